What follows belongs to an exercise in optimizing a design on an open flow for small area, a short achievable clock period and few clock cycles; a production flow would make more cautious choices. Where RTL was checked, it was by simulation tests only, not by an equivalence proof against the original. The runs stand in the order in which they began. Some may have run side by side, so a run need not build on the results above it, and the first need not be the original design. The series may have gaps, and a smaller design here may also do less where the tests do not look. For runs 1 to 3, 7 to 11, 13 and 16 to 19, only the layout was checked, not whether the RTL still works. Power is estimated from default activity; no workload was simulated.

File: design/flow/config.mk
export PLATFORM = sky130hd
export DESIGN_NAME = jvs_relay
export DESIGN_NICKNAME = jvs_relay
export VERILOG_FILES = /design/flow/design.v
export SDC_FILE = /design/flow/constraint.sdc
export NUM_CORES = 4
export LEC_CHECK = 0
export CAP_MARGIN = 20
export CORE_MARGIN = 2
export CORE_UTILIZATION = 40
export SLEW_MARGIN = 20
File: design/flow/constraint.sdc
create_clock -name core_clock -period 10.0 [get_ports {clk}]
set_input_delay 2.0000 -clock core_clock [delete_from_list [all_inputs] [get_ports {clk}]]
set_output_delay 2.0000 -clock core_clock [all_outputs]
set_load 0.01 [all_outputs]
File: design/flow/design.v
module byte_unescaper (
    input  wire       pending,    
    input  wire [7:0] raw,
    output wire       is_prefix,  
    output wire [7:0] value       
);
    assign is_prefix = !pending && (raw == 8'hD0);
    assign value     = pending ? raw + 8'd1 : raw;
endmodule
module byte_escaper (
    input  wire       pending,    
    input  wire [7:0] value,
    output wire       needs_esc,  
    output wire [7:0] raw         
);
    assign needs_esc = (value == 8'hD0) || (value == 8'hE0);
    assign raw = pending   ? value - 8'd1 :
                 needs_esc ? 8'hD0 : value;
endmodule
module jvs_relay (
    input  wire       clk,
    input  wire       rst,
    input  wire       host_rx_valid,
    input  wire [7:0] host_rx_data,
    output wire       host_rx_ready,
    output wire       host_tx_valid,
    output wire [7:0] host_tx_data,
    input  wire       host_tx_ready,
    input  wire       host_tx_idle,
    input  wire       bus_rx_valid,
    input  wire [7:0] bus_rx_data,
    output wire       bus_rx_ready,
    output wire       bus_tx_valid,
    output wire [7:0] bus_tx_data,
    input  wire       bus_tx_ready,
    input  wire       bus_tx_idle,
    output reg        bus_dir,
    input  wire       bus_sense,
    output reg        status,
    output reg        diag_req,
    output reg  [3:0] diag_code,
    input  wire       diag_done
);
    localparam [7:0] SYNC = 8'hE0;
    localparam [7:0] BROADCAST = 8'hFF;
    localparam [7:0] RESET_P0 = 8'hF0;
    localparam [7:0] RESET_P1 = 8'hD9;
    localparam [3:0] DIAG_STARTUP        = 4'd1;
    localparam [3:0] DIAG_HOST_CSUM      = 4'd2;
    localparam [3:0] DIAG_RESET_ABSORBED = 4'd3;
    localparam [3:0] DIAG_BUS_CSUM       = 4'd4;
    localparam [3:0] S_STARTUP         = 4'h0;
    localparam [3:0] S_AWAIT_HOST_SYNC = 4'h1;
    localparam [3:0] S_READ_HOST       = 4'h2;
    localparam [3:0] S_VALIDATE_HOST   = 4'h3;
    localparam [3:0] S_DISCARD         = 4'h4;
    localparam [3:0] S_ABSORB          = 4'h5;
    localparam [3:0] S_TX_BUS_SYNC     = 4'h6;
    localparam [3:0] S_TX_BUS_BODY     = 4'h7;
    localparam [3:0] S_TX_BUS_FLUSH    = 4'h8;
    localparam [3:0] S_AWAIT_BUS_SYNC  = 4'h9;
    localparam [3:0] S_READ_BUS        = 4'hA;
    localparam [3:0] S_VALIDATE_BUS    = 4'hB;
    localparam [3:0] S_REPORT_BUS_CSUM = 4'hC;
    localparam [3:0] S_TX_HOST_SYNC    = 4'hD;
    localparam [3:0] S_TX_HOST_BODY    = 4'hE;
    localparam [3:0] S_TX_HOST_FLUSH   = 4'hF;
    reg [3:0] state;
    reg [8:0] idx;              
    reg [7:0] csum;             
    reg       csum_ok;          
    reg       esc_rx_pending;
    reg       esc_tx_pending;
    reg [7:0] frame_buf [0:256];
    wire [7:0] length = frame_buf[1];
    wire       in_read_host = (state == S_READ_HOST);
    wire       in_read_bus  = (state == S_READ_BUS);
    wire       in_hunt_host = (state == S_AWAIT_HOST_SYNC);
    wire       in_hunt_bus  = (state == S_AWAIT_BUS_SYNC);
    assign host_rx_ready = in_hunt_host || in_read_host;
    assign bus_rx_ready  = in_hunt_bus  || in_read_bus;
    wire       rx_from_bus = in_hunt_bus || in_read_bus;
    wire       rx_fire = rx_from_bus ? (bus_rx_valid && bus_rx_ready)
                                     : (host_rx_valid && host_rx_ready);
    wire [7:0] rx_byte = rx_from_bus ? bus_rx_data : host_rx_data;
    wire       unesc_prefix;
    wire [7:0] unesc_value;
    byte_unescaper u_unesc (
        .pending   (esc_rx_pending),
        .raw       (rx_byte),
        .is_prefix (unesc_prefix),
        .value     (unesc_value)
    );
    wire [7:0] len_now   = (idx == 9'd1) ? unesc_value : length;
    wire       store_last = (idx != 9'd0) && (idx == {1'b0, len_now} + 9'd1);
    wire [7:0] tx_value = frame_buf[idx];
    wire       esc_needs;
    wire [7:0] esc_raw;
    byte_escaper u_esc (
        .pending   (esc_tx_pending),
        .value     (tx_value),
        .needs_esc (esc_needs),
        .raw       (esc_raw)
    );
    wire       send_last = (idx == {1'b0, length} + 9'd1);
    assign bus_tx_valid  = (state == S_TX_BUS_SYNC)  || (state == S_TX_BUS_BODY);
    assign host_tx_valid = (state == S_TX_HOST_SYNC) || (state == S_TX_HOST_BODY);
    assign bus_tx_data   = (state == S_TX_BUS_SYNC)  ? SYNC : esc_raw;
    assign host_tx_data  = (state == S_TX_HOST_SYNC) ? SYNC : esc_raw;
    wire is_reset_broadcast = (frame_buf[0] == BROADCAST) && (frame_buf[1] == 8'h03) &&
                              (frame_buf[2] == RESET_P0)  && (frame_buf[3] == RESET_P1);
    wire do_store = (in_read_host || in_read_bus) && rx_fire && !unesc_prefix;
    always @(posedge clk) begin
        if (do_store)
            frame_buf[idx] <= unesc_value;
    end
    always @(posedge clk) begin
        if (rst) begin
            state          <= S_STARTUP;
            idx            <= 9'd0;
            csum           <= 8'd0;
            csum_ok        <= 1'b0;
            esc_rx_pending <= 1'b0;
            esc_tx_pending <= 1'b0;
            bus_dir        <= 1'b0;
            status         <= 1'b0;
            diag_req       <= 1'b1;
            diag_code      <= DIAG_STARTUP;
        end else begin
            case (state)
                S_STARTUP, S_DISCARD, S_ABSORB: begin
                    if (diag_done) begin
                        diag_req <= 1'b0;
                        state    <= S_AWAIT_HOST_SYNC;
                    end
                end
                S_AWAIT_HOST_SYNC, S_AWAIT_BUS_SYNC: begin
                    if (rx_fire && rx_byte == SYNC) begin
                        idx   <= 9'd0;
                        csum  <= 8'd0;
                        state <= in_hunt_bus ? S_READ_BUS : S_READ_HOST;
                    end
                end
                S_READ_HOST, S_READ_BUS: begin
                    if (rx_fire) begin
                        if (unesc_prefix) begin
                            esc_rx_pending <= 1'b1;
                        end else begin
                            esc_rx_pending <= 1'b0;
                            idx            <= idx + 9'd1;
                            csum           <= csum + unesc_value;
                            if (store_last) begin
                                csum_ok <= (csum == unesc_value);
                                state   <= in_read_bus ? S_VALIDATE_BUS : S_VALIDATE_HOST;
                            end
                        end
                    end
                end
                S_VALIDATE_HOST: begin
                    if (!csum_ok) begin
                        diag_code <= DIAG_HOST_CSUM;
                        diag_req  <= 1'b1;
                        state     <= S_DISCARD;
                    end else if (is_reset_broadcast) begin
                        diag_code <= DIAG_RESET_ABSORBED;
                        diag_req  <= 1'b1;
                        state     <= S_ABSORB;
                    end else begin
                        bus_dir <= 1'b1;
                        status  <= 1'b1;
                        idx     <= 9'd0;
                        state   <= S_TX_BUS_SYNC;
                    end
                end
                S_TX_BUS_SYNC: begin
                    if (bus_tx_ready)
                        state <= S_TX_BUS_BODY;
                end
                S_TX_BUS_BODY, S_TX_HOST_BODY: begin
                    if ((state == S_TX_BUS_BODY) ? bus_tx_ready : host_tx_ready) begin
                        if (!esc_tx_pending && esc_needs) begin
                            esc_tx_pending <= 1'b1;
                        end else begin
                            esc_tx_pending <= 1'b0;
                            idx            <= idx + 9'd1;
                            if (send_last)
                                state <= (state == S_TX_BUS_BODY) ? S_TX_BUS_FLUSH
                                                                  : S_TX_HOST_FLUSH;
                        end
                    end
                end
                S_TX_BUS_FLUSH: begin
                    if (bus_tx_idle) begin
                        bus_dir <= 1'b0;
                        state   <= S_AWAIT_BUS_SYNC;
                    end
                end
                S_VALIDATE_BUS: begin
                    if (csum_ok) begin
                        idx   <= 9'd0;
                        state <= S_TX_HOST_SYNC;
                    end else begin
                        diag_code <= DIAG_BUS_CSUM;
                        diag_req  <= 1'b1;
                        state     <= S_REPORT_BUS_CSUM;
                    end
                end
                S_REPORT_BUS_CSUM: begin
                    if (diag_done) begin
                        diag_req <= 1'b0;
                        idx      <= 9'd0;
                        state    <= S_TX_HOST_SYNC;
                    end
                end
                S_TX_HOST_SYNC: begin
                    if (host_tx_ready)
                        state <= S_TX_HOST_BODY;
                end
                S_TX_HOST_FLUSH: begin
                    if (host_tx_idle) begin
                        status <= 1'b0;
                        state  <= S_AWAIT_HOST_SYNC;
                    end
                end
                default: state <= S_STARTUP;
            endcase
        end
    end
    wire unused_sense = bus_sense;
endmodule
File: design/flow/run.sh
#!/bin/bash
# synth_recipe.tcl (not shown) runs the flow's synth.tcl, then flattens the netlist and writes it again
# the make line also repeats each setting of config.mk as NAME=value (left out here)
make -C /OpenROAD-flow-scripts/flow DESIGN_CONFIG=/design/flow/config.mk WORK_HOME=/design/flow/orfs CLKGATE_MAP_FILE= SYNTH_SCRIPT=/design/flow/synth_recipe.tcl finish
==> impl_results.md, run 1 <==
* Area post-placement at 88800 sq um
* CP required at approximately 8000 ps
* PortBufs at 50
* Hold Fails Final Rpt at 0
* Worst-Margin Slew at around 1100 ps
* Post-route ant nets at 0
* Finished Cell Area at 95500 sq um
* Seq/Total Area, Yosys at 0.743
* Fmax at 113 MHz
* Post-Syn Instances at ~4300
* FILL cells at 17946
* IO Pins at between 50 and 60
* CTS tree: done
* Number of global-route vias before repair at 43441
* Reg clk slew, reported paths at ~60 ps
* Cell area after synthesis at 85100 sq um
* Total chip power at between 15000 and 20000 uW
* Resized Gates After CTS at 0
* Die H at ~470 um
* Max_slew headroom at 0.235
* Inst Count DP at just over 7000
* Clk sink count at 2119
* Synth warn at 1
* WL final at 236 mm
* Synth top area share at 0.734
* Post-CTS Setup Inserts at 0
* CTS buffer count at between 200 and 250
* RSZ-0062 raised after global routing: no
* Iter 0 DRT Violations at around 6000
* Die ar. at 216000 sq um
* H-tree Lvls at 4
* Wire per inst at around 32 um
* Global-route wire length before repair at between 300 and 400 mm
* Syn nets at around 4400
* Floorplan row count at approximately 170
* Period utilization at 0.886
* Area contributors post-synth: edfxtp_1, mux4_2, mux2i_1
* # hold bufs at CTS at 0
* Root buf cell: clkbuf_16
* Post-synth EDFFs at approximately 2100
* Hpwl dp at approximately 150 mm
* Crit start category: flip-flop
* Layout area overhead at 12.2%
* RePlAce Congestion at around 0.90
* Pleak at roughly 0.028 uW
* Largest net degree at the start of global routing at 217
* Slew Limit Fails at 0
* Setup crit end kind: output pin
* Top_reg_cell synth: edfxtp_1
* Worst skew pair latency at ~890 ps
* Distinct cells, synth at 93
* Worst Min Path Start: diag_code[0]
* PwrDens at slightly below 200 nW/um^2
* Clock Tree Buf Depth at 3
* Multi-input combinational cell area at a little over 20000 sq um
* Core Box Area at around 210000 sq um
* Global route overflow at 0
* Synthesized flop and latch total at around 2100
* DRC errors left at 0
* Avg Inst Size Synth at just under 20 sq um
* Via density at between 5 and 6
* Crit path DAT at around 7000 ps
* Setup CP Type: reg -> out
* Die X at around 470 um
* Worst r2r src: state[3]
* Crit-path max FO at 28
* Synth area leader: edfxtp_1
* 1st-pass router iterations at 6
* VDD IR max at 0.198 mV
* DR vias at roughly 44000
* Outcome: complete, no violations
* Starting density of the core at 0.402
* Finished Layout Cells at ~7400
* Final setup fails at 0
* Layout Skew at 67.0 ps
* Initial antenna violation count at 9
* Worst Hold Class: reg -> reg
* Share of cells above drive strength 1 at 0.215
* GR Util All Layers at 0.216
* Asr flop ratio synth at 0
* Max_cap viols at 0
* Nets at about 4500
* Crit path time final at approximately 8900 ps
* Reg area at about 63000 sq um
* Setup TNS at 0 ps
## cell families (layout without fill, tap and decap cells)
group                      after synthesis  in the layout  synth area share
buffers and inverters                  288            570            0.0189
and+or+nand+nor                        819            819            0.0445
AOI/OAI and AO/OA                      344            344            0.0287
xor gates and xnor gates                37             37           0.00381
DFF                                   2119           2119             0.743
other                                    1              6         0.0000441
adders and majority gates               18             18           0.00273
muxes                                  691            691             0.158
## critical path: stages (launching register included)
cell	delay [ps]
dfxtp_4	850
buf_4	630
mux4_2	600
mux4_2	520
mux2i_1	150
mux4_2	350
a211oi_1	130
a211oi_2	630
ha_1	250
inv_1	60
a2111oi_4	460
nand4b_1	250
o211a_1	210
a211oi_1	230
clkdlybuf4s50_1	580
## power by group
group          total, uW  switching [uW]  internal [uW]
combinational        872             536            336
sequential          9790            31.9           9760
clock               7710            3410           4310
## worst paths after layout
path	slack, ps	endpoint	cells past startpoint
max	1140	host_tx_data[4]	14
min	490	diag_code[0]	2
max reg2reg	3690	state[0]	16
min reg2reg	490	diag_code[0]	2
## state kept, by name (all words and copies together), names as in the netlist, named ones only
name,flops
bus_dir,1
csum,8
csum_ok,1
diag_code,3
diag_req,1
esc_rx_pending,1
esc_tx_pending,1
frame_buf,2080
idx,9
state,4
status,1
## layout by cell type (no fill, tap or decap), drive strengths merged, types with 9 or more instances in the layout
master,count
nor2,352
clkinv,93
a211oi,14
clkbuf,260
o22ai,28
mux4,522
o211ai,12
nor4,13
mux2,21
and2,22
and3,13
dfxtp,39
xnor2,25
inv,43
nand4,36
a31oi,17
buf,105
nor3,36
bufinv,17
a22oi,73
edfxtp,2080
clkdlybuf4s50,50
a22o,9
ha,17
o21ai,42
nand2,158
nor2b,32
nand3,91
mux2i,148
a21oi,56
nand2b,21
xor2,12
## cells in the mapped netlist (8+ instances only)
cell type  instances
mux2i_1          148
a22oi_1           73
and2_1            22
nand3_1           90
nor4_1            12
a31o_2             8
buf_6             28
o31ai_1            8
dfxtp_1           39
clkbuf_1         103
a21oi_1           55
a211oi_1          13
nand4_1           35
nand2b_1          21
xor2_1            12
a31oi_1           17
nand2_1          158
o211ai_1          12
buf_2             65
edfxtp_1        2080
mux2_2            19
nor3_1            36
and3_1            13
ha_1              17
o22ai_1           28
o21ai_0           41
buf_4             29
nor2b_1           32
inv_1             33
nand3b_1           8
xnor2_1           25
a22o_1             9
nor2_1           352
mux4_2           522
buf_1             15
## layer usage
layer / GRT usage / up-vias / wire [um]
met5: 0 / - / 20
met4: 0.0658 / 2 / 6970
met3: 0.0399 / 377 / 22000
met2: 0.333 / 2247 / 110000
met1: 0.312 / 23773 / 97000
li1: - / 17996 / -
## stage by stage
step | setup slack [ps] | hold WS, ps | utilization
after detailed placement | 2050 | 478 | 0.419
after CTS | 1120 | 493 | 0.451
after floorplan | 1100 | 472 | -
after global routing | 840 | 509 | 0.451
final | 1140 | 487 | 0.451
after global placement | 2050 | 479 | 0.419
## final cells by class
type / instances / area share
clock buffers: 260 / 0.0569
clock inverters: 118 / 0.0127
diodes: 5 / 0.000131
repair buffers: 155 / 0.0155
inverters: 37 / 0.00172
flip-flops and latches: 2119 / 0.663
well taps: 2821 / 0.0370
multi-input cells: 1910 / 0.213
==> run 2, diff against run 1 <==
==> design/flow/design.v (replaced) <==
module jvs_relay (
    input  wire       clk,
    input  wire       rst,
    input  wire       host_rx_valid,
    input  wire [7:0] host_rx_data,
    output wire       host_rx_ready,
    output wire       host_tx_valid,
    output wire [7:0] host_tx_data,
    input  wire       host_tx_ready,
    input  wire       host_tx_idle,
    input  wire       bus_rx_valid,
    input  wire [7:0] bus_rx_data,
    output wire       bus_rx_ready,
    output wire       bus_tx_valid,
    output wire [7:0] bus_tx_data,
    input  wire       bus_tx_ready,
    input  wire       bus_tx_idle,
    output reg        bus_dir,
    input  wire       bus_sense,
    output reg        status,
    output reg        diag_req,
    output reg  [3:0] diag_code,
    input  wire       diag_done
);
    localparam [7:0] SYNC = 8'hE0;
    localparam [7:0] ESC  = 8'hD0;
    reg        hrx_rdy;       
    reg        brx_rdy;       
    reg        btx_vld;       
    reg        htx_vld;       
    reg        hunting;       
    reg        pend;          
    reg        pos_node;      
    reg        pos_len;       
    reg  [7:0] csum;          
    reg        rb;            
    reg  [7:0] node_q;
    reg  [7:0] len_q;
    reg  [7:0] rem;           
    reg [15:0] row_oh;        
    reg  [7:0] tx_q;          
    reg        half1;         
    reg        esc_e0;        
    reg        last_q;        
    reg  [7:0] head_q;        
    reg        head_last;     
    reg        head_data;     
    assign host_rx_ready = hrx_rdy;
    assign bus_rx_ready  = brx_rdy;
    assign host_tx_valid = htx_vld;
    assign bus_tx_valid  = btx_vld;
    assign host_tx_data  = tx_q;
    assign bus_tx_data   = tx_q;
    wire       rx_fire = (hrx_rdy & host_rx_valid) | (brx_rdy & bus_rx_valid);
    wire [7:0] raw     = ({8{hrx_rdy}} & host_rx_data) | ({8{brx_rdy}} & bus_rx_data);
    wire       is_sync = (raw == SYNC);
    wire       is_pfx  = !pend && (raw == ESC);
    wire [7:0] val     = raw + {7'd0, pend};
    wire       rx_log  = rx_fire && !hunting && !is_pfx;     
    wire       pos_dat = !pos_node && !pos_len;
    wire [7:0] csum_m1 = csum - 8'd1;
    wire       match   = pend ? (raw == csum_m1) : (raw == csum);
    wire       rem_is1 = (rem == 8'd1);
    wire       rx_end  = rx_log && ((pos_len && val == 8'd0) || (pos_dat && rem_is1));
    wire       wr_shift = rx_log && pos_dat;
    wire       tx_fire = (btx_vld & bus_tx_ready) | (htx_vld & host_tx_ready);
    wire       tx_load = tx_fire && !half1 && !last_q;        
    wire       tx_end  = tx_fire && !half1 && last_q;
    wire       rd_shift = tx_load && head_data && (rem != 8'd0);
    wire       shift = wr_shift | rd_shift;
    wire [3:0] tap0  = len_q[3:0] - 4'd1;
    wire [7:0] tap [0:15];
    genvar r;
    generate
        for (r = 0; r < 16; r = r + 1) begin : g_row
            reg [127:0] cells;
            always @(posedge clk)
                if (shift && row_oh[r])
                    cells <= {cells[119:0], val};
            if (r == 0) begin : g_tap0
                assign tap[r] = cells[{tap0, 3'b000} +: 8];
            end else begin : g_tapn
                assign tap[r] = cells[127:120];
            end
        end
    endgenerate
    reg [7:0] arr_out;
    integer k;
    always @(*) begin
        arr_out = 8'd0;
        for (k = 0; k < 16; k = k + 1)
            arr_out = arr_out | ({8{row_oh[k]}} & tap[k]);
    end
    wire [7:0] head_nxt = head_data ? arr_out : len_q;
    wire       head_esc = (head_q == 8'hD0) || (head_q == 8'hE0);
    task start_tx;
        begin
            tx_q      <= SYNC;
            half1     <= 1'b0;
            last_q    <= 1'b0;
            head_q    <= node_q;
            head_last <= 1'b0;
            head_data <= 1'b0;
        end
    endtask
    always @(posedge clk) begin
        if (rst) begin
            hrx_rdy   <= 1'b0;
            brx_rdy   <= 1'b0;
            btx_vld   <= 1'b0;
            htx_vld   <= 1'b0;
            bus_dir   <= 1'b0;
            status    <= 1'b0;
            diag_req  <= 1'b1;
            diag_code <= 4'd1;
            hunting   <= 1'b1;
            pend      <= 1'b0;
        end else begin
            if (diag_req && diag_done) begin
                diag_req <= 1'b0;
                if (diag_code == 4'd4) begin
                    htx_vld <= 1'b1;
                    start_tx;
                end else begin
                    hrx_rdy <= 1'b1;
                end
            end
            if (rx_fire) begin
                if (hunting) begin
                    if (is_sync) begin
                        hunting  <= 1'b0;
                        pend     <= 1'b0;
                        pos_node <= 1'b1;
                        pos_len  <= 1'b0;
                        csum     <= 8'd0;
                    end
                end else if (is_pfx) begin
                    pend <= 1'b1;
                end else begin
                    pend <= 1'b0;
                    csum <= csum + val;
                    if (pos_node) begin
                        node_q   <= val;
                        rb       <= (val == 8'hFF);
                        pos_node <= 1'b0;
                        pos_len  <= 1'b1;
                    end else if (pos_len) begin
                        len_q   <= val;
                        rem     <= val;
                        row_oh  <= 16'd1;
                        rb      <= rb && (val == 8'h03);
                        pos_len <= 1'b0;
                    end else begin
                        rem <= rem - 8'd1;
                        if (rem[3:0] == 4'd1)
                            row_oh <= {row_oh[14:0], 1'b0};
                        if (rem == 8'd3) rb <= rb && (val == 8'hF0);
                        if (rem == 8'd2) rb <= rb && (val == 8'hD9);
                    end
                    if (rx_end) begin
                        hunting <= 1'b1;
                        hrx_rdy <= 1'b0;
                        brx_rdy <= 1'b0;
                        if (hrx_rdy) begin
                            if (!match) begin
                                diag_req  <= 1'b1;
                                diag_code <= 4'd2;
                            end else if (rb && pos_dat) begin
                                diag_req  <= 1'b1;
                                diag_code <= 4'd3;
                            end else begin
                                bus_dir <= 1'b1;
                                status  <= 1'b1;
                                btx_vld <= 1'b1;
                                start_tx;
                            end
                        end else begin
                            if (match) begin
                                htx_vld <= 1'b1;
                                start_tx;
                            end else begin
                                diag_req  <= 1'b1;
                                diag_code <= 4'd4;
                            end
                        end
                    end
                end
            end
            if (tx_fire) begin
                if (half1) begin
                    tx_q  <= {4'hC, 3'b111, 1'b1} | {3'b000, esc_e0, 4'h0};
                    half1 <= 1'b0;
                end else if (last_q) begin
                    btx_vld <= 1'b0;
                    htx_vld <= 1'b0;
                end else begin
                    tx_q      <= head_esc ? ESC : head_q;
                    half1     <= head_esc;
                    esc_e0    <= head_q[5];
                    last_q    <= head_last;
                    head_q    <= head_nxt;
                    head_data <= 1'b1;
                    if (!head_data) begin
                        head_last <= (len_q == 8'd0);
                        rem       <= len_q;
                        row_oh    <= 16'd1;
                    end else begin
                        head_last <= rem_is1;
                        if (rem != 8'd0) begin
                            rem <= rem - 8'd1;
                            if (rem[3:0] == 4'd1)
                                row_oh <= {row_oh[14:0], 1'b0};
                        end
                    end
                end
            end
            if (bus_dir && !btx_vld && bus_tx_idle) begin
                bus_dir <= 1'b0;
                brx_rdy <= 1'b1;
            end
            if (status && !bus_dir && !brx_rdy && !htx_vld && !diag_req && host_tx_idle) begin
                status  <= 1'b0;
                hrx_rdy <= 1'b1;
            end
        end
    end
    wire unused_sense = bus_sense;
endmodule
==> impl_results.md, run 2 <==
* Crit path to: csum[7]
* Max_cap viols at 0
* Distinct cells, synth at 91
* Syn nets at approximately 2900
* Die X at between 400 and 500 um
* Worst skew pair latency at approximately 810 ps
* Crit path DAT at ~5900 ps
* DR vias at 25994
* Post-route ant nets at 0
* Setup TNS at 0 ps
* Final setup fails at 0
* Crit path cell chain: clkdlybuf4s50_1, a22o_2, ha_2, ha_1, buf_4, ha_1, a21o_1, a21oi_1, o21bai_1, a21oi_1, o21ai_0, xnor2_1, nor2_1
* Crit start category: input pin
* RePlAce Congestion at 0.790
* Post-Syn Instances at 2843
* Hold WS at a little under 400 ps
* Reg-to-reg endpoint: csum[7]
* Hpwl dp at approximately 55 mm
* Met1 GRT Util at 0.156
* Worst Hold Class: reg -> reg
* Largest register FFs at slightly above 2000
* CTS tree: done
* Pleak at roughly 0.025 uW
* Reg clk slew, reported paths at around 60 ps
* Resized Gates After CTS at 0
* Wire per inst at between 15 and 20 um
* Root buf cell: clkbuf_16
* Floorplan row count at roughly 150
* Cell area after synthesis at 69100 sq um
* IO Pins at 53
* Max_slew headroom at 0.271
* # hold bufs at CTS at 0
* R2r worst-path depth at 13
* Reg2reg setup slack at between 5000 and 6000 ps
* Area contributors post-synth: edfxtp_1, mux4_2, nand2_1
* Asr flop ratio synth at 0
* Clk sink count at roughly 2100
* Setup crit end kind: flip-flop
* H-tree Lvls at 4
* 1st-pass router iterations at 7
* Avg Inst Size Synth at about 24 sq um
* Top-count cell post-synth: edfxtp_1
* Number of global-route vias before repair at ~25000
* Fmax at 186 MHz
* Synth area leader: edfxtp_1
* Via density at between 4 and 5
* Routing usage on met2 at 0.177
* Most frequent cells in the layout: edfxtp_1, clkbuf_16, nand2_1, clkinv_1, nor2_1
* RSZ-0062 raised after global routing: no
* GR Util All Layers at 0.114
* Seq/Total Area, Yosys at 0.924
* Top reg by flops: g_row.cells
* CP peak stage delay at ~990 ps
* WL final at roughly 100 mm
* PwrDens at approximately 220 nW/um^2
* Most common cell after layout, fill and taps aside: edfxtp_1
* Crit-path max FO at 15
* Layout area overhead at 14.4%
* Largest net degree at the start of global routing at between 100 and 150
* CP required at ~11000 ps
* Initial antenna violation count at 7
* Core Box Area at ~170000 sq um
* Setup CP Type: in -> reg
* Iter 0 DRT Violations at approximately 2400
* Worst-Margin Slew at 1090 ps
* Commonest cells post-synth: edfxtp_1, nand2_1, nor2_1
* DRC errors left at 0
* Share of cells above drive strength 1 at 0.128
* Crit path time final at roughly 5400 ps
* Worst r2r src: hrx_rdy
* Die H at 420 um
* Starting density of the core at 0.403
* CP max-delay cell: ha_1
* Synthesized flop and latch total at around 2100
* Global route overflow at 0
* Period utilization at 0.537
* Post-CTS Setup Inserts at 0
* CTS buffer count at 199
* PortBufs at 50
* Post-synth EDFFs at 2120
* Top_reg_cell synth: edfxtp_1
* GR Layer Usage met3 at 0.0256
* Hold Fails Final Rpt at 0
* Outcome: complete, no violations
* Clock Tree Buf Depth at 3
* GRT Max-Usage Layer: met2
* Die ar. at between 150000 and 200000 sq um
* Slew Limit Fails at 0
* VDD IR max at around 0.20 mV
* Biggest regs: g_row.cells (2048), row_oh (16)
* Critical path startpoint: host_rx_data[0]
* Global-route wire length before repair at about 150 mm
* Synth top area share at 0.921
* Synth warn at 1
* Layout Skew at roughly 50 ps
* Nets at between 3000 and 4000
==> run 2: layer usage <==
| layer | part of all wire | routed length (um) |
|---|---|---|
| met1 | 0.44 | 44000 |
| met2 | 0.47 | 47100 |
| met3 | 0.058 | 5840 |
| met4 | 0.029 | 2880 |
| met5 | 0 | 0 |
==> run 2: worst min-delay path by stage <==
stage,from,endpoint,slack (ps),cells after the start
final,g_row[12].cells[75],g_row[12].cells[83],390,0
after global routing,g_row[12].cells[75],g_row[12].cells[83],400,0
after CTS,g_row[12].cells[54],g_row[12].cells[62],390,0
after detailed placement,g_row[10].cells[107],g_row[10].cells[115],400,0
after global placement,g_row[3].cells[46],g_row[3].cells[54],400,0
after floorplan,g_row[10].cells[92],g_row[10].cells[100],400,0
==> run 2: logic make-up (layout without fill, tap and decap cells) <==
family,count (synthesis),count (layout),synth area share
buffers and inverters,90,488,0.00601
XOR/XNOR,29,29,0.00387
flip-flops,2132,2132,0.924
multiplexers,54,54,0.0137
AO/OA/AOI/OAI,244,244,0.0285
adder cells (fa/ha/maj),18,18,0.00337
AND/OR/NAND/NOR,275,275,0.0201
other,1,5,0.0000542
==> run 2: report_power, final <==
group,switching (uW),internal [uW]
combinational,92.0,49.6
clock,3140,4130
sequential,21.4,9700
==> run 2: final cells by class <==
| cell class | count | area, sq um |
|---|---|---|
| clock inverters | 139 | 1310 |
| clock buffers | 235 | 5120 |
| inverters | 23 | 86.3 |
| multi-input cells | 621 | 4960 |
| well taps | 2310 | 2890 |
| fillers | 13870 | 92600 |
| repair buffers | 91 | 812 |
| diodes | 4 | 10.0 |
| flip-flops and latches | 2132 | 63900 |
==> run 2: through the flow <==
stage / utilization / total power, uW / std cells / setup slack [ps] / instance area, sq um
after detailed placement: 0.423 / 10100 / 5177 / 3750 / 72600
after floorplan: - / 9970 / 2843 / 3220 / 69100
after global routing: 0.461 / 17700 / 5552 / 4390 / 79100
final: 0.461 / 17100 / 5555 / 4630 / 79100
after global placement: 0.423 / 10100 / 5177 / 3710 / 72600
after CTS: 0.461 / 17400 / 5551 / 4610 / 79100
==> run 2: critical path: cells and delay by family <==
family / cells / cell delay [ps]
xor+xnor: 1 / 200
buf+inv: 2 / 940
simple gates: 1 / 60
fa+ha+maj: 3 / 1490
compound gates: 6 / 1170
==> run 3, diff against run 2 <==
--- a/design/flow/config.mk
+++ b/design/flow/config.mk
@@ -5,7 +5,10 @@
 export SDC_FILE = /design/flow/constraint.sdc
 export NUM_CORES = 4
 export LEC_CHECK = 0
+export ABC_CLOCK_PERIOD_IN_PS = 2500
 export CAP_MARGIN = 20
 export CORE_MARGIN = 2
 export CORE_UTILIZATION = 40
+export SETUP_SLACK_MARGIN = 5
 export SLEW_MARGIN = 20
+export TNS_END_PERCENT = 100
==> impl_results.md, run 3 <==
* Final setup fails at 0
* Crit path DAT at between 5000 and 6000 ps
* Via density at 4.69
* Global route overflow at 0
* IO Pins at 53
* CTS tree: done
* Worst-Margin Slew at 1040 ps
* Outcome: complete, no violations
* Share of cells above drive strength 1 at 0.120
* Worst r2r src: hrx_rdy
* CP required at around 10000 ps
* Commonest cells post-synth: edfxtp_1, nand2_1, nor2_1
* Synth top area share at 0.921
* Root buf cell: clkbuf_16
* Reg-to-reg endpoint: g_row[6].cells[33]
* Finished Layout Cells at 5546
* Post-layout util at 0.459
* Hold endpoint: g_row[6].cells[94]
* Clock power share at 0.414
* Top-count cell post-synth: edfxtp_1
* Number of global-route vias before repair at 25305
* Post-synth EDFFs at about 2100
* Die ar. at about 180000 sq um
* Worst Hold Class: reg -> reg
* Int Power at between 10000 and 15000 uW
* Core Box Area at between 150000 and 200000 sq um
* Largest net degree at the start of global routing at 97
* Clk sink count at around 2100
* Top reg by flops: g_row.cells
* Biggest regs: g_row.cells (2048), row_oh (16)
* # hold bufs at CTS at 0
* Slew Limit Fails at 0
* Post-Syn Instances at 2843
* Most frequent cells in the layout: edfxtp_1, clkbuf_16, nand2_1, clkbuf_1, nor2_1
* CTS buffer count at 198
* PwrDens at between 200 and 250 nW/um^2
* Setup CP Type: in -> reg
* Crit path time final at around 5100 ps
* Crit-path max FO at 65
* Floorplan row count at roughly 150
* Wire per inst at around 18 um
* Clock Tree Buf Depth at 3
* Hpwl dp at between 50 and 60 mm
* 1st-pass router iterations at 5
* Die H at about 420 um
* Reg2reg setup slack at 5680 ps
* Nets at between 3000 and 4000
* DR vias at between 20000 and 30000
* Avg Inst Size Synth at between 20 and 25 sq um
* Pre-CTS setup slack at between 3000 and 4000 ps
* Initial antenna violation count at 8
* Layout Skew at 42.1 ps
* Iter 0 DRT Violations at approximately 2600
* Fmax at a little under 200 MHz
* Period utilization at 0.510
* WL final at about 100 mm
* DRC errors left at 0
* PortBufs at 50
* RSZ-0062 raised after global routing: yes
* Synthesized flop and latch total at roughly 2100
* Sw Share at 0.189
* RePlAce Congestion at between 0.7 and 0.8
* Combinational share of power at 0.008
* Sequential power share at 0.578
* Critical path startpoint: host_rx_data[5]
* Setup TNS at 0 ps
* VDD IR max at ~0.15 mV
* Inst Count DP at slightly above 5000
* Hold Fails Final Rpt at 0
* Max_slew headroom at 0.304
* Largest register FFs at a little over 2000
* GR Util All Layers at 0.114
* Global-route wire length before repair at 153 mm
* Area contributors post-synth: edfxtp_1, mux4_2, nand2_1
* Synth area leader: edfxtp_1
* Cell area after synthesis at between 60000 and 70000 sq um
* Hold Path Depth at 0
* Reg clk slew, reported paths at 60 ps
* Distinct cells, synth at 91
* Asr flop ratio synth at 0
* Post-route setup slack at between 4000 and 5000 ps
* Crit start category: input pin
* Sw power at 3190 uW
* Top_reg_cell synth: edfxtp_1
* Most common cell after layout, fill and taps aside: edfxtp_1
* H-tree Lvls at 4
* Max_cap viols at 0
* Worst Min Path Start: g_row[6].cells[86]
* Seq/Total Area, Yosys at 0.924
* Setup crit end kind: flip-flop
* Syn nets at between 2000 and 3000
* Post-CTS Setup Inserts at 0
* Layout area overhead at 14.1%
* Post-route ant nets at 0
* Pleak at ~0.024 uW
* R2r worst-path depth at 7
* Worst skew pair latency at about 800 ps
* Synth warn at 1
* Die X at roughly 420 um
* Starting density of the core at 0.403
==> run 3: metrics by stage <==
step / hold WS [ps] / cell area [sq um] / total power [uW]
floorplan: 400 / 69200 / 9970
global placement: 400 / 72600 / 10000
detailed placement: 405 / 72600 / 10100
CTS: 378 / 78800 / 17000
global route: 395 / 78900 / 17400
finish: 385 / 78900 / 16800
==> run 3: repair_timing <==
item,4_1_cts,5_1_grt
setup endpoints to repair,1211,1213
gates cloned,2,1
resized for setup,13,25
pin swaps,1,1
==> run 3: worst max-delay path by stage <==
| stage | end | slack [ps] | cells past startpoint |
|---|---|---|---|
| floorplan | g_row[0].cells[0] | 4650 | 6 |
| finish | g_row[6].cells[33] | 4900 | 8 |
| global placement | g_row[13].cells[82] | 4010 | 8 |
| global route | g_row[7].cells[36] | 4730 | 8 |
| CTS | g_row[5].cells[65] | 4840 | 8 |
| detailed placement | g_row[13].cells[4] | 3910 | 8 |
==> run 3: power groups by stage <==
stage	registers, uW	clock network [uW]	logic [uW]
6_report	9720	6970	136
5_1_grt	9720	7540	147
4_1_cts	9720	7190	139
3_5_place_dp	9910	0	139
3_3_place_gp	9910	0	136
2_1_floorplan	9890	0	77.5
==> run 3: per-layer routing <==
| layer | part of all wire | GRT usage | vias up |
|---|---|---|---|
| met1 | 0.45 | 0.159 | 13140 |
| li1 | - | - | 12057 |
| met3 | 0.048 | 0.0251 | 221 |
| met4 | 0.030 | 0.0457 | 0 |
| met5 | 0 | 0 | - |
| met2 | 0.47 | 0.176 | 596 |
==> run 3: worst max-delay path, stage by stage <==
cell	delay (ps)
clkdlybuf4s50_1	580
a22o_1	340
nor3_1	120
a41o_1	380
o41ai_4	230
buf_4	400
and2_4	770
buf_6	560
==> run 3: cell families (layout without fill, tap and decap cells) <==
group | after synthesis | in the layout | share of synthesized area
fa+ha+maj | 18 | 18 | 0.00337
compound gates | 244 | 244 | 0.0285
mux | 54 | 54 | 0.0137
flops | 2132 | 2132 | 0.924
buf+inv | 90 | 476 | 0.00601
xor+xnor | 29 | 29 | 0.00387
simple gates | 275 | 278 | 0.0201
other cells | 1 | 5 | 0.0000542
==> run 3: final cells by class <==
type / instances / area, sq um
Tap cell: 2310 / 2890
Inverter: 23 / 90.1
Clock buffer: 257 / 5240
Timing Repair Buffer: 84 / 860
Sequential cell: 2132 / 63900
Fill cell: 13944 / 92900
Antenna cell: 4 / 10.0
Clock inverter: 112 / 900
Multi-Input combinational cell: 624 / 4980
==> run 4, diff against run 3 <==
--- a/design/flow/design.v
+++ b/design/flow/design.v
@@ -32,7 +32,10 @@
     reg        pend;          
     reg        pos_node;      
     reg        pos_len;       
-    reg  [7:0] csum;          
+    reg  [7:0] sum_q;         
+    reg  [7:0] prev_q;        
+    reg        wr_q;          
+    reg        adv_q;         
     reg        rb;            
     reg  [7:0] node_q;
     reg  [7:0] len_q;
@@ -42,9 +45,10 @@
     reg        half1;         
     reg        esc_e0;        
     reg        last_q;        
-    reg  [7:0] head_q;        
-    reg        head_last;     
-    reg        head_data;     
+    reg  [7:0] h0, h1;
+    reg        h0_last, h1_last;
+    reg  [1:0] cnt;
+    reg        src_len;       
     assign host_rx_ready = hrx_rdy;
     assign bus_rx_ready  = brx_rdy;
     assign host_tx_valid = htx_vld;
@@ -58,16 +62,19 @@
     wire [7:0] val     = raw + {7'd0, pend};
     wire       rx_log  = rx_fire && !hunting && !is_pfx;     
     wire       pos_dat = !pos_node && !pos_len;
+    wire [7:0] csum    = sum_q + prev_q;                      
     wire [7:0] csum_m1 = csum - 8'd1;
     wire       match   = pend ? (raw == csum_m1) : (raw == csum);
     wire       rem_is1 = (rem == 8'd1);
-    wire       rx_end  = rx_log && ((pos_len && val == 8'd0) || (pos_dat && rem_is1));
-    wire       wr_shift = rx_log && pos_dat;
+    wire       len_is0 = pend ? (raw == 8'hFF) : (raw == 8'h00);
+    wire       rx_end  = rx_log && ((pos_len && len_is0) || (pos_dat && rem_is1));
+    wire       tx_act  = btx_vld | htx_vld;
     wire       tx_fire = (btx_vld & bus_tx_ready) | (htx_vld & host_tx_ready);
-    wire       tx_load = tx_fire && !half1 && !last_q;        
-    wire       tx_end  = tx_fire && !half1 && last_q;
-    wire       rd_shift = tx_load && head_data && (rem != 8'd0);
-    wire       shift = wr_shift | rd_shift;
+    wire       pop     = tx_fire && !half1 && !last_q;        
+    wire       more    = src_len || (rem != 8'd0);
+    wire       push    = tx_act && !cnt[1] && more;           
+    wire       rd_shift = push && !src_len;
+    wire       shift = wr_q | rd_shift;
     wire [3:0] tap0  = len_q[3:0] - 4'd1;
     wire [7:0] tap [0:15];
     genvar r;
@@ -76,7 +83,7 @@
             reg [127:0] cells;
             always @(posedge clk)
                 if (shift && row_oh[r])
-                    cells <= {cells[119:0], val};
+                    cells <= {cells[119:0], prev_q};
             if (r == 0) begin : g_tap0
                 assign tap[r] = cells[{tap0, 3'b000} +: 8];
             end else begin : g_tapn
@@ -91,18 +98,9 @@
         for (k = 0; k < 16; k = k + 1)
             arr_out = arr_out | ({8{row_oh[k]}} & tap[k]);
     end
-    wire [7:0] head_nxt = head_data ? arr_out : len_q;
-    wire       head_esc = (head_q == 8'hD0) || (head_q == 8'hE0);
-    task start_tx;
-        begin
-            tx_q      <= SYNC;
-            half1     <= 1'b0;
-            last_q    <= 1'b0;
-            head_q    <= node_q;
-            head_last <= 1'b0;
-            head_data <= 1'b0;
-        end
-    endtask
+    wire [7:0] fetch      = src_len ? len_q : arr_out;
+    wire       fetch_last = src_len ? (len_q == 8'd0) : rem_is1;
+    wire       h0_esc     = (h0 == 8'hD0) || (h0 == 8'hE0);
     always @(posedge clk) begin
         if (rst) begin
             hrx_rdy   <= 1'b0;
@@ -115,16 +113,19 @@
             diag_code <= 4'd1;
             hunting   <= 1'b1;
             pend      <= 1'b0;
+            wr_q      <= 1'b0;
+            tx_q      <= SYNC;
+            half1     <= 1'b0;
+            last_q    <= 1'b0;
         end else begin
             if (diag_req && diag_done) begin
                 diag_req <= 1'b0;
-                if (diag_code == 4'd4) begin
+                if (diag_code == 4'd4)
                     htx_vld <= 1'b1;
-                    start_tx;
-                end else begin
+                else
                     hrx_rdy <= 1'b1;
-                end
-            end
+            end
+            wr_q <= 1'b0;
             if (rx_fire) begin
                 if (hunting) begin
                     if (is_sync) begin
@@ -132,13 +133,15 @@
                         pend     <= 1'b0;
                         pos_node <= 1'b1;
                         pos_len  <= 1'b0;
-                        csum     <= 8'd0;
+                        sum_q    <= 8'd0;
+                        prev_q   <= 8'd0;
                     end
                 end else if (is_pfx) begin
                     pend <= 1'b1;
                 end else begin
-                    pend <= 1'b0;
-                    csum <= csum + val;
+                    pend   <= 1'b0;
+                    sum_q  <= csum;
+                    prev_q <= val;
                     if (pos_node) begin
                         node_q   <= val;
                         rb       <= (val == 8'hFF);
@@ -151,9 +154,9 @@
                         rb      <= rb && (val == 8'h03);
                         pos_len <= 1'b0;
                     end else begin
-                        rem <= rem - 8'd1;
-                        if (rem[3:0] == 4'd1)
-                            row_oh <= {row_oh[14:0], 1'b0};
+                        rem   <= rem - 8'd1;
+                        wr_q  <= 1'b1;
+                        adv_q <= (rem[3:0] == 4'd1);
                         if (rem == 8'd3) rb <= rb && (val == 8'hF0);
                         if (rem == 8'd2) rb <= rb && (val == 8'hD9);
                     end
@@ -172,12 +175,10 @@
                                 bus_dir <= 1'b1;
                                 status  <= 1'b1;
                                 btx_vld <= 1'b1;
-                                start_tx;
                             end
                         end else begin
                             if (match) begin
                                 htx_vld <= 1'b1;
-                                start_tx;
                             end else begin
                                 diag_req  <= 1'b1;
                                 diag_code <= 4'd4;
@@ -186,31 +187,56 @@
                     end
                 end
             end
-            if (tx_fire) begin
-                if (half1) begin
-                    tx_q  <= {4'hC, 3'b111, 1'b1} | {3'b000, esc_e0, 4'h0};
-                    half1 <= 1'b0;
-                end else if (last_q) begin
-                    btx_vld <= 1'b0;
-                    htx_vld <= 1'b0;
-                end else begin
-                    tx_q      <= head_esc ? ESC : head_q;
-                    half1     <= head_esc;
-                    esc_e0    <= head_q[5];
-                    last_q    <= head_last;
-                    head_q    <= head_nxt;
-                    head_data <= 1'b1;
-                    if (!head_data) begin
-                        head_last <= (len_q == 8'd0);
-                        rem       <= len_q;
-                        row_oh    <= 16'd1;
-                    end else begin
-                        head_last <= rem_is1;
-                        if (rem != 8'd0) begin
-                            rem <= rem - 8'd1;
-                            if (rem[3:0] == 4'd1)
-                                row_oh <= {row_oh[14:0], 1'b0};
-                        end
+            if (wr_q && adv_q)
+                row_oh <= {row_oh[14:0], 1'b0};
+            if (!tx_act) begin
+                h0      <= node_q;
+                h0_last <= 1'b0;
+                cnt     <= 2'd1;
+                src_len <= 1'b1;
+            end else begin
+                if (tx_fire) begin
+                    if (half1) begin
+                        tx_q  <= {3'b110, esc_e0, 4'hF};
+                        half1 <= 1'b0;
+                    end else if (last_q) begin
+                        btx_vld <= 1'b0;
+                        htx_vld <= 1'b0;
+                        tx_q    <= SYNC;
+                        last_q  <= 1'b0;
+                    end else begin
+                        tx_q   <= h0_esc ? ESC : h0;
+                        half1  <= h0_esc;
+                        esc_e0 <= h0[5];
+                        last_q <= h0_last;
+                    end
+                end
+                if (pop) begin
+                    if (push && cnt == 2'd1) begin
+                        h0 <= fetch; h0_last <= fetch_last;
+                    end else begin
+                        h0 <= h1; h0_last <= h1_last;
+                    end
+                    if (push) begin
+                        h1 <= fetch; h1_last <= fetch_last;
+                    end
+                end else if (push) begin
+                    if (cnt == 2'd0) begin
+                        h0 <= fetch; h0_last <= fetch_last;
+                    end else begin
+                        h1 <= fetch; h1_last <= fetch_last;
+                    end
+                end
+                cnt <= cnt + {1'b0, push} - {1'b0, pop};
+                if (push) begin
+                    src_len <= 1'b0;
+                    if (src_len) begin
+                        rem    <= len_q;
+                        row_oh <= 16'd1;
+                    end else begin
+                        rem <= rem - 8'd1;
+                        if (rem[3:0] == 4'd1)
+                            row_oh <= {row_oh[14:0], 1'b0};
                     end
                 end
             end
==> design/flow/flow/run.sh (new file) <==
#!/bin/bash
set -euo pipefail
bash standard.sh SETUP_SLACK_MARGIN=6.5 finish > standard_flow.log 2>&1
==> design/flow/standard.sh (new file) <==
#!/bin/bash
# synth_recipe.tcl (not shown) runs the flow's synth.tcl, then flattens the netlist and writes it again
# the make line also repeats each setting of config.mk as NAME=value (left out here)
make -C /OpenROAD-flow-scripts/flow DESIGN_CONFIG=/design/flow/config.mk WORK_HOME=/design/flow/orfs CLKGATE_MAP_FILE= SYNTH_SCRIPT=/design/flow/synth_recipe.tcl "${@:-finish}"
--- a/design/flow/config.mk
+++ b/design/flow/config.mk
@@ -9,6 +9,5 @@
 export CAP_MARGIN = 20
 export CORE_MARGIN = 2
 export CORE_UTILIZATION = 40
-export SETUP_SLACK_MARGIN = 5
 export SLEW_MARGIN = 20
 export TNS_END_PERCENT = 100
removed: design/flow/run.sh
==> impl_results.md, run 4 <==
* Crit start category: input pin
* Total chip power at 16900 uW
* DR vias at around 26000
* Die X at roughly 420 um
* Distinct cells, synth at 80
* Largest net degree at the start of global routing at between 90 and 100
* Floorplan row count at ~150
* Clk sink count at around 2200
* Crit path time final at ~3500 ps
* Synth area leader: edfxtp_1
* GR Util All Layers at 0.112
* WL final at approximately 100 mm
* FILL cells at 13919
* Number of global-route vias before repair at 24976
* Top-count cell post-synth: edfxtp_1
* Synth warn at 1
* Post-Syn Instances at 2854
* Asr flop ratio synth at 0
* Outcome: complete, no violations
* Hold Fails Final Rpt at 0
* Crit-path max FO at 8
* Avg Inst Size Synth at ~24 sq um
* Synthesized flop and latch total at around 2200
* PortBufs at 50
* Setup TNS at 0 ps
* Most common cell after layout, fill and taps aside: edfxtp_1
* Most frequent cells in the layout: edfxtp_1, clkbuf_16, a21oi_1, a22oi_1, clkbuf_1
* Top_reg_cell synth: edfxtp_1
* Area contributors post-synth: edfxtp_1, mux4_2, a22oi_1
* Max_slew headroom at 0.294
* Worst-Margin Slew at 1060 ps
* Pleak at between 0.02 and 0.025 uW
* IO Pins at 53
* Fmax at 284 MHz
* Core Box Area at roughly 170000 sq um
* Cell area after synthesis at a little under 70000 sq um
* Hpwl dp at 52.5 mm
* Layout area overhead at 15.4%
* Max_cap viols at 0
* Setup CP Type: in -> reg
* Clock Tree Buf Depth at 3
* Reg clk slew, reported paths at about 60 ps
* CP required at roughly 10000 ps
* Top reg by flops: g_row.cells
* Worst Hold Class: reg -> reg
* Global route overflow at 0
* Starting density of the core at 0.403
* Die H at ~420 um
* Iter 0 DRT Violations at about 2300
* Post-route ant nets at 0
* RePlAce Congestion at between 0.8 and 0.9
* Final setup fails at 0
* Period utilization at 0.352
* Nets at approximately 3200
* CTS buffer count at approximately 200
* Root buf cell: clkbuf_16
* Post-layout util at 0.466
* Setup crit end kind: flip-flop
* Crit path DAT at 3930 ps
* Share of cells above drive strength 1 at 0.153
* Layout Skew at between 15 and 20 ps
* DRC errors left at 0
* VDD IR max at between 0.1 and 0.15 mV
* RSZ-0062 raised after global routing: yes
* Worst skew pair latency at roughly 780 ps
* Via density at about 4.6
* Synth top area share at 0.921
* Seq/Total Area, Yosys at 0.928
* Biggest regs: g_row.cells (2048), row_oh (16)
* H-tree Lvls at 4
* Syn nets at 2899
* Wire per inst at about 18 um
* Post-synth EDFFs at 2130
* Slew Limit Fails at 0
* PwrDens at approximately 210 nW/um^2
* Initial antenna violation count at 9
* Global-route wire length before repair at between 100 and 150 mm
* CTS tree: done
* Commonest cells post-synth: edfxtp_1, a21oi_1, a22oi_1
* 1st-pass router iterations at 5
* Largest register FFs at 2048
* Die ar. at ~180000 sq um
==> run 4: worst max-delay path, stage by stage <==
cell,delay (ps)
dlygate4sd2_1,260
a22o_1,230
a22o_1,210
a32oi_4,270
o21ai_4,140
buf_4,160
buf_4,140
nor3b_2,530
==> run 4: kinds of logic after synthesis <==
group / synth area share
mux: 0.0133
other cells: 0.0000540
compound gates: 0.0278
fa+ha+maj: 0.00353
flops: 0.928
xor+xnor: 0.00443
simple gates: 0.0165
buf+inv: 0.00672
==> run 4: final cells by class <==
| type | count | area, sq um | area share |
|---|---|---|---|
| multi-input cells | 610 | 5250 | 0.0655 |
| diodes | 5 | 12.5 | 0.000156 |
| repair buffers | 129 | 1400 | 0.0174 |
| flip-flops and latches | 2153 | 64400 | 0.804 |
| clock inverters | 108 | 887 | 0.0111 |
| inverters | 31 | 125 | 0.00156 |
| well taps | 2310 | 2890 | 0.0361 |
| clock buffers | 248 | 5160 | 0.0644 |
==> run 4: stage by stage <==
step / setup slack [ps] / hold slack [ps] / cell area [sq um] / instances
6_report: 6480 / 407 / 80200 / 5594
5_1_grt: 6430 / 413 / 80200 / 5592
4_1_cts: 6500 / 402 / 79900 / 5575
3_5_place_dp: 5200 / 405 / 73200 / 5193
3_3_place_gp: 5170 / 400 / 73200 / 5193
2_1_floorplan: 6100 / 400 / 69900 / 2854
==> run 4: worst paths after layout <==
kind,start,to,slack [ps],depth (start not counted)
hold reg to reg,g_row[14].cells[97],g_row[14].cells[105],410,0
hold / removal,g_row[14].cells[97],g_row[14].cells[105],410,0
setup reg to reg,rem[4],g_row[7].cells[20],6580,9
setup / recovery,host_rx_data[7],node_q[3],6480,8
==> run 4: where the power goes <==
group | internal [uW] | total, uW | switching [uW] | leakage, uW
registers | 9770 | 9790 | 20.1 | 0.0193
logic | 37.4 | 87.9 | 50.5 | 0.00262
clock network | 3960 | 6980 | 3020 | 0.00296
total | 13800 | 16900 | 3090 | 0.0249
==> run 4: metal layers <==
| metal | share of wire | global-route usage | wire length (um) | vias to the layer above |
|---|---|---|---|---|
| li1 | - | - | - | 12104 |
| met1 | 0.44 | 0.150 | 43000 | 12856 |
| met2 | 0.47 | 0.171 | 45900 | 604 |
| met3 | 0.054 | 0.0236 | 5300 | 222 |
| met4 | 0.045 | 0.0614 | 4430 | 0 |
| met5 | 0 | 0 | 0 | - |
==> run 4: timing repair <==
action,CTS,global route
pin swaps,10,17
endpoints found under the setup margin,1966,888
cloned,7,1
hold buffers,0,0
resized for setup,156,40
hold endpoints to repair,0,0
setup buffers,19,13
Testbench counts for the RTL of run 4, summed over its fixed seeds: cycles 33,319.
==> run 5, diff against run 4 <==
==> design/flow/run.sh (new file) <==
#!/bin/bash
# synth_recipe.tcl (not shown) runs the flow's synth.tcl, then flattens the netlist and writes it again
# the make line also repeats each setting of config.mk as NAME=value (left out here)
make -C /OpenROAD-flow-scripts/flow DESIGN_CONFIG=/design/flow/config.mk WORK_HOME=/design/flow/orfs CLKGATE_MAP_FILE= SYNTH_SCRIPT=/design/flow/synth_recipe.tcl finish
--- a/design/flow/config.mk
+++ b/design/flow/config.mk
@@ -9,5 +9,6 @@
 export CAP_MARGIN = 20
 export CORE_MARGIN = 2
 export CORE_UTILIZATION = 40
+export SETUP_SLACK_MARGIN = 5
 export SLEW_MARGIN = 20
 export TNS_END_PERCENT = 100
removed: design/flow/flow/run.sh
removed: design/flow/standard.sh
==> impl_results.md, run 5 <==
* Outcome: complete, no violations
* Setup crit end kind: flip-flop
* R2r worst-path depth at 11
* Setup TNS at 0 ps
* Wire per inst at between 15 and 20 um
* CP required at around 10000 ps
* H-tree Lvls at 4
* Most common cell after layout, fill and taps aside: edfxtp_1
* Reg clk slew, reported paths at 60 ps
* Max_cap viols at 0
* Period utilization at 0.468
* Final setup fails at 0
* Synth top area share at 0.921
* Clk sink count at between 2000 and 2500
* Post-route ant nets at 0
* GR Util All Layers at 0.110
* CTS tree: done
* Crit-path max FO at 74
* Post-CTS Setup Inserts at 0
* Cell area after synthesis at between 60000 and 70000 sq um
* Clock Tree Buf Depth at 3
* Asr flop ratio synth at 0
* VDD IR max at approximately 0.18 mV
* Crit path to: g_row[5].cells[97]
* Avg Inst Size Synth at ~24 sq um
* Fmax at 214 MHz
* Floorplan row count at roughly 150
* Biggest regs: g_row.cells (2048), row_oh (16)
* Top-count cell post-synth: edfxtp_1
* Int Power at ~14000 uW
* Worst-Margin Slew at about 1100 ps
* DRC errors left at 0
* Hpwl dp at between 50 and 60 mm
* Die X at about 420 um
* Global-route wire length before repair at 147 mm
* Pleak at about 0.024 uW
* Via density at about 4.6
* Seq/Total Area, Yosys at 0.928
* Crit start category: flip-flop
* Top reg by flops: g_row.cells
* CTS buffer count at between 150 and 200
* Core Box Area at 172000 sq um
* Root buf cell: clkbuf_16
* Sequential power share at 0.584
* Sw power at slightly above 3000 uW
* Total chip power at approximately 17000 uW
* RSZ-0062 raised after global routing: no
* Most frequent cells in the layout: edfxtp_1, clkbuf_16, a21oi_1, a22oi_1, clkbuf_1
* Worst skew pair latency at around 800 ps
* Clock power share at 0.411
* Starting density of the core at 0.403
* PwrDens at between 200 and 250 nW/um^2
* Distinct cells, synth at 80
* IO Pins at 53
* Largest net degree at the start of global routing at just under 100
* Combinational share of power at 0.004
* Layout Skew at 25.1 ps
* WL final at 97.5 mm
* Layout area overhead at 13.8%
* Crit path time final at ~4700 ps
* Max_slew headroom at 0.249
* Iter 0 DRT Violations at 2514
* Crit path DAT at ~5100 ps
* Worst Hold Class: reg -> reg
* Syn nets at 2899
* Post-Syn Instances at between 2000 and 3000
* Share of cells above drive strength 1 at 0.119
* Slew Limit Fails at 0
* Worst r2r src: rem[0]
* Initial antenna violation count at 10
* RePlAce Congestion at 0.819
* Synth area leader: edfxtp_1
* 1st-pass router iterations at 5
* Synthesized flop and latch total at around 2200
* Die ar. at ~180000 sq um
* Nets at 3123
* FILL cells at approximately 14000
* Area contributors post-synth: edfxtp_1, mux4_2, a22oi_1
* Global route overflow at 0
* Sw Share at 0.184
* Reg-to-reg endpoint: g_row[5].cells[97]
* DR vias at around 26000
* Setup CP Type: reg -> reg
* PortBufs at 50
* Synth warn at 1
* Die H at 421 um
* Top_reg_cell synth: edfxtp_1
* Reg2reg setup slack at about 5300 ps
* Hold Fails Final Rpt at 0
* # hold bufs at CTS at 0
* Post-synth EDFFs at 2130
* Number of global-route vias before repair at around 25000
* Critical path startpoint: rem[0]
* Largest register FFs at just over 2000
* Commonest cells post-synth: edfxtp_1, a21oi_1, a22oi_1
run 5: cell counts after synthesis:
No cell type changed its count.
run 5: power by group through the flow:
stage	combinational [uW]	sequential [uW]	clock, uW
after global routing	79.7	9790	7450
after detailed placement	73.0	9990	0
after global placement	72.2	9980	0
after floorplan	50.1	9970	0
final	73.3	9790	6890
after CTS	73.7	9790	7130
run 5: metal layers:
layer / global-route usage / up-vias / wire length, um
met5: 0 / - / 0
met4: 0.0468 / 0 / 3240
met3: 0.0255 / 197 / 4930
met2: 0.175 / 574 / 47200
met1: 0.145 / 12774 / 42100
li1: - / 12014 / -
run 5: worst min-delay path by stage:
stage / startpoint / endpoint / slack (ps) / cells past startpoint
2_1_floorplan: g_row[10].cells[92] / g_row[10].cells[100] / 400 / 0
3_3_place_gp: g_row[7].cells[0] / g_row[7].cells[8] / 400 / 0
3_5_place_dp: g_row[10].cells[94] / g_row[10].cells[102] / 400 / 0
4_1_cts: g_row[13].cells[63] / g_row[13].cells[71] / 390 / 0
5_1_grt: g_row[13].cells[65] / g_row[13].cells[73] / 400 / 0
6_report: g_row[13].cells[80] / g_row[13].cells[88] / 390 / 0
run 5: cells by family after synthesis:
kind of cell / Yosys count / share of synthesized area
AOI/OAI and AO/OA: 280 / 0.0278
xor gates and xnor gates: 29 / 0.00443
adders and majority gates: 19 / 0.00353
buffers and inverters: 97 / 0.00672
DFF: 2153 / 0.928
muxes: 52 / 0.0133
other: 1 / 0.0000540
and+or+nand+nor: 223 / 0.0165
run 5: timing repair:
| action | 4_1_cts | 5_1_grt |
|---|---|---|
| setup endpoints to repair | 46 | 46 |
| gates cloned | 1 | 0 |
| pin swaps | 0 | 0 |
| gates resized for setup | 0 | 1 |
run 5: worst max-delay path, cell delays in order, from the launching register on:
cell and delay [ps]:
edfxtp_1 420, inv_1 130, ha_1 280, nand2_1 170, o31a_1 530, inv_1 330, nor2_1 350, nor2_4 40
buf_4 320, nor2b_4 270, buf_4 540, buf_4 810
run 5: area by class of cell:
type / instances / area (sq um) / share of cell area
clock buffer: 248 / 5060 / 0.0640
tap: 2310 / 2890 / 0.0366
sequential: 2153 / 64400 / 0.816
antenna: 4 / 10.0 / 0.000127
multi-input combinational: 605 / 4740 / 0.0600
inverter: 31 / 116 / 0.00147
timing repair buffer: 96 / 885 / 0.0112
clock inverter: 98 / 873 / 0.0111
run 5: stage by stage:
stage          setup WS (ps)   util  hold WS (ps)  cell area, sq um  std cells
3_5_place_dp            4730  0.424           405             73000       5193
6_report                5320  0.459           394             79000       5545
2_1_floorplan           4430      -           400             69500       2854
3_3_place_gp            4870  0.424           400             73000       5193
4_1_cts                 5050  0.459           390             78900       5540
5_1_grt                 5030  0.459           401             79000       5543
==> run 6, diff against run 5 <==
==> design/flow/flow/run.sh (new file) <==
#!/bin/bash
set -euo pipefail
bash standard.sh SETUP_SLACK_MARGIN=7 finish > standard_flow.log 2>&1
==> design/flow/standard.sh (new file) <==
#!/bin/bash
# synth_recipe.tcl (not shown) runs the flow's synth.tcl, then flattens the netlist and writes it again
# the make line also repeats each setting of config.mk as NAME=value (left out here)
make -C /OpenROAD-flow-scripts/flow DESIGN_CONFIG=/design/flow/config.mk WORK_HOME=/design/flow/orfs CLKGATE_MAP_FILE= SYNTH_SCRIPT=/design/flow/synth_recipe.tcl "${@:-finish}"
--- a/design/flow/config.mk
+++ b/design/flow/config.mk
@@ -9,6 +9,7 @@
 export CAP_MARGIN = 20
 export CORE_MARGIN = 2
 export CORE_UTILIZATION = 40
-export SETUP_SLACK_MARGIN = 5
+export CTS_CLUSTER_DIAMETER = 60
+export CTS_CLUSTER_SIZE = 40
 export SLEW_MARGIN = 20
 export TNS_END_PERCENT = 100
removed: design/flow/run.sh
==> impl_results.md, run 6 <==
* Syn nets at 2899
* Crit path time final at 3430 ps
* Number of global-route vias before repair at around 25000
* Starting density of the core at 0.403
* Area contributors post-synth: edfxtp_1, mux4_2, a22oi_1
* Outcome: complete, no violations
* Most frequent cells in the layout: edfxtp_1, clkbuf_16, buf_4, a22oi_1, buf_6
* Crit-path max FO at 6
* Biggest regs: g_row.cells (2048), row_oh (16)
* Core Box Area at about 170000 sq um
* Wire per inst at ~18 um
* Crit start category: input pin
* Mux share of post-synthesis cell area at 0.0133
* Layout Skew at between 50 and 60 ps
* Synth warn at 1
* Post-route ant nets at 0
* RePlAce Congestion at 0.791
* Post-synthesis compound-gate area fraction at 0.0278
* Distinct cells, synth at 80
* Via density at approximately 4.6
* Hold Fails Final Rpt at 0
* Slew Limit Fails at 0
* Max_slew headroom at 0.437
* Die ar. at approximately 180000 sq um
* Floorplan row count at 152
* Hold WS at roughly 400 ps
* Setup crit end kind: flip-flop
* Global-route wire length before repair at ~150 mm
* Largest net degree at the start of global routing at 98
* Clk sink count at 2153
* DR vias at between 20000 and 30000
* Synth area leader: edfxtp_1
* Seq/Total Area, Yosys at 0.928
* Clock Tree Buf Depth at 3
* PwrDens at roughly 190 nW/um^2
* Area share of fa/ha/maj cells after synthesis at 0.00353
* Share of cells above drive strength 1 at 0.205
* Synth top area share at 0.921
* GR Util All Layers at 0.113
* Pleak at approximately 0.025 uW
* Fmax at about 300 MHz
* IO Pins at 53
* DRC errors left at 0
* Root buf cell: clkbuf_16
* Post-Syn Instances at 2854
* PortBufs at 50
* Largest register FFs at approximately 2000
* CTS buffer count at 114
* Hpwl dp at 52.6 mm
* Worst Hold Class: reg -> reg
* Largest family of logic cells by synthesized area: compound AO/OA/AOI/OAI gates
* Reg clk slew, reported paths at 80 ps
* Crit path DAT at a little under 4000 ps
* H-tree Lvls at 3
* Top_reg_cell synth: edfxtp_1
* Simple-gate share of the synthesized area at 0.0165
* Period utilization at 0.343
* CP required at roughly 11000 ps
* Top reg by flops: g_row.cells
* Commonest cells post-synth: edfxtp_1, a21oi_1, a22oi_1
* Final setup fails at 0
* Nets at 3200
* Top-count cell post-synth: edfxtp_1
* Asr flop ratio synth at 0
* Initial antenna violation count at 6
* Die X at 421 um
* 1st-pass router iterations at 5
* Setup TNS at 0 ps
* Synthesized flop and latch total at ~2200
* WL final at between 100 and 150 mm
* Post-synth EDFFs at about 2100
* Cell area after synthesis at 69400 sq um
* CTS tree: done
* Worst skew pair latency at a little under 800 ps
* Die H at 421 um
* RSZ-0062 raised after global routing: yes
* Post-synthesis xor/xnor area fraction at 0.00443
* Most common cell after layout, fill and taps aside: edfxtp_1
* Worst-Margin Slew at 844 ps
* Iter 0 DRT Violations at between 2000 and 2500
* VDD IR max at 0.133 mV
* Layout area overhead at 15.8%
* Global route overflow at 0
* Max_cap viols at 0
* Avg Inst Size Synth at between 20 and 25 sq um
* Setup CP Type: in -> reg
-- run 6: cell counts after synthesis --
Identical to the previous run, type by type.
-- run 6: final cells by class --
cell class | instances | area (sq um)
antenna | 1 | 2.50
clock buffer | 120 | 2920
clock inverter | 92 | 1190
fill | 13835 | 91700
inverter | 31 | 133
multi-input combinational | 613 | 5690
sequential | 2153 | 64500
tap | 2310 | 2890
timing repair buffer | 242 | 3140
-- run 6: kinds of logic after synthesis --
| family | count (synthesis) |
|---|---|
| multiplexers | 52 |
| adder cells (fa/ha/maj) | 19 |
| AND/OR/NAND/NOR | 223 |
| buffers and inverters | 97 |
| flip-flops | 2153 |
| other | 1 |
| AO/OA/AOI/OAI | 280 |
| XOR/XNOR | 29 |
-- run 6: worst max-delay path, cell delays in order --
cell and delay, ps:
buf_8 100, a22o_1 230, a22o_1 210, a32oi_4 270, o21ai_4 110, buf_6 130, buf_6 120, or2_4 270
o21ai_2 130, o21ai_1 80, a221o_1 290
-- run 6: repair_timing --
action,CTS,global route
endpoints found under the setup margin,2189,700
setup buffers,92,31
hold buffers,0,0
pin swaps,67,44
cloned,28,5
resized for setup,415,93
-- run 6: metal layers --
metal	routed length [um]	up-vias	track usage
met3	4700	148	0.0186
li1	-	12144	-
met2	48600	487	0.182
met5	0	-	0
met1	44400	12896	0.153
met4	3760	0	0.0471
-- run 6: worst paths after layout --
kind              cells after the start  slack [ps]                  end               start
hold reg to reg                       0         400  g_row[8].cells[101]  g_row[8].cells[93]
setup / recovery                     11        6570               rem[4]      bus_rx_data[6]
setup reg to reg                     11        6650              bus_dir           prev_q[0]
hold / removal                        0         400  g_row[8].cells[101]  g_row[8].cells[93]
-- run 6: stage by stage --
stage / total power, uW / utilization / instances / cell area (sq um) / worst slack (ps)
after floorplan: 10000 / - / 2854 / 70000 / 6100
after global placement: 10100 / 0.426 / 5192 / 73400 / 5190
after detailed placement: 10100 / 0.426 / 5192 / 73400 / 5140
after CTS: 15500 / 0.463 / 5524 / 79800 / 6660
after global routing: 15800 / 0.467 / 5561 / 80400 / 6490
final: 15300 / 0.467 / 5562 / 80400 / 6570
-- run 6: power by group --
| part | switching [uW] | internal (uW) |
|---|---|---|
| combinational | 57.7 | 53.1 |
| sequential | 22.4 | 9760 |
| clock | 2970 | 2440 |
==> run 7, diff against run 6 <==
==> design/flow/design.v (replaced) <==
module jvs_relay (
    input  wire       clk,
    input  wire       rst,
    input  wire       host_rx_valid,
    input  wire [7:0] host_rx_data,
    output wire       host_rx_ready,
    output wire       host_tx_valid,
    output wire [7:0] host_tx_data,
    input  wire       host_tx_ready,
    input  wire       host_tx_idle,
    input  wire       bus_rx_valid,
    input  wire [7:0] bus_rx_data,
    output wire       bus_rx_ready,
    output wire       bus_tx_valid,
    output wire [7:0] bus_tx_data,
    input  wire       bus_tx_ready,
    input  wire       bus_tx_idle,
    output reg        bus_dir,
    input  wire       bus_sense,
    output reg        status,
    output reg        diag_req,
    output reg  [3:0] diag_code,
    input  wire       diag_done
);
    localparam [7:0] SYNC = 8'hE0;
    localparam [7:0] ESC  = 8'hD0;
    localparam integer LK = 2;
    localparam integer K  = 1 << LK;
    localparam integer LR = 8 - LK;
    localparam integer NR = 1 << LR;
    localparam integer Q  = 4;           
    reg        hrx_rdy;       
    reg        brx_rdy;       
    reg        btx_on;        
    reg        htx_on;        
    reg        btx_vld;       
    reg        htx_vld;       
    reg        hunting;       
    reg        pend;          
    reg        pos_node;      
    reg        pos_len;       
    reg  [7:0] sum_q;         
    reg  [7:0] prev_q;        
    reg        wr_q;          
    reg        rb;            
    reg  [7:0] node_q;
    reg  [7:0] len_q;
    reg  [7:0] rem;           
    reg [LK-1:0] ph;          
    reg [LK-1:0] tau0;        
    reg  [7:0] wcnt;          
    reg  [7:0] rcnt;          
    reg  [7:0] tx_q;          
    reg        half1;         
    reg        esc_e0;        
    reg        last_q;        
    reg  [1:0] hdr;           
    reg  [2:0] cnt;           
    reg  [7:0] hq [0:Q-1];    
    reg  [Q-1:0] hl;          
    assign host_rx_ready = hrx_rdy;
    assign bus_rx_ready  = brx_rdy;
    assign host_tx_valid = htx_vld;
    assign bus_tx_valid  = btx_vld;
    assign host_tx_data  = tx_q;
    assign bus_tx_data   = tx_q;
    wire       rx_fire = (hrx_rdy & host_rx_valid) | (brx_rdy & bus_rx_valid);
    wire [7:0] raw     = ({8{hrx_rdy}} & host_rx_data) | ({8{brx_rdy}} & bus_rx_data);
    wire       is_sync = (raw == SYNC);
    wire       is_pfx  = !pend && (raw == ESC);
    wire [7:0] val     = raw + {7'd0, pend};
    wire       rx_log  = rx_fire && !hunting && !is_pfx;     
    wire       pos_dat = !pos_node && !pos_len;
    wire [7:0] csum    = sum_q + prev_q;                      
    wire [7:0] csum_m1 = csum - 8'd1;
    wire       match   = pend ? (raw == csum_m1) : (raw == csum);
    wire       rem_is1 = (rem == 8'd1);
    wire       len_is0 = pend ? (raw == 8'hFF) : (raw == 8'h00);
    wire       rx_end  = rx_log && ((pos_len && len_is0) || (pos_dat && rem_is1));
    reg  [7:0]   dl [1:K-1];
    reg  [K-1:1] dv;
    wire [K-1:0] dpend = {dv, wr_q};
    reg  [7:0]   wdata;
    reg  [K-1:0] wtake;       
    integer s;
    always @(*) begin
        wdata = prev_q;
        wtake = {{(K-1){1'b0}}, wr_q};
        for (s = 1; s < K; s = s + 1)
            if (dv[s]) begin
                wdata = dl[s];
                wtake = {{(K-1){1'b0}}, 1'b1} << s;
            end
    end
    wire [LK-1:0] wslot = tau0 + wcnt[LK-1:0];
    wire       wen = (|dpend) && ((wcnt == 8'd0) || (ph == wslot));
    wire [LR-1:0] wrow = wcnt[7:LK];
    wire       tx_on   = btx_on | htx_on;
    wire       tx_full = btx_vld | htx_vld;
    wire       tx_fire = (btx_vld & bus_tx_ready) | (htx_vld & host_tx_ready);
    wire       free    = !tx_full || tx_fire;
    wire       hold2   = tx_full && half1;                
    wire       ending  = tx_full && !half1 && last_q;      
    wire       load    = free && !hold2 && !ending;       
    wire       pop     = load && hdr[1] && (cnt != 3'd0);
    wire       room    = (cnt != Q) || pop;
    wire [LK-1:0] rslot = tau0 + rcnt[LK-1:0] + 1'b1;
    wire       more    = (rcnt != len_q);
    wire       push    = more && room && (rcnt != wcnt) && (ph == rslot);
    wire [7:0] tap [0:NR-1];
    genvar r;
    generate
        for (r = 0; r < NR; r = r + 1) begin : g_ring
            reg [8*K-1:0] cells;
            wire sel = wen && (wrow == r);
            always @(posedge clk)
                cells <= {cells[8*K-9:0], sel ? wdata : cells[8*K-1 -: 8]};
            assign tap[r] = cells[7:0];
        end
    endgenerate
    wire [7:0] arr_out = tap[rcnt[7:LK]];
    wire [7:0] len_m1     = len_q - 8'd1;
    wire       fetch_last = (rcnt == len_m1);
    wire [7:0] h0         = hdr[1] ? hq[0] : (hdr[0] ? len_q : node_q);
    wire       h0_last    = hdr[1] ? hl[0] : (hdr[0] && (len_q == 8'd0));
    wire       h0_esc     = (h0 == 8'hD0) || (h0 == 8'hE0);
    wire [2:0] cnt_pop    = cnt - {2'b00, pop};
    integer i;
    always @(posedge clk) begin
        ph <= ph + 1'b1;
        for (s = 1; s < K; s = s + 1) begin
            dl[s] <= (s == 1) ? prev_q : dl[s-1];
            dv[s] <= dpend[s-1] && !(wen && wtake[s-1]);
        end
        if (wen) begin
            wcnt <= wcnt + 8'd1;
            if (wcnt == 8'd0)
                tau0 <= ph;
        end
        if (rst) begin
            hrx_rdy   <= 1'b0;
            brx_rdy   <= 1'b0;
            btx_on    <= 1'b0;
            htx_on    <= 1'b0;
            btx_vld   <= 1'b0;
            htx_vld   <= 1'b0;
            bus_dir   <= 1'b0;
            status    <= 1'b0;
            diag_req  <= 1'b1;
            diag_code <= 4'd1;
            hunting   <= 1'b1;
            pend      <= 1'b0;
            wr_q      <= 1'b0;
            dv        <= {(K-1){1'b0}};
            ph        <= {LK{1'b0}};
            tx_q      <= SYNC;
            half1     <= 1'b0;
            last_q    <= 1'b0;
        end else begin
            if (diag_req && diag_done) begin
                diag_req <= 1'b0;
                if (diag_code == 4'd4) begin
                    htx_on  <= 1'b1;
                    htx_vld <= 1'b1;
                end else begin
                    hrx_rdy <= 1'b1;
                end
            end
            wr_q <= 1'b0;
            if (rx_fire) begin
                if (hunting) begin
                    if (is_sync) begin
                        hunting  <= 1'b0;
                        pend     <= 1'b0;
                        pos_node <= 1'b1;
                        pos_len  <= 1'b0;
                        sum_q    <= 8'd0;
                        prev_q   <= 8'd0;
                    end
                end else if (is_pfx) begin
                    pend <= 1'b1;
                end else begin
                    pend   <= 1'b0;
                    sum_q  <= csum;
                    prev_q <= val;
                    if (pos_node) begin
                        node_q   <= val;
                        rb       <= (val == 8'hFF);
                        pos_node <= 1'b0;
                        pos_len  <= 1'b1;
                    end else if (pos_len) begin
                        len_q   <= val;
                        rem     <= val;
                        rb      <= rb && (val == 8'h03);
                        pos_len <= 1'b0;
                    end else begin
                        rem  <= rem - 8'd1;
                        wr_q <= 1'b1;
                        if (rem == 8'd3) rb <= rb && (val == 8'hF0);
                        if (rem == 8'd2) rb <= rb && (val == 8'hD9);
                    end
                    if (rx_end) begin
                        hunting <= 1'b1;
                        hrx_rdy <= 1'b0;
                        brx_rdy <= 1'b0;
                        if (hrx_rdy) begin
                            if (!match) begin
                                diag_req  <= 1'b1;
                                diag_code <= 4'd2;
                            end else if (rb && pos_dat) begin
                                diag_req  <= 1'b1;
                                diag_code <= 4'd3;
                            end else begin
                                bus_dir <= 1'b1;
                                status  <= 1'b1;
                                btx_on  <= 1'b1;
                                btx_vld <= 1'b1;
                            end
                        end else begin
                            if (match) begin
                                htx_on  <= 1'b1;
                                htx_vld <= 1'b1;
                            end else begin
                                diag_req  <= 1'b1;
                                diag_code <= 4'd4;
                            end
                        end
                    end
                end
            end
            if (!tx_on)
                hdr <= 2'd0;
            if (free && tx_on) begin
                if (hold2) begin
                    tx_q  <= {3'b110, esc_e0, 4'hF};
                    half1 <= 1'b0;
                end else if (ending) begin
                    btx_on  <= 1'b0;
                    htx_on  <= 1'b0;
                    btx_vld <= 1'b0;
                    htx_vld <= 1'b0;
                    tx_q    <= SYNC;
                    last_q  <= 1'b0;
                end else if (!hdr[1] || cnt != 3'd0) begin
                    tx_q    <= h0_esc ? ESC : h0;
                    half1   <= h0_esc;
                    esc_e0  <= h0[5];
                    last_q  <= h0_last;
                    btx_vld <= btx_on;
                    htx_vld <= htx_on;
                    if (!hdr[1])
                        hdr <= hdr + 2'd1;
                end else begin
                    btx_vld <= 1'b0;
                    htx_vld <= 1'b0;
                end
            end
            for (i = 0; i < Q; i = i + 1) begin
                if (push && cnt_pop == i) begin
                    hq[i] <= arr_out;
                    hl[i] <= fetch_last;
                end else if (pop && i < Q - 1) begin
                    hq[i] <= hq[i+1];
                    hl[i] <= hl[i+1];
                end
            end
            cnt <= cnt_pop + {2'b00, push};
            if (push)
                rcnt <= rcnt + 8'd1;
            if (rx_log && pos_len) begin
                cnt  <= 3'd0;
                rcnt <= 8'd0;
                wcnt <= 8'd0;
            end
            if (bus_dir && !btx_on && bus_tx_idle) begin
                bus_dir <= 1'b0;
                brx_rdy <= 1'b1;
            end
            if (status && !bus_dir && !brx_rdy && !htx_on && !diag_req && host_tx_idle) begin
                status  <= 1'b0;
                hrx_rdy <= 1'b1;
            end
        end
    end
    wire unused_sense = bus_sense;
endmodule
==> design/flow/flow/run.sh (replaced) <==
#!/bin/bash
set -euo pipefail
bash standard.sh SETUP_SLACK_MARGIN=6.5 finish > standard_flow.log 2>&1
--- a/design/flow/config.mk
+++ b/design/flow/config.mk
@@ -9,7 +9,5 @@
 export CAP_MARGIN = 20
 export CORE_MARGIN = 2
 export CORE_UTILIZATION = 40
-export CTS_CLUSTER_DIAMETER = 60
-export CTS_CLUSTER_SIZE = 40
 export SLEW_MARGIN = 20
 export TNS_END_PERCENT = 100
==> impl_results.md, run 7 <==
* Setup CP Type: reg -> reg
* GRT Max-Usage Layer: met2
* Slew Limit Fails at 0
* WL final at around 160 mm
* Max_cap viols at 0
* RSZ-0062 raised after global routing: yes
* Post-Syn Instances at between 4000 and 5000
* IO Pins at 53
* Setup crit end kind: flip-flop
* Post-synth EDFFs at 95
* Global-route wire length before repair at ~230 mm
* Outcome: complete, no violations
* Sw power at approximately 3500 uW
* Hpwl dp at just over 100 mm
* Clock power share at 0.452
* Nets at roughly 4600
* Int Power at 13200 uW
* Crit path time final at approximately 3700 ps
* Post-route setup slack at 6340 ps
* CP required at roughly 11000 ps
* PwrDens at about 240 nW/um^2
* Setup TNS at 0 ps
* DR vias at around 33000
* Clock Tree Buf Depth at 3
* Initial antenna violation count at 8
* Post-route ant nets at 0
* Worst Min Path Start: g_ring[34].cells[21]
* Synth top area share at 0.723
* Largest register FFs at 2048
* Crit-path max FO at 7
* Combinational share of power at 0.017
* CP max-delay cell: a22oi_1
* Die X at between 300 and 400 um
* VDD IR max at between 0.15 and 0.2 mV
* Avg Inst Size Synth at between 10 and 15 sq um
* Distinct cells, synth at 80
* Layout area overhead at 20.4%
* Most frequent CP cell: buf_4
* Reg2reg setup slack at 6340 ps
* Largest net degree at the start of global routing at 38
* Via density at 4.99
* Biggest regs: g_ring.cells (2048), hq (32), dl (24)
* H-tree Lvls at 4
* Seq/Total Area, Yosys at 0.772
* Synth warn at 4
* Crit path DAT at 4200 ps
* CTS buffer count at approximately 200
* Core Box Area at approximately 150000 sq um
* Most frequent cells in the layout: dfxtp_1, mux2_2, nor2_1, a22oi_1, a21oi_1
* Layout Skew at around 68 ps
* Worst Hold Class: reg -> reg
* Cell area after synthesis at approximately 60000 sq um
* DRC errors left at 0
* Floorplan row count at 140
* Top-count cell post-synth: dfxtp_1
* 1st-pass router iterations at 5
* Die ar. at approximately 150000 sq um
* Asr flop ratio synth at 0
* Worst skew pair latency at between 800 and 900 ps
* Pre-CTS setup slack at roughly 5000 ps
* CP peak stage delay at 560 ps
* Hold Path Depth at 0
* Max_slew headroom at 0.199
* CTS tree: done
* Top_reg_cell synth: dfxtp_1
* Clk sink count at roughly 2200
* Global route overflow at 0
* Period utilization at 0.366
* # hold bufs at CTS at 0
* Pleak at about 0.028 uW
* GR Util All Layers at 0.218
* Area contributors post-synth: dfxtp_1, mux2_2, edfxtp_1
* Synthesized flop and latch total at 2205
* RePlAce Congestion at just over 0.9
* Starting density of the core at 0.402
* Hold endpoint: g_ring[34].cells[29]
* Hold WS at roughly 280 ps
* Share of cells above drive strength 1 at 0.224
* Synth area leader: dfxtp_1
* Iter 0 DRT Violations at ~2900
* Worst-Margin Slew at around 1200 ps
* Root buf cell: clkbuf_16
* Reg-to-reg endpoint: hq[2][4]
* Syn nets at 4318
* Met1 GRT Util at 0.306
* Die H at approximately 390 um
* Top reg by flops: g_ring.cells
* Worst r2r src: rcnt[7]
* Hold Fails Final Rpt at 0
* R2r worst-path depth at 11
* PortBufs at 50
* Routing usage on met2 at 0.328
* Fmax at roughly 270 MHz
* Number of global-route vias before repair at ~32000
* Most common cell after layout, fill and taps aside: dfxtp_1
* Crit start category: flip-flop
* Final setup fails at 0
* GR Layer Usage met3 at 0.0392
* Sw Share at 0.209
* Wire per inst at between 20 and 25 um
* Sequential power share at 0.531
* Reg clk slew, reported paths at 60 ps
* Commonest cells post-synth: dfxtp_1, nor2_1, mux2_2
* Crit path cell chain: buf_4, buf_2, nand4bb_2, nor2_1, buf_4, a22oi_1, nand4_1, nor3_2, nand2_1, o22ai_2, mux2i_1
run 7: cell types whose count changed after synthesis, sizes merged, moves of 32 or more:
cell,previous run,this run
o21ai,51,107
mux2,0,299
nor2,50,357
clkbuf,41,89
mux4,32,0
xnor2,14,49
a22oi,66,253
nand2,48,160
dfxtp,23,2110
a21oi,66,212
edfxtp,2130,95
buf,25,63
nand4,17,70
run 7: routing by layer:
| metal | up-vias | part of all wire |
|---|---|---|
| met4 | 0 | 0.045 |
| met3 | 317 | 0.069 |
| met1 | 16317 | 0.45 |
| met5 | - | 0 |
| li1 | 15233 | - |
| met2 | 1195 | 0.43 |
run 7: worst max-delay path, delay by kind of cell, from the launching register on:
family | cells | cell delay, ps
AO/OA/AOI/OAI | 2 | 880
buffers and inverters | 3 | 560
flip-flops | 1 | 510
multiplexers | 1 | 130
AND/OR/NAND/NOR | 5 | 1290
run 7: how the worst max path moves through the flow:
stage	startpoint	end	slack, ps
6_report	rcnt[7]	hq[2][4]	6340
2_1_floorplan	bus_tx_ready	hl[1]	5930
3_5_place_dp	rcnt[2]	hq[2][7]	4960
5_1_grt	wcnt[4]	g_ring[29].cells[3]	6440
4_1_cts	host_rx_data[2]	rb	6360
3_3_place_gp	rcnt[2]	hq[1][7]	4990
run 7: layout make-up:
cell class | count | area [sq um]
Multi-Input combinational cell | 1848 | 13800
Tap cell | 1917 | 2400
Clock buffer | 287 | 5680
Sequential cell | 2205 | 45100
Inverter | 61 | 229
Timing Repair Buffer | 242 | 2220
Antenna cell | 2 | 5.00
Clock inverter | 64 | 918
Fill cell | 12546 | 75100
run 7: repair_timing:
item	4_1_cts	5_1_grt
pin swaps	44	55
setup buffers	48	42
setup endpoints to repair	568	375
gates resized for setup	197	100
gates cloned	0	3
run 7: metrics by stage:
| step | power [uW] | utilization | area (sq um) | std cells |
|---|---|---|---|---|
| floorplan | 9220 | - | 58700 | 4266 |
| global placement | 9310 | 0.426 | 61900 | 6178 |
| detailed placement | 9310 | 0.426 | 61900 | 6178 |
| CTS | 16800 | 0.478 | 69500 | 6577 |
| global route | 17200 | 0.484 | 70300 | 6624 |
| finish | 16800 | 0.484 | 70300 | 6626 |
run 7: kinds of logic (layout without fill, tap and decap cells):
logic type	after synthesis	after routing	synth area share
other cells	1	3	0.0000642
flops	2205	2205	0.772
fa+ha+maj	26	26	0.00570
mux	337	337	0.0642
xor+xnor	73	73	0.0114
compound gates	642	642	0.0698
simple gates	769	769	0.0616
buf+inv	213	654	0.0152
run 7: power groups by stage:
stage / Sequential [uW] / Combinational [uW] / Clock [uW]
final: 8890 / 289 / 7570
after global placement: 9090 / 215 / 0
after detailed placement: 9090 / 218 / 0
after floorplan: 9080 / 148 / 0
after global routing: 8880 / 307 / 8010
after CTS: 8890 / 265 / 7660
==> run 8, diff against run 7 <==
--- a/design/flow/design.v
+++ b/design/flow/design.v
@@ -24,11 +24,11 @@
 );
     localparam [7:0] SYNC = 8'hE0;
     localparam [7:0] ESC  = 8'hD0;
-    localparam integer LK = 2;
+    localparam integer LK = 3;
     localparam integer K  = 1 << LK;
     localparam integer LR = 8 - LK;
     localparam integer NR = 1 << LR;
-    localparam integer Q  = 4;           
+    localparam integer Q  = 8;           
     reg        hrx_rdy;       
     reg        brx_rdy;       
     reg        btx_on;        
@@ -39,9 +39,15 @@
     reg        pend;          
     reg        pos_node;      
     reg        pos_len;       
-    reg  [7:0] sum_q;         
-    reg  [7:0] prev_q;        
-    reg        wr_q;          
+    reg        dlast;         
+    reg  [7:0] raw_q;         
+    reg        lg_q;          
+    reg        pn_q;          
+    reg        at_node_q;     
+    reg        at_len_q;      
+    reg        sync_q;        
+    reg  [7:0] sum;           
+    reg  [1:0] didx;          
     reg        rb;            
     reg  [7:0] node_q;
     reg  [7:0] len_q;
@@ -55,9 +61,12 @@
     reg        esc_e0;        
     reg        last_q;        
     reg  [1:0] hdr;           
-    reg  [2:0] cnt;           
+    reg  [3:0] cnt;           
     reg  [7:0] hq [0:Q-1];    
     reg  [Q-1:0] hl;          
+    reg  [7:0] rd_q;          
+    reg        rl_q;          
+    reg        rdv_q;         
     assign host_rx_ready = hrx_rdy;
     assign bus_rx_ready  = brx_rdy;
     assign host_tx_valid = htx_vld;
@@ -68,15 +77,21 @@
     wire [7:0] raw     = ({8{hrx_rdy}} & host_rx_data) | ({8{brx_rdy}} & bus_rx_data);
     wire       is_sync = (raw == SYNC);
     wire       is_pfx  = !pend && (raw == ESC);
-    wire [7:0] val     = raw + {7'd0, pend};
     wire       rx_log  = rx_fire && !hunting && !is_pfx;     
     wire       pos_dat = !pos_node && !pos_len;
-    wire [7:0] csum    = sum_q + prev_q;                      
-    wire [7:0] csum_m1 = csum - 8'd1;
-    wire       match   = pend ? (raw == csum_m1) : (raw == csum);
-    wire       rem_is1 = (rem == 8'd1);
     wire       len_is0 = pend ? (raw == 8'hFF) : (raw == 8'h00);
-    wire       rx_end  = rx_log && ((pos_len && len_is0) || (pos_dat && rem_is1));
+    wire       len_is1 = pend ? (raw == 8'h00) : (raw == 8'h01);
+    wire       rx_end  = rx_log && ((pos_len && len_is0) || (pos_dat && dlast));
+    wire [7:0] val_q   = raw_q + {7'd0, pn_q};
+    wire       dat_q   = lg_q && !at_node_q && !at_len_q;
+    wire [7:0] sum_now = sum + (lg_q ? val_q : 8'd0);        
+    wire [7:0] want    = sum_now - {7'd0, pend};              
+    wire       match   = (raw == want);
+    wire [7:0] rem_now = (lg_q && at_len_q) ? val_q : (dat_q ? rem - 8'd1 : rem);
+    wire       rb_now  = rb && !(lg_q && at_len_q && val_q != 8'h03)
+                           && !(dat_q && didx == 2'd0 && val_q != 8'hF0)
+                           && !(dat_q && didx == 2'd1 && val_q != 8'hD9);
+    wire       wr_q    = dat_q;
     reg  [7:0]   dl [1:K-1];
     reg  [K-1:1] dv;
     wire [K-1:0] dpend = {dv, wr_q};
@@ -84,7 +99,7 @@
     reg  [K-1:0] wtake;       
     integer s;
     always @(*) begin
-        wdata = prev_q;
+        wdata = val_q;
         wtake = {{(K-1){1'b0}}, wr_q};
         for (s = 1; s < K; s = s + 1)
             if (dv[s]) begin
@@ -102,11 +117,13 @@
     wire       hold2   = tx_full && half1;                
     wire       ending  = tx_full && !half1 && last_q;      
     wire       load    = free && !hold2 && !ending;       
-    wire       pop     = load && hdr[1] && (cnt != 3'd0);
-    wire       room    = (cnt != Q) || pop;
+    wire       pop     = load && hdr[1] && (cnt != 4'd0);
+    wire [3:0] occ     = cnt + {3'b000, rdv_q} - {3'b000, pop};
+    wire       room    = (occ < Q);
     wire [LK-1:0] rslot = tau0 + rcnt[LK-1:0] + 1'b1;
     wire       more    = (rcnt != len_q);
-    wire       push    = more && room && (rcnt != wcnt) && (ph == rslot);
+    wire       cap     = more && room && (rcnt != wcnt) && (ph == rslot);
+    wire       push    = rdv_q;
     wire [7:0] tap [0:NR-1];
     genvar r;
     generate
@@ -124,12 +141,12 @@
     wire [7:0] h0         = hdr[1] ? hq[0] : (hdr[0] ? len_q : node_q);
     wire       h0_last    = hdr[1] ? hl[0] : (hdr[0] && (len_q == 8'd0));
     wire       h0_esc     = (h0 == 8'hD0) || (h0 == 8'hE0);
-    wire [2:0] cnt_pop    = cnt - {2'b00, pop};
+    wire [3:0] cnt_pop    = cnt - {3'b000, pop};
     integer i;
     always @(posedge clk) begin
         ph <= ph + 1'b1;
         for (s = 1; s < K; s = s + 1) begin
-            dl[s] <= (s == 1) ? prev_q : dl[s-1];
+            dl[s] <= (s == 1) ? val_q : dl[s-1];
             dv[s] <= dpend[s-1] && !(wen && wtake[s-1]);
         end
         if (wen) begin
@@ -150,7 +167,9 @@
             diag_code <= 4'd1;
             hunting   <= 1'b1;
             pend      <= 1'b0;
-            wr_q      <= 1'b0;
+            lg_q      <= 1'b0;
+            rdv_q     <= 1'b0;
+            sync_q    <= 1'b0;
             dv        <= {(K-1){1'b0}};
             ph        <= {LK{1'b0}};
             tx_q      <= SYNC;
@@ -166,7 +185,12 @@
                     hrx_rdy <= 1'b1;
                 end
             end
-            wr_q <= 1'b0;
+            lg_q      <= rx_log;
+            raw_q     <= raw;
+            pn_q      <= pend;
+            at_node_q <= pos_node;
+            at_len_q  <= pos_len;
+            sync_q    <= rx_fire && hunting && is_sync;
             if (rx_fire) begin
                 if (hunting) begin
                     if (is_sync) begin
@@ -174,30 +198,19 @@
                         pend     <= 1'b0;
                         pos_node <= 1'b1;
                         pos_len  <= 1'b0;
-                        sum_q    <= 8'd0;
-                        prev_q   <= 8'd0;
                     end
                 end else if (is_pfx) begin
                     pend <= 1'b1;
                 end else begin
-                    pend   <= 1'b0;
-                    sum_q  <= csum;
-                    prev_q <= val;
+                    pend <= 1'b0;
                     if (pos_node) begin
-                        node_q   <= val;
-                        rb       <= (val == 8'hFF);
                         pos_node <= 1'b0;
                         pos_len  <= 1'b1;
                     end else if (pos_len) begin
-                        len_q   <= val;
-                        rem     <= val;
-                        rb      <= rb && (val == 8'h03);
                         pos_len <= 1'b0;
+                        dlast   <= len_is1;
                     end else begin
-                        rem  <= rem - 8'd1;
-                        wr_q <= 1'b1;
-                        if (rem == 8'd3) rb <= rb && (val == 8'hF0);
-                        if (rem == 8'd2) rb <= rb && (val == 8'hD9);
+                        dlast   <= (rem_now == 8'd2);
                     end
                     if (rx_end) begin
                         hunting <= 1'b1;
@@ -207,7 +220,7 @@
                             if (!match) begin
                                 diag_req  <= 1'b1;
                                 diag_code <= 4'd2;
-                            end else if (rb && pos_dat) begin
+                            end else if (rb_now && pos_dat) begin
                                 diag_req  <= 1'b1;
                                 diag_code <= 4'd3;
                             end else begin
@@ -228,6 +241,27 @@
                     end
                 end
             end
+            if (sync_q)
+                sum <= 8'd0;
+            else
+                sum <= sum_now;
+            if (lg_q) begin
+                if (at_node_q) begin
+                    node_q <= val_q;
+                    rb     <= (val_q == 8'hFF);
+                end else if (at_len_q) begin
+                    len_q <= val_q;
+                    rem   <= val_q;
+                    didx  <= 2'd0;
+                    rb    <= rb && (val_q == 8'h03);
+                end else begin
+                    rem <= rem - 8'd1;
+                    if (didx != 2'd2)
+                        didx <= didx + 2'd1;
+                    if (didx == 2'd0) rb <= rb && (val_q == 8'hF0);
+                    if (didx == 2'd1) rb <= rb && (val_q == 8'hD9);
+                end
+            end
             if (!tx_on)
                 hdr <= 2'd0;
             if (free && tx_on) begin
@@ -241,7 +275,7 @@
                     htx_vld <= 1'b0;
                     tx_q    <= SYNC;
                     last_q  <= 1'b0;
-                end else if (!hdr[1] || cnt != 3'd0) begin
+                end else if (!hdr[1] || cnt != 4'd0) begin
                     tx_q    <= h0_esc ? ESC : h0;
                     half1   <= h0_esc;
                     esc_e0  <= h0[5];
@@ -257,20 +291,25 @@
             end
             for (i = 0; i < Q; i = i + 1) begin
                 if (push && cnt_pop == i) begin
-                    hq[i] <= arr_out;
-                    hl[i] <= fetch_last;
+                    hq[i] <= rd_q;
+                    hl[i] <= rl_q;
                 end else if (pop && i < Q - 1) begin
                     hq[i] <= hq[i+1];
                     hl[i] <= hl[i+1];
                 end
             end
-            cnt <= cnt_pop + {2'b00, push};
-            if (push)
+            cnt <= cnt_pop + {3'b000, push};
+            rd_q  <= arr_out;
+            rl_q  <= fetch_last;
+            rdv_q <= cap;
+            if (cap)
                 rcnt <= rcnt + 8'd1;
-            if (rx_log && pos_len) begin
-                cnt  <= 3'd0;
+            if (lg_q && at_len_q) begin
+                cnt  <= 4'd0;
                 rcnt <= 8'd0;
                 wcnt <= 8'd0;
+                dv   <= {(K-1){1'b0}};
+                rdv_q <= 1'b0;
             end
             if (bus_dir && !btx_on && bus_tx_idle) begin
                 bus_dir <= 1'b0;
==> design/flow/flow/run.sh (replaced) <==
#!/bin/bash
set -euo pipefail
bash standard.sh SETUP_SLACK_MARGIN=7 finish > standard_flow.log 2>&1
==> impl_results.md, run 8 <==
* Outcome: complete, no violations
* Layout Skew at about 80 ps
* Asr flop ratio synth at 0
* Final setup fails at 0
* Worst-Margin Slew at ~1100 ps
* Sequential power share at 0.532
* Die ar. at 146000 sq um
* WL final at roughly 120 mm
* Post-route ant nets at 0
* Global route overflow at 0
* Pleak at roughly 0.027 uW
* Die X at 382 um
* Floorplan row count at between 100 and 150
* Post-synth EDFFs at around 150
* Hold WS at between 200 and 300 ps
* Iter 0 DRT Violations at between 1500 and 2000
* # hold bufs at CTS at 0
* Max_cap viols at 0
* Starting density of the core at 0.403
* Crit-path max FO at 5
* Distinct cells, synth at between 70 and 80
* Post-layout util at 0.495
* Reg clk slew, reported paths at ~60 ps
* Area contributors post-synth: dfxtp_1, edfxtp_1, o21ai_0
* Worst Hold Class: reg -> reg
* Fmax at around 270 MHz
* GR Util All Layers at 0.160
* VDD IR max at approximately 0.19 mV
* Via density at around 4.5
* Number of global-route vias before repair at roughly 28000
* Sw power at ~3600 uW
* Layout area overhead at 22.8%
* Crit start category: input pin
* Biggest regs: g_ring.cells (2048), hq (64), dl (56)
* Most frequent cells in the layout: dfxtp_1, nand2_1, o21ai_0, clkbuf_16, edfxtp_1
* Period utilization at 0.371
* Synth top area share at 0.754
* GRT Max-Usage Layer: met2
* Nets at 4280
* CP required at ~11000 ps
* DRC errors left at 0
* Max_slew headroom at 0.244
* Synthesized flop and latch total at ~2300
* Setup TNS at 0 ps
* Largest net degree at the start of global routing at 33
* PortBufs at 50
* Slew Limit Fails at 0
* Die H at 382 um
* Buf/Inv on CP at 4
* Most common cell after layout, fill and taps aside: dfxtp_1
* Delay-heaviest family, CP: simple AND/OR/NAND/NOR gates
* Worst skew pair latency at about 850 ps
* Crit path time final at approximately 3700 ps
* Post-Syn Instances at roughly 3900
* Seq/Total Area, Yosys at 0.832
* Crit path DAT at 4210 ps
* DR vias at 28583
* Crit path cell chain: buf_6, a22o_1, nor2_4, nor2_4, nand3_4, inv_6, ha_4, ha_4, xor2_4, buf_6, or3_4, a21oi_4, buf_6
* Clk sink count at roughly 2300
* Global-route wire length before repair at roughly 170 mm
* Top reg by flops: g_ring.cells
* Core Box Area at 142000 sq um
* Cell area after synthesis at between 50000 and 60000 sq um
* Avg Inst Size Synth at about 15 sq um
* Met1 GRT Util at 0.227
* Routing usage on met2 at 0.245
* Share of cells above drive strength 1 at 0.209
* Clock power share at 0.449
* Setup CP Type: in -> reg
* Commonest cells post-synth: dfxtp_1, nand2_1, o21ai_0
* Hpwl dp at roughly 70 mm
* Clock Tree Buf Depth at 3
* IO Pins at 53
* Top-count cell post-synth: dfxtp_1
* Setup crit end kind: flip-flop
* H-tree Lvls at 4
* Wire per inst at ~19 um
* Sw Share at 0.206
* CTS buffer count at approximately 200
* Largest register FFs at between 2000 and 2500
* Initial antenna violation count at 4
* Root buf cell: clkbuf_16
* RePlAce Congestion at 0.818
* Hold Fails Final Rpt at 0
* Combinational share of power at 0.018
* Synth warn at 4
* 1st-pass router iterations at 5
* CP max-delay cell: or3_4
* GR Layer Usage met3 at 0.0331
* CP peak stage delay at between 400 and 500 ps
* Int Power at ~14000 uW
* CTS tree: done
* Syn nets at between 3000 and 4000
* RSZ-0062 raised after global routing: yes
* PwrDens at 250 nW/um^2
* Most frequent CP cell: buf_6
* Synth area leader: dfxtp_1
* Top_reg_cell synth: dfxtp_1
run 8: logic make-up (layout without fill, tap and decap cells):
logic type,Yosys count,after routing,synth area share
flops,2297,2297,0.832
simple gates,656,660,0.0517
compound gates,528,532,0.0588
buf+inv,171,664,0.0120
mux,121,121,0.0234
xor+xnor,84,84,0.0139
fa+ha+maj,35,35,0.00807
other cells,1,2,0.0000657
run 8: final cells by class:
cell class                      count  area, sq um
Fill cell                       11986        71500
Clock inverter                     91         1230
Multi-Input combinational cell   1433        10700
Clock buffer                      284         5730
Sequential cell                  2297        47500
Antenna cell                        1         2.50
Timing Repair Buffer              239         2330
Inverter                           50          204
Tap cell                         1890         2360
run 8: per-layer routing:
metal,share of wire,up-vias,wire length (um)
met5,0,-,0
met4,0.024,0,2870
met3,0.055,200,6520
met2,0.44,700,52500
met1,0.48,13886,56900
li1,-,13797,-
run 8: path summary, 6_finish.rpt:
| kind | endpoint | slack [ps] | startpoint | cells after the start |
|---|---|---|---|---|
| worst max-delay path | hq[1][6] | 6290 | bus_tx_ready | 13 |
| worst min-delay path | g_ring[2].cells[26] | 280 | g_ring[2].cells[18] | 0 |
| worst max register to register | btx_on | 6290 | raw_q[0] | 15 |
| worst min register to register | g_ring[2].cells[26] | 280 | g_ring[2].cells[18] | 0 |
run 8: power groups by stage:
stage               Clock, uW  Combinational (uW)  Sequential, uW
floorplan                   0                 145            9500
global placement            0                 217            9520
detailed placement          0                 219            9520
CTS                      8020                 288            9310
global route             8390                 341            9310
finish                   7860                 321            9310
run 8: what timing repair did:
| item | in CTS | in global routing |
|---|---|---|
| gates cloned | 12 | 4 |
| pin swaps | 69 | 51 |
| endpoints found under the setup margin | 478 | 432 |
| setup buffers | 89 | 49 |
| hold endpoints to repair | 0 | 0 |
| resized for setup | 423 | 119 |
run 8: per-stage QoR:
stage                     area, sq um  worst slack (ps)  power [uW]  std cells
after global routing            70100              6170       18000       6284
after detailed placement        60200              4750        9740       5755
after floorplan                 57400              5610        9650       3893
final                           70100              6290       17500       6285
after CTS                       69200              6300       17600       6231
after global placement          60200              4730        9740       5755
==> run 9, diff against run 8 <==
--- a/design/flow/config.mk
+++ b/design/flow/config.mk
@@ -9,5 +9,7 @@
 export CAP_MARGIN = 20
 export CORE_MARGIN = 2
 export CORE_UTILIZATION = 40
+export CTS_CLUSTER_DIAMETER = 50
+export CTS_CLUSTER_SIZE = 30
 export SLEW_MARGIN = 20
 export TNS_END_PERCENT = 100
==> impl_results.md, run 9 <==
* Sw Share at 0.221
* Die X at around 380 um
* Die ar. at about 150000 sq um
* Top_reg_cell synth: dfxtp_1
* Combinational share of power at 0.021
* Reg clk slew, reported paths at roughly 100 ps
* GR Util All Layers at 0.157
* Global-route wire length before repair at approximately 170 mm
* Setup TNS at 0 ps
* Number of global-route vias before repair at between 20000 and 30000
* DR vias at 27827
* Die H at around 380 um
* Setup crit end kind: flip-flop
* CP required at 10520 ps
* Hold Fails Final Rpt at 0
* Biggest regs: g_ring.cells (2048), hq (64), dl (56)
* Crit path time final at roughly 3800 ps
* Sequential power share at 0.608
* Largest net degree at the start of global routing at 33
* Commonest cells post-synth: dfxtp_1, nand2_1, o21ai_0
* Clock power share at 0.371
* Most common cell after layout, fill and taps aside: dfxtp_1
* Layout Skew at roughly 55 ps
* Avg Inst Size Synth at approximately 15 sq um
* Asr flop ratio synth at 0
* WL final at about 120 mm
* Hpwl dp at just under 70 mm
* Post-route ant nets at 0
* Sw power at around 3400 uW
* Slew Limit Fails at 0
* Worst Hold Class: reg -> reg
* Global route overflow at 0
* Pleak at roughly 0.026 uW
* Fmax at 266 MHz
* Post-Syn Instances at ~4000
* Synth top area share at 0.754
* Cell area after synthesis at 57000 sq um
* VDD IR max at approximately 0.18 mV
* Area contributors post-synth: dfxtp_1, edfxtp_1, o21ai_0
* Setup CP Type: in -> reg
* Starting density of the core at 0.403
* RePlAce Congestion at slightly above 0.8
* Worst skew pair latency at around 780 ps
* CTS tree: done
* Max_cap viols at 0
* Synth area leader: dfxtp_1
* Layout area overhead at 18.0%
* H-tree Lvls at 3
* Crit path DAT at between 4000 and 5000 ps
* Crit start category: input pin
* Nets at 4200
* Final setup fails at 0
* # hold bufs at CTS at 0
* PortBufs at 50
* IO Pins at between 50 and 60
* Crit-path max FO at 6
* Max_slew headroom at 0.261
* Period utilization at 0.376
* Seq/Total Area, Yosys at 0.832
* Outcome: complete, no violations
* Int Power at 11900 uW
* Core Box Area at between 100000 and 150000 sq um
* Clock Tree Buf Depth at 3
* Largest register FFs at between 2000 and 2500
* Most frequent cells in the layout: dfxtp_1, nand2_1, o21ai_0, edfxtp_1
* 1st-pass router iterations at 5
* Top reg by flops: g_ring.cells
* Clk sink count at around 2300
* Share of cells above drive strength 1 at 0.187
* DRC errors left at 0
* CTS buffer count at 120
* Distinct cells, synth at 76
* Floorplan row count at 138
* Iter 0 DRT Violations at slightly below 2000
* Top-count cell post-synth: dfxtp_1
* Synthesized flop and latch total at about 2300
* Worst-Margin Slew at approximately 1100 ps
* Synth warn at 4
* Syn nets at about 4000
* PwrDens at approximately 230 nW/um^2
* Root buf cell: clkbuf_16
* Hold WS at ~280 ps
* RSZ-0062 raised after global routing: yes
* Wire per inst at ~19 um
* Via density at about 4.5
* Initial antenna violation count at 4
* Post-synth EDFFs at about 150
## run 9: power by group through the flow
| stage | registers [uW] | logic (uW) | clock network, uW |
|---|---|---|---|
| after floorplan | 9500 | 145 | 0 |
| after global placement | 9520 | 217 | 0 |
| after detailed placement | 9520 | 219 | 0 |
| after CTS | 9310 | 295 | 5810 |
| after global routing | 9320 | 342 | 6140 |
| final | 9310 | 322 | 5690 |
## run 9: cell type report
cell class	instances	area, sq um
inverters	50	206
fillers	12234	74300
multi-input cells	1433	10600
flip-flops and latches	2297	47500
repair buffers	237	2360
diodes	1	2.50
clock buffers	140	3210
clock inverters	85	1050
well taps	1890	2360
## run 9: cells by family after synthesis
logic type / Yosys count / synth area share
AND/OR/NAND/NOR: 656 / 0.0517
adder cells (fa/ha/maj): 35 / 0.00807
buffers and inverters: 171 / 0.0120
multiplexers: 121 / 0.0234
other: 1 / 0.0000657
AO/OA/AOI/OAI: 528 / 0.0588
XOR/XNOR: 84 / 0.0139
flip-flops: 2297 / 0.832
## run 9: timing repair
action,4_1_cts,5_1_grt
cloned,13,3
endpoints found under the setup margin,482,397
gates resized for setup,463,75
pin swaps,86,41
setup buffers,104,32
## run 9: worst paths after layout
kind                        start                   end  slack, ps  cells past startpoint
max                  bus_tx_ready              hq[5][1]       6240                     13
min          g_ring[12].cells[46]  g_ring[12].cells[54]        280                      0
max reg2reg                  pn_q          diag_code[2]       6350                     15
min reg2reg  g_ring[12].cells[46]  g_ring[12].cells[54]        280                      0
## run 9: metrics by stage
| step | power, uW | cell area [sq um] | worst slack, ps | std cells | utilization |
|---|---|---|---|---|---|
| after floorplan | 9650 | 57400 | 5610 | 3893 | - |
| after global placement | 9740 | 60200 | 4730 | 5755 | 0.425 |
| after detailed placement | 9740 | 60200 | 4750 | 5755 | 0.425 |
| after CTS | 15400 | 66700 | 6200 | 6097 | 0.471 |
| after global routing | 15800 | 67300 | 6220 | 6132 | 0.476 |
| final | 15300 | 67300 | 6240 | 6133 | 0.476 |
## run 9: routing by layer
| metal | up-vias | part of all wire | GRT usage |
|---|---|---|---|
| met5 | - | 0 | 0 |
| met4 | 0 | 0.026 | 0.0462 |
| met3 | 177 | 0.056 | 0.0353 |
| met2 | 577 | 0.44 | 0.239 |
| met1 | 13492 | 0.48 | 0.223 |
| li1 | 13581 | - | - |
## run 9: worst max-delay path, cell delays in order
cell	delay (ps)
buf_6	90
a22o_1	250
nor2_4	160
nor2_4	60
nand3_4	120
inv_6	50
ha_4	170
ha_4	290
buf_6	110
nand3_4	120
buf_4	190
or3_4	370
mux2_2	290
==> run 10, diff against run 9 <==
--- a/design/flow/design.v
+++ b/design/flow/design.v
@@ -61,7 +61,7 @@
     reg        esc_e0;        
     reg        last_q;        
     reg  [1:0] hdr;           
-    reg  [3:0] cnt;           
+    reg  [Q-1:0] qv;          
     reg  [7:0] hq [0:Q-1];    
     reg  [Q-1:0] hl;          
     reg  [7:0] rd_q;          
@@ -117,9 +117,8 @@
     wire       hold2   = tx_full && half1;                
     wire       ending  = tx_full && !half1 && last_q;      
     wire       load    = free && !hold2 && !ending;       
-    wire       pop     = load && hdr[1] && (cnt != 4'd0);
-    wire [3:0] occ     = cnt + {3'b000, rdv_q} - {3'b000, pop};
-    wire       room    = (occ < Q);
+    wire       pop     = load && hdr[1] && qv[0];
+    wire       room    = pop ? !(qv[Q-1] && rdv_q) : !(qv[Q-1] || (qv[Q-2] && rdv_q));
     wire [LK-1:0] rslot = tau0 + rcnt[LK-1:0] + 1'b1;
     wire       more    = (rcnt != len_q);
     wire       cap     = more && room && (rcnt != wcnt) && (ph == rslot);
@@ -141,7 +140,8 @@
     wire [7:0] h0         = hdr[1] ? hq[0] : (hdr[0] ? len_q : node_q);
     wire       h0_last    = hdr[1] ? hl[0] : (hdr[0] && (len_q == 8'd0));
     wire       h0_esc     = (h0 == 8'hD0) || (h0 == 8'hE0);
-    wire [3:0] cnt_pop    = cnt - {3'b000, pop};
+    wire [Q:0]   qv_lo    = {qv, 1'b1};            
+    wire [Q:0]   qv_hi    = {1'b0, qv};            
     integer i;
     always @(posedge clk) begin
         ph <= ph + 1'b1;
@@ -275,7 +275,7 @@
                     htx_vld <= 1'b0;
                     tx_q    <= SYNC;
                     last_q  <= 1'b0;
-                end else if (!hdr[1] || cnt != 4'd0) begin
+                end else if (!hdr[1] || qv[0]) begin
                     tx_q    <= h0_esc ? ESC : h0;
                     half1   <= h0_esc;
                     esc_e0  <= h0[5];
@@ -290,22 +290,30 @@
                 end
             end
             for (i = 0; i < Q; i = i + 1) begin
-                if (push && cnt_pop == i) begin
+                if (pop) begin
+                    if (push && qv_hi[i] && !qv_hi[i+1]) begin
+                        hq[i] <= rd_q;
+                        hl[i] <= rl_q;
+                    end else if (i < Q - 1) begin
+                        hq[i] <= hq[i+1];
+                        hl[i] <= hl[i+1];
+                    end
+                end else if (push && qv_lo[i] && !qv_hi[i]) begin
                     hq[i] <= rd_q;
                     hl[i] <= rl_q;
-                end else if (pop && i < Q - 1) begin
-                    hq[i] <= hq[i+1];
-                    hl[i] <= hl[i+1];
                 end
             end
-            cnt <= cnt_pop + {3'b000, push};
+            if (pop && !push)
+                qv <= {1'b0, qv[Q-1:1]};
+            else if (push && !pop)
+                qv <= {qv[Q-2:0], 1'b1};
             rd_q  <= arr_out;
             rl_q  <= fetch_last;
             rdv_q <= cap;
             if (cap)
                 rcnt <= rcnt + 8'd1;
             if (lg_q && at_len_q) begin
-                cnt  <= 4'd0;
+                qv   <= {Q{1'b0}};
                 rcnt <= 8'd0;
                 wcnt <= 8'd0;
                 dv   <= {(K-1){1'b0}};
--- a/design/flow/config.mk
+++ b/design/flow/config.mk
@@ -8,7 +8,7 @@
 export ABC_CLOCK_PERIOD_IN_PS = 2500
 export CAP_MARGIN = 20
 export CORE_MARGIN = 2
-export CORE_UTILIZATION = 40
+export CORE_UTILIZATION = 60
 export CTS_CLUSTER_DIAMETER = 50
 export CTS_CLUSTER_SIZE = 30
 export SLEW_MARGIN = 20
==> impl_results.md, run 10 <==
* Outcome: complete, no violations
* Clock power share at 0.402
* Crit path time final at 3610 ps
* Worst-Margin Slew at between 1000 and 1500 ps
* Most common cell after layout, fill and taps aside: dfxtp_1
* # hold bufs at CTS at 0
* Area contributors post-synth: dfxtp_1, edfxtp_1, mux2_2
* Post-synthesis compound-gate area fraction at 0.0464
* Crit path DAT at 4250 ps
* IO Pins at 53
* PwrDens at around 240 nW/um^2
* Largest family of logic cells by synthesized area: multiplexers
* Via density at slightly above 5
* Starting density of the core at 0.603
* Int Power at roughly 13000 uW
* Core Box Area at between 90000 and 100000 sq um
* Reg clk slew, reported paths at 90 ps
* Biggest regs: g_ring.cells (2048), hq (64), dl (56)
* Number of global-route vias before repair at a little under 30000
* Hold Fails Final Rpt at 0
* Period utilization at 0.361
* Final setup fails at 0
* Largest register FFs at just over 2000
* CTS tree: done
* WL final at between 100 and 150 mm
* Clock Tree Buf Depth at 3
* Finished Layout Cells at approximately 5400
* Cell area after synthesis at around 58000 sq um
* Share of cells above drive strength 1 at 0.237
* Combinational share of power at 0.016
* Synth top area share at 0.741
* Nets at 4099
* Layout area overhead at 17.3%
* Synth area leader: dfxtp_1
* Multi-input combinational cell area at between 10000 and 15000 sq um
* Post-synth EDFFs at ~150
* RePlAce Congestion at 0.832
* Most frequent cells in the layout: dfxtp_1, nor2_1, mux2_2, edfxtp_1, clkbuf_16
* Buf/Inv on CP at 2
* Sw Share at 0.218
* Avg Inst Size Synth at roughly 15 sq um
* VDD IR max at 0.158 mV
* Crit path cell chain: ha_4, ha_4, nand2_4, or3_4, and2_4, nor2b_4, ha_4, nor3b_4, a311oi_2, buf_4, nand3_4, xor2_2, xnor2_1, and4bb_2, buf_6, nand3_4, a221oi_2
* CP peak stage delay at 390 ps
* Seq/Total Area, Yosys at 0.820
* Sw power at ~3500 uW
* Area post-placement at roughly 60000 sq um
* Root buf cell: clkbuf_16
* Inst Count DP at 5057
* Simple-gate share of the synthesized area at 0.0462
* Setup CP Type: reg -> reg
* Crit-path max FO at 4
* Setup crit end kind: flip-flop
* Hpwl dp at roughly 73 mm
* Slew Limit Fails at 0
* Area share of fa/ha/maj cells after synthesis at 0.00621
* CP max-delay cell: edfxtp_1
* Worst Hold Class: reg -> reg
* Setup TNS at 0 ps
* RSZ-0062 raised after global routing: yes
* Clk sink count at about 2300
* Global-route wire length before repair at 179 mm
* Post-Syn Instances at 3797
* DR vias at about 28000
* Crit start category: flip-flop
* Initial antenna violation count at 1
* Top_reg_cell synth: dfxtp_1
* DRC errors left at 0
* Sequential power share at 0.583
* Pre-CTS setup slack at between 5000 and 6000 ps
* Iter 0 DRT Violations at between 1500 and 2000
* Worst skew pair latency at about 770 ps
* CP required at around 11000 ps
* Layout Skew at between 60 and 70 ps
* Finished Cell Area at between 60000 and 70000 sq um
* Distinct cells, synth at between 90 and 100
* 1st-pass router iterations at 7
* Die ar. at approximately 99000 sq um
* Post-route ant nets at 0
* Fmax at about 280 MHz
* Floorplan row count at around 110
* Largest net degree at the start of global routing at a little under 50
* Max_slew headroom at 0.252
* Most frequent CP cell: ha_4
* Synth warn at 3
* Max_cap viols at 0
* Post-route setup slack at 6390 ps
* Wire per inst at 22.2 um
* H-tree Lvls at 4
* CTS buffer count at 140
* Mux share of post-synthesis cell area at 0.0589
* Top-count cell post-synth: dfxtp_1
* Post-synthesis xor/xnor area fraction at 0.0107
* Delay-heaviest family, CP: simple AND/OR/NAND/NOR gates
* Die H at 315 um
* Asr flop ratio synth at 0
* GR Util All Layers at 0.243
* Pleak at around 0.027 uW
* Commonest cells post-synth: dfxtp_1, nor2_1, mux2_2
* Syn nets at between 3000 and 4000
* FILL cells at 6354
* Reg area at between 40000 and 50000 sq um
* Synthesized flop and latch total at roughly 2300
* Top reg by flops: g_ring.cells
* Die X at around 310 um
* Global route overflow at 0
* PortBufs at 50
[run 10: cell count changes after synthesis, sizes merged, moves of 8 or more]
cell    change
a22o       -12
a22oi      +24
buf        +16
o21ai     -227
a221oi     -13
clkbuf     -32
o22ai      +55
nand2     -240
ha          -8
nor2      +146
mux2      +181
[run 10: path summary, 6_finish.rpt]
| check | startpoint | endpoint | slack, ps | depth (start not counted) |
|---|---|---|---|---|
| max | pn_q | btx_on | 6390 | 17 |
| min | g_ring[23].cells[41] | g_ring[23].cells[49] | 300 | 0 |
| max reg2reg | pn_q | btx_on | 6390 | 17 |
| min reg2reg | g_ring[23].cells[41] | g_ring[23].cells[49] | 300 | 0 |
[run 10: final cells by class]
class	instances	share of cell area
diodes	1	0.0000368
clock buffers	159	0.0564
clock inverters	100	0.0193
inverters	51	0.00349
multi-input cells	1341	0.168
flip-flops and latches	2301	0.700
well taps	1276	0.0235
repair buffers	210	0.0296
repair inverters	1	0.000129
[run 10: cell families after synthesis]
group / count (synthesis)
flops: 2301
simple gates: 564
compound gates: 372
mux: 305
buf+inv: 157
xor+xnor: 70
fa+ha+maj: 27
other cells: 1
[run 10: layer usage]
layer | routed length [um] | GRT usage | up-vias
li1 | - | - | 13401
met3 | 4280 | 0.0364 | 193
met5 | 0 | 0 | -
met1 | 54800 | 0.326 | 13907
met4 | 3770 | 0.0969 | 0
met2 | 57700 | 0.397 | 584
[run 10: metrics by stage]
step                power [uW]  utilization  hold slack (ps)
CTS                      16100        0.697              296
detailed placement        9760        0.626              312
finish                   16000        0.707              297
global placement          9750        0.626              310
global route             16500        0.707              305
floorplan                 9670            -              310
[run 10: power by group through the flow]
| stage | clock network [uW] | registers [uW] | logic, uW |
|---|---|---|---|
| finish | 6440 | 9350 | 253 |
| global route | 6900 | 9350 | 271 |
| CTS | 6560 | 9340 | 235 |
| detailed placement | 0 | 9560 | 201 |
| global placement | 0 | 9560 | 196 |
| floorplan | 0 | 9530 | 138 |
[run 10: repair_timing]
item	CTS	global route
cloned	3	1
pin swaps	66	64
resized for setup	365	169
setup buffers	74	45
setup endpoints to repair	463	383
==> run 11, diff against run 10 <==
--- a/design/flow/config.mk
+++ b/design/flow/config.mk
@@ -8,7 +8,7 @@
 export ABC_CLOCK_PERIOD_IN_PS = 2500
 export CAP_MARGIN = 20
 export CORE_MARGIN = 2
-export CORE_UTILIZATION = 60
+export CORE_UTILIZATION = 40
 export CTS_CLUSTER_DIAMETER = 50
 export CTS_CLUSTER_SIZE = 30
 export SLEW_MARGIN = 20
==> impl_results.md, run 11 <==
* Biggest regs: g_ring.cells (2048), hq (64), dl (56)
* GRT Max-Usage Layer: met2
* Seq/Total Area, Yosys at 0.820
* Wire per inst at roughly 20 um
* RePlAce Congestion at ~0.8
* Post-synthesis compound-gate area fraction at 0.0464
* Crit path time final at approximately 3500 ps
* Worst Hold Class: reg -> reg
* Finished Layout Cells at slightly above 6000
* Period utilization at 0.354
* Fmax at around 280 MHz
* Crit start category: flip-flop
* VDD IR max at roughly 0.14 mV
* Commonest cells post-synth: dfxtp_1, nor2_1, mux2_2
* CTS tree: done
* Worst skew pair latency at roughly 810 ps
* Multi-input combinational cell area at between 10000 and 15000 sq um
* Inst Count DP at 5681
* Synthesized flop and latch total at ~2300
* DR vias at about 28000
* Starting density of the core at 0.403
* DRC errors left at 0
* Root buf cell: clkbuf_16
* Combinational share of power at 0.016
* Layout Skew at 61.0 ps
* Routing usage on met2 at 0.235
* Clock power share at 0.397
* Share of cells above drive strength 1 at 0.232
* Buf/Inv on CP at 1
* Setup CP Type: reg -> reg
* PwrDens at 231 nW/um^2
* Initial antenna violation count at 1
* Synth top area share at 0.741
* Avg Inst Size Synth at 15.3 sq um
* Nets at between 4000 and 5000
* RSZ-0062 raised after global routing: yes
* 1st-pass router iterations at 5
* WL final at 119 mm
* Via density at around 4.6
* Synth area leader: dfxtp_1
* Post-route setup slack at around 6500 ps
* Post-route ant nets at 0
* Crit-path max FO at 4
* Worst r2r src: raw_q[0]
* Crit path cell chain: ha_4, ha_4, nand2_4, or3_4, and2_4, nor2b_1, ha_1, nor3b_4, a311oi_4, nand3_4, nor3_4, xnor2_2, xnor2_2, buf_6, a31oi_4, mux2_4
* Critical path startpoint: raw_q[0]
* Hpwl dp at a little under 70 mm
* Int Power at roughly 12000 uW
* Post-synthesis xor/xnor area fraction at 0.0107
* Clk sink count at between 2000 and 2500
* Die H at roughly 380 um
* IO Pins at 53
* Global-route wire length before repair at between 150 and 200 mm
* CP max-delay cell: edfxtp_1
* Worst-Margin Slew at approximately 1500 ps
* GR Layer Usage met3 at 0.0267
* PortBufs at 50
* H-tree Lvls at 4
* Reg2reg setup slack at about 6500 ps
* Asr flop ratio synth at 0
* Die ar. at around 150000 sq um
* Area contributors post-synth: dfxtp_1, edfxtp_1, mux2_2
* Slew Limit Fails at 0
* # hold bufs at CTS at 0
* Max_slew headroom at 0.0231
* Reg clk slew, reported paths at 100 ps
* Pleak at around 0.027 uW
* Syn nets at ~3900
* Largest register FFs at approximately 2000
* Sequential power share at 0.587
* Core Box Area at 144000 sq um
* Crit path DAT at ~4200 ps
* Post-Syn Instances at 3797
* Max_cap viols at 0
* Number of global-route vias before repair at 26671
* Setup crit end kind: flip-flop
* CTS buffer count at 131
* Layout area overhead at 19.0%
* Global route overflow at 0
* Synth warn at 3
* Area share of fa/ha/maj cells after synthesis at 0.00621
* FILL cells at ~12000
* Final setup fails at 0
* Largest net degree at the start of global routing at 49
* Met1 GRT Util at 0.226
* Hold WS at 301 ps
* Outcome: complete, no violations
* Pre-CTS setup slack at roughly 5400 ps
* GR Util All Layers at 0.156
* Post-synth EDFFs at about 150
* CP required at ~11000 ps
* Top_reg_cell synth: dfxtp_1
* Mux share of post-synthesis cell area at 0.0589
* CP peak stage delay at between 300 and 400 ps
* Top-count cell post-synth: dfxtp_1
* Clock Tree Buf Depth at 3
* Most common cell after layout, fill and taps aside: dfxtp_1
* Worst Min Path Start: g_ring[17].cells[41]
* Most frequent cells in the layout: dfxtp_1, nor2_1, edfxtp_1, mux2_4, clkbuf_16
* Simple-gate share of the synthesized area at 0.0462
* Cell area after synthesis at roughly 58000 sq um
* Reg area at between 40000 and 50000 sq um
* Top reg by flops: g_ring.cells
* Iter 0 DRT Violations at ~1700
* Largest family of logic cells by synthesized area: multiplexers
* Hold Fails Final Rpt at 0
* Setup TNS at 0 ps
* Die X at roughly 380 um
* Sw Share at 0.220
* Distinct cells, synth at between 90 and 100
* Delay-heaviest family, CP: simple AND/OR/NAND/NOR gates
* Floorplan row count at ~140
* Sw power at ~3500 uW
## run 11: cell count changes in the layout (fill, tap and decap cells not counted), sizes merged, moves of 2 or more
cell	previous run	this run
clkbuf	171	157
inv	107	95
buf	190	185
clkinv	29	34
bufinv	6	10
clkinvlp	10	7
clkdlybuf4s15	0	2
dlygate4sd2	2	4
## run 11: cell families after synthesis
| family | after synthesis |
|---|---|
| buffers and inverters | 157 |
| muxes | 305 |
| adders and majority gates | 27 |
| and+or+nand+nor | 564 |
| xor gates and xnor gates | 70 |
| other | 1 |
| AOI/OAI and AO/OA | 372 |
| DFF | 2301 |
## run 11: worst register-to-register path, delay by kind of cell (launching register included)
kind                     cells  cell delay, ps
adder cells (fa/ha/maj)      3             650
multiplexers                 1             320
flip-flops                   1             380
AND/OR/NAND/NOR              7            1160
XOR/XNOR                     2             270
buffers and inverters        1             140
AO/OA/AOI/OAI                2             520
## run 11: metrics by stage
| stage | utilization | power [uW] | area, sq um |
|---|---|---|---|
| global placement | 0.424 | 9760 | 61000 |
| floorplan | - | 9670 | 58400 |
| CTS | 0.471 | 16000 | 67800 |
| detailed placement | 0.425 | 9760 | 61100 |
| global route | 0.480 | 16400 | 69100 |
| finish | 0.480 | 15900 | 69100 |
## run 11: layout make-up
cell class	count	area share
flip-flops and latches	2301	0.690
multi-input cells	1342	0.171
clock buffers	146	0.0512
well taps	1903	0.0345
repair buffers	208	0.0301
clock inverters	94	0.0199
inverters	51	0.00324
repair inverters	1	0.000127
diodes	1	0.0000362
## run 11: path summary, 6_finish.rpt
check	cells after the start	to
worst min-delay path	0	g_ring[17].cells[49]
worst max-delay path	16	diag_code[2]
worst min register to register	0	g_ring[17].cells[49]
worst max register to register	16	diag_code[2]
## run 11: metal layers
layer  part of all wire  wire, um
met3              0.041      4900
met2               0.43     51400
met4              0.033      3990
met1               0.49     58700
met5                  0         0
## run 11: repair_timing
action | 4_1_cts | 5_1_grt
endpoints found under the hold margin | 0 | 0
cloned | 3 | 3
gates resized for setup | 388 | 229
setup buffers | 79 | 40
setup endpoints to repair | 454 | 332
pin swaps | 61 | 53
## run 11: power groups by stage
stage | combinational (uW) | clock [uW] | sequential (uW)
global placement | 201 | 0 | 9560
CTS | 238 | 6450 | 9340
floorplan | 138 | 0 | 9530
detailed placement | 205 | 0 | 9560
finish | 256 | 6330 | 9350
global route | 275 | 6800 | 9360
==> run 12, diff against run 11 <==
--- a/design/flow/design.v
+++ b/design/flow/design.v
@@ -84,13 +84,18 @@
     wire       rx_end  = rx_log && ((pos_len && len_is0) || (pos_dat && dlast));
     wire [7:0] val_q   = raw_q + {7'd0, pn_q};
     wire       dat_q   = lg_q && !at_node_q && !at_len_q;
-    wire [7:0] sum_now = sum + (lg_q ? val_q : 8'd0);        
-    wire [7:0] want    = sum_now - {7'd0, pend};              
+    function vq_is(input [7:0] c);
+        vq_is = pn_q ? (raw_q == c - 8'd1) : (raw_q == c);
+    endfunction
+    wire [7:0] sum_add = sum + raw_q + {7'd0, pn_q};
+    wire [7:0] sum_now = lg_q ? sum_add : sum;               
+    wire [7:0] sum_m1  = sum - 8'd1;
+    wire [7:0] want    = pend ? sum_m1 : sum_now;
     wire       match   = (raw == want);
-    wire [7:0] rem_now = (lg_q && at_len_q) ? val_q : (dat_q ? rem - 8'd1 : rem);
-    wire       rb_now  = rb && !(lg_q && at_len_q && val_q != 8'h03)
-                           && !(dat_q && didx == 2'd0 && val_q != 8'hF0)
-                           && !(dat_q && didx == 2'd1 && val_q != 8'hD9);
+    wire       dl_data = (lg_q && at_len_q) ? vq_is(8'd2) : (dat_q ? (rem == 8'd3) : (rem == 8'd2));
+    wire       rb_now  = rb && !(lg_q && at_len_q && !vq_is(8'h03))
+                           && !(dat_q && didx == 2'd0 && !vq_is(8'hF0))
+                           && !(dat_q && didx == 2'd1 && !vq_is(8'hD9));
     wire       wr_q    = dat_q;
     reg  [7:0]   dl [1:K-1];
     reg  [K-1:1] dv;
@@ -210,7 +215,7 @@
                         pos_len <= 1'b0;
                         dlast   <= len_is1;
                     end else begin
-                        dlast   <= (rem_now == 8'd2);
+                        dlast   <= dl_data;
                     end
                     if (rx_end) begin
                         hunting <= 1'b1;
@@ -248,18 +253,18 @@
             if (lg_q) begin
                 if (at_node_q) begin
                     node_q <= val_q;
-                    rb     <= (val_q == 8'hFF);
+                    rb     <= vq_is(8'hFF);
                 end else if (at_len_q) begin
                     len_q <= val_q;
                     rem   <= val_q;
                     didx  <= 2'd0;
-                    rb    <= rb && (val_q == 8'h03);
+                    rb    <= rb && vq_is(8'h03);
                 end else begin
                     rem <= rem - 8'd1;
                     if (didx != 2'd2)
                         didx <= didx + 2'd1;
-                    if (didx == 2'd0) rb <= rb && (val_q == 8'hF0);
-                    if (didx == 2'd1) rb <= rb && (val_q == 8'hD9);
+                    if (didx == 2'd0) rb <= rb && vq_is(8'hF0);
+                    if (didx == 2'd1) rb <= rb && vq_is(8'hD9);
                 end
             end
             if (!tx_on)
==> impl_results.md, run 12 <==
* GR Util All Layers at 0.158
* Hold endpoint: g_ring[0].cells[30]
* Reg-to-reg endpoint: btx_vld
* DR vias at around 29000
* Worst skew pair latency at between 700 and 800 ps
* Commonest cells post-synth: dfxtp_1, nand2_1, nor2_1
* Worst Hold Class: reg -> reg
* PortBufs at 50
* Syn nets at approximately 4200
* 1st-pass router iterations at 5
* Max_cap viols at 0
* Area contributors post-synth: dfxtp_1, edfxtp_1, nand2_1
* Setup crit end kind: flip-flop
* Pre-CTS setup slack at 5250 ps
* Buf/Inv on CP at 1
* PwrDens at roughly 230 nW/um^2
* Largest net degree at the start of global routing at 39
* CP peak stage delay at approximately 350 ps
* Starting density of the core at 0.403
* Worst-Margin Slew at 1390 ps
* Multi-input combinational cell area at approximately 11000 sq um
* Post-layout util at 0.472
* Slew Limit Fails at 0
* Max_slew headroom at 0.0708
* Via density at approximately 4.6
* R2r worst-path depth at 10
* CP required at about 11000 ps
* Worst r2r src: sum[0]
* Crit path DAT at approximately 4000 ps
* Most frequent CP cell: a22o_1
* Asr flop ratio synth at 0
* Post-Syn Instances at about 4000
* Nets at 4379
* Synthesized flop and latch total at about 2300
* Outcome: complete, no violations
* Seq/Total Area, Yosys at 0.820
* Clock Tree Buf Depth at 3
* CTS tree: done
* Global route overflow at 0
* Setup TNS at 0 ps
* Diodes inserted at 0
* FILL cells at roughly 12000
* Crit path time final at 3320 ps
* Die H at roughly 380 um
* Layout area overhead at 17.0%
* Setup CP Type: in -> reg
* Die X at 385 um
* Largest register FFs at just over 2000
* Worst Min Path Start: g_ring[0].cells[22]
* Delay-heaviest family, CP: compound AO/OA/AOI/OAI gates
* IO Pins at 53
* Final setup fails at 0
* CTS buffer count at approximately 120
* Wire per inst at approximately 19 um
* Floorplan row count at 139
* Layout Skew at between 40 and 50 ps
* Reg2reg setup slack at between 6000 and 7000 ps
* Fmax at 301 MHz
* Root buf cell: clkbuf_16
* Post-route setup slack at 6680 ps
* Pleak at 0.0269 uW
* CP max-delay cell: or3_4
* Hpwl dp at 73.0 mm
* Hold Fails Final Rpt at 0
* Clk sink count at 2301
* Biggest regs: g_ring.cells (2048), hq (64), dl (56)
* Most common cell after layout, fill and taps aside: dfxtp_1
* Share of cells above drive strength 1 at 0.165
* Synth top area share at 0.741
* Die ar. at roughly 150000 sq um
* Iter 0 DRT Violations at ~2100
* Synth warn at 3
* DRC errors left at 0
* H-tree Lvls at 3
* Global-route wire length before repair at about 180 mm
* Number of global-route vias before repair at approximately 28000
* Top-count cell post-synth: dfxtp_1
* Avg Inst Size Synth at 14.2 sq um
* WL final at 120 mm
* Synth area leader: dfxtp_1
* Hold WS at about 300 ps
* RePlAce Congestion at roughly 0.83
* Crit start category: input pin
* Cell area after synthesis at 58000 sq um
* Period utilization at 0.332
* Hold Path Depth at 0
* VDD IR max at around 0.14 mV
* Initial antenna violation count at 3
* Distinct cells, synth at 80
* Crit path cell chain: buf_8, a22o_1, a22o_1, a32oi_2, nor2_2, a31o_4, or3_4, a31oi_4, mux2_4
* Core Box Area at ~140000 sq um
* Top_reg_cell synth: dfxtp_1
* Most frequent cells in the layout: dfxtp_1, nand2_1, nor2_1, o21ai_0, edfxtp_1
* Reg clk slew, reported paths at 100 ps
* Post-synth EDFFs at roughly 150
* Post-route ant nets at 0
* Crit-path max FO at 3
* RSZ-0062 raised after global routing: yes
* Top reg by flops: g_ring.cells
* Reg area at approximately 48000 sq um
* # hold bufs at CTS at 0
-- run 12: cell types whose count changed in the layout (fill, tap and decap cells not counted), moves of 47 or more --
cell and change:
buf_4 +47, mux2_4 -116, mux2i_1 +50, inv_1 +47, o21ai_0 +155, nand2_1 +200, mux2_2 -121
-- run 12: metal layers --
metal | global-route usage | vias to the layer above | routed length, um
li1 | - | 14209 | -
met1 | 0.233 | 14110 | 59900
met2 | 0.242 | 506 | 52300
met3 | 0.0228 | 173 | 4410
met4 | 0.0438 | 0 | 3100
met5 | 0 | - | 0
-- run 12: power breakdown --
group          internal (uW)  total, uW  leakage (uW)  switching (uW)
sequential              9310       9360        0.0188            52.0
clock                   2570       5770       0.00207            3190
combinational            128        311       0.00604             183
total                  12000      15400        0.0269            3430
-- run 12: cell families (layout without fill, tap and decap cells) --
logic type | count (synthesis) | in the layout | synth area share
multiplexers | 117 | 117 | 0.0210
flip-flops | 2301 | 2301 | 0.820
other | 1 | 1 | 0.0000646
adder cells (fa/ha/maj) | 26 | 26 | 0.00612
AO/OA/AOI/OAI | 560 | 561 | 0.0626
XOR/XNOR | 73 | 73 | 0.0110
buffers and inverters | 224 | 543 | 0.0172
AND/OR/NAND/NOR | 798 | 799 | 0.0618
-- run 12: metrics by stage --
stage	instance area [sq um]	std cells	total power, uW
2_1_floorplan	58600	4100	9720
3_3_place_gp	61300	5969	9810
3_5_place_dp	61300	5969	9820
4_1_cts	67000	6267	15500
5_1_grt	67900	6324	15900
6_report	67900	6324	15400
-- run 12: repair_timing --
item	CTS	global route
setup buffers	79	54
pin swaps	56	35
gates cloned	5	3
resized for setup	355	107
setup endpoints to repair	508	350
-- run 12: how the worst max path moves through the flow --
stage | from | endpoint | slack (ps) | cells after the start
after floorplan | host_rx_data[7] | diag_code[2] | 6190 | 8
after global placement | host_rx_data[3] | btx_vld | 5370 | 9
after detailed placement | host_rx_data[7] | btx_vld | 5250 | 9
after CTS | tx_q[4] | host_tx_data[4] | 6710 | 1
after global routing | bus_rx_data[7] | diag_code[2] | 6650 | 9
final | bus_rx_data[6] | diag_code[2] | 6680 | 9
-- run 12: layout make-up --
cell class | instances | area share
repair buffers | 234 | 0.0326
clock inverters | 85 | 0.0185
well taps | 1903 | 0.0351
inverters | 95 | 0.00551
clock buffers | 129 | 0.0452
multi-input cells | 1577 | 0.161
flip-flops and latches | 2301 | 0.702
-- run 12: worst register-to-register path, stage by stage, from the launching register on --
cell	delay, ps
edfxtp_1	430
fa_2	430
inv_2	70
fa_2	410
mux2_4	280
mux2_4	290
xor2_2	140
o2111ai_2	140
nor3_4	290
nand4_1	290
a311oi_1	280
Testbench counts for the RTL of run 12, summed over its fixed seeds: cycles 33,493.
==> run 13, diff against run 12 <==
--- a/design/flow/design.v
+++ b/design/flow/design.v
@@ -75,12 +75,16 @@
     assign bus_tx_data   = tx_q;
     wire       rx_fire = (hrx_rdy & host_rx_valid) | (brx_rdy & bus_rx_valid);
     wire [7:0] raw     = ({8{hrx_rdy}} & host_rx_data) | ({8{brx_rdy}} & bus_rx_data);
-    wire       is_sync = (raw == SYNC);
-    wire       is_pfx  = !pend && (raw == ESC);
+    wire       is_sync = hrx_rdy ? (host_rx_data == SYNC) : (bus_rx_data == SYNC);
+    wire       is_esc  = hrx_rdy ? (host_rx_data == ESC)  : (bus_rx_data == ESC);
+    wire       is_pfx  = !pend && is_esc;
     wire       rx_log  = rx_fire && !hunting && !is_pfx;     
     wire       pos_dat = !pos_node && !pos_len;
-    wire       len_is0 = pend ? (raw == 8'hFF) : (raw == 8'h00);
-    wire       len_is1 = pend ? (raw == 8'h00) : (raw == 8'h01);
+    function raw_is(input [7:0] c);
+        raw_is = hrx_rdy ? (host_rx_data == c) : (bus_rx_data == c);
+    endfunction
+    wire       len_is0 = pend ? raw_is(8'hFF) : raw_is(8'h00);
+    wire       len_is1 = pend ? raw_is(8'h00) : raw_is(8'h01);
     wire       rx_end  = rx_log && ((pos_len && len_is0) || (pos_dat && dlast));
     wire [7:0] val_q   = raw_q + {7'd0, pn_q};
     wire       dat_q   = lg_q && !at_node_q && !at_len_q;
@@ -91,7 +95,7 @@
     wire [7:0] sum_now = lg_q ? sum_add : sum;               
     wire [7:0] sum_m1  = sum - 8'd1;
     wire [7:0] want    = pend ? sum_m1 : sum_now;
-    wire       match   = (raw == want);
+    wire       match   = hrx_rdy ? (host_rx_data == want) : (bus_rx_data == want);
     wire       dl_data = (lg_q && at_len_q) ? vq_is(8'd2) : (dat_q ? (rem == 8'd3) : (rem == 8'd2));
     wire       rb_now  = rb && !(lg_q && at_len_q && !vq_is(8'h03))
                            && !(dat_q && didx == 2'd0 && !vq_is(8'hF0))
@@ -190,6 +194,8 @@
                     hrx_rdy <= 1'b1;
                 end
             end
+            if (!diag_req)
+                diag_code <= !hrx_rdy ? 4'd4 : (match ? 4'd3 : 4'd2);
             lg_q      <= rx_log;
             raw_q     <= raw;
             pn_q      <= pend;
@@ -224,10 +230,8 @@
                         if (hrx_rdy) begin
                             if (!match) begin
                                 diag_req  <= 1'b1;
-                                diag_code <= 4'd2;
                             end else if (rb_now && pos_dat) begin
                                 diag_req  <= 1'b1;
-                                diag_code <= 4'd3;
                             end else begin
                                 bus_dir <= 1'b1;
                                 status  <= 1'b1;
@@ -240,7 +244,6 @@
                                 htx_vld <= 1'b1;
                             end else begin
                                 diag_req  <= 1'b1;
-                                diag_code <= 4'd4;
                             end
                         end
                     end
==> impl_results.md, run 13 <==
* Distinct cells, synth at between 70 and 80
* Worst skew pair latency at slightly above 800 ps
* Period utilization at 0.332
* GR Util All Layers at 0.170
* Most frequent cells in the layout: dfxtp_1, nor2_1, nand2_1, edfxtp_1, clkbuf_16
* Initial antenna violation count at 5
* RePlAce Congestion at 0.826
* Hpwl dp at around 77 mm
* Synth top area share at 0.743
* 1st-pass router iterations at 5
* Critical path startpoint: bus_rx_data[2]
* Reg2reg setup slack at a little under 7000 ps
* Top_reg_cell synth: dfxtp_1
* R2r worst-path depth at 10
* Worst r2r src: pn_q
* Pleak at 0.0270 uW
* Root buf cell: clkbuf_16
* Global route overflow at 0
* Synth warn at 3
* Post-synth EDFFs at 152
* Cell area after synthesis at just under 60000 sq um
* PwrDens at ~230 nW/um^2
* Most common cell after layout, fill and taps aside: dfxtp_1
* Crit path time final at 3320 ps
* RSZ-0062 raised after global routing: yes
* Finished Cell Area at 70100 sq um
* Outcome: complete, but fails checks
* Largest register FFs at approximately 2000
* Post-route ant nets at 0
* Top reg by flops: g_ring.cells
* Layout Skew at 48.6 ps
* Synthesized flop and latch total at between 2000 and 2500
* Die X at around 380 um
* VDD IR max at roughly 0.14 mV
* Starting density of the core at 0.403
* Reg-to-reg endpoint: diag_req
* Synth area leader: dfxtp_1
* Die ar. at about 150000 sq um
* Worst Hold Class: reg -> reg
* Avg Inst Size Synth at approximately 15 sq um
* Asr flop ratio synth at 0
* CTS tree: done
* Violated checks: max-capacitance violations, max-slew violations
* Diodes inserted at 0
* DR vias at a little under 30000
* Syn nets at 4001
* Hold Fails Final Rpt at 0
* Crit start category: input pin
* FILL cells at 12152
* Via density at 4.72
* Biggest regs: g_ring.cells (2048), hq (64), dl (56)
* Area post-placement at ~61000 sq um
* Layout area overhead at 21.2%
* Seq/Total Area, Yosys at 0.822
* Clk sink count at between 2000 and 2500
* Setup TNS at 0 ps
* Crit-path max FO at 3
* PortBufs at 50
* CP required at between 10000 and 15000 ps
* Top-count cell post-synth: dfxtp_1
* Core Box Area at between 100000 and 150000 sq um
* DRC errors left at 0
* Largest net degree at the start of global routing at 99
* Wire per inst at ~21 um
* Floorplan row count at 139
* Setup CP Type: in -> reg
* WL final at about 130 mm
* H-tree Lvls at 4
* Commonest cells post-synth: dfxtp_1, nor2_1, nand2_1
* Die H at around 380 um
* Share of cells above drive strength 1 at 0.226
* Final setup fails at 0
* Worst-Margin Slew at 1710 ps
* Reg clk slew, reported paths at 90 ps
* CTS buffer count at roughly 140
* Global-route wire length before repair at 184 mm
* Max_slew headroom at -0.147
* Clock Tree Buf Depth at 3
* Max_cap viols at 1
* Iter 0 DRT Violations at between 2000 and 2500
* Nets at about 4300
* Post-Syn Instances at between 3000 and 4000
* Crit path to: btx_vld
* Area contributors post-synth: dfxtp_1, edfxtp_1, mux2_2
* Setup crit end kind: flip-flop
* Fmax at between 300 and 400 MHz
* Slew Limit Fails at 10
* Crit path DAT at ~4000 ps
* Number of global-route vias before repair at 28069
* IO Pins at 53
run 13: final cells by class:
cell class                      count  area (sq um)  area share
Sequential cell                  2301         47700       0.679
Multi-Input combinational cell   1511         12100       0.172
Clock buffer                      152          3590      0.0512
Timing Repair Buffer              262          2800      0.0398
Tap cell                         1903          2380      0.0339
Clock inverter                     97          1510      0.0215
Inverter                           33           150     0.00214
run 13: timing repair:
action                                  4_1_cts  5_1_grt
cloned                                       10       16
pin swaps                                    57       75
setup buffers                                86       70
hold buffers                                  0        0
gates resized for setup                     383      308
endpoints found under the setup margin      439      353
run 13: kinds of logic (layout without fill, tap and decap cells):
group           after synthesis  in the layout  share of synthesized area
other cells                   1              1                  0.0000648
buf+inv                     156            544                     0.0118
simple gates                700            714                     0.0555
flops                      2301           2301                      0.822
xor+xnor                     77             77                     0.0116
compound gates              496            500                     0.0556
mux                         194            194                     0.0375
fa+ha+maj                    25             25                    0.00592
run 13: how the worst min path moves through the flow:
stage | start | endpoint | slack (ps) | cells after the start
2_1_floorplan | g_ring[0].cells[8] | g_ring[0].cells[16] | 310 | 0
3_3_place_gp | g_ring[27].cells[19] | g_ring[27].cells[27] | 310 | 0
3_5_place_dp | g_ring[11].cells[9] | g_ring[11].cells[17] | 310 | 0
4_1_cts | g_ring[30].cells[25] | g_ring[30].cells[33] | 290 | 0
5_1_grt | g_ring[0].cells[51] | g_ring[0].cells[59] | 300 | 0
6_report | g_ring[30].cells[25] | g_ring[30].cells[33] | 300 | 0
run 13: stage by stage:
step | util | instances | power (uW) | setup WS [ps] | hold WS, ps
finish | 0.488 | 6259 | 16200 | 6680 | 298
global route | 0.488 | 6259 | 16600 | 6640 | 298
CTS | 0.475 | 6173 | 16200 | 6590 | 295
detailed placement | 0.427 | 5828 | 9830 | 4980 | 312
global placement | 0.427 | 5828 | 9820 | 5000 | 310
floorplan | - | 3950 | 9720 | 6260 | 310
run 13: power breakdown:
part / switching [uW] / leakage (uW) / total (uW) / internal, uW
clock network: 3440 / 0.00244 / 6450 / 3010
registers: 55.7 / 0.0188 / 9360 / 9300
logic: 200 / 0.00582 / 337 / 136
run 13: routing by layer:
metal	GRT usage	share of wire	wire [um]
met2	0.260	0.44	58800
met5	0	0	0
met3	0.0279	0.053	7080
met1	0.244	0.47	62900
met4	0.0601	0.036	4880
run 13: critical path, cell delays in order:
cell	delay [ps]
clkdlybuf4s15_1	210
or3_4	350
o211ai_1	250
a32o_1	220
nand3_2	110
or3b_4	440
o41ai_2	290
a22o_1	160
==> run 14, diff against run 13 <==
==> design/flow/design.v: back to that of run 12 <==
--- a/design/flow/config.mk
+++ b/design/flow/config.mk
@@ -9,7 +9,8 @@
 export CAP_MARGIN = 20
 export CORE_MARGIN = 2
 export CORE_UTILIZATION = 40
-export CTS_CLUSTER_DIAMETER = 50
-export CTS_CLUSTER_SIZE = 30
+export CTS_BUF_LIST = sky130_fd_sc_hd__clkbuf_8
+export CTS_CLUSTER_DIAMETER = 40
+export CTS_CLUSTER_SIZE = 16
 export SLEW_MARGIN = 20
 export TNS_END_PERCENT = 100
==> impl_results.md, run 14 <==
* Wire per inst at around 19 um
* Floorplan row count at 139
* Syn nets at 4152
* Top-count cell post-synth: dfxtp_1
* Root buf cell: clkbuf_8
* Setup crit end kind: output pin
* Area contributors post-synth: dfxtp_1, edfxtp_1, nand2_1
* Layout area overhead at 15.2%
* Synthesized flop and latch total at ~2300
* Biggest regs: g_ring.cells (2048), hq (64), dl (56)
* Synth top area share at 0.741
* PortBufs at 50
* Setup TNS at 0 ps
* Top_reg_cell synth: dfxtp_1
* Nets at 4429
* Hold Fails Final Rpt at 0
* Starting density of the core at 0.403
* VDD IR max at between 0.1 and 0.15 mV
* Via density at between 4 and 5
* Global route overflow at 0
* Global-route wire length before repair at around 180 mm
* Core Box Area at ~140000 sq um
* Worst skew pair latency at just over 900 ps
* Number of global-route vias before repair at 28650
* Crit-path max FO at 3
* Most frequent cells in the layout: dfxtp_1, nand2_1, nor2_1, clkbuf_8, o21ai_0
* 1st-pass router iterations at 5
* Hold WS at 291 ps
* Max_cap viols at 0
* Initial antenna violation count at 5
* Post-synth EDFFs at between 150 and 200
* Most common cell after layout, fill and taps aside: dfxtp_1
* Area post-placement at ~60000 sq um
* Fmax at 294 MHz
* H-tree Lvls at 4
* Worst Hold Class: reg -> reg
* Iter 0 DRT Violations at approximately 1900
* Avg Inst Size Synth at roughly 14 sq um
* Pleak at approximately 0.026 uW
* Outcome: complete, no violations
* Crit path DAT at 1400 ps
* IO Pins at 53
* Crit start category: flip-flop
* GR Util All Layers at 0.159
* Worst-Margin Slew at 970 ps
* Share of cells above drive strength 1 at 0.171
* Die X at slightly below 400 um
* Period utilization at 0.340
* Setup CP Type: reg -> out
* Post-Syn Instances at slightly above 4000
* Buf/Inv on CP at 1
* Crit path cell chain: buf_6
* Die ar. at around 150000 sq um
* Largest register FFs at approximately 2000
* Finished Cell Area at 66800 sq um
* # hold bufs at CTS at 0
* DR vias at 29273
* RePlAce Congestion at roughly 0.83
* CTS tree: done
* Post-route ant nets at 0
* Die H at slightly below 400 um
* Delay-heaviest family, CP: flip-flops
* Asr flop ratio synth at 0
* Top reg by flops: g_ring.cells
* Cell area after synthesis at 58000 sq um
* CP peak stage delay at 370 ps
* Largest net degree at the start of global routing at between 70 and 80
* Hpwl dp at around 73 mm
* Clk sink count at about 2300
* Seq/Total Area, Yosys at 0.820
* Commonest cells post-synth: dfxtp_1, nand2_1, nor2_1
* PwrDens at 220 nW/um^2
* WL final at roughly 120 mm
* Layout Skew at between 40 and 50 ps
* Max_slew headroom at 0.351
* Distinct cells, synth at 80
* CP required at 8000 ps
* Slew Limit Fails at 0
* Crit path time final at ~3400 ps
* Clock Tree Buf Depth at 3
* Synth warn at 3
* CP max-delay cell: dfxtp_4
* Synth area leader: dfxtp_1
* RSZ-0062 raised after global routing: yes
* DRC errors left at 0
* Reg clk slew, reported paths at approximately 90 ps
* CTS buffer count at 186
* Final setup fails at 0
## run 14: final timing paths
path,start,endpoint,slack (ps),cells after the start
hold / removal,g_ring[12].cells[35],g_ring[12].cells[43],290,0
setup reg to reg,sum[0],diag_code[2],6840,12
hold reg to reg,g_ring[12].cells[35],g_ring[12].cells[43],290,0
setup / recovery,tx_q[4],host_tx_data[4],6600,1
## run 14: final cells by class
class / instances / area [sq um]
Timing Repair inverter: 1 / 8.76
Clock inverter: 73 / 777
Multi-Input combinational cell: 1576 / 11000
Clock buffer: 198 / 2730
Antenna cell: 6 / 15.0
Sequential cell: 2301 / 47600
Timing Repair Buffer: 216 / 1980
Tap cell: 1903 / 2380
Inverter: 95 / 374
Fill cell: 12523 / 77000
## run 14: cell families (layout without fill, tap and decap cells)
group / after synthesis / count (layout) / share of synthesized area
AOI/OAI and AO/OA: 560 / 560 / 0.0626
xor gates and xnor gates: 73 / 73 / 0.0110
adders and majority gates: 26 / 26 / 0.00612
buffers and inverters: 224 / 583 / 0.0172
DFF: 2301 / 2301 / 0.820
muxes: 117 / 117 / 0.0210
other: 1 / 7 / 0.0000646
and+or+nand+nor: 798 / 799 / 0.0618
## run 14: report_power, final
| group | switching, uW | internal [uW] | total [uW] | leakage (uW) |
|---|---|---|---|---|
| registers | 52.2 | 9310 | 9360 | 0.0188 |
| clock network | 2940 | 2070 | 5010 | 0.00186 |
| logic | 181 | 125 | 305 | 0.00581 |
## run 14: per-stage QoR
step / total power (uW) / setup WS [ps] / instances / utilization
3_3_place_gp: 9810 / 5370 / 5969 / 0.426
6_report: 14700 / 6600 / 6369 / 0.465
5_1_grt: 15200 / 6540 / 6367 / 0.465
2_1_floorplan: 9720 / 6190 / 4100 / -
4_1_cts: 14800 / 6510 / 6322 / 0.459
3_5_place_dp: 9820 / 5250 / 5969 / 0.426
## run 14: metal layers
metal / track usage / share of wire / routed length [um] / vias up
met5: 0 / 0 / 0 / -
met4: 0.0540 / 0.024 / 2930 / 0
met3: 0.0266 / 0.043 / 5180 / 194
met2: 0.240 / 0.43 / 52100 / 621
met1: 0.232 / 0.50 / 59800 / 14193
li1: - / - / - / 14265
## run 14: what timing repair did
action	4_1_cts	5_1_grt
setup buffers	80	38
resized for setup	336	119
cloned	2	3
pin swaps	49	35
hold endpoints to repair	0	0
setup endpoints to repair	493	297
Testbench counts for the RTL of run 14, summed over its fixed seeds: cycles 33,493.
==> run 15, diff against run 14 <==
==> design/flow/config.mk (replaced) <==
export PLATFORM = sky130hd
export DESIGN_NAME = jvs_relay
export DESIGN_NICKNAME = jvs_relay
export VERILOG_FILES = /design/flow/design.v
export SDC_FILE = /design/flow/constraint.sdc
export NUM_CORES = 4
export LEC_CHECK = 0
export ABC_AREA = 1
export CAP_MARGIN = 20
export CORE_MARGIN = 2
export CORE_UTILIZATION = 40
export CTS_CLUSTER_DIAMETER = 50
export CTS_CLUSTER_SIZE = 30
export SLEW_MARGIN = 20
export TNS_END_PERCENT = 100
==> impl_results.md, run 15 <==
* Outcome: complete, no violations
* Delay-heaviest family, CP: flip-flops
* Reg clk slew, reported paths at 100 ps
* Clk sink count at roughly 2300
* Seq/Total Area, Yosys at 0.803
* H-tree Lvls at 4
* Crit path time final at about 3300 ps
* Share of cells above drive strength 1 at 0.125
* Initial antenna violation count at 0
* Synth area leader: dfxtp_1
* Post-route ant nets at 0
* Max_cap viols at 0
* Biggest regs: g_ring.cells (2048), hq (64), dl (56)
* Area post-placement at slightly above 60000 sq um
* Most common cell after layout, fill and taps aside: dfxtp_1
* Cell area after synthesis at slightly below 60000 sq um
* DR WL met3 at about 5.2 mm
* Die H at between 300 and 400 um
* VDD IR max at between 0.15 and 0.2 mV
* Global-route wire length before repair at roughly 170 mm
* Die ar. at around 150000 sq um
* CTS buffer count at ~130
* Max_slew headroom at 0.411
* Top reg by flops: g_ring.cells
* Synthesized flop and latch total at between 2000 and 2500
* Worst-Margin Slew at roughly 880 ps
* Final setup fails at 0
* Fmax at between 300 and 400 MHz
* Clock Tree Buf Depth at 3
* Crit path cell chain: buf_6
* Levels on crit path at 1
* Setup CP Type: reg -> out
* Synth top area share at 0.726
* Hpwl dp at approximately 68 mm
* Crit-path max FO at 3
* Largest register FFs at slightly above 2000
* Commonest cells post-synth: dfxtp_1, nand2_1, inv_1
* PwrDens at approximately 230 nW/um^2
* GR Util All Layers at 0.142
* Via density at approximately 4.4
* CTS tree: done
* Iter 0 DRT Violations at 1877
* Highest metal used: met4
* Area contributors post-synth: dfxtp_1, edfxtp_1, nand2_1
* CP max-delay cell: dfxtp_4
* RSZ-0062 raised after global routing: yes
* Syn nets at 4789
* Layout area overhead at 15.3%
* Distinct cells, synth at around 60
* Worst Hold Class: reg -> reg
* Post-Syn Instances at 4737
* Setup TNS at 0 ps
* Period utilization at 0.326
* Root buf cell: clkbuf_16
* FILL cells at around 13000
* Hold Fails Final Rpt at 0
* Crit start category: flip-flop
* CP required at 8000 ps
* Top-count cell post-synth: dfxtp_1
* Starting density of the core at 0.402
* Total chip power at approximately 16000 uW
* Top_reg_cell synth: dfxtp_1
* Setup crit end kind: output pin
* Largest net degree at the start of global routing at 66
* Floorplan row count at around 140
* Layout Skew at roughly 50 ps
* RePlAce Congestion at 0.835
* Diodes inserted at 0
* Crit path DAT at 1260 ps
* R2r worst-path depth at 8
* Wire per inst at 15.5 um
* Buf/Inv on CP at 1
* DRC errors left at 0
* DR vias at roughly 31000
* Avg Inst Size Synth at approximately 13 sq um
* Asr flop ratio synth at 0
* IO Pins at 53
* Most frequent cells in the layout: dfxtp_1, nand2_1, inv_1, nor2_1, o21ai_0
* Metal1 wirelength at about 52 mm
* # hold bufs at CTS at 0
* Pleak at approximately 0.028 uW
* Hold Path Depth at 0
* WL final at between 100 and 150 mm
* 1st-pass router iterations at 7
* Global route overflow at 0
* Post-synth EDFFs at 152
* CP peak stage delay at ~370 ps
* Die X at 389 um
* Synth warn at 3
* Core Box Area at ~150000 sq um
* Worst skew pair latency at slightly below 800 ps
* Number of global-route vias before repair at 29322
* Nets at a little under 5000
* Slew Limit Fails at 0
* PortBufs at 50
* Met2 WL at 46.7 mm
* Finished Cell Area at around 70000 sq um
==> run 15: cell families (layout without fill, tap and decap cells) <==
kind of cell               Yosys count  in the layout  synth area share
DFF                               2301           2301             0.803
muxes                                9              9           0.00152
AOI/OAI and AO/OA                  469            469            0.0464
and+or+nand+nor                   1454           1454             0.105
adders and majority gates           26             26           0.00600
other                                1              1         0.0000633
xor gates and xnor gates            35             35           0.00518
buffers and inverters              442            725            0.0326
==> run 15: through the flow <==
stage | util | hold slack (ps) | setup WS, ps | std cells
after floorplan | - | 310 | 6490 | 4737
after global placement | 0.420 | 310 | 4900 | 6615
after detailed placement | 0.420 | 312 | 4920 | 6615
after CTS | 0.459 | 285 | 6680 | 6902
after global routing | 0.464 | 293 | 6680 | 6950
final | 0.464 | 290 | 6740 | 6950
==> run 15: path summary, 6_finish.rpt <==
| kind | from | endpoint | slack (ps) |
|---|---|---|---|
| worst max-delay path | tx_q[4] | host_tx_data[4] | 6740 |
| worst min-delay path | g_ring[12].cells[55] | g_ring[12].cells[63] | 290 |
| worst max register to register | rcnt[3] | rd_q[5] | 7060 |
| worst min register to register | g_ring[12].cells[55] | g_ring[12].cells[63] | 290 |
==> run 15: layout make-up <==
cell class | count | area (sq um) | area share
sequential | 2301 | 47600 | 0.697
inverter | 322 | 1310 | 0.0191
timing repair inverter | 4 | 26.3 | 0.000385
multi-input combinational | 1994 | 10500 | 0.154
clock buffer | 149 | 3600 | 0.0527
clock inverter | 92 | 1250 | 0.0183
timing repair buffer | 158 | 1570 | 0.0231
tap | 1930 | 2410 | 0.0354
==> run 15: report_power, final <==
group | internal [uW] | leakage, uW | switching (uW) | total [uW]
sequential | 9300 | 0.0188 | 27.2 | 9330
combinational | 83.8 | 0.00654 | 180 | 264
clock | 2930 | 0.00237 | 3270 | 6200
total | 12300 | 0.0277 | 3480 | 15800
==> run 15: timing repair <==
item / in CTS / in global routing
gates resized for setup: 267 / 94
gates cloned: 4 / 3
setup endpoints to repair: 241 / 233
setup buffers: 42 / 45
pin swaps: 44 / 44
==> run 15: per-layer routing <==
metal  global-route usage  vias to the layer above
li1                     -                    15505
met1                0.198                    14295
met2                0.217                      591
met3               0.0295                      190
met4               0.0547                        0
met5                    0                        -
==> run 16, diff against run 15 <==
--- a/design/flow/design.v
+++ b/design/flow/design.v
@@ -190,6 +190,8 @@
                     hrx_rdy <= 1'b1;
                 end
             end
+            if (!diag_req)
+                diag_code <= !hrx_rdy ? 4'd4 : (match ? 4'd3 : 4'd2);
             lg_q      <= rx_log;
             raw_q     <= raw;
             pn_q      <= pend;
@@ -224,10 +226,8 @@
                         if (hrx_rdy) begin
                             if (!match) begin
                                 diag_req  <= 1'b1;
-                                diag_code <= 4'd2;
                             end else if (rb_now && pos_dat) begin
                                 diag_req  <= 1'b1;
-                                diag_code <= 4'd3;
                             end else begin
                                 bus_dir <= 1'b1;
                                 status  <= 1'b1;
@@ -240,7 +240,6 @@
                                 htx_vld <= 1'b1;
                             end else begin
                                 diag_req  <= 1'b1;
-                                diag_code <= 4'd4;
                             end
                         end
                     end
--- a/design/flow/config.mk
+++ b/design/flow/config.mk
@@ -9,7 +9,8 @@
 export CAP_MARGIN = 20
 export CORE_MARGIN = 2
 export CORE_UTILIZATION = 40
-export CTS_CLUSTER_DIAMETER = 50
-export CTS_CLUSTER_SIZE = 30
+export CTS_BUF_LIST = sky130_fd_sc_hd__clkbuf_8
+export CTS_CLUSTER_DIAMETER = 40
+export CTS_CLUSTER_SIZE = 16
 export SLEW_MARGIN = 20
 export TNS_END_PERCENT = 100
==> impl_results.md, run 16 <==
* Outcome: complete, no violations
* 1st-pass router iterations at 7
* H-tree Lvls at 4
* Via density at between 4 and 5
* Hold Fails Final Rpt at 0
* Post-synth EDFFs at about 150
* Post-route ant nets at 0
* PortBufs at 50
* Worst Hold Class: reg -> reg
* WL final at between 100 and 150 mm
* Share of cells above drive strength 1 at 0.143
* Iter 0 DRT Violations at 2104
* RePlAce Congestion at about 0.8
* CTS buffer count at 210
* Crit-path max FO at 3
* Most common cell after layout, fill and taps aside: dfxtp_1
* VDD IR max at around 0.13 mV
* CP peak stage delay at approximately 360 ps
* IO Pins at 53
* Asr flop ratio synth at 0
* Die H at roughly 390 um
* Seq/Total Area, Yosys at 0.804
* Synth top area share at 0.727
* Area contributors post-synth: dfxtp_1, edfxtp_1, nand2_1
* Total chip power at 15600 uW
* Floorplan row count at 141
* Crit start category: flip-flop
* Post-Syn Instances at between 4000 and 5000
* Setup TNS at 0 ps
* Wire per inst at ~16 um
* Clock Tree Buf Depth at 3
* Buf/Inv on CP at 1
* CP max-delay cell: dfxtp_4
* Max_slew headroom at 0.451
* DR vias at approximately 31000
* CP required at roughly 8000 ps
* # hold bufs at CTS at 0
* Biggest regs: g_ring.cells (2048), hq (64), dl (56)
* Avg Inst Size Synth at ~13 sq um
* Period utilization at 0.339
* Max_cap viols at 0
* Global-route wire length before repair at 171 mm
* Crit path DAT at between 1000 and 1500 ps
* Die X at slightly below 400 um
* CTS tree: done
* Clk sink count at about 2300
* Worst Min Path Start: g_ring[23].cells[28]
* Worst-Margin Slew at a little over 800 ps
* GR Util All Layers at 0.147
* Hpwl dp at 70.0 mm
* Critical path startpoint: tx_q[7]
* Post-layout util at 0.463
* Worst r2r src: tau0[0]
* Top-count cell post-synth: dfxtp_1
* Number of global-route vias before repair at 30011
* Largest register FFs at between 2000 and 2500
* Synthesized flop and latch total at 2301
* Core Box Area at ~150000 sq um
* Root buf cell: clkbuf_8
* Largest net degree at the start of global routing at 75
* Reg clk slew, reported paths at about 90 ps
* Layout area overhead at 15.3%
* Commonest cells post-synth: dfxtp_1, nand2_1, inv_1
* Distinct cells, synth at 56
* Synth warn at 3
* Global route overflow at 0
* Delay-heaviest family, CP: flip-flops
* RSZ-0062 raised after global routing: yes
* Top reg by flops: g_ring.cells
* Die ar. at approximately 150000 sq um
* Cell area after synthesis at between 50000 and 60000 sq um
* Nets at between 5000 and 6000
* Final setup fails at 0
* Synth area leader: dfxtp_1
* Most frequent cells in the layout: dfxtp_1, nand2_1, clkbuf_8, inv_1, nor2_1
* Fmax at between 200 and 300 MHz
* Top_reg_cell synth: dfxtp_1
* DRC errors left at 0
* Slew Limit Fails at 0
* Crit path time final at 3390 ps
* Starting density of the core at 0.402
* Pleak at 0.0279 uW
* Setup crit end kind: output pin
* Crit path cell chain: buf_6
* PwrDens at ~230 nW/um^2
* Syn nets at roughly 4700
* Layout Skew at about 40 ps
* Worst skew pair latency at 940 ps
* Initial antenna violation count at 2
* Setup CP Type: reg -> out
[run 16: layout make-up]
type / instances / area [sq um]
fill: 13044 / 79000
clock inverter: 132 / 1490
sequential: 2301 / 47600
timing repair inverter: 7 / 51.3
antenna: 3 / 7.51
timing repair buffer: 161 / 1620
multi-input combinational: 2002 / 10700
tap: 1930 / 2410
clock buffer: 233 / 3210
inverter: 273 / 1160
[run 16: repair_timing]
action / 4_1_cts / 5_1_grt
gates cloned: 0 / 9
resized for setup: 197 / 111
setup endpoints to repair: 296 / 320
setup buffers: 21 / 74
pin swaps: 16 / 46
[run 16: cells by family after synthesis]
logic type,after synthesis,synth area share
adder cells (fa/ha/maj),26,0.00600
AO/OA/AOI/OAI,411,0.0425
XOR/XNOR,38,0.00562
flip-flops,2301,0.804
multiplexers,45,0.00761
AND/OR/NAND/NOR,1480,0.106
buffers and inverters,387,0.0291
other,1,0.0000633
[run 16: final timing paths]
| path | slack [ps] | cells past startpoint | endpoint |
|---|---|---|---|
| worst max-delay path | 6610 | 1 | host_tx_data[7] |
| worst min-delay path | 300 | 0 | g_ring[23].cells[36] |
| worst max register to register | 7010 | 14 | g_ring[18].cells[2] |
| worst min register to register | 300 | 0 | g_ring[23].cells[36] |
[run 16: through the flow]
| stage | worst slack [ps] | instance area [sq um] | instances | hold WS [ps] |
|---|---|---|---|---|
| 3_3_place_gp | 5230 | 61900 | 6570 | 309 |
| 6_report | 6610 | 68300 | 7042 | 301 |
| 2_1_floorplan | 6620 | 59600 | 4689 | 310 |
| 5_1_grt | 6520 | 68300 | 7042 | 315 |
| 4_1_cts | 6490 | 67100 | 6956 | 304 |
| 3_5_place_dp | 5210 | 61900 | 6570 | 312 |
[run 16: per-layer routing]
metal  track usage  wire length [um]  up-vias
met3        0.0294              5160      229
met2         0.221             48600      601
li1              -                 -    15539
met4        0.0611              3960        0
met1         0.206             55200    14433
met5             0                 0        -
[run 16: power breakdown]
part	switching (uW)	total (uW)	internal [uW]
registers	32.8	9340	9310
clock network	3200	5930	2730
logic	197	297	100
total	3430	15600	12100
==> run 17, diff against run 16 <==
--- a/design/flow/config.mk
+++ b/design/flow/config.mk
@@ -9,8 +9,7 @@
 export CAP_MARGIN = 20
 export CORE_MARGIN = 2
 export CORE_UTILIZATION = 40
-export CTS_BUF_LIST = sky130_fd_sc_hd__clkbuf_8
-export CTS_CLUSTER_DIAMETER = 40
-export CTS_CLUSTER_SIZE = 16
+export CTS_CLUSTER_DIAMETER = 50
+export CTS_CLUSTER_SIZE = 30
 export SLEW_MARGIN = 20
 export TNS_END_PERCENT = 100
==> impl_results.md, run 17 <==
* Outcome: complete, no violations
* Top_reg_cell synth: dfxtp_1
* # hold bufs at CTS at 0
* Worst skew pair latency at a little under 800 ps
* Post-synth EDFFs at 152
* CP required at ~8000 ps
* Root buf cell: clkbuf_16
* Die H at between 300 and 400 um
* GR Util All Layers at 0.145
* Finished Cell Area at approximately 70000 sq um
* Floorplan row count at ~140
* Post-route ant nets at 0
* Sw Share at 0.224
* Clock power share at 0.403
* Reg-to-reg endpoint: rd_q[6]
* Max_slew headroom at 0.449
* Worst-Margin Slew at 827 ps
* DR vias at about 30000
* Iter 0 DRT Violations at 2412
* CTS tree: done
* Avg Inst Size Synth at between 10 and 15 sq um
* Share of cells above drive strength 1 at 0.126
* Clock Tree Buf Depth at 3
* RePlAce Congestion at around 0.82
* Worst r2r src: rcnt[3]
* Int Power at 12500 uW
* Crit path cell chain: buf_6
* Global-route wire length before repair at between 150 and 200 mm
* Critical path startpoint: tx_q[5]
* Setup crit end kind: output pin
* Hold Path Depth at 0
* Inst Count DP at between 6000 and 7000
* CTS buffer count at 140
* Synthesized flop and latch total at around 2300
* Most frequent cells in the layout: dfxtp_1, nand2_1, inv_1, nor2_1, edfxtp_1
* Most common cell after layout, fill and taps aside: dfxtp_1
* Period utilization at 0.325
* PortBufs at 50
* Setup CP Type: reg -> out
* Top reg by flops: g_ring.cells
* Reg clk slew, reported paths at 100 ps
* CP max-delay cell: dfxtp_4
* Sequential power share at 0.578
* Diodes inserted at 0
* Initial antenna violation count at 0
* VDD IR max at 0.168 mV
* RSZ-0062 raised after global routing: yes
* Buf/Inv on CP at 1
* Starting density of the core at 0.402
* Delay-heaviest family, CP: flip-flops
* Worst Min Path Start: g_ring[23].cells[26]
* R2r worst-path depth at 10
* Area post-placement at 61900 sq um
* Largest register FFs at between 2000 and 2500
* Largest net degree at the start of global routing at 75
* Distinct cells, synth at 56
* Top-count cell post-synth: dfxtp_1
* PwrDens at 236 nW/um^2
* Syn nets at between 4000 and 5000
* Commonest cells post-synth: dfxtp_1, nand2_1, inv_1
* DRC errors left at 0
* Clk sink count at approximately 2300
* Post-layout util at 0.465
* Die ar. at ~150000 sq um
* Die X at just under 400 um
* Layout Skew at 38.3 ps
* WL final at between 100 and 150 mm
* Reg2reg setup slack at 6970 ps
* Layout area overhead at 15.7%
* 1st-pass router iterations at 6
* Hold endpoint: g_ring[23].cells[34]
* Fmax at roughly 310 MHz
* Global route overflow at 0
* Number of global-route vias before repair at 29394
* Setup TNS at 0 ps
* Synth top area share at 0.727
* Cell area after synthesis at about 59000 sq um
* Combinational share of power at 0.019
* CP peak stage delay at 360 ps
* Asr flop ratio synth at 0
* Worst Hold Class: reg -> reg
* Post-Syn Instances at 4689
* Crit start category: flip-flop
* Crit path time final at approximately 3200 ps
* Biggest regs: g_ring.cells (2048), hq (64), dl (56)
* Crit-path max FO at 3
* Finished Layout Cells at around 7000
* Max_cap viols at 0
* Area contributors post-synth: dfxtp_1, edfxtp_1, nand2_1
* Via density at 4.39
* Crit path DAT at around 1300 ps
* Pleak at between 0.02 and 0.03 uW
* Sw power at between 3000 and 4000 uW
* Final setup fails at 0
* H-tree Lvls at 4
* Synth warn at 3
* Nets at about 5000
* Wire per inst at roughly 16 um
* Seq/Total Area, Yosys at 0.804
* Hold Fails Final Rpt at 0
* Hpwl dp at 70.0 mm
* Core Box Area at around 150000 sq um
* Synth area leader: dfxtp_1
* Slew Limit Fails at 0
* IO Pins at 53
[run 17: layout make-up]
class                   count  area (sq um)
clock buffers             152          3670
clock inverters           108          1560
fillers                 12991         78800
inverters                 273          1130
multi-input cells        2002         10700
flip-flops and latches   2301         47600
well taps                1930          2410
repair buffers            149          1450
repair inverters            2          15.0
[run 17: metal layers]
metal  track usage  share of wire  vias to the layer above
li1              -              -                    15340
met1         0.206           0.49                    14232
met2         0.218           0.43                      598
met3        0.0261          0.048                      191
met4        0.0620          0.035                        0
met5             0              0                        -
[run 17: worst max path at each step]
stage	to	slack, ps	depth (start not counted)
after global placement	hq[0][7]	5230	7
final	host_tx_data[5]	6750	1
after global routing	host_tx_data[5]	6700	1
after floorplan	qv[0]	6620	8
after detailed placement	hq[0][5]	5210	7
after CTS	host_tx_data[6]	6680	1
[run 17: power by group through the flow]
stage / Sequential [uW] / Combinational, uW / Clock, uW
3_3_place_gp: 9560 / 269 / 0
4_1_cts: 9350 / 286 / 6660
3_5_place_dp: 9560 / 274 / 0
5_1_grt: 9350 / 330 / 7020
6_report: 9340 / 299 / 6520
2_1_floorplan: 9550 / 181 / 0
[run 17: through the flow]
step | hold slack [ps] | setup slack, ps | power [uW]
finish | 307 | 6750 | 16200
global route | 295 | 6700 | 16700
CTS | 302 | 6680 | 16300
global placement | 309 | 5230 | 9830
detailed placement | 312 | 5210 | 9840
floorplan | 310 | 6620 | 9730
[run 17: kinds of logic (layout without fill, tap and decap cells)]
group | Yosys count | in the layout | share of synthesized area
DFF | 2301 | 2301 | 0.804
and+or+nand+nor | 1480 | 1481 | 0.106
AOI/OAI and AO/OA | 411 | 411 | 0.0425
buffers and inverters | 387 | 684 | 0.0291
muxes | 45 | 45 | 0.00761
xor gates and xnor gates | 38 | 38 | 0.00562
adders and majority gates | 26 | 26 | 0.00600
other | 1 | 1 | 0.0000633
[run 17: what timing repair did]
action | in CTS | in global routing
setup buffers | 30 | 53
cloned | 0 | 4
resized for setup | 217 | 84
pin swaps | 29 | 45
endpoints found under the setup margin | 340 | 316
==> run 18, diff against run 17 <==
==> design/flow/flow/run.sh (replaced) <==
#!/bin/bash
set -euo pipefail
bash standard.sh SETUP_SLACK_MARGIN=6.75 finish > standard_flow.log 2>&1
--- a/design/flow/config.mk
+++ b/design/flow/config.mk
@@ -9,7 +9,7 @@
 export CAP_MARGIN = 20
 export CORE_MARGIN = 2
 export CORE_UTILIZATION = 40
-export CTS_CLUSTER_DIAMETER = 50
-export CTS_CLUSTER_SIZE = 30
+export CTS_CLUSTER_DIAMETER = 55
+export CTS_CLUSTER_SIZE = 35
 export SLEW_MARGIN = 20
 export TNS_END_PERCENT = 100
==> impl_results.md, run 18 <==
* Outcome: complete, no violations
* Area contributors post-synth: dfxtp_1, edfxtp_1, nand2_1
* Via density at between 4 and 5
* Worst-Margin Slew at between 700 and 800 ps
* Nets at between 4000 and 5000
* WL final at about 110 mm
* Most common cell after layout, fill and taps aside: dfxtp_1
* PwrDens at about 230 nW/um^2
* CP required at approximately 11000 ps
* Commonest cells post-synth: dfxtp_1, nand2_1, inv_1
* Worst skew pair latency at 780 ps
* Mux share of post-synthesis cell area at 0.00761
* Crit start category: input pin
* Setup crit end kind: flip-flop
* Distinct cells, synth at 56
* Buf/Inv on CP at 5
* R2r worst-path depth at 9
* Reg clk slew, reported paths at roughly 100 ps
* Post-Syn Instances at 4689
* Crit-path max FO at 8
* GRT Max-Usage Layer: met2
* DRC errors left at 0
* GR Util All Layers at 0.141
* Root buf cell: clkbuf_16
* Die H at approximately 390 um
* Combinational share of power at 0.018
* Setup CP Type: in -> reg
* Clock power share at 0.372
* PortBufs at 50
* Cell area after synthesis at ~60000 sq um
* Most frequent cells in the layout: dfxtp_1, nand2_1, inv_1, nor2_1, edfxtp_1
* Synthesized flop and latch total at between 2000 and 2500
* Clock Tree Buf Depth at 3
* Largest net degree at the start of global routing at 74
* RSZ-0062 raised after global routing: yes
* Largest family of logic cells by synthesized area: simple AND/OR/NAND/NOR gates
* CTS buffer count at 111
* Layout Skew at 51.0 ps
* Crit path time final at around 3200 ps
* CP max-delay cell: clkdlybuf4s50_1
* Floorplan row count at approximately 140
* Delay-heaviest family, CP: buffers and inverters
* Sw power at ~3500 uW
* Global route overflow at 0
* Area post-placement at 61700 sq um
* Most frequent CP cell: inv_1
* Core Box Area at roughly 150000 sq um
* Simple-gate share of the synthesized area at 0.106
* Seq/Total Area, Yosys at 0.804
* Crit path DAT at just under 4000 ps
* Diodes inserted at 0
* Post-route ant nets at 0
* Setup TNS at 0 ps
* Syn nets at 4741
* Reg2reg setup slack at 6790 ps
* GR Layer Usage met3 at 0.0216
* Hold Fails Final Rpt at 0
* Global-route wire length before repair at roughly 170 mm
* Biggest regs: g_ring.cells (2048), hq (64), dl (56)
* Slew Limit Fails at 0
* Int Power at approximately 12000 uW
* Met1 GRT Util at 0.206
* Period utilization at 0.325
* Fmax at roughly 310 MHz
* Max_slew headroom at 0.481
* VDD IR max at between 0.15 and 0.2 mV
* Sequential power share at 0.610
* Layout area overhead at 12.2%
* RePlAce Congestion at ~0.87
* Hold Path Depth at 0
* Die X at between 300 and 400 um
* Synth area leader: dfxtp_1
* Top reg by flops: g_ring.cells
* DR vias at between 20000 and 30000
* Final setup fails at 0
* Worst Hold Class: reg -> reg
* Worst Min Path Start: g_ring[24].cells[26]
* Number of global-route vias before repair at between 20000 and 30000
* Area share of fa/ha/maj cells after synthesis at 0.00600
* # hold bufs at CTS at 0
* Synth top area share at 0.727
* Iter 0 DRT Violations at ~2100
* 1st-pass router iterations at 5
* Pre-CTS setup slack at about 5500 ps
* Wire per inst at 15.7 um
* Largest register FFs at between 2000 and 2500
* Sw Share at 0.227
* Hpwl dp at around 70 mm
* IO Pins at 53
* Top_reg_cell synth: dfxtp_1
* Max_cap viols at 0
* Clk sink count at 2301
* CP peak stage delay at roughly 500 ps
* Finished Cell Area at 66400 sq um
* Avg Inst Size Synth at around 13 sq um
* Pleak at roughly 0.027 uW
* Starting density of the core at 0.402
* Asr flop ratio synth at 0
* H-tree Lvls at 3
* Routing usage on met2 at 0.217
* Hold endpoint: g_ring[24].cells[34]
* Crit path cell chain: clkdlybuf4s50_1, nand2_4, nand3_2, inv_2, a21oi_1, inv_1, a21oi_2, inv_1, nor2_2, inv_1, nor2_1, nor2_1
* Reg-to-reg endpoint: rd_q[3]
* Top-count cell post-synth: dfxtp_1
* Post-route setup slack at between 6000 and 7000 ps
* Initial antenna violation count at 0
* Share of cells above drive strength 1 at 0.0897
* Synth warn at 3
* CTS tree: done
* Post-synthesis xor/xnor area fraction at 0.00562
* Die ar. at about 150000 sq um
* Post-synth EDFFs at 152
* Post-synthesis compound-gate area fraction at 0.0425
* Worst r2r src: rcnt[3]
==> run 18: cell counts after synthesis <==
Identical to the previous run, type by type.
==> run 18: power groups by stage <==
stage	combinational (uW)	clock, uW	sequential, uW
after CTS	270	5850	9350
final	274	5700	9350
after detailed placement	263	0	9560
after global placement	258	0	9560
after floorplan	175	0	9550
after global routing	305	6180	9360
==> run 18: through the flow <==
step | cells | util | power, uW | hold WS (ps)
global route | 6801 | 0.451 | 15800 | 313
finish | 6801 | 0.451 | 15300 | 303
global placement | 6571 | 0.419 | 9820 | 310
CTS | 6792 | 0.449 | 15500 | 301
detailed placement | 6571 | 0.419 | 9820 | 312
floorplan | 4689 | - | 9720 | 310
==> run 18: logic make-up (layout without fill, tap and decap cells) <==
group | after synthesis | after routing
AO/OA/AOI/OAI | 411 | 411
multiplexers | 45 | 45
XOR/XNOR | 38 | 38
adder cells (fa/ha/maj) | 26 | 26
AND/OR/NAND/NOR | 1480 | 1480
flip-flops | 2301 | 2301
other | 1 | 1
buffers and inverters | 387 | 569
==> run 18: metal layers <==
metal | vias up | part of all wire | wire, um
li1 | 15139 | - | -
met1 | 14009 | 0.51 | 54300
met2 | 447 | 0.43 | 46200
met3 | 156 | 0.033 | 3550
met4 | 0 | 0.029 | 3080
met5 | - | 0 | 0
==> run 18: final cells by class <==
| cell class | instances | area, sq um |
|---|---|---|
| clock buffer | 122 | 2910 |
| clock inverter | 89 | 1360 |
| fill | 13240 | 80900 |
| inverter | 273 | 1040 |
| multi-input combinational | 2001 | 10200 |
| sequential | 2301 | 47600 |
| tap | 1930 | 2410 |
| timing repair buffer | 85 | 862 |
==> run 18: how the worst max path moves through the flow <==
| stage | startpoint | endpoint | slack [ps] | depth (start not counted) |
|---|---|---|---|---|
| after floorplan | bus_tx_ready | qv[0] | 6620 | 8 |
| after global placement | bus_tx_ready | hq[0][0] | 5550 | 8 |
| after detailed placement | rst | htx_on | 5550 | 6 |
| after CTS | rst | len_q[4] | 6670 | 7 |
| after global routing | bus_tx_ready | last_q | 6680 | 12 |
| final | bus_tx_ready | last_q | 6750 | 12 |
==> run 18: worst register-to-register path, cell delays in order, from the launching register on <==
cell and delay (ps):
edfxtp_1 530, inv_1 150, nand2_1 250, inv_1 100, nand3_1 260, inv_1 260
nand2_1 110, nand4_1 330, nor3_1 600, nand3_1 300
==> run 18: timing repair <==
| item | 4_1_cts | 5_1_grt |
|---|---|---|
| setup buffers | 10 | 9 |
| pin swaps | 2 | 18 |
| setup endpoints to repair | 203 | 122 |
| resized for setup | 167 | 47 |
| gates cloned | 0 | 0 |
| hold endpoints to repair | 0 | 0 |
==> run 19, diff against run 18 <==
--- a/design/flow/config.mk
+++ b/design/flow/config.mk
@@ -9,7 +9,7 @@
 export CAP_MARGIN = 20
 export CORE_MARGIN = 2
 export CORE_UTILIZATION = 40
-export CTS_CLUSTER_DIAMETER = 55
-export CTS_CLUSTER_SIZE = 35
+export CTS_CLUSTER_DIAMETER = 50
+export CTS_CLUSTER_SIZE = 30
 export SLEW_MARGIN = 20
 export TNS_END_PERCENT = 100
==> impl_results.md, run 19 <==
* Layout Skew at 30.6 ps
* Avg Inst Size Synth at roughly 13 sq um
* PwrDens at roughly 240 nW/um^2
* Seq/Total Area, Yosys at 0.804
* Crit-path max FO at 11
* Reg clk slew, reported paths at approximately 100 ps
* Root buf cell: clkbuf_16
* Initial antenna violation count at 0
* Pleak at between 0.02 and 0.03 uW
* RePlAce Congestion at between 0.8 and 0.9
* Crit path cell chain: nand2_1, nor2_1, nand2_1, o22ai_1, a221oi_1, nand4_1, nor2_1, nand3_1
* Max_cap viols at 0
* Clk sink count at about 2300
* PortBufs at 50
* Slew Limit Fails at 0
* CTS tree: done
* CTS buffer count at ~130
* Buf/Inv on CP at 0
* Post-synthesis xor/xnor area fraction at 0.00562
* Starting density of the core at 0.402
* Floorplan row count at roughly 140
* Setup crit end kind: flip-flop
* Cell area after synthesis at slightly below 60000 sq um
* Die X at slightly below 400 um
* Core Box Area at 147000 sq um
* Global route overflow at 0
* Post-synthesis compound-gate area fraction at 0.0425
* Number of global-route vias before repair at 28939
* Global-route wire length before repair at about 170 mm
* Simple-gate share of the synthesized area at 0.106
* Most frequent cells in the layout: dfxtp_1, nand2_1, inv_1, nor2_1, edfxtp_1
* Final setup fails at 0
* Asr flop ratio synth at 0
* H-tree Lvls at 4
* Crit path DAT at 3790 ps
* Biggest regs: g_ring.cells (2048), hq (64), dl (56)
* Sequential power share at 0.590
* Wire per inst at 15.7 um
* Combinational share of power at 0.017
* Top_reg_cell synth: dfxtp_1
* Multi-input combinational cell area at between 10000 and 15000 sq um
* Top reg by flops: g_ring.cells
* Sw Share at 0.224
* Largest net degree at the start of global routing at 74
* Die H at just under 400 um
* Commonest cells post-synth: dfxtp_1, nand2_1, inv_1
* Clock Tree Buf Depth at 3
* Max_slew headroom at 0.472
* FILL cells at 13154
* Synth warn at 3
* Worst-Margin Slew at between 700 and 800 ps
* Synthesized flop and latch total at approximately 2300
* Fmax at 303 MHz
* Diodes inserted at 0
* Int Power at roughly 12000 uW
* WL final at ~110 mm
* Most common cell after layout, fill and taps aside: dfxtp_1
* Sw power at 3550 uW
* Setup TNS at 0 ps
* Hold Fails Final Rpt at 0
* Period utilization at 0.330
* DRC errors left at 0
* Total chip power at about 16000 uW
* Worst Hold Class: reg -> reg
* Synth top area share at 0.727
* Largest register FFs at approximately 2000
* Post-synth EDFFs at 152
* CP peak stage delay at 590 ps
* Area contributors post-synth: dfxtp_1, edfxtp_1, nand2_1
* Area share of fa/ha/maj cells after synthesis at 0.00600
* Share of cells above drive strength 1 at 0.0960
* Delay-heaviest family, CP: simple AND/OR/NAND/NOR gates
* Nets at just under 5000
* Distinct cells, synth at between 50 and 60
* Post-route ant nets at 0
* VDD IR max at about 0.16 mV
* RSZ-0062 raised after global routing: yes
* GR Util All Layers at 0.143
* Clock power share at 0.393
* Crit path time final at 3300 ps
* Worst skew pair latency at slightly below 800 ps
* Die ar. at around 150000 sq um
* Post-Syn Instances at between 4000 and 5000
* Layout area overhead at 13.3%
* IO Pins at 53
* Hpwl dp at between 60 and 70 mm
* Synth area leader: dfxtp_1
* 1st-pass router iterations at 6
* Reg area at between 40000 and 50000 sq um
* Via density at 4.38
* Syn nets at 4741
* DR vias at between 20000 and 30000
* CP max-delay cell: edfxtp_1
* Mux share of post-synthesis cell area at 0.00761
* Setup CP Type: reg -> reg
* Top-count cell post-synth: dfxtp_1
* Outcome: complete, no violations
* Iter 0 DRT Violations at between 1500 and 2000
* # hold bufs at CTS at 0
* Crit start category: flip-flop
* CP required at about 10000 ps
* Largest family of logic cells by synthesized area: simple AND/OR/NAND/NOR gates
## run 19: kinds of logic (layout without fill, tap and decap cells)
| kind of cell | Yosys count | in the layout |
|---|---|---|
| AO/OA/AOI/OAI | 411 | 411 |
| XOR/XNOR | 38 | 38 |
| adder cells (fa/ha/maj) | 26 | 26 |
| buffers and inverters | 387 | 605 |
| flip-flops | 2301 | 2301 |
| multiplexers | 45 | 45 |
| other | 1 | 1 |
| AND/OR/NAND/NOR | 1480 | 1480 |
## run 19: final cells by class
class | instances | share of cell area
tap | 1930 | 0.0360
clock buffer | 143 | 0.0519
timing repair buffer | 90 | 0.0134
multi-input combinational | 2001 | 0.152
inverter | 273 | 0.0156
clock inverter | 99 | 0.0211
sequential | 2301 | 0.710
## run 19: timing repair
item | CTS | global route
setup buffers | 8 | 16
gates resized for setup | 170 | 41
pin swaps | 3 | 17
setup endpoints to repair | 204 | 117
## run 19: final timing paths
check,cells after the start,endpoint,startpoint,slack [ps]
max,8,rd_q[0],rcnt[5],6700
min,0,g_ring[25].cells[26],g_ring[25].cells[18],300
max reg2reg,8,rd_q[0],rcnt[5],6700
min reg2reg,0,g_ring[25].cells[26],g_ring[25].cells[18],300
## run 19: metrics by stage
stage | hold WS, ps | area, sq um | instances | util | setup slack, ps
after global routing | 305 | 67100 | 6837 | 0.455 | 6710
after global placement | 310 | 61700 | 6571 | 0.419 | 5550
after detailed placement | 312 | 61700 | 6571 | 0.419 | 5550
after floorplan | 310 | 59300 | 4689 | - | 6620
final | 301 | 67100 | 6837 | 0.455 | 6700
after CTS | 302 | 66800 | 6821 | 0.453 | 6660
## run 19: power by group through the flow
stage | Sequential [uW] | Clock (uW) | Combinational (uW)
final | 9340 | 6220 | 275
after global routing | 9350 | 6730 | 306
after CTS | 9350 | 6380 | 269
after detailed placement | 9560 | 0 | 263
after global placement | 9560 | 0 | 258
after floorplan | 9550 | 0 | 175
## run 19: routing by layer
metal / vias up / share of wire / global-route usage
met3: 174 / 0.039 / 0.0236
met5: - / 0 / 0
met1: 14038 / 0.50 / 0.206
met4: 0 / 0.030 / 0.0526
li1: 15224 / - / -
met2: 525 / 0.43 / 0.216
==> run 20, diff against run 19 <==
--- a/design/flow/design.v
+++ b/design/flow/design.v
@@ -56,7 +56,7 @@
     reg [LK-1:0] tau0;        
     reg  [7:0] wcnt;          
     reg  [7:0] rcnt;          
-    reg  [7:0] tx_q;          
+    reg  [7:0] btx_q, htx_q;
     reg        half1;         
     reg        esc_e0;        
     reg        last_q;        
@@ -71,8 +71,8 @@
     assign bus_rx_ready  = brx_rdy;
     assign host_tx_valid = htx_vld;
     assign bus_tx_valid  = btx_vld;
-    assign host_tx_data  = tx_q;
-    assign bus_tx_data   = tx_q;
+    assign host_tx_data  = htx_q;
+    assign bus_tx_data   = btx_q;
     wire       rx_fire = (hrx_rdy & host_rx_valid) | (brx_rdy & bus_rx_valid);
     wire [7:0] raw     = ({8{hrx_rdy}} & host_rx_data) | ({8{brx_rdy}} & bus_rx_data);
     wire       is_sync = (raw == SYNC);
@@ -177,7 +177,8 @@
             sync_q    <= 1'b0;
             dv        <= {(K-1){1'b0}};
             ph        <= {LK{1'b0}};
-            tx_q      <= SYNC;
+            btx_q     <= SYNC;
+            htx_q     <= SYNC;
             half1     <= 1'b0;
             last_q    <= 1'b0;
         end else begin
@@ -270,17 +271,20 @@
                 hdr <= 2'd0;
             if (free && tx_on) begin
                 if (hold2) begin
-                    tx_q  <= {3'b110, esc_e0, 4'hF};
+                    if (btx_on) btx_q <= {3'b110, esc_e0, 4'hF};
+                    if (htx_on) htx_q <= {3'b110, esc_e0, 4'hF};
                     half1 <= 1'b0;
                 end else if (ending) begin
                     btx_on  <= 1'b0;
                     htx_on  <= 1'b0;
                     btx_vld <= 1'b0;
                     htx_vld <= 1'b0;
-                    tx_q    <= SYNC;
+                    if (btx_on) btx_q <= SYNC;
+                    if (htx_on) htx_q <= SYNC;
                     last_q  <= 1'b0;
                 end else if (!hdr[1] || qv[0]) begin
-                    tx_q    <= h0_esc ? ESC : h0;
+                    if (btx_on) btx_q <= h0_esc ? ESC : h0;
+                    if (htx_on) htx_q <= h0_esc ? ESC : h0;
                     half1   <= h0_esc;
                     esc_e0  <= h0[5];
                     last_q  <= h0_last;
==> design/flow/flow/run.sh (replaced) <==
#!/bin/bash
set -euo pipefail
bash standard.sh SETUP_SLACK_MARGIN=7 finish > standard_flow.log 2>&1
==> impl_results.md, run 20 <==
* Outcome: complete, no violations
* Post-Syn Instances at 4823
* Crit path cell chain: buf_6
* Number of global-route vias before repair at around 30000
* Highest metal used: met4
* Crit start category: flip-flop
* Clk sink count at roughly 2300
* Syn nets at about 4900
* Buf/Inv on CP at 1
* Largest net degree at the start of global routing at 85
* Int Power at 12600 uW
* RSZ-0062 raised after global routing: yes
* WL final at roughly 110 mm
* Worst Hold Class: reg -> reg
* Setup TNS at 0 ps
* Synth area leader: dfxtp_1
* Asr flop ratio synth at 0
* GR Util All Layers at 0.144
* VDD IR max at about 0.20 mV
* Global route overflow at 0
* Metal1 wirelength at ~55 mm
* Pleak at 0.0284 uW
* Total chip power at about 16000 uW
* Iter 0 DRT Violations at 1940
* Final setup fails at 0
* Period utilization at 0.324
* Met2 WL at 47.8 mm
* Synth top area share at 0.726
* DR WL met3 at roughly 4.2 mm
* PwrDens at approximately 240 nW/um^2
* Layout area overhead at 15.3%
* Area contributors post-synth: dfxtp_1, edfxtp_1, nand2_1
* Commonest cells post-synth: dfxtp_1, nand2_1, inv_1
* CP peak stage delay at about 360 ps
* Reg-to-reg endpoint: rd_q[2]
* Most common cell after layout, fill and taps aside: dfxtp_1
* Core Box Area at ~150000 sq um
* Root buf cell: clkbuf_16
* DRC errors left at 0
* Clock Tree Buf Depth at 3
* Reg clk slew, reported paths at ~100 ps
* Post-route ant nets at 0
* Seq/Total Area, Yosys at 0.803
* Max_cap viols at 0
* IO Pins at between 50 and 60
* Worst Min Path Start: g_ring[14].cells[17]
* Initial antenna violation count at 1
* Top-count cell post-synth: dfxtp_1
* Combinational share of power at 0.018
* Area post-placement at 62300 sq um
* Sequential power share at 0.580
* Delay-heaviest family, CP: flip-flops
* H-tree Lvls at 4
* Clock power share at 0.403
* Share of cells above drive strength 1 at 0.117
* # hold bufs at CTS at 0
* Post-layout util at 0.464
* Max_slew headroom at 0.440
* FILL cells at 12991
* Wire per inst at roughly 16 um
* Hpwl dp at between 60 and 70 mm
* Global-route wire length before repair at 170 mm
* Die ar. at around 150000 sq um
* RePlAce Congestion at approximately 0.9
* Hold Path Depth at 0
* Setup crit end kind: output pin
* Starting density of the core at 0.403
* Distinct cells, synth at 63
* PortBufs at 50
* CTS tree: done
* Setup CP Type: reg -> out
* Sw power at around 3600 uW
* Sw Share at 0.220
* Cell area after synthesis at ~60000 sq um
* Synth warn at 3
* Finished Cell Area at roughly 70000 sq um
* Top reg by flops: g_ring.cells
* Hold Fails Final Rpt at 0
* Post-synth EDFFs at about 150
* Largest register FFs at 2048
* Crit path DAT at 1240 ps
* Floorplan row count at about 140
* Biggest regs: g_ring.cells (2048), hq (64), dl (56)
* Nets at about 5100
* Most frequent cells in the layout: dfxtp_1, nand2_1, inv_1, nor2_1, o21ai_0
* Synthesized flop and latch total at roughly 2300
* Die X at 390 um
* Fmax at 308 MHz
* R2r worst-path depth at 11
* Slew Limit Fails at 0
* Worst-Margin Slew at between 800 and 900 ps
* Reg2reg setup slack at just over 7000 ps
* Top_reg_cell synth: dfxtp_1
* Avg Inst Size Synth at 12.3 sq um
* Worst r2r src: rcnt[4]
* Crit path time final at 3240 ps
* Layout Skew at ~35 ps
* Crit-path max FO at 2
* Worst skew pair latency at just under 800 ps
* Diodes inserted at 0
* 1st-pass router iterations at 6
* Hold endpoint: g_ring[14].cells[25]
* DR vias at ~31000
* CP max-delay cell: dfxtp_4
* CP required at around 8000 ps
* CTS buffer count at between 100 and 150
* Via density at 4.41
* Die H at 390 um
-- run 20: repair_timing --
action / in CTS / in global routing
cloned: 5 / 1
setup endpoints to repair: 359 / 324
gates resized for setup: 247 / 52
setup buffers: 34 / 26
pin swaps: 33 / 32
-- run 20: per-layer routing --
layer	up-vias	global-route usage
li1	15726	-
met3	180	0.0244
met1	14654	0.204
met4	0	0.0576
met2	516	0.219
met5	-	0
-- run 20: kinds of logic after synthesis --
group,after synthesis,share of synthesized area
adders and majority gates,26,0.00597
AOI/OAI and AO/OA,410,0.0397
other,1,0.0000630
DFF,2309,0.803
muxes,9,0.00151
xor gates and xnor gates,41,0.00604
and+or+nand+nor,1625,0.116
buffers and inverters,402,0.0283
-- run 20: per-stage QoR --
| stage | std cells | worst slack (ps) | hold slack, ps |
|---|---|---|---|
| finish | 7047 | 6760 | 302 |
| global placement | 6728 | 4310 | 309 |
| floorplan | 4823 | 6470 | 310 |
| global route | 7047 | 6700 | 310 |
| CTS | 7020 | 6700 | 307 |
| detailed placement | 6728 | 4300 | 312 |
-- run 20: worst reg2reg max path, delay by kind of cell (launching register included) --
| kind | cells | cell delay, ps |
|---|---|---|
| AOI/OAI and AO/OA | 1 | 500 |
| buffers and inverters | 5 | 740 |
| DFF | 1 | 410 |
| and+or+nand+nor | 5 | 1040 |
-- run 20: power groups by stage --
stage	registers (uW)	logic, uW	clock network [uW]
CTS	9380	278	6680
floorplan	9580	174	0
global route	9390	317	7010
finish	9380	285	6520
detailed placement	9590	258	0
global placement	9590	254	0
-- run 20: worst max path at each step --
stage / start / endpoint / slack [ps] / cells after the start
global route: htx_vld / host_tx_valid / 6700 / 1
detailed placement: host_tx_ready / rcnt[7] / 4300 / 11
floorplan: host_tx_ready / qv[0] / 6470 / 10
CTS: htx_vld / host_tx_valid / 6700 / 1
finish: htx_vld / host_tx_valid / 6760 / 1
global placement: host_tx_ready / rcnt[7] / 4310 / 11
-- run 20: final cells by class --
| type | instances | area, sq um | area share |
|---|---|---|---|
| Clock inverter | 96 | 1430 | 0.0209 |
| Timing Repair inverter | 2 | 17.5 | 0.000255 |
| Multi-Input combinational cell | 2115 | 10700 | 0.156 |
| Sequential cell | 2309 | 47800 | 0.697 |
| Tap cell | 1930 | 2410 | 0.0352 |
| Timing Repair Buffer | 123 | 1150 | 0.0167 |
| Clock buffer | 157 | 3730 | 0.0544 |
| Inverter | 315 | 1320 | 0.0193 |
Testbench counts for the RTL of run 20, summed over its fixed seeds: cycles 33,493.
==> run 21, diff against run 20 <==
--- a/design/flow/config.mk
+++ b/design/flow/config.mk
@@ -9,7 +9,7 @@
 export CAP_MARGIN = 20
 export CORE_MARGIN = 2
 export CORE_UTILIZATION = 40
-export CTS_CLUSTER_DIAMETER = 50
-export CTS_CLUSTER_SIZE = 30
+export CTS_CLUSTER_DIAMETER = 55
+export CTS_CLUSTER_SIZE = 35
 export SLEW_MARGIN = 20
 export TNS_END_PERCENT = 100
==> impl_results.md, run 21 <==
* Nets at 5024
* Iter 0 DRT Violations at around 1900
* Max_slew headroom at 0.424
* Global route overflow at 0
* Diodes inserted at 0
* Post-layout util at 0.460
* Top_reg_cell synth: dfxtp_1
* Final setup fails at 0
* Setup crit end kind: output pin
* Wire per inst at roughly 16 um
* Die H at around 390 um
* VDD IR max at 0.162 mV
* Post-synth EDFFs at 152
* Core Box Area at ~150000 sq um
* Clk sink count at between 2000 and 2500
* CTS buffer count at 114
* Delay-heaviest family, CP: flip-flops
* Period utilization at 0.323
* Largest register FFs at between 2000 and 2500
* Die X at between 300 and 400 um
* Setup TNS at 0 ps
* Asr flop ratio synth at 0
* PortBufs at 50
* Pleak at ~0.028 uW
* Root buf cell: clkbuf_16
* FILL cells at roughly 13000
* Slew Limit Fails at 0
* RePlAce Congestion at ~0.9
* Commonest cells post-synth: dfxtp_1, nand2_1, inv_1
* Distinct cells, synth at 63
* CP max-delay cell: dfxtp_2
* 1st-pass router iterations at 5
* Reg clk slew, reported paths at roughly 110 ps
* Post-Syn Instances at roughly 4800
* CTS tree: done
* Crit-path max FO at 3
* Setup CP Type: reg -> out
* Cell area after synthesis at 59500 sq um
* Buf/Inv on CP at 1
* CP peak stage delay at around 370 ps
* Synthesized flop and latch total at roughly 2300
* Crit path cell chain: buf_6
* Crit start category: flip-flop
* CP required at 8000 ps
* Hpwl dp at 69.3 mm
* Max_cap viols at 0
* Initial antenna violation count at 1
* Seq/Total Area, Yosys at 0.803
* IO Pins at 53
* GR Util All Layers at 0.143
* RSZ-0062 raised after global routing: yes
* DR vias at ~30000
* # hold bufs at CTS at 0
* DRC errors left at 0
* Fmax at roughly 310 MHz
* Largest net degree at the start of global routing at between 80 and 90
* Top-count cell post-synth: dfxtp_1
* Hold Fails Final Rpt at 0
* Avg Inst Size Synth at between 10 and 15 sq um
* Starting density of the core at 0.403
* Area contributors post-synth: dfxtp_1, edfxtp_1, nand2_1
* Syn nets at ~4900
* Crit path DAT at ~1200 ps
* Share of cells above drive strength 1 at 0.109
* Most frequent cells in the layout: dfxtp_1, nand2_1, inv_1, nor2_1, o21ai_0
* Synth top area share at 0.726
* Crit path time final at approximately 3200 ps
* Clock Tree Buf Depth at 3
* Worst-Margin Slew at ~860 ps
* Most common cell after layout, fill and taps aside: dfxtp_1
* Outcome: complete, no violations
* Post-route ant nets at 0
* Top reg by flops: g_ring.cells
* WL final at roughly 110 mm
* PwrDens at ~230 nW/um^2
* Worst Hold Class: reg -> reg
* Synth warn at 3
* H-tree Lvls at 3
* Layout Skew at about 52 ps
* Synth area leader: dfxtp_1
* Number of global-route vias before repair at ~30000
* Layout area overhead at 14.1%
* Worst skew pair latency at 770 ps
* Via density at roughly 4.4
* Global-route wire length before repair at 169 mm
* Biggest regs: g_ring.cells (2048), hq (64), dl (56)
* Floorplan row count at roughly 140
* Die ar. at 152000 sq um
[run 21: cells by family after synthesis]
| logic type | Yosys count | synth area share |
|---|---|---|
| adder cells (fa/ha/maj) | 26 | 0.00597 |
| other | 1 | 0.0000630 |
| buffers and inverters | 402 | 0.0283 |
| XOR/XNOR | 41 | 0.00604 |
| multiplexers | 9 | 0.00151 |
| AO/OA/AOI/OAI | 410 | 0.0397 |
| AND/OR/NAND/NOR | 1625 | 0.116 |
| flip-flops | 2309 | 0.803 |
[run 21: final timing paths]
path                                      startpoint                    to  slack (ps)  depth (start not counted)
worst min register to register  g_ring[14].cells[17]  g_ring[14].cells[25]         310                          0
worst max-delay path                    diag_code[0]          diag_code[0]        6770                          1
worst max register to register               rcnt[4]               rd_q[3]        7100                         11
worst min-delay path            g_ring[14].cells[17]  g_ring[14].cells[25]         310                          0
[run 21: area by class of cell]
| type | count | area, sq um | area share |
|---|---|---|---|
| Inverter | 315 | 1310 | 0.0193 |
| Multi-Input combinational cell | 2115 | 10700 | 0.157 |
| Timing Repair Buffer | 115 | 1100 | 0.0163 |
| Sequential cell | 2309 | 47800 | 0.704 |
| Clock inverter | 92 | 1580 | 0.0233 |
| Tap cell | 1930 | 2410 | 0.0356 |
| Timing Repair inverter | 2 | 17.5 | 0.000258 |
| Clock buffer | 125 | 2980 | 0.0438 |
[run 21: through the flow]
step           area, sq um  setup slack (ps)  total power, uW  hold WS [ps]  std cells
3_3_place_gp         62300              4310             9840           309       6728
2_1_floorplan        59800              6470             9750           310       4823
3_5_place_dp         62300              4300             9850           312       6728
4_1_cts              67600              6700            15800           313       6983
6_report             67900              6770            15600           306       7003
5_1_grt              67900              6710            16100           299       7003
[run 21: where the power goes]
part / internal [uW] / switching (uW)
clock: 2610 / 3350
combinational: 93.0 / 194
sequential: 9350 / 31.8
[run 21: timing repair]
item	CTS	global route
setup buffers	33	19
gates cloned	5	1
resized for setup	246	44
pin swaps	34	31
setup endpoints to repair	376	325
[run 21: routing by layer]
layer | vias up | share of wire | GRT usage
met4 | 0 | 0.036 | 0.0557
met2 | 525 | 0.43 | 0.218
met5 | - | 0 | 0
met3 | 172 | 0.039 | 0.0215
li1 | 15619 | - | -
met1 | 14497 | 0.50 | 0.203
==> run 22, diff against run 21 <==
==> design/flow/flow/run.sh (replaced) <==
#!/bin/bash
set -euo pipefail
bash standard.sh SETUP_SLACK_MARGIN=6.85 finish > standard_flow.log 2>&1
==> impl_results.md, run 22 <==
* Worst-Margin Slew at roughly 910 ps
* DRC errors left at 0
* Post-route ant nets at 0
* Delay-heaviest family, CP: flip-flops
* Slew Limit Fails at 0
* Commonest cells post-synth: dfxtp_1, nand2_1, inv_1
* Mux share of post-synthesis cell area at 0.00151
* Share of cells above drive strength 1 at 0.104
* Hold Fails Final Rpt at 0
* Inst Count DP at about 6700
* Setup CP Type: reg -> out
* CP required at roughly 8000 ps
* Asr flop ratio synth at 0
* Period utilization at 0.325
* Layout area overhead at 14.3%
* Crit path DAT at approximately 1300 ps
* CTS buffer count at 116
* Finished Layout Cells at between 7000 and 8000
* VDD IR max at around 0.16 mV
* Synth warn at 3
* RePlAce Congestion at between 0.8 and 0.9
* Total chip power at around 16000 uW
* Post-synthesis xor/xnor area fraction at 0.00604
* Avg Inst Size Synth at ~12 sq um
* Crit start category: flip-flop
* Pre-CTS setup slack at ~4400 ps
* Wire per inst at ~16 um
* Distinct cells, synth at 63
* Starting density of the core at 0.403
* IO Pins at 53
* Buf/Inv on CP at 1
* Simple-gate share of the synthesized area at 0.116
* CP max-delay cell: dfxtp_4
* Top reg by flops: g_ring.cells
* RSZ-0062 raised after global routing: yes
* Via density at 4.44
* Layout Skew at between 40 and 50 ps
* CP peak stage delay at about 360 ps
* Fmax at about 300 MHz
* H-tree Lvls at 3
* Met2 WL at 50.1 mm
* FILL cells at about 13000
* Area share of fa/ha/maj cells after synthesis at 0.00597
* Crit path cell chain: buf_6
* Top_reg_cell synth: dfxtp_1
* Synthesized flop and latch total at between 2000 and 2500
* DR WL met3 at approximately 4.4 mm
* Metal1 wirelength at around 54 mm
* Number of global-route vias before repair at approximately 30000
* Post-route setup slack at just under 7000 ps
* Most frequent cells in the layout: dfxtp_1, nand2_1, inv_1, nor2_1, o21ai_0
* Largest register FFs at roughly 2000
* Worst skew pair latency at 810 ps
* Die ar. at around 150000 sq um
* PwrDens at ~230 nW/um^2
* Root buf cell: clkbuf_16
* Hpwl dp at about 70 mm
* Die H at slightly below 400 um
* Iter 0 DRT Violations at roughly 2200
* Post-synth EDFFs at 152
* Global route overflow at 0
* Worst Hold Class: reg -> reg
* Nets at 5024
* Largest net degree at the start of global routing at 85
* Setup crit end kind: output pin
* Global-route wire length before repair at ~170 mm
* Crit path time final at about 3200 ps
* Largest family of logic cells by synthesized area: simple AND/OR/NAND/NOR gates
* Reg clk slew, reported paths at 120 ps
* Outcome: complete, no violations
* Area contributors post-synth: dfxtp_1, edfxtp_1, nand2_1
* DR vias at between 30000 and 40000
* Synth top area share at 0.726
* Initial antenna violation count at 2
* Core Box Area at around 150000 sq um
* 1st-pass router iterations at 5
* GR Util All Layers at 0.144
* Top-count cell post-synth: dfxtp_1
* Final setup fails at 0
* Pleak at approximately 0.028 uW
* Synth area leader: dfxtp_1
* CTS tree: done
* Diodes inserted at 0
* Die X at 390 um
* Biggest regs: g_ring.cells (2048), hq (64), dl (56)
* Post-synthesis compound-gate area fraction at 0.0397
* WL final at ~110 mm
* Crit-path max FO at 2
* Cell area after synthesis at 59500 sq um
* Highest metal used: met4
* Most common cell after layout, fill and taps aside: dfxtp_1
* Syn nets at slightly below 5000
* PortBufs at 50
* Clk sink count at 2309
* Setup TNS at 0 ps
* Post-Syn Instances at 4823
* Seq/Total Area, Yosys at 0.803
* Max_slew headroom at 0.390
* Max_cap viols at 0
* Floorplan row count at 141
* Clock Tree Buf Depth at 3
==> run 22: cell counts after synthesis <==
Identical to the previous run, type by type.
==> run 22: layer usage <==
| metal | global-route usage | vias up |
|---|---|---|
| li1 | - | 15627 |
| met1 | 0.205 | 14797 |
| met2 | 0.227 | 522 |
| met3 | 0.0211 | 175 |
| met4 | 0.0438 | 0 |
| met5 | 0 | - |
==> run 22: final cells by class <==
cell class,count,area (sq um),share of cell area
Tap cell,1930,2410,0.0355
Inverter,315,1300,0.0191
Sequential cell,2309,47800,0.703
Timing Repair inverter,1,8.76,0.000129
Clock inverter,98,1590,0.0234
Timing Repair Buffer,116,1300,0.0191
Clock buffer,123,2990,0.0440
Multi-Input combinational cell,2113,10600,0.156
==> run 22: power breakdown <==
part	leakage, uW	total (uW)	switching, uW	internal [uW]
clock network	0.00220	5990	3370	2620
logic	0.00709	297	196	101
registers	0.0189	9380	31.7	9350
total	0.0281	15700	3600	12100
==> run 22: stage by stage <==
stage	util	instance area, sq um	hold WS [ps]
global route	0.460	68000	300
CTS	0.457	67400	298
global placement	0.422	62300	310
detailed placement	0.422	62300	312
floorplan	-	59700	310
finish	0.460	68000	294
==> run 22: worst paths after layout <==
check	cells past startpoint	slack (ps)	endpoint	startpoint
min	0	290	g_ring[10].cells[56]	g_ring[10].cells[48]
max reg2reg	9	6920	rd_q[5]	rcnt[4]
max	1	6750	bus_tx_valid	btx_vld
min reg2reg	0	290	g_ring[10].cells[56]	g_ring[10].cells[48]
==> run 22: cells by family after synthesis <==
group           count (synthesis)
compound gates                410
xor+xnor                       41
fa+ha+maj                      26
buf+inv                       402
flops                        2309
mux                             9
other cells                     1
simple gates                 1625
==> run 22: timing repair <==
action | CTS | global route
setup buffers | 18 | 30
resized for setup | 204 | 75
pin swaps | 6 | 31
setup endpoints to repair | 243 | 245
hold buffers | 0 | 0
gates cloned | 5 | 2
==> run 23, diff against run 22 <==
==> design/flow/flow/run.sh (replaced) <==
#!/bin/bash
set -euo pipefail
bash standard.sh SETUP_SLACK_MARGIN=7 finish > standard_flow.log 2>&1
--- a/design/flow/config.mk
+++ b/design/flow/config.mk
@@ -8,7 +8,7 @@
 export ABC_AREA = 1
 export CAP_MARGIN = 20
 export CORE_MARGIN = 2
-export CORE_UTILIZATION = 40
+export CORE_UTILIZATION = 60
 export CTS_CLUSTER_DIAMETER = 55
 export CTS_CLUSTER_SIZE = 35
 export SLEW_MARGIN = 20
==> impl_results.md, run 23 <==
* Core Box Area at between 90000 and 100000 sq um
* Die X at roughly 320 um
* Global route overflow at 0
* Highest metal used: met4
* Int Power at 12500 uW
* Area post-placement at ~62000 sq um
* Seq/Total Area, Yosys at 0.803
* Post-synthesis compound-gate area fraction at 0.0397
* Combinational share of power at 0.019
* Top_reg_cell synth: dfxtp_1
* Sequential power share at 0.591
* Most common cell after layout, fill and taps aside: dfxtp_1
* Setup CP Type: reg -> out
* Crit-path max FO at 3
* PortBufs at 50
* Syn nets at just under 5000
* Area contributors post-synth: dfxtp_1, edfxtp_1, nand2_1
* Iter 0 DRT Violations at roughly 2200
* GR Util All Layers at 0.218
* Starting density of the core at 0.605
* Buf/Inv on CP at 1
* WL final at 110 mm
* Root buf cell: clkbuf_16
* Post-layout util at 0.688
* Top-count cell post-synth: dfxtp_1
* IO Pins at 53
* Fmax at 312 MHz
* Post-Syn Instances at a little under 5000
* Initial antenna violation count at 0
* Worst skew pair latency at between 700 and 800 ps
* Crit path cell chain: buf_6
* Largest register FFs at 2048
* Setup TNS at 0 ps
* Die H at about 320 um
* Sw power at 3390 uW
* Post-route ant nets at 0
* Post-synthesis xor/xnor area fraction at 0.00604
* Finished Layout Cells at between 6000 and 7000
* Finished Cell Area at 67600 sq um
* Global-route wire length before repair at 169 mm
* Distinct cells, synth at between 60 and 70
* Setup crit end kind: output pin
* Clock power share at 0.390
* Share of cells above drive strength 1 at 0.116
* Final setup fails at 0
* Simple-gate share of the synthesized area at 0.116
* Period utilization at 0.320
* Asr flop ratio synth at 0
* Nets at around 5100
* Post-synth EDFFs at 152
* Cell area after synthesis at a little under 60000 sq um
* Max_slew headroom at 0.401
* Crit start category: flip-flop
* PwrDens at ~230 nW/um^2
* Worst Hold Class: reg -> reg
* Outcome: complete, no violations
* Commonest cells post-synth: dfxtp_1, nand2_1, inv_1
* Synth top area share at 0.726
* Slew Limit Fails at 0
* CTS buffer count at 139
* Clock Tree Buf Depth at 3
* CP required at 8000 ps
* DR vias at just over 30000
* H-tree Lvls at 4
* Hold Fails Final Rpt at 0
* Die ar. at about 100000 sq um
* 1st-pass router iterations at 6
* Crit path time final at 3200 ps
* Clk sink count at 2309
* Area share of fa/ha/maj cells after synthesis at 0.00597
* Layout Skew at between 40 and 50 ps
* FILL cells at about 7200
* Wire per inst at around 17 um
* Delay-heaviest family, CP: flip-flops
* CP peak stage delay at 360 ps
* RePlAce Congestion at between 0.8 and 0.9
* Top reg by flops: g_ring.cells
* Crit path DAT at ~1200 ps
* CTS tree: done
* Via density at between 4 and 5
* Synth area leader: dfxtp_1
* VDD IR max at about 0.18 mV
* # hold bufs at CTS at 0
* Number of global-route vias before repair at between 20000 and 30000
* Mux share of post-synthesis cell area at 0.00151
* Hold WS at around 290 ps
* RSZ-0062 raised after global routing: yes
* Largest family of logic cells by synthesized area: simple AND/OR/NAND/NOR gates
* Biggest regs: g_ring.cells (2048), hq (64), dl (56)
* Largest net degree at the start of global routing at slightly above 40
* Layout area overhead at 13.7%
* Synthesized flop and latch total at about 2300
* DR WL met3 at around 4.2 mm
* Reg clk slew, reported paths at 90 ps
* Hpwl dp at between 60 and 70 mm
* Max_cap viols at 0
* Metal1 wirelength at ~55 mm
* Avg Inst Size Synth at approximately 12 sq um
* Met2 WL at slightly below 50 mm
* DRC errors left at 0
* Worst-Margin Slew at 896 ps
* CP max-delay cell: dfxtp_4
* Synth warn at 3
* Inst Count DP at 6090
* Most frequent cells in the layout: dfxtp_1, nand2_1, inv_1, nor2_1, o21ai_0
* Sw Share at 0.214
* Pleak at approximately 0.028 uW
* Floorplan row count at about 120
-- run 23: layer usage --
layer  GRT usage  vias to the layer above
li1            -                    15731
met4      0.0658                        0
met3      0.0323                      158
met1       0.318                    14621
met5           0                        -
met2       0.337                      545
-- run 23: cells by family (layout without fill, tap and decap cells) --
| group | after synthesis | in the layout |
|---|---|---|
| AO/OA/AOI/OAI | 410 | 410 |
| XOR/XNOR | 41 | 41 |
| adder cells (fa/ha/maj) | 26 | 26 |
| buffers and inverters | 402 | 696 |
| flip-flops | 2309 | 2309 |
| multiplexers | 9 | 9 |
| other | 1 | 2 |
| AND/OR/NAND/NOR | 1625 | 1625 |
-- run 23: final timing paths --
kind	cells past startpoint	from	to	slack (ps)
min reg2reg	0	g_ring[10].cells[10]	g_ring[10].cells[18]	290
min	0	g_ring[10].cells[10]	g_ring[10].cells[18]	290
max	1	hrx_rdy	host_rx_ready	6800
max reg2reg	8	rcnt[7]	rd_q[1]	7040
-- run 23: what timing repair did --
item                       4_1_cts  5_1_grt
gates cloned                     5        1
pin swaps                       15       43
resized for setup              229       82
setup buffers                   29       32
setup endpoints to repair      360      292
-- run 23: worst reg2reg max path: stages (launching register included) --
cell and delay, ps:
edfxtp_1 430, buf_4 280, nand3_4 160, clkinvlp_4 250
a22o_4 360, nor2_4 160, nand4_1 310, nor4_4 560
nand3_1 170
-- run 23: power by group through the flow --
stage | clock network (uW) | registers [uW] | logic [uW]
after floorplan | 0 | 9580 | 174
after global placement | 0 | 9590 | 256
after detailed placement | 0 | 9590 | 260
after CTS | 6320 | 9380 | 286
after global routing | 6670 | 9380 | 329
final | 6180 | 9370 | 297
-- run 23: cell type report --
cell class                 instances  area [sq um]  share of cell area
tap                             1287          1610              0.0238
clock inverter                    91          1110              0.0165
timing repair buffer             134          1440              0.0213
multi-input combinational       2112         10700               0.158
inverter                         315          1310              0.0194
antenna                            1          2.50           0.0000370
clock buffer                     156          3690              0.0545
sequential                      2309         47800               0.707
-- run 23: through the flow --
stage,setup WS [ps],total power (uW)
final,6800,15900
after global routing,6750,16400
after CTS,6740,16000
after detailed placement,4640,9850
after global placement,4670,9850
after floorplan,6470,9750
==> run 24, diff against run 23 <==
--- a/design/flow/config.mk
+++ b/design/flow/config.mk
@@ -8,7 +8,7 @@
 export ABC_AREA = 1
 export CAP_MARGIN = 20
 export CORE_MARGIN = 2
-export CORE_UTILIZATION = 60
+export CORE_UTILIZATION = 85
 export CTS_CLUSTER_DIAMETER = 55
 export CTS_CLUSTER_SIZE = 35
 export SLEW_MARGIN = 20
==> impl_results.md, run 24 <==
* PortBufs at 50
* Die H at 269 um
* Post-Syn Instances at between 4000 and 5000
* Resized Gates After CTS at 360
* Root buf cell: clkbuf_16
* Top-count cell post-synth: dfxtp_1
* Clock Tree Buf Depth at 3
* Floorplan row count at 96
* Hpwl dp at around 85 mm
* # hold bufs at CTS at 0
* Post-synth EDFFs at approximately 150
* Pre-CTS setup slack at ~4400 ps
* Asr flop ratio synth at 0
* Commonest cells post-synth: dfxtp_1, nand2_1, inv_1
* Syn nets at 4875
* IO Pins at 53
* Avg Inst Size Synth at ~12 sq um
* Synth area leader: dfxtp_1
* H-tree Lvls at 3
* Synth warn at 3
* Die X at around 270 um
* Seq/Total Area, Yosys at 0.803
* Synthesized flop and latch total at roughly 2300
* Distinct cells, synth at 63
* Inst Count DP at ~5700
* Synth top area share at 0.726
* RePlAce Congestion at ~0.95
* Top_reg_cell synth: dfxtp_1
* Last stage reached: clock tree synthesis (4_1_cts)
* Outcome: did not finish
* Area contributors post-synth: dfxtp_1, edfxtp_1, nand2_1
* Clk sink count at 2309
* Post-CTS Setup Inserts at 75
* Stop err: [ERROR DPL-0033] detailed placement checks failed during check placement.
* Cell area after synthesis at between 50000 and 60000 sq um
* CTS buffer count at 100
* Starting density of the core at 0.863
## run 24: cell counts after synthesis
Identical to the previous run, type by type.
## run 24: how the worst min path moves through the flow
stage | from | endpoint
global placement | g_ring[20].cells[33] | g_ring[20].cells[41]
floorplan | g_ring[0].cells[8] | g_ring[0].cells[16]
detailed placement | g_ring[28].cells[50] | g_ring[28].cells[58]
## run 24: logic make-up after synthesis
logic type,after synthesis,share of synthesized area
flip-flops,2309,0.803
buffers and inverters,402,0.0283
AO/OA/AOI/OAI,410,0.0397
other,1,0.0000630
multiplexers,9,0.00151
adder cells (fa/ha/maj),26,0.00597
AND/OR/NAND/NOR,1625,0.116
XOR/XNOR,41,0.00604
## run 24: per-stage QoR
stage | cell area [sq um] | total power (uW)
after floorplan | 59800 | 9750
after global placement | 61100 | 9830
after detailed placement | 61100 | 9850
## run 24: power by group through the flow
stage | clock (uW) | combinational, uW | sequential, uW
after global placement | 0 | 241 | 9590
after detailed placement | 0 | 258 | 9600
after floorplan | 0 | 174 | 9580
==> run 25, diff against run 24 <==
--- a/design/flow/config.mk
+++ b/design/flow/config.mk
@@ -8,7 +8,7 @@
 export ABC_AREA = 1
 export CAP_MARGIN = 20
 export CORE_MARGIN = 2
-export CORE_UTILIZATION = 85
+export CORE_UTILIZATION = 70
 export CTS_CLUSTER_DIAMETER = 55
 export CTS_CLUSTER_SIZE = 35
 export SLEW_MARGIN = 20
==> impl_results.md, run 25 <==
* Outcome: complete, no violations
* Die X at 296 um
* Finished Cell Area at ~67000 sq um
* Top-count cell post-synth: dfxtp_1
* Global-route wire length before repair at 173 mm
* Core Box Area at about 84000 sq um
* Levels on crit path at 1
* Worst Min Path Start: g_ring[8].cells[19]
* Worst-Margin Slew at 881 ps
* Die H at around 300 um
* Setup crit end kind: output pin
* Biggest regs: g_ring.cells (2048), hq (64), dl (56)
* Largest register FFs at around 2000
* PortBufs at 50
* # hold bufs at CTS at 0
* Delay-heaviest family, CP: flip-flops
* Crit path time final at 3170 ps
* Syn nets at approximately 4900
* Layout Skew at between 50 and 60 ps
* Synth area leader: dfxtp_1
* CTS tree: done
* Sequential power share at 0.600
* Area post-placement at 61400 sq um
* Share of cells above drive strength 1 at 0.112
* Most frequent cells in the layout: dfxtp_1, nand2_1, inv_1, nor2_1, o21ai_0
* Layout area overhead at 12.9%
* Buf/Inv on CP at 1
* Post-route setup slack at slightly below 7000 ps
* Fmax at around 320 MHz
* Largest net degree at the start of global routing at roughly 80
* CP required at 8000 ps
* Seq/Total Area, Yosys at 0.803
* DR vias at between 30000 and 40000
* Hold WS at roughly 290 ps
* Hold Path Depth at 0
* Synth warn at 3
* Reg2reg setup slack at about 7000 ps
* IO Pins at 53
* R2r worst-path depth at 9
* Max_cap viols at 0
* H-tree Lvls at 3
* Pleak at between 0.02 and 0.03 uW
* Worst r2r src: rcnt[4]
* Worst Hold Class: reg -> reg
* Reg-to-reg endpoint: rd_q[0]
* Asr flop ratio synth at 0
* CTS buffer count at around 120
* Cell area after synthesis at ~59000 sq um
* PwrDens at ~230 nW/um^2
* Hold endpoint: g_ring[8].cells[27]
* Post-Syn Instances at between 4000 and 5000
* WL final at roughly 110 mm
* CP max-delay cell: dfxtp_2
* Hold Fails Final Rpt at 0
* Root buf cell: clkbuf_16
* RSZ-0062 raised after global routing: yes
* VDD IR max at approximately 0.23 mV
* Top_reg_cell synth: dfxtp_1
* Sw Share at 0.222
* Post-synth EDFFs at ~150
* Diodes inserted at 0
* Crit start category: flip-flop
* Die ar. at 87300 sq um
* Synthesized flop and latch total at roughly 2300
* Final setup fails at 0
* Global route overflow at 0
* Post-route ant nets at 0
* Via density at 5.08
* FILL cells at slightly below 5000
* Area contributors post-synth: dfxtp_1, edfxtp_1, nand2_1
* Sw power at 3480 uW
* Reg clk slew, reported paths at 100 ps
* Most common cell after layout, fill and taps aside: dfxtp_1
* 1st-pass router iterations at 7
* Iter 0 DRT Violations at about 2200
* Distinct cells, synth at 63
* Floorplan row count at approximately 110
* Total chip power at between 15000 and 20000 uW
* GR Util All Layers at 0.261
* Top reg by flops: g_ring.cells
* Starting density of the core at 0.709
* Max_slew headroom at 0.411
* DRC errors left at 0
* Crit-path max FO at 2
* Wire per inst at approximately 18 um
* RePlAce Congestion at roughly 0.87
* Pre-CTS setup slack at ~4800 ps
* Clk sink count at roughly 2300
* Period utilization at 0.317
* CP peak stage delay at 350 ps
* Slew Limit Fails at 0
* Combinational share of power at 0.019
* Nets at ~5000
* Crit path DAT at between 1000 and 1500 ps
* Clock Tree Buf Depth at 3
* Synth top area share at 0.726
* Clock power share at 0.381
* Commonest cells post-synth: dfxtp_1, nand2_1, inv_1
* Int Power at roughly 12000 uW
* Initial antenna violation count at 0
* Worst skew pair latency at ~720 ps
* Number of global-route vias before repair at 30791
* Crit path cell chain: buf_6
* Hpwl dp at just under 70 mm
* Setup CP Type: reg -> out
* Avg Inst Size Synth at approximately 12 sq um
* Setup TNS at 0 ps
run 25: metrics by stage:
step                cells  utilization
CTS                  6216        0.796
global route         6237        0.800
finish               6237        0.800
detailed placement   5938        0.731
floorplan            4823            -
global placement     5938        0.731
run 25: final cells by class:
cell class	instances	area [sq um]	share of cell area
Clock buffer	131	3160	0.0470
Clock inverter	99	1420	0.0212
Inverter	315	1330	0.0197
Multi-Input combinational cell	2112	10600	0.158
Sequential cell	2309	47800	0.711
Tap cell	1134	1420	0.0211
Timing Repair Buffer	137	1460	0.0218
run 25: logic make-up (layout without fill, tap and decap cells):
kind of cell | count (synthesis) | count (layout) | share of synthesized area
AOI/OAI and AO/OA | 410 | 410 | 0.0397
buffers and inverters | 402 | 682 | 0.0283
muxes | 9 | 9 | 0.00151
adders and majority gates | 26 | 26 | 0.00597
xor gates and xnor gates | 41 | 41 | 0.00604
and+or+nand+nor | 1625 | 1625 | 0.116
other | 1 | 1 | 0.0000630
DFF | 2309 | 2309 | 0.803
run 25: how the worst max path moves through the flow:
stage / slack [ps] / to / start
global route: 6790 / host_tx_data[7] / htx_q[7]
CTS: 6790 / host_tx_valid / htx_vld
global placement: 4820 / hq[7][0] / host_tx_ready
floorplan: 6470 / qv[0] / host_tx_ready
detailed placement: 4780 / hq[7][4] / host_tx_ready
finish: 6830 / host_tx_data[7] / htx_q[7]
run 25: power groups by stage:
stage                     clock network, uW  logic (uW)  registers, uW
after global placement                    0         251           9590
after CTS                              6050         290           9380
after floorplan                           0         174           9580
after global routing                   6380         329           9390
after detailed placement                  0         257           9590
final                                  5960         303           9380
run 25: metal layers:
metal	global-route usage	up-vias	share of wire
met5	0	-	0
met4	0.0910	0	0.033
met3	0.0334	209	0.047
met2	0.418	799	0.46
met1	0.369	15031	0.46
li1	-	15675	-
run 25: timing repair:
action | CTS | global route
endpoints found under the setup margin | 392 | 244
pin swaps | 44 | 33
setup buffers | 42 | 20
cloned | 6 | 1
gates resized for setup | 256 | 48
==> run 26, diff against run 25 <==
--- a/design/flow/config.mk
+++ b/design/flow/config.mk
@@ -8,8 +8,8 @@
 export ABC_AREA = 1
 export CAP_MARGIN = 20
 export CORE_MARGIN = 2
-export CORE_UTILIZATION = 70
-export CTS_CLUSTER_DIAMETER = 55
-export CTS_CLUSTER_SIZE = 35
+export CORE_UTILIZATION = 75
+export CTS_CLUSTER_DIAMETER = 45
+export CTS_CLUSTER_SIZE = 28
 export SLEW_MARGIN = 20
 export TNS_END_PERCENT = 100
==> impl_results.md, run 26 <==
* Root buf cell: clkbuf_16
* Clock Tree Buf Depth at 3
* Highest metal used: met5
* PortBufs at 50
* Setup crit end kind: output pin
* Crit path cell chain: buf_6
* Die X at around 290 um
* Final setup fails at 0
* Worst Hold Class: reg -> reg
* RePlAce Congestion at roughly 0.87
* GR Util All Layers at 0.316
* Crit path DAT at around 1200 ps
* # hold bufs at CTS at 0
* Outcome: complete, no violations
* Asr flop ratio synth at 0
* Die H at approximately 290 um
* IO Pins at 53
* Fmax at a little over 300 MHz
* Worst skew pair latency at just under 800 ps
* Worst-Margin Slew at just over 900 ps
* CTS buffer count at roughly 140
* Setup CP Type: reg -> out
* CTS tree: done
* Reg-to-reg endpoint: rd_q[1]
* DR vias at approximately 34000
* Floorplan row count at approximately 100
* Core Box Area at between 70000 and 80000 sq um
* Post-synth EDFFs at ~150
* Biggest regs: g_ring.cells (2048), hq (64), dl (56)
* Hold Path Depth at 0
* Synth top area share at 0.726
* Largest net degree at the start of global routing at approximately 70
* H-tree Lvls at 4
* CP peak stage delay at between 300 and 400 ps
* Seq/Total Area, Yosys at 0.803
* Reg clk slew, reported paths at about 120 ps
* WL final at about 130 mm
* Global-route wire length before repair at around 200 mm
* Slew Limit Fails at 0
* Top_reg_cell synth: dfxtp_1
* Layout area overhead at 13.5%
* Largest register FFs at ~2000
* Worst r2r src: rcnt[3]
* Synth area leader: dfxtp_1
* RSZ-0062 raised after global routing: yes
* Top-count cell post-synth: dfxtp_1
* Iter 0 DRT Violations at 2751
* R2r worst-path depth at 11
* Finished Cell Area at 67500 sq um
* Most frequent cells in the layout: dfxtp_1, nand2_1, inv_1, nor2_1, o21ai_0
* Number of global-route vias before repair at 33660
* Synthesized flop and latch total at about 2300
* Hold endpoint: g_ring[20].cells[45]
* Top reg by flops: g_ring.cells
* Hold Fails Final Rpt at 0
* Commonest cells post-synth: dfxtp_1, nand2_1, inv_1
* Buf/Inv on CP at 1
* Crit start category: flip-flop
* Area contributors post-synth: dfxtp_1, edfxtp_1, nand2_1
* Avg Inst Size Synth at roughly 12 sq um
* Distinct cells, synth at 63
* Metal1 wirelength at between 50 and 60 mm
* Diodes inserted at 0
* Layout Skew at just over 60 ps
* Starting density of the core at 0.755
* Nets at ~5000
* Pleak at ~0.028 uW
* Setup TNS at 0 ps
* Max_cap viols at 0
* Die ar. at a little over 80000 sq um
* Worst Min Path Start: g_ring[20].cells[37]
* Wire per inst at about 21 um
* Initial antenna violation count at 3
* Crit-path max FO at 2
* Delay-heaviest family, CP: flip-flops
* Cell area after synthesis at a little under 60000 sq um
* Share of cells above drive strength 1 at 0.121
* Via density at between 5 and 6
* CP max-delay cell: dfxtp_2
* Post-Syn Instances at about 4800
* DRC errors left at 0
* Met2 WL at ~65 mm
* Clk sink count at ~2300
* DR WL met3 at between 7 and 8 mm
* Syn nets at between 4000 and 5000
* Area post-placement at 61300 sq um
* Most common cell after layout, fill and taps aside: dfxtp_1
* Period utilization at 0.321
* 1st-pass router iterations at 8
* Synth warn at 3
* PwrDens at ~240 nW/um^2
* Max_slew headroom at 0.385
* Crit path time final at 3210 ps
* VDD IR max at around 0.19 mV
* Post-route ant nets at 0
* Global route overflow at 0
* CP required at ~8000 ps
* Reg2reg setup slack at about 7000 ps
* Hpwl dp at approximately 71 mm
-- run 26: cell counts after synthesis --
Identical to the previous run, type by type.
-- run 26: cells by family (layout without fill, tap and decap cells) --
logic type	Yosys count	in the layout	synth area share
DFF	2309	2309	0.803
other	1	1	0.0000630
AOI/OAI and AO/OA	410	410	0.0397
muxes	9	9	0.00151
xor gates and xnor gates	41	41	0.00604
buffers and inverters	402	721	0.0283
and+or+nand+nor	1625	1625	0.116
adders and majority gates	26	26	0.00597
-- run 26: layer usage --
layer | track usage | vias to the layer above
met2 | 0.534 | 1261
met4 | 0.124 | 6
met5 | 0 | -
met3 | 0.0418 | 340
met1 | 0.419 | 16244
li1 | - | 15737
-- run 26: metrics by stage --
stage / utilization / hold WS [ps] / power [uW] / worst slack [ps] / cells
6_report: 0.857 / 292 / 16100 / 6790 / 6192
5_1_grt: 0.857 / 304 / 16500 / 6760 / 6192
2_1_floorplan: - / 310 / 9750 / 6470 / 4823
4_1_cts: 0.851 / 300 / 16000 / 6770 / 6156
3_5_place_dp: 0.778 / 312 / 9850 / 4720 / 5853
3_3_place_gp: 0.778 / 310 / 9840 / 4770 / 5852
-- run 26: repair_timing --
action,CTS,global route
setup endpoints to repair,326,251
gates resized for setup,264,56
pin swaps,42,45
setup buffers,39,35
gates cloned,5,1
-- run 26: area by class of cell --
type	instances	area [sq um]
multi-input cells	2112	10600
fillers	3539	11200
clock inverters	100	1190
well taps	1050	1310
repair buffers	147	1530
inverters	315	1310
flip-flops and latches	2309	47800
clock buffers	159	3740
-- run 26: worst max-delay path by stage --
stage / start / endpoint / slack (ps) / cells after the start
after floorplan: host_tx_ready / qv[0] / 6470 / 10
after global placement: host_tx_ready / hq[7][3] / 4770 / 12
after detailed placement: host_tx_ready / hq[7][3] / 4720 / 12
after CTS: diag_req / diag_req / 6770 / 1
after global routing: btx_q[6] / bus_tx_data[6] / 6760 / 1
final: btx_q[6] / bus_tx_data[6] / 6790 / 1
-- run 26: report_power, final --
part           switching [uW]  total [uW]  internal [uW]  leakage [uW]
Sequential               32.4        9380           9340        0.0189
Clock                    3360        6390           3030       0.00239
Combinational             203         306            103       0.00721

==> afterwards: timing with drivers on the ports <==
No port has a modelled driver above. Below, the same layouts with a new extraction and two added sets of constraints. Step 1 sets driving cells, clkbuf_16 on the clock port and buf_2 on the other inputs (assumed; they add their load-dependent delay and slew). Step 2 times the ports against the registers' clock, not the clock port: input delays grow and output delays shrink by t, the midpoint of the rising clock arrivals with the driver on. Slacks: ideal ports / drivers / drivers and shift; pairs: ideal ports / drivers.
run	t (ns)	setup WS [ns]	worst slew at a driven data input, ns	cell pins on the clock port's net
run 1	0.945	1.137 / 1.045 / 1.990	0.06	1
run 2	0.862	4.634 / 4.688 / 3.826	0.05	1
run 3	0.863	4.903 / 4.958 / 4.095	0.07	1
run 4	0.851	6.478 / 6.513 / 5.679	0.04	1
run 5	0.861	5.317 / 5.317 / 4.677	0.04	1
run 6	0.815	6.571 / 6.600 / 5.786	0.06	1
run 7	0.879	6.342 / 6.342 / 5.685	0.05	1
run 8	0.880	6.290 / 6.295 / 5.456	0.05	1
run 9	0.820	6.240 / 6.282 / 5.462	0.04	1
run 10	0.807	6.387 / 6.387 / 5.981	0.05	1
run 11	0.855	6.455 / 6.455 / 5.832	0.04	1
run 12	0.828	6.682 / 6.690 / 5.891	0.05	1
run 13	0.856	6.677 / 6.647 / 5.871	0.04	1
run 14	0.970	6.603 / 6.533 / 5.819	0.05	1
run 15	0.839	6.739 / 6.664 / 6.211	0.04	1
run 16	0.986	6.608 / 6.540 / 6.092	0.03	1
run 17	0.840	6.755 / 6.683 / 6.241	0.04	1
run 18	0.825	6.754 / 6.697 / 5.975	0.04	1
run 19	0.835	6.695 / 6.695 / 6.028	0.04	1
run 20	0.847	6.755 / 6.681 / 6.253	0.03	1
run 21	0.824	6.770 / 6.694 / 6.285	0.03	1
run 22	0.865	6.752 / 6.673 / 6.099	0.04	1
run 23	0.803	6.798 / 6.728 / 6.283	0.03	1
run 25	0.760	6.834 / 6.764 / 6.301	0.04	1
run 26	0.825	6.788 / 6.717 / 6.219	0.04	1
The setup slack of run 8, which loses most, moves by +0.005 ns with the drivers and by -0.834 ns with both steps.
